Background: an optimization exercise with open tools, aiming at small area, a short achievable clock period and few clock cycles per item. Do not read the settings as production practice. Where RTL was checked, it was by simulation tests only, not by an equivalence proof against the original. The runs stand in the order in which they began. Some may have run side by side, so a run need not build on the results above it, and the first need not be the original design. Not every run is shown, and edits may drop behaviour that the tests do not exercise. For runs 3 to 6, only the layout was checked, not whether the RTL still works. Power figures rest on the tool's default switching activity, not on a simulated workload.

==> design/flow/design.v <==
module split_enc #(
    parameter CW  = 34,    
    parameter POS = 6,     
    parameter W   = 1,     
    parameter F   = 256    
) (
    input  wire [CW-1:0]      c,
    output wire [POS+W-1:0]   v
);
    wire [CW-1:0] major0 = c / F;
    wire [CW-1:0] minor0 = c % F;
    wire          carry  = (minor0 > ((1 << POS) - 1));
    wire [CW:0]   major1 = {1'b0, major0} + carry;
    /*verilator lint_off UNUSEDSIGNAL*/
    wire [CW-1:0] minor1 = carry ? {CW{1'b0}} : minor0;
    /*verilator lint_on UNUSEDSIGNAL*/
    wire          sat    = (major1 > ((1 << W) - 1));
    assign v = sat ? {(POS+W){1'b1}} : {major1[W-1:0], minor1[POS-1:0]};
endmodule
module nand_timing_unit (
    input  wire        clk,
    input  wire        rst,
    input  wire        wr_en,
    input  wire [4:0]  wr_addr,
    input  wire [31:0] wr_data,
    input  wire        start,
    input  wire [1:0]  op,
    input  wire        bus16,
    input  wire [31:0] mck_hz,
    output wire        ready,
    output reg         done,
    output reg  [7:0]  answer,
    output reg         unsupported,
    output reg  [31:0] result,
    output reg  [31:0] setup_reg,
    output reg  [31:0] pulse_reg,
    output reg  [31:0] cycle_reg,
    output reg  [31:0] timings_reg,
    output reg  [31:0] mode_reg
);
    localparam OP_NTC = 2'd0;
    localparam OP_PER = 2'd1;
    localparam OP_CYC = 2'd2;
    localparam [7:0] ANS_OK           = 8'h00;
    localparam [7:0] ANS_BAD_COMMAND  = 8'h12;
    localparam [7:0] ANS_ZERO_CLOCK   = 8'h13;
    localparam [7:0] ANS_PERIOD_RANGE = 8'h14;
    localparam [7:0] ANS_ZERO_PERIOD  = 8'h15;
    localparam A_P     = 5'd0;
    localparam A_TWP   = 5'd1;
    localparam A_TCLS  = 5'd2;
    localparam A_TCS   = 5'd3;
    localparam A_TALS  = 5'd4;
    localparam A_TDS   = 5'd5;
    localparam A_TCLH  = 5'd6;
    localparam A_TCH   = 5'd7;
    localparam A_TALH  = 5'd8;
    localparam A_TDH   = 5'd9;
    localparam A_TWH   = 5'd10;
    localparam A_TWC   = 5'd11;
    localparam A_TREH  = 5'd12;
    localparam A_TRHOH = 5'd13;
    localparam A_TRHZ  = 5'd14;
    localparam A_TRP   = 5'd15;
    localparam A_TRC   = 5'd16;
    localparam A_TCLR  = 5'd17;
    localparam A_TADL  = 5'd18;
    localparam A_TAR   = 5'd19;
    localparam A_TRR   = 5'd20;
    localparam A_TWB   = 5'd21;
    localparam A_T     = 5'd22;
    localparam N_OPND  = 23;
    localparam Q_WP   = 4'd0;
    localparam Q_WS0  = 4'd1;
    localparam Q_WH   = 4'd2;
    localparam Q_WC   = 4'd3;
    localparam Q_RH   = 4'd4;
    localparam Q_RHZ  = 4'd5;
    localparam Q_RP   = 4'd6;
    localparam Q_RC   = 4'd7;
    localparam Q_CLR  = 4'd8;
    localparam Q_ADL  = 4'd9;
    localparam Q_AR   = 4'd10;
    localparam Q_RR   = 4'd11;
    localparam Q_WB   = 4'd12;
    localparam N_Q    = 13;
    localparam [39:0] PS_PER_S = 40'd1000000000000;
    localparam [31:0] EDO_LIMIT = 32'd30000;
    localparam S_IDLE = 2'd0;
    localparam S_DIV  = 2'd1;
    localparam S_FIN  = 2'd2;
    localparam S_LOAD = 2'd3;
    reg [1:0]  state;
    reg [1:0]  op_r;
    reg        bus16_r;
    reg [31:0] opnd [0:N_OPND-1];
    always @(posedge clk) begin
        if (wr_en && ready && wr_addr < N_OPND)
            opnd[wr_addr] <= wr_data;
    end
    function [31:0] max2(input [31:0] a, input [31:0] b);
        max2 = (a > b) ? a : b;
    endfunction
    wire [31:0] p        = opnd[A_P];
    wire [31:0] t_wsetup = max2(max2(opnd[A_TCLS], opnd[A_TCS]), max2(opnd[A_TALS], opnd[A_TDS]));
    wire [31:0] t_whold  = max2(max2(max2(opnd[A_TCLH], opnd[A_TCH]), max2(opnd[A_TALH], opnd[A_TDH])),
                                opnd[A_TWH]);
    wire [31:0] t_rhold  = max2(opnd[A_TREH], opnd[A_TRHOH]);
    reg [3:0]  q_idx;
    reg [31:0] q_time;
    always @(*) begin
        case (q_idx)
            Q_WP:    q_time = opnd[A_TWP];
            Q_WS0:   q_time = t_wsetup;
            Q_WH:    q_time = t_whold;
            Q_WC:    q_time = opnd[A_TWC];
            Q_RH:    q_time = t_rhold;
            Q_RHZ:   q_time = opnd[A_TRHZ];
            Q_RP:    q_time = opnd[A_TRP];
            Q_RC:    q_time = opnd[A_TRC];
            Q_CLR:   q_time = opnd[A_TCLR];
            Q_ADL:   q_time = opnd[A_TADL];
            Q_AR:    q_time = opnd[A_TAR];
            Q_RR:    q_time = opnd[A_TRR];
            default: q_time = opnd[A_TWB];
        endcase
    end
    reg [39:0] div_q;       
    reg [31:0] div_r;       
    reg [31:0] div_d;       
    reg [5:0]  div_cnt;     
    wire [32:0] r_shift = {div_r, div_q[39]};
    wire        r_ge    = (r_shift >= {1'b0, div_d});
    wire [32:0] r_next  = r_ge ? (r_shift - {1'b0, div_d}) : r_shift;
    wire [39:0] q_next  = {div_q[38:0], r_ge};
    wire [31:0] ceil_q  = q_next[31:0] + {31'd0, (r_next != 33'd0)};
    reg [31:0] cnt [0:N_Q-1];
    wire [31:0] wp  = cnt[Q_WP];
    wire [31:0] ws0 = cnt[Q_WS0];
    wire [31:0] wh  = cnt[Q_WH];
    wire [31:0] rh  = cnt[Q_RH];
    wire [31:0] rp  = cnt[Q_RP];
    wire [31:0] ws      = (ws0 > wp) ? (ws0 - wp) : 32'd0;
    wire [33:0] w_sum   = {2'b0, ws} + {2'b0, wp} + {2'b0, wh};
    wire [33:0] wc      = ({2'b0, cnt[Q_WC]} > w_sum) ? {2'b0, cnt[Q_WC]} : w_sum;
    wire [33:0] r_sum   = {2'b0, rp} + {2'b0, rh};
    wire [33:0] rc      = ({2'b0, cnt[Q_RC]} > r_sum) ? {2'b0, cnt[Q_RC]} : r_sum;
    wire signed [33:0] tdf_diff = $signed({2'b0, cnt[Q_RHZ]}) - $signed({2'b0, rh});
    wire [3:0] tdf = (tdf_diff < 34'sd1)  ? 4'd1  :
                     (tdf_diff > 34'sd15) ? 4'd15 : tdf_diff[3:0];
    wire [5:0] e_ws;
    wire [6:0] e_wp, e_wcp, e_rp, e_rcp;
    wire [8:0] e_wc, e_rc;
    wire [3:0] e_clr, e_adl, e_ar, e_rr, e_wb;
    split_enc #(.CW(34), .POS(5), .W(1), .F(128)) u_enc_ws  (.c({2'b0, ws}), .v(e_ws));
    split_enc #(.CW(34), .POS(6), .W(1), .F(256)) u_enc_wp  (.c({2'b0, wp}), .v(e_wp));
    split_enc #(.CW(34), .POS(6), .W(1), .F(256)) u_enc_wcp (.c(wc),         .v(e_wcp));
    split_enc #(.CW(34), .POS(6), .W(1), .F(256)) u_enc_rp  (.c({2'b0, rp}), .v(e_rp));
    split_enc #(.CW(34), .POS(6), .W(1), .F(256)) u_enc_rcp (.c(rc),         .v(e_rcp));
    split_enc #(.CW(34), .POS(7), .W(2), .F(256)) u_enc_wc  (.c(wc),         .v(e_wc));
    split_enc #(.CW(34), .POS(7), .W(2), .F(256)) u_enc_rc  (.c(rc),         .v(e_rc));
    split_enc #(.CW(34), .POS(3), .W(1), .F(64))  u_enc_clr (.c({2'b0, cnt[Q_CLR]}), .v(e_clr));
    split_enc #(.CW(34), .POS(3), .W(1), .F(64))  u_enc_adl (.c({2'b0, cnt[Q_ADL]}), .v(e_adl));
    split_enc #(.CW(34), .POS(3), .W(1), .F(64))  u_enc_ar  (.c({2'b0, cnt[Q_AR]}),  .v(e_ar));
    split_enc #(.CW(34), .POS(3), .W(1), .F(64))  u_enc_rr  (.c({2'b0, cnt[Q_RR]}),  .v(e_rr));
    split_enc #(.CW(34), .POS(3), .W(1), .F(64))  u_enc_wb  (.c({2'b0, cnt[Q_WB]}),  .v(e_wb));
    assign ready = (state == S_IDLE);
    always @(posedge clk) begin
        if (rst) begin
            state       <= S_IDLE;
            done        <= 1'b0;
            answer      <= ANS_OK;
            unsupported <= 1'b0;
            result      <= 32'd0;
            setup_reg   <= 32'd0;
            pulse_reg   <= 32'd0;
            cycle_reg   <= 32'd0;
            timings_reg <= 32'd0;
            mode_reg    <= 32'd0;
            op_r        <= OP_NTC;
            bus16_r     <= 1'b0;
            q_idx       <= 4'd0;
            div_q       <= 40'd0;
            div_r       <= 32'd0;
            div_d       <= 32'd0;
            div_cnt     <= 6'd0;
        end else begin
            done <= 1'b0;
            case (state)
                S_IDLE: begin
                    if (start) begin
                        op_r        <= op;
                        bus16_r     <= bus16;
                        unsupported <= 1'b0;
                        answer      <= ANS_OK;
                        div_r       <= 32'd0;
                        case (op)
                            OP_PER: begin
                                if (mck_hz == 32'd0) begin
                                    answer <= ANS_ZERO_CLOCK;
                                    done   <= 1'b1;
                                end else begin
                                    div_q   <= PS_PER_S;
                                    div_d   <= mck_hz;
                                    div_cnt <= 6'd40;
                                    state   <= S_DIV;
                                end
                            end
                            OP_CYC: begin
                                if (p == 32'd0) begin
                                    answer <= ANS_ZERO_PERIOD;
                                    done   <= 1'b1;
                                end else begin
                                    div_q   <= {opnd[A_T], 8'd0};
                                    div_d   <= p;
                                    div_cnt <= 6'd32;
                                    state   <= S_DIV;
                                end
                            end
                            OP_NTC: begin
                                if (p == 32'd0) begin
                                    answer <= ANS_ZERO_PERIOD;
                                    done   <= 1'b1;
                                end else if (opnd[A_TRC] < EDO_LIMIT) begin
                                    unsupported <= 1'b1;
                                    done        <= 1'b1;
                                end else begin
                                    q_idx   <= Q_WP;
                                    div_q   <= {opnd[A_TWP], 8'd0};
                                    div_d   <= p;
                                    div_cnt <= 6'd32;
                                    state   <= S_DIV;
                                end
                            end
                            default: begin
                                answer <= ANS_BAD_COMMAND;
                                done   <= 1'b1;
                            end
                        endcase
                    end
                end
                S_DIV: begin
                    div_q   <= q_next;
                    div_r   <= r_next[31:0];
                    div_cnt <= div_cnt - 6'd1;
                    if (div_cnt == 6'd1) begin
                        case (op_r)
                            OP_PER: begin
                                if (q_next[39:32] != 8'd0)
                                    answer <= ANS_PERIOD_RANGE;
                                result <= q_next[31:0];
                                done   <= 1'b1;
                                state  <= S_IDLE;
                            end
                            OP_CYC: begin
                                result <= ceil_q;
                                done   <= 1'b1;
                                state  <= S_IDLE;
                            end
                            default: begin
                                cnt[q_idx] <= ceil_q;
                                if (q_idx == N_Q - 1) begin
                                    state <= S_FIN;
                                end else begin
                                    q_idx <= q_idx + 4'd1;
                                    state <= S_LOAD;
                                end
                            end
                        endcase
                    end
                end
                S_LOAD: begin
                    div_q   <= {q_time, 8'd0};
                    div_r   <= 32'd0;
                    div_cnt <= 6'd32;
                    state   <= S_DIV;
                end
                S_FIN: begin
                    setup_reg   <= {26'd0, e_ws};
                    pulse_reg   <= {1'b0, e_rcp, 1'b0, e_rp, 1'b0, e_wcp, 1'b0, e_wp};
                    cycle_reg   <= {7'd0, e_rc, 7'd0, e_wc};
                    timings_reg <= {1'b1, 3'd0, e_wb, 4'd0, e_rr, 4'd0, e_ar, e_adl, e_clr};
                    mode_reg    <= {11'd0, 1'b1, tdf, 2'd0, 1'b0, bus16_r, 10'd0, 2'b11};
                    done        <= 1'b1;
                    state       <= S_IDLE;
                end
            endcase
        end
    end
endmodule
==> design/flow/run.sh <==
#!/bin/bash
# synth_recipe.tcl (not shown) runs the flow's synth.tcl, then flattens the netlist and writes it again
# the make line also repeats each setting of config.mk as NAME=value (left out here)
make -C /OpenROAD-flow-scripts/flow DESIGN_CONFIG=/design/flow/config.mk WORK_HOME=/design/flow/orfs CLKGATE_MAP_FILE= SYNTH_SCRIPT=/design/flow/synth_recipe.tcl finish
==> design/flow/config.mk <==
export PLATFORM = sky130hd
export DESIGN_NAME = nand_timing_unit
export DESIGN_NICKNAME = nand_timing_unit
export VERILOG_FILES = /design/flow/design.v
export SDC_FILE = /design/flow/constraint.sdc
export NUM_CORES = 4
export LEC_CHECK = 0
export CAP_MARGIN = 20
export CORE_MARGIN = 2
export CORE_UTILIZATION = 40
export PLACE_DENSITY = 0.6
export SLEW_MARGIN = 20
==> design/flow/constraint.sdc <==
create_clock -name core_clock -period 12.0 [get_ports {clk}]
set_input_delay 2.4000 -clock core_clock [delete_from_list [all_inputs] [get_ports {clk}]]
set_output_delay 2.4000 -clock core_clock [all_outputs]
set_load 0.01 [all_outputs]
==> flow_summary_export.csv, run 1 <==
group,metric,value,unit
run_status,status,"no timing/DRC/antenna violations",
timing,clock-skew-final,65.75,ps
setup_path,worst_path_max_delay_cell,"or4_1",
die,core,193000,um2
grt,antenna_found_initial,4,
yosys,synth-simple-area-share,12.90,%
clocking,clock-sinks,1387,
drt,wl_met1,107300,um
setup_path,critPathMaxStageDelay,550,ps
setup_path,cp.required,12650,ps
die,ios,279,
timing,slew-limit-headroom,22.59,%
clocking,path_clk_slew,70,ps
die,die-area,198300,um2
die,rows,161,
yosys,yosys.area_share.adder,9.335,%
yosys,seq_area_frac_synth,50.45,%
grt,gr-total-overflow,0,
yosys,async_reset_ff_share,0,%
grt,grt_max_degree,166,
setup_path,crit_buf_inv,4,
worst_hold_path,min_path_type,"reg2reg",
timing,fin_tns_setup,0,ps
timing,holdWs,460.3,ps
yosys,ys.flop_type,"edfxtp_1",
clocking,root_buffer,"clkbuf_16",
placement,place.detailed.hpwl,184300,um
drt,first_iter_violations,5822,
timing,setup_viol,0,
yosys,synthCells,7226,
layout,largest_reg_flops,736,
placement,portBuffers,195,
yosys,synth_warnings,1,
layout,drive_gt1_share,8.231,%
timing,fin_crit_sh,93.46,%
die,initial_core_util,40.37,%
grt,grt_pass1_wl,380600,um
clocking,cts_tree,"built",
timing,fin_crit,11210,ps
die,die_x,445.3,um
setup_path,critPathCaptureType,"register",
setup_path,crit_path_start_kind,"register",
die,die_y,445.3,um
timing,max_clock_freq,89.17,MHz
drt,ant_nets,0,
grt,grt_pass1_vias,58160,
yosys,syn_area_per_cell,10.78,um2
yosys,synth_comb_area_leader,"compound AO/OA/AOI/OAI gates",
timing,tightest_slew,1151,ps
grt,grt_use_total,25.59,%
setup_path,cp_top_family,"compound AO/OA/AOI/OAI gates",
drt,routed.top_layer,"met5",
yosys,synth_compound_area_share,16.17,%
clocking,cts_made_buffers,155,
layout,layout.nets,8058,
layout,reg_top3,"opnd: 736 flops, cnt: 416 flops, div_q: 40 flops",
drt,vias,60160,
setup_path,arrival,11870,ps
yosys,synth_xor_area_share,2.472,%
drt,viasPerCell,5.965,
drt,wl_met3,18130,um
layout,top_register,"opnd",
power_and_ir_drop,vdd_drop_max,137.0,uV
yosys,ys_ff_latch,1387,
drt,drc,0,
layout,syn2layout_area_growth,13.85,%
setup_path,worstSetupPathType,"reg2reg",
clocking,h-tree-depth,4,
yosys,muxShareOfSynthArea,3.691,%
yosys,synthesis.area,77900,um2
power_and_ir_drop,power_density,140.4,nW/um2
placement,place_congestion,0.9286,
clocking,clkLatencyLatePin,840,ps
yosys,ys_types,105,
layout,final_core_util,45.96,%
drt,detailroute.wirelength.met2,122100,um
drt,wl,259500,um
timing,rsz0062_at_grt,"no",
flow_run,drv_cap,0,
timing,finalHoldViolCount,0,
timing,final-max-slew-violation-count,0,
setup_path,cp_max_fo,16,
yosys,synth_edf_count,1152,
power_and_ir_drop,power_leakage,33.50,nW
clocking,clockBufferDepth,3,
drt,dr.pass1.iters,6,
drt,routedWlPerCell,25.73,um
[per-stage QoR]
step / worst slack (ps) / power (mW) / std cells / area, um2
floorplan: 866.3 / 6.612 / 7308 / 78210
global placement: 647.5 / 7.624 / 9785 / 83300
detailed placement: 462.5 / 7.643 / 9787 / 83330
CTS: 377.6 / 12.50 / 10080 / 88540
global route: 19.72 / 12.81 / 10080 / 88690
finish: 785.2 / 12.45 / 10090 / 88690
[worst min-delay path, stage by stage, from the launching register on]
cell and delay [ps]:
dfxtp_1 310, nand2_1 50, a21oi_1 50
[cells in the mapped netlist, types with 90 or more instances]
library cell / count / area [um2]
a211oi_1: 117 / 878.3
a21oi_1: 364 / 1822
mux2i_1: 216 / 2162
ha_1: 522 / 6531
dfxtp_1: 235 / 4705
nor2_1: 549 / 2061
nand2_1: 501 / 1881
edfxtp_1: 1152 / 34590
nand3_1: 178 / 890.9
a221oi_1: 169 / 1480
xnor2_1: 120 / 1051
clkbuf_1: 229 / 859.6
inv_1: 579 / 2173
a22o_1: 90 / 788.3
o21ai_0: 297 / 1486
nand4_1: 213 / 1333
xor2_1: 98 / 858.3
a21o_1: 177 / 1329
nor3_1: 139 / 695.7
[layout by cell type, fill, tap and decap left out, types with 177 or more instances in the layout]
cell | netlist | layout
nor2_1 | 549 | 515
nand4_1 | 213 | 213
a21oi_1 | 364 | 363
a21o_1 | 177 | 177
nand3_1 | 178 | 178
edfxtp_1 | 1152 | 1152
mux2i_1 | 216 | 216
ha_1 | 522 | 519
inv_1 | 579 | 578
o21ai_0 | 297 | 297
dfxtp_1 | 235 | 235
nand2_1 | 501 | 499
clkdlybuf4s50_1 | 0 | 188
[cell families (layout without fill, tap and decap cells)]
kind of cell               count (synthesis)  after routing
muxes                                    278            278
and+or+nand+nor                         2053           2053
other                                      1             85
DFF                                     1387           1387
AOI/OAI and AO/OA                       1792           1792
buffers and inverters                    937           1186
xor gates and xnor gates                 219            219
adders and majority gates                559            559
[power breakdown]
group,leakage [nW],internal [mW],switching [mW]
Clock,2.51,2.80,2.08
Sequential,12.3,5.45,0.141
Combinational,18.6,0.562,1.41
[cell type report]
| class | instances | area, um2 |
|---|---|---|
| Timing Repair Buffer | 316 | 2930 |
| Clock buffer | 201 | 4113 |
| Sequential cell | 1387 | 39300 |
| Inverter | 579 | 2173 |
| Antenna cell | 2 | 5.005 |
| Fill cell | 17810 | 104300 |
| Clock inverter | 90 | 1097 |
| Multi-Input combinational cell | 4984 | 35910 |
| Tap cell | 2526 | 3161 |
[final timing paths]
path | cells past startpoint | startpoint | end | slack, ps
max | 41 | cnt[0][9] | cycle_reg[6] | 790
max reg2reg | 41 | cnt[0][9] | cycle_reg[6] | 790
min | 2 | bus16_r | bus16_r | 460
min reg2reg | 2 | bus16_r | bus16_r | 460
[repair_timing]
action	CTS	global route
setup buffers	0	1
endpoints found under the setup margin	0	16
hold buffers	0	0
resized for setup	0	11
[routing by layer]
| metal | up-vias | GRT usage [%] |
|---|---|---|
| li1 | 27570 | - |
| met1 | 29690 | 33.47 |
| met2 | 2365 | 42.16 |
| met3 | 535 | 3.785 |
| met4 | 2 | 11.16 |
| met5 | - | 0 |
Testbench counts, summed over its fixed seeds: cycles 88,650, items 192.
==> run 2, diff against run 1 <==
==> design/flow/design.v (replaced) <==
module split_enc #(
    parameter CW  = 34,    
    parameter POS = 6,     
    parameter W   = 1,     
    parameter F   = 256    
) (
    input  wire [CW-1:0]      c,
    output wire [POS+W-1:0]   v
);
    wire [CW-1:0] major0 = c / F;
    wire [CW-1:0] minor0 = c % F;
    wire          carry  = (minor0 > ((1 << POS) - 1));
    wire [CW:0]   major1 = {1'b0, major0} + carry;
    /*verilator lint_off UNUSEDSIGNAL*/
    wire [CW-1:0] minor1 = carry ? {CW{1'b0}} : minor0;
    /*verilator lint_on UNUSEDSIGNAL*/
    wire          sat    = (major1 > ((1 << W) - 1));
    assign v = sat ? {(POS+W){1'b1}} : {major1[W-1:0], minor1[POS-1:0]};
endmodule
module nand_timing_unit (
    input  wire        clk,
    input  wire        rst,
    input  wire        wr_en,
    input  wire [4:0]  wr_addr,
    input  wire [31:0] wr_data,
    input  wire        start,
    input  wire [1:0]  op,
    input  wire        bus16,
    input  wire [31:0] mck_hz,
    output wire        ready,
    output reg         done,
    output wire [7:0]  answer,
    output reg         unsupported,
    output wire [31:0] result,
    output wire [31:0] setup_reg,
    output wire [31:0] pulse_reg,
    output wire [31:0] cycle_reg,
    output wire [31:0] timings_reg,
    output wire [31:0] mode_reg
);
    localparam OP_NTC = 2'd0;
    localparam OP_PER = 2'd1;
    localparam OP_CYC = 2'd2;
    localparam [3:0] A_OK           = 4'b0000;   
    localparam [3:0] A_BAD_COMMAND  = 4'b1010;   
    localparam [3:0] A_ZERO_CLOCK   = 4'b1011;   
    localparam [3:0] A_PERIOD_RANGE = 4'b1100;   
    localparam [3:0] A_ZERO_PERIOD  = 4'b1101;   
    localparam [2:0] H_IDLE   = 3'd0;
    localparam [2:0] H_NCHK   = 3'd1;
    localparam [2:0] H_NWAIT  = 3'd2;
    localparam [2:0] H_DIFF   = 3'd3;
    localparam [2:0] H_PER    = 3'd4;
    localparam [2:0] H_CYCCHK = 3'd5;
    localparam [2:0] H_CYC    = 3'd6;
    localparam [2:0] W_IDLE = 3'd0;
    localparam [2:0] W_LD   = 3'd1;    
    localparam [2:0] W_LD3  = 3'd2;    
    localparam [2:0] W_RUN  = 3'd3;
    localparam [2:0] W_FIN  = 3'd4;
    localparam [2:0] K_CNT = 3'd0;     
    localparam [2:0] K_CYC = 3'd1;
    localparam [2:0] K_PER = 3'd2;
    localparam [2:0] K_Y   = 3'd3;     
    localparam [2:0] K_XWS = 3'd4;     
    localparam [2:0] K_XTD = 3'd5;     
    reg  [2:0] hst;
    reg  [3:0] areg;
    reg        bus16_r;
    assign ready  = (hst == H_IDLE);
    assign answer = {3'b000, areg[3], 1'b0, areg[2:0]};
    reg        in_wr;
    reg [4:0]  in_addr;
    reg [31:0] in_data;
    always @(posedge clk) begin
        in_wr   <= wr_en & ready & ~rst;
        in_addr <= wr_addr;
        in_data <= wr_data;
    end
    wire w_p   = in_wr && (in_addr == 5'd0);
    wire w_f   = in_wr && (in_addr != 5'd0) && (in_addr <= 5'd22);
    wire w_job = in_wr && (in_addr != 5'd0) && (in_addr <= 5'd21);
    reg [31:0] p;
    reg [17:0] p3;         
    reg        trc_lt;     
    wire p_zero  = (p == 32'd0);
    wire p_small = (p[31:16] == 16'd0);
    always @(posedge clk) begin
        if (w_p) begin
            p  <= in_data;
            p3 <= {2'b00, in_data[15:0]} + {1'b0, in_data[15:0], 1'b0};
        end
        if (in_wr && in_addr == 5'd16)
            trc_lt <= (in_data < 32'd30000);
    end
    reg [31:0] s [0:21];
    reg [4:0]  ph;
    wire [5:0] tgt_raw = {1'b0, in_addr} - {1'b0, ph} - 6'd2;
    wire [4:0] tgt     = tgt_raw[5] ? (tgt_raw[4:0] + 5'd22) : tgt_raw[4:0];
    integer k;
    always @(posedge clk) begin
        for (k = 0; k < 22; k = k + 1)
            s[k] <= (w_f && tgt == k) ? in_data : s[(k + 1) % 22];
        if (rst || ph == 5'd21) ph <= 5'd0;
        else                    ph <= ph + 5'd1;
    end
    wire [4:0] idx0  = ph + 5'd1;                                    
    wire [4:0] ph16  = (ph >= 5'd6) ? (ph - 5'd6) : (ph + 5'd16);
    wire [4:0] idx16 = ph16 + 5'd1;                                  
    function [1:0] grp;
        input [4:0] j;
        begin
            if (j >= 5'd2 && j <= 5'd5)       grp = 2'd1;
            else if (j >= 5'd6 && j <= 5'd10) grp = 2'd2;
            else if (j == 5'd12 || j == 5'd13) grp = 2'd3;
            else                              grp = 2'd0;
        end
    endfunction
    reg  [21:1] val;      
    reg  [21:1] pend;     
    reg  [21:1] slow;     
    wire [1:0] wg   = grp(in_addr);
    wire       grst = w_job && (wg != 2'd0) && val[in_addr];
    function kill;
        input [4:0] j;
        begin
            kill = w_p || (w_job && j == in_addr) || (grst && grp(j) == wg);
        end
    endfunction
    function [17:0] st4;     
        input [15:0] r;
        input [1:0]  b;
        reg   [17:0] x4;
        reg   [18:0] d1, d2, d3;
        begin
            x4 = {r, b};
            d1 = {1'b0, x4} - {3'b000, p[15:0]};
            d2 = {1'b0, x4} - {2'b00, p[15:0], 1'b0};
            d3 = {1'b0, x4} - {1'b0, p3};
            if (!d3[18])      st4 = {2'd3, d3[15:0]};
            else if (!d2[18]) st4 = {2'd2, d2[15:0]};
            else if (!d1[18]) st4 = {2'd1, d1[15:0]};
            else              st4 = {2'd0, x4[15:0]};
        end
    endfunction
    wire        scrub   = !w_job && !w_p && (idx0 <= 5'd21) && pend[idx0];
    wire        issue   = w_job || scrub;
    wire [31:0] src_x   = w_job ? in_data : s[0];
    wire [4:0]  src_j   = w_job ? in_addr : idx0;
    wire        src_fast = p_small && (src_x[31:24] == 8'd0) && (src_x[23:8] < p[15:0]);
    reg        v1, v2, v3, v4;
    reg [4:0]  j1, j2, j3, j4;
    reg [15:0] r1, r2, r3, r4;
    reg [5:0]  b1;
    reg [3:0]  b2;
    reg [1:0]  b3;
    reg [1:0]  q1;
    reg [3:0]  q2;
    reg [5:0]  q3;
    reg [7:0]  q4;
    wire [17:0] o1 = st4(src_x[23:8], src_x[7:6]);
    wire [17:0] o2 = st4(r1, b1[5:4]);
    wire [17:0] o3 = st4(r2, b2[3:2]);
    wire [17:0] o4 = st4(r3, b3[1:0]);
    always @(posedge clk) begin
        v1 <= !rst && issue && src_fast;
        v2 <= !rst && v1 && !kill(j1);
        v3 <= !rst && v2 && !kill(j2);
        v4 <= !rst && v3 && !kill(j3);
        j1 <= src_j;  r1 <= o1[15:0]; b1 <= src_x[5:0]; q1 <= o1[17:16];
        j2 <= j1;     r2 <= o2[15:0]; b2 <= b1[3:0];    q2 <= {q1, o2[17:16]};
        j3 <= j2;     r3 <= o3[15:0]; b3 <= b2[1:0];    q3 <= {q2, o3[17:16]};
        j4 <= j3;     r4 <= o4[15:0];                   q4 <= {q3, o4[17:16]};
    end
    wire [8:0] c_fast  = {1'b0, q4} + {8'd0, (r4 != 16'd0)};
    wire       mg_fast = v4 && !kill(j4);
    reg [2:0]  wst;
    reg [2:0]  wkind;
    reg [4:0]  wj;
    reg [31:0] wR;
    reg [31:0] wD;
    reg [33:0] wD3;
    reg [31:0] DQ;         
    reg [3:0]  wcnt;
    reg        wpa;        
    reg        d_is_p;     
    reg signed [10:0] acc;
    reg        ynz;
    reg [2:0]  dph;
    reg [7:0]  ws_ovr;
    reg [3:0]  tdf_ovr;
    reg        use_ws, use_tdf;
    assign result = DQ;
    wire [31:0] per_bits = wpa ? 32'h1000_0000 : 32'hD4A5_1000;
    reg  [1:0]  tap_bits;
    always @(*) begin
        case (wcnt)
            4'd0:  tap_bits = s[15][31:30];
            4'd1:  tap_bits = s[14][29:28];
            4'd2:  tap_bits = s[13][27:26];
            4'd3:  tap_bits = s[12][25:24];
            4'd4:  tap_bits = s[11][23:22];
            4'd5:  tap_bits = s[10][21:20];
            4'd6:  tap_bits = s[9][19:18];
            4'd7:  tap_bits = s[8][17:16];
            4'd8:  tap_bits = s[7][15:14];
            4'd9:  tap_bits = s[6][13:12];
            4'd10: tap_bits = s[5][11:10];
            4'd11: tap_bits = s[4][9:8];
            4'd12: tap_bits = s[3][7:6];
            4'd13: tap_bits = s[2][5:4];
            4'd14: tap_bits = s[1][3:2];
            default: tap_bits = s[0][1:0];
        endcase
    end
    wire [1:0]  wb  = (wkind == K_PER) ? per_bits[31 - 2*wcnt -: 2] : tap_bits;
    wire [33:0] wx4 = {wR, wb};
    wire [34:0] wd1 = {1'b0, wx4} - {3'b000, wD};
    wire [34:0] wd2 = {1'b0, wx4} - {2'b00, wD, 1'b0};
    wire [34:0] wd3 = {1'b0, wx4} - {1'b0, wD3};
    reg  [1:0]  wq;
    reg  [31:0] wRn;
    always @(*) begin
        if (!wd3[34])      begin wq = 2'd3; wRn = wd3[31:0]; end
        else if (!wd2[34]) begin wq = 2'd2; wRn = wd2[31:0]; end
        else if (!wd1[34]) begin wq = 2'd1; wRn = wd1[31:0]; end
        else               begin wq = 2'd0; wRn = wx4[31:0]; end
    end
    wire        w_last = (wkind == K_PER && wpa) ? (wcnt == 4'd7) : (wcnt == 4'd15);
    wire        w_nz   = (wR != 32'd0);
    wire [32:0] dq_inc = {1'b0, DQ} + {32'd0, w_nz};
    wire [9:0]  c_wide = (dq_inc[32:10] != 23'd0) ? 10'd1023 : dq_inc[9:0];
    wire wkill  = (wkind == K_CNT) && (wst == W_RUN || wst == W_FIN) && kill(wj);
    wire mg_wide = !mg_fast && (wst == W_FIN) && (wkind == K_CNT) && !wkill;
    wire [1:0]  qy     = DQ[31:30];
    wire signed [3:0] dd = (wkind == K_XTD) ? ($signed({2'b00, qy}) - $signed({2'b00, wq}))
                                            : ($signed({2'b00, wq}) - $signed({2'b00, qy}));
    wire signed [12:0] acc4 = $signed({acc, 2'b00}) + dd;
    wire signed [10:0] acc_n = (acc4 > 13'sd256)  ? 11'sd256 :
                               (acc4 < -13'sd256) ? -11'sd256 : acc4[10:0];
    wire signed [11:0] dfin = (wkind == K_XTD) ? (acc + $signed({11'd0, ynz}) - $signed({11'd0, w_nz}))
                                               : (acc + $signed({11'd0, w_nz}) - $signed({11'd0, ynz}));
    wire [7:0]  ws_cand  = (dfin < 12'sd1) ? 8'd0 : (dfin > 12'sd255) ? 8'd255 : dfin[7:0];
    wire [3:0]  tdf_cand = (dfin < 12'sd1) ? 4'd1 : (dfin > 12'sd15) ? 4'd15 : dfin[3:0];
    reg [4:0] dtgt;
    reg [2:0] dkind;
    always @(*) begin
        case (dph)
            3'd0: begin dtgt = 5'd1;  dkind = K_Y;   end
            3'd1: begin dtgt = 5'd2;  dkind = K_XWS; end
            3'd2: begin dtgt = 5'd3;  dkind = K_XWS; end
            3'd3: begin dtgt = 5'd4;  dkind = K_XWS; end
            3'd4: begin dtgt = 5'd5;  dkind = K_XWS; end
            3'd5: begin dtgt = 5'd14; dkind = K_Y;   end
            3'd6: begin dtgt = 5'd12; dkind = K_XTD; end
            default: begin dtgt = 5'd13; dkind = K_XTD; end
        endcase
    end
    reg [9:0] c_wp, c_ws0, c_wh, c_wc, c_rh, c_rhz, c_rp, c_rc;
    reg [3:0] e_clr, e_adl, e_ar, e_rr, e_wb;    
    wire       mg = mg_fast || mg_wide;
    wire [4:0] mj = mg_fast ? j4 : wj;
    wire [9:0] mc = mg_fast ? {1'b0, c_fast} : c_wide;
    wire [3:0] mc_em;
    split_enc #(.CW(10), .POS(3), .W(1), .F(64)) u_em (.c(mc), .v(mc_em));
    always @(posedge clk) begin
        if (mg) begin
            case (mj)
                5'd1:  c_wp  <= mc;
                5'd2, 5'd3, 5'd4, 5'd5:
                       c_ws0 <= (|val[5:2] && c_ws0 > mc) ? c_ws0 : mc;
                5'd6, 5'd7, 5'd8, 5'd9, 5'd10:
                       c_wh  <= (|val[10:6] && c_wh > mc) ? c_wh : mc;
                5'd11: c_wc  <= mc;
                5'd12, 5'd13:
                       c_rh  <= (|val[13:12] && c_rh > mc) ? c_rh : mc;
                5'd14: c_rhz <= mc;
                5'd15: c_rp  <= mc;
                5'd16: c_rc  <= mc;
                5'd17: e_clr <= mc_em;
                5'd18: e_adl <= mc_em;
                5'd19: e_ar  <= mc_em;
                5'd20: e_rr  <= mc_em;
                default: e_wb <= mc_em;
            endcase
        end
    end
    wire pick_cnt = (wst == W_IDLE) && d_is_p && !in_wr && !(ready && start) &&
                    (hst == H_IDLE || hst == H_NCHK || hst == H_NWAIT) &&
                    (idx16 <= 5'd21) && slow[idx16];
    wire host_pre = (hst == H_IDLE) && start && !rst && (op == OP_CYC ||
                    (op == OP_PER && mck_hz > 32'd232));
    wire re_slow  = host_pre && (wkind == K_CNT) && !wkill &&
                    (wst == W_RUN || (wst == W_FIN && !mg_wide));
    reg [21:1] val_n, pend_n, slow_n;
    integer m;
    always @(*) begin
        val_n  = val;
        pend_n = pend;
        slow_n = slow;
        if (mg)       val_n[mj] = 1'b1;
        if (re_slow)  slow_n[wj] = 1'b1;
        if (pick_cnt) slow_n[idx16] = 1'b0;
        if (scrub) begin
            pend_n[idx0] = 1'b0;
            if (!src_fast) slow_n[idx0] = 1'b1;
        end
        if (w_job) begin
            if (grst) begin
                for (m = 1; m <= 21; m = m + 1)
                    if (grp(m) == wg) begin
                        val_n[m]  = 1'b0;
                        pend_n[m] = 1'b1;
                        slow_n[m] = 1'b0;
                    end
            end
            val_n[in_addr]  = 1'b0;
            pend_n[in_addr] = 1'b0;
            slow_n[in_addr] = !src_fast;
        end
    end
    always @(posedge clk) begin
        if (rst || w_p) begin
            val  <= 21'd0;
            pend <= {21{1'b1}};
            slow <= 21'd0;
        end else begin
            val  <= val_n;
            pend <= pend_n;
            slow <= slow_n;
        end
    end
    wire all_valid = &val;
    wire all_next  = &val_n;
    wire em_or_none = !mg || (mj >= 5'd17);
    wire        ws_gt  = (c_ws0 > c_wp);
    wire [9:0]  ws_f   = ws_gt ? (c_ws0 - c_wp) : 10'd0;
    wire [10:0] sum_w  = {1'b0, ws_gt ? c_ws0 : c_wp} + {1'b0, c_wh};
    wire [10:0] wc     = ({1'b0, c_wc} > sum_w) ? {1'b0, c_wc} : sum_w;
    wire [10:0] sum_r  = {1'b0, c_rp} + {1'b0, c_rh};
    wire [10:0] rc     = ({1'b0, c_rc} > sum_r) ? {1'b0, c_rc} : sum_r;
    wire signed [11:0] td = $signed({2'b00, c_rhz}) - $signed({2'b00, c_rh});
    wire [3:0]  tdf_f  = (td < 12'sd1) ? 4'd1 : (td > 12'sd15) ? 4'd15 : td[3:0];
    wire [9:0]  ws  = use_ws  ? {2'b00, ws_ovr} : ws_f;
    wire [3:0]  tdf = use_tdf ? tdf_ovr : tdf_f;
    wire amb_ws  = (c_ws0 == 10'd1023) && (c_wp >= 10'd864) && !use_ws;
    wire amb_tdf = (c_rhz == 10'd1023) && (c_rh >= 10'd1009) && !use_tdf;
    wire [5:0] n_ws;
    wire [6:0] n_wp, n_wcp, n_rp, n_rcp;
    wire [8:0] n_wc, n_rc;
    split_enc #(.CW(10), .POS(5), .W(1), .F(128)) u_enc_ws  (.c(ws),   .v(n_ws));
    split_enc #(.CW(10), .POS(6), .W(1), .F(256)) u_enc_wp  (.c(c_wp), .v(n_wp));
    split_enc #(.CW(11), .POS(6), .W(1), .F(256)) u_enc_wcp (.c(wc),   .v(n_wcp));
    split_enc #(.CW(10), .POS(6), .W(1), .F(256)) u_enc_rp  (.c(c_rp), .v(n_rp));
    split_enc #(.CW(11), .POS(6), .W(1), .F(256)) u_enc_rcp (.c(rc),   .v(n_rcp));
    split_enc #(.CW(11), .POS(7), .W(2), .F(256)) u_enc_wc  (.c(wc),   .v(n_wc));
    split_enc #(.CW(11), .POS(7), .W(2), .F(256)) u_enc_rc  (.c(rc),   .v(n_rc));
    reg [5:0] o_ws;
    reg [6:0] o_wp, o_wcp, o_rp, o_rcp;
    reg [8:0] o_wc, o_rc;
    reg [3:0] o_tdf;
    always @(posedge clk) begin
        o_ws  <= n_ws;
        o_wp  <= n_wp;  o_wcp <= n_wcp; o_rp <= n_rp; o_rcp <= n_rcp;
        o_wc  <= n_wc;  o_rc  <= n_rc;
        o_tdf <= tdf;
    end
    assign setup_reg   = {26'd0, o_ws};
    assign pulse_reg   = {1'b0, o_rcp, 1'b0, o_rp, 1'b0, o_wcp, 1'b0, o_wp};
    assign cycle_reg   = {7'd0, o_rc, 7'd0, o_wc};
    assign timings_reg = {1'b1, 3'd0, e_wb, 4'd0, e_rr, 4'd0, e_ar, e_adl, e_clr};
    assign mode_reg    = {11'd0, 1'b1, o_tdf, 2'd0, 1'b0, bus16_r, 10'd0, 2'b11};
    wire ntc_fin = all_next && em_or_none && !amb_ws && !amb_tdf;
    always @(posedge clk) begin
        if (rst) begin
            hst     <= H_IDLE;
            done    <= 1'b0;
            wst     <= W_IDLE;
            wkind   <= K_CNT;
            d_is_p  <= 1'b0;
        end else begin
            done <= 1'b0;
            case (wst)
                W_IDLE: begin
                    if (!d_is_p && !w_p &&
                        (hst == H_CYC || hst == H_DIFF ||
                         ((|slow) && (hst == H_IDLE || hst == H_NCHK || hst == H_NWAIT)))) begin
                        wkind <= K_CNT;
                        wst   <= W_LD;
                    end else if (pick_cnt) begin
                        wkind <= K_CNT; wj <= idx16; wR <= 32'd0; wcnt <= 4'd0; wst <= W_RUN;
                    end else if (d_is_p && hst == H_CYC && idx16 == 5'd22) begin
                        wkind <= K_CYC; wj <= 5'd22; wR <= 32'd0; wcnt <= 4'd0; wst <= W_RUN;
                    end else if (d_is_p && hst == H_DIFF && idx16 == dtgt) begin
                        wkind <= dkind; wj <= dtgt; wR <= 32'd0; wcnt <= 4'd0; wst <= W_RUN;
                        acc <= 11'sd0;
                    end
                end
                W_LD: begin
                    wD  <= p;
                    wst <= W_LD3;
                end
                W_LD3: begin
                    wD3 <= {2'b00, wD} + {1'b0, wD, 1'b0};
                    if (wkind == K_PER) begin
                        wpa  <= (wD > 32'd15258789);
                        wR   <= (wD > 32'd15258789) ? 32'h00E8_D4A5 : 32'h0000_00E8;
                        wcnt <= 4'd0;
                        wst  <= W_RUN;
                    end else begin
                        d_is_p <= 1'b1;
                        wst    <= W_IDLE;
                    end
                end
                W_RUN: begin
                    wR   <= wRn;
                    wcnt <= wcnt + 4'd1;
                    if (wkind == K_XWS || wkind == K_XTD) begin
                        DQ  <= {DQ[29:0], DQ[31:30]};
                        acc <= acc_n;
                    end else begin
                        DQ  <= {DQ[29:0], wq};
                    end
                    if (w_last) wst <= W_FIN;
                end
                W_FIN: begin
                    case (wkind)
                        K_CNT: if (mg_wide) wst <= W_IDLE;
                        K_CYC: begin DQ <= dq_inc[31:0]; wst <= W_IDLE; end
                        K_Y:   begin ynz <= w_nz; wst <= W_IDLE; dph <= dph + 3'd1; end
                        K_XWS: begin
                            if (ws_cand > ws_ovr) ws_ovr <= ws_cand;
                            wst <= W_IDLE;
                            if (dph == 3'd4) begin
                                use_ws <= 1'b1;
                                if (amb_tdf) dph <= 3'd5;
                            end else begin
                                dph <= dph + 3'd1;
                            end
                        end
                        K_XTD: begin
                            if (tdf_cand < tdf_ovr) tdf_ovr <= tdf_cand;
                            wst <= W_IDLE;
                            if (dph == 3'd7) use_tdf <= 1'b1;
                            else             dph <= dph + 3'd1;
                        end
                        default: wst <= W_IDLE;    
                    endcase
                end
                default: wst <= W_IDLE;
            endcase
            if (wkill) wst <= W_IDLE;
            if (w_p) begin
                d_is_p <= 1'b0;
                if (wst == W_LD || wst == W_LD3) wst <= W_IDLE;
            end
            case (hst)
                H_IDLE: begin
                    if (start) begin
                        unsupported <= 1'b0;
                        areg        <= A_OK;
                        case (op)
                            OP_PER: begin
                                if (mck_hz == 32'd0) begin
                                    areg <= A_ZERO_CLOCK;
                                    done <= 1'b1;
                                end else if (mck_hz <= 32'd232) begin
                                    areg <= A_PERIOD_RANGE;
                                    done <= 1'b1;
                                end else begin
                                    hst    <= H_PER;
                                    wkind  <= K_PER;
                                    wD     <= mck_hz;
                                    DQ     <= 32'd0;
                                    d_is_p <= 1'b0;
                                    wst    <= W_LD3;
                                end
                            end
                            OP_CYC: begin
                                hst <= H_CYCCHK;
                                if (wst == W_RUN || wst == W_FIN) wst <= W_IDLE;
                            end
                            OP_NTC: begin
                                hst     <= H_NCHK;
                                bus16_r <= bus16;
                                use_ws  <= 1'b0;
                                use_tdf <= 1'b0;
                            end
                            default: begin
                                areg <= A_BAD_COMMAND;
                                done <= 1'b1;
                            end
                        endcase
                    end
                end
                H_NCHK, H_NWAIT: begin
                    if (hst == H_NCHK && p_zero) begin
                        areg <= A_ZERO_PERIOD;
                        done <= 1'b1;
                        hst  <= H_IDLE;
                    end else if (hst == H_NCHK && trc_lt) begin
                        unsupported <= 1'b1;
                        done        <= 1'b1;
                        hst         <= H_IDLE;
                    end else if (ntc_fin) begin
                        done <= 1'b1;
                        hst  <= H_IDLE;
                    end else if (all_valid && (amb_ws || amb_tdf)) begin
                        hst     <= H_DIFF;
                        dph     <= amb_ws ? 3'd0 : 3'd5;
                        ws_ovr  <= 8'd0;
                        tdf_ovr <= 4'd15;
                    end else begin
                        hst <= H_NWAIT;
                    end
                end
                H_DIFF: begin
                    if (!amb_ws && !amb_tdf) hst <= H_NWAIT;
                end
                H_PER: begin
                    if (wst == W_FIN && wkind == K_PER) begin
                        done <= 1'b1;
                        hst  <= H_IDLE;
                    end
                end
                H_CYCCHK: begin
                    if (p_zero) begin
                        areg <= A_ZERO_PERIOD;
                        done <= 1'b1;
                        hst  <= H_IDLE;
                    end else begin
                        hst <= H_CYC;
                    end
                end
                H_CYC: begin
                    if (wst == W_FIN && wkind == K_CYC) begin
                        done <= 1'b1;
                        hst  <= H_IDLE;
                    end
                end
                default: hst <= H_IDLE;
            endcase
        end
    end
endmodule
==> run 2 against run 1 <==
Net effect:
- total power is 27% higher
- count of clock-buffer cells in the layout is 7 higher
- global-route usage is 2.3 points lower
- combinational power grew to 2.5 times the previous value
- area after synthesis is 4.7% lower
- final area is 5.6% lower
- via count is 1.7% lower
- first-iteration DRC count is 23% lower
==> flow_summary_export.csv, run 2 <==
group,metric,value,unit
layout,layout.nets,8750,
drt,detailroute.wirelength.met2,107500,um
drt,routedWlPerCell,21.43,um
timing,tightest_slew,1252,ps
layout,design_area,83690,um2
yosys,synth_warnings,2,
yosys,synth_top_area_cell,"dfxtp_1",
setup_path,crit_path_start_kind,"register",
timing,final-max-slew-violation-count,0,
placement,portBuffers,191,
yosys,async_reset_ff_share,0,%
setup_path,crit_path_end,"acc[1]",
power_and_ir_drop,totalPowerFinal,15.76,mW
grt,grt_use_total,23.32,%
yosys,synthesis.area,74200,um2
yosys,seq_area_frac_synth,40.05,%
yosys,ys.flop_type,"dfxtp_1",
yosys,ys_ff_latch,1322,
placement,place.detailed.hpwl,166700,um
die,rows,158,
clocking,post_cts.repair.setup_buffers,0,
drt,viasPerCell,5.560,
timing,slew-limit-headroom,16.53,%
clocking,clock-sinks,1322,
die,die_x,434.7,um
setup_path,reg2reg_from,"wcnt[0]",
timing,fin_crit_sh,89.86,%
timing,fin_crit,10780,ps
yosys,synth_top_cells_by_count,"dfxtp_1, nand2_1, o21ai_0, ha_1, mux2_2",
layout,mostFrequentLayoutCells,"dfxtp_1, nand2_1, o21ai_0",
drt,first_iter_violations,4496,
grt,grt_max_degree,67,
timing,clock-skew-final,48.79,ps
yosys,synthCells,7935,
yosys,syn_area_per_cell,9.351,um2
power_and_ir_drop,vdd_drop_max,105.5,uV
setup_path,arrival,11430,ps
setup_path,cp.required,12650,ps
setup_path,critPathCaptureType,"register",
flow_run,drv_cap,0,
drt,wl,228000,um
grt,gr-total-overflow,0,
drt,dr.pass1.iters,7,
setup_path,cp_max_fo,32,
clocking,cts_tree,"built",
clocking,path_clk_slew,70,ps
setup_path,reg2reg_depth,37,
setup_path,cp_common_cell,"a21oi_1",
grt,grt_pass1_vias,57790,
die,initial_core_util,40.14,%
setup_path,worstSetupPathType,"reg2reg",
power_and_ir_drop,power_density,188.3,nW/um2
yosys,synth_edf_count,325,
clocking,holdBufCountCts,0,
timing,rsz0062_at_grt,"no",
die,core,184800,um2
layout,final_common_cell,"dfxtp_1",
setup_path,worst_path_max_delay_cell,"a21oi_1",
setup_path,r2r-end,"acc[1]",
power_and_ir_drop,power_leakage,35.23,nW
drt,wl_met3,11480,um
setup_path,r2r_slack,1220,ps
die,die_y,434.7,um
placement,placed_area,78560,um2
layout,largest_reg_flops,704,
drt,wl_met1,102300,um
clocking,h-tree-depth,4,
layout,drive_gt1_share,12.77,%
layout,top_register,"s",
drt,drc,0,
drt,routed.top_layer,"met4",
timing,finalHoldViolCount,0,
clocking,root_buffer,"clkbuf_16",
clocking,clockBufferDepth,3,
die,die-area,189000,um2
timing,max_clock_freq,92.73,MHz
timing,holdWs,320.4,ps
setup_path,startpoint,"wcnt[0]",
drt,ant_nets,0,
drt,vias,59160,
worst_hold_path,min_path_type,"reg2reg",
die,ios,279,
worst_hold_path,hold_depth,0,
timing,setup_viol,0,
yosys,ys_types,98,
yosys,yosysTopAreaCellShare,26.90,%
timing,fin_tns_setup,0,ps
placement,place_congestion,0.9152,
layout,syn2layout_area_growth,12.79,%
grt,grt_pass1_wl,346800,um
clocking,clkLatencyLatePin,830,ps
setup_path,critPathMaxStageDelay,1020,ps
grt,antenna_found_initial,5,
run_status,status,"no timing/DRC/antenna violations",
layout,reg_top3,"s: 704 flops, wD3: 34 flops",
yosys,synth.most_common_cell,"dfxtp_1",
clocking,cts_made_buffers,150,
clocking,cts_resized,0,
yosys,ys_top_cells_by_area,"dfxtp_1, edfxtp_1, ha_1, mux2_2, o21ai_0",
## run 2: cell types whose count changed after synthesis, sizes merged, moves of 121 or more
cell,before,now
dfxtp,235,997
nand4,213,69
mux2i,217,79
nand2,501,721
mux2,61,550
inv,579,421
a21oi,364,522
edfxtp,1152,325
o21ai,306,647
xnor2,121,242
a221oi,169,12
## run 2: worst min-delay path by stage
stage / from / end / slack [ps]
floorplan: b1[0] / b2[0] / 310
global placement: q2[2] / q3[4] / 310
detailed placement: q2[3] / q3[5] / 310
CTS: q3[4] / q4[6] / 320
global route: b1[2] / b2[2] / 330
finish: q3[4] / q4[6] / 320
## run 2: critical path: cells and delay by family (launching register included)
family | cells | cell delay [ps]
fa+ha+maj | 6 | 2020
buf+inv | 2 | 330
compound gates | 21 | 6210
xor+xnor | 1 | 290
simple gates | 6 | 790
mux | 1 | 410
flops | 1 | 510
## run 2: kinds of logic (layout without fill, tap and decap cells)
family / count (synthesis) / count (layout) / share of synthesized area, %
xor gates and xnor gates: 365 / 365 / 4.347
muxes: 641 / 641 / 9.777
AOI/OAI and AO/OA: 1980 / 1980 / 16.41
other: 2 / 88 / 0.01012
DFF: 1322 / 1322 / 40.05
adders and majority gates: 640 / 640 / 11.06
and+or+nand+nor: 2121 / 2121 / 13.48
buffers and inverters: 864 / 1002 / 4.865
## run 2: per-stage QoR
stage	cells	worst slack [ps]	utilization, %
6_report	10640	1216	45.28
5_1_grt	10640	256.2	45.28
4_1_cts	10640	1324	45.26
3_5_place_dp	10360	1435	42.50
3_3_place_gp	10360	1495	42.50
2_1_floorplan	8020	1751	-
## run 2: area by class of cell
| type | instances | area (um2) |
|---|---|---|
| Fill cell | 17630 | 101100 |
| Inverter | 423 | 1590 |
| Clock inverter | 67 | 760.7 |
| Multi-Input combinational cell | 5834 | 41400 |
| Tap cell | 2480 | 3103 |
| Timing Repair Buffer | 304 | 2780 |
| Clock buffer | 208 | 4338 |
| Sequential cell | 1322 | 29720 |
| Antenna cell | 1 | 2.502 |
## run 2: layer usage
| metal | track usage, % | up-vias |
|---|---|---|
| met5 | 0 | - |
| met4 | 7.469 | 0 |
| met3 | 2.830 | 344 |
| met2 | 39.13 | 1608 |
| met1 | 31.12 | 28760 |
| li1 | - | 28440 |
## run 2: where the power goes
group	total, mW	internal [mW]	switching [mW]
combinational	4.96	2.24	2.72
sequential	6.10	5.62	0.482
clock	4.71	2.73	1.98
total	15.8	10.6	5.17
Testbench counts for the RTL of run 2, summed over its fixed seeds: cycles 7,254, items 192.
==> run 3, diff against run 2 <==
--- a/design/flow/design.v
+++ b/design/flow/design.v
@@ -60,2 +60,3 @@
     localparam [2:0] W_FIN  = 3'd4;
+    localparam [2:0] W_PER1 = 3'd5;    
     localparam [2:0] K_CNT = 3'd0;     
@@ -223,3 +224,3 @@
     always @(*) begin
-        if (!wd3[34])      begin wq = 2'd3; wRn = wd3[31:0]; end
+        if (!wd3[34] && wst != W_PER1) begin wq = 2'd3; wRn = wd3[31:0]; end
         else if (!wd2[34]) begin wq = 2'd2; wRn = wd2[31:0]; end
@@ -403,11 +404,16 @@
                 W_LD3: begin
+                    wD3    <= {2'b00, wD} + {1'b0, wD, 1'b0};
+                    d_is_p <= 1'b1;
+                    wst    <= W_IDLE;
+                end
+                W_PER1: begin
                     wD3 <= {2'b00, wD} + {1'b0, wD, 1'b0};
-                    if (wkind == K_PER) begin
-                        wpa  <= (wD > 32'd15258789);
-                        wR   <= (wD > 32'd15258789) ? 32'h00E8_D4A5 : 32'h0000_00E8;
-                        wcnt <= 4'd0;
-                        wst  <= W_RUN;
-                    end else begin
-                        d_is_p <= 1'b1;
-                        wst    <= W_IDLE;
+                    wst <= W_RUN;
+                    if (wD > 32'd30517578) begin
+                        wR   <= wRn;
+                        DQ   <= {DQ[29:0], wq};
+                        wcnt <= 4'd1;
+                    end else if (wD <= 32'd15258789) begin
+                        wpa <= 1'b0;
+                        wR  <= 32'h0000_00E8;
                     end
@@ -423,3 +429,3 @@
                     end
-                    if (w_last) wst <= W_FIN;
+                    if (w_last) wst <= (wkind == K_PER) ? W_IDLE : W_FIN;
                 end
@@ -473,5 +479,8 @@
                                     wD     <= mck_hz;
+                                    wR     <= 32'h00E8_D4A5;
+                                    wpa    <= 1'b1;
+                                    wcnt   <= 4'd0;
                                     DQ     <= 32'd0;
                                     d_is_p <= 1'b0;
-                                    wst    <= W_LD3;
+                                    wst    <= W_PER1;
                                 end
@@ -520,3 +529,3 @@
                 H_PER: begin
-                    if (wst == W_FIN && wkind == K_PER) begin
+                    if (wst == W_RUN && w_last) begin
                         done <= 1'b1;
--- a/design/flow/config.mk
+++ b/design/flow/config.mk
@@ -7,2 +7,3 @@
 export LEC_CHECK = 0
+export ABC_CLOCK_PERIOD_IN_PS = 4500
 export CAP_MARGIN = 20
@@ -11,2 +12,3 @@
 export PLACE_DENSITY = 0.6
+export SETUP_SLACK_MARGIN = 5
 export SLEW_MARGIN = 20
==> run 3 against run 2 <==
Net effect:
- still clean on timing, DRC and antenna
- combinational power rose by 34%
- cell count rose by 2.0%
- via count rose by 1.3%
- largest cell class unchanged
- highest routed layer unchanged
==> flow_summary_export.csv, run 3 <==
group,metric,value,unit
clocking,clock-sinks,1322,
yosys,yosys.area_share.adder,11.18,%
yosys,synth.most_common_cell,"dfxtp_1",
layout,mostFrequentLayoutCells,"dfxtp_1, o21ai_0, nand2_1",
power_and_ir_drop,totalPowerFinal,17.64,mW
grt,grt_pass1_vias,58030,
drt,vias,59900,
timing,fin_crit,8070,ps
setup_path,critPathCaptureType,"register",
run_status,status,"no timing/DRC/antenna violations",
placement,place_congestion,0.9256,
yosys,syn_area_per_cell,9.446,um2
clocking,clkLatencyLatePin,820,ps
drt,viasPerCell,5.518,
clocking,cts_made_buffers,150,
yosys,synth_top_cells_by_count,"dfxtp_1, o21ai_0, nand2_1, mux2_2, ha_1",
power_and_ir_drop,vdd_drop_max,133.6,uV
clocking,clockBufferDepth,3,
placement,place.detailed.hpwl,159300,um
layout,layout.nets,8980,
power_and_ir_drop,power_leakage,36.84,nW
grt,antenna_found_initial,7,
worst_hold_path,min_path_type,"reg2reg",
yosys,ys_top_cells_by_area,"dfxtp_1, edfxtp_1, ha_1, mux2_2, o21ai_0",
timing,setup_viol,0,
setup_path,cp_max_fo,8,
die,rows,158,
timing,holdWs,321.1,ps
layout,drive_gt1_share,17.62,%
grt,gr-total-overflow,0,
yosys,synth_warnings,2,
yosys,synth-simple-area-share,13.32,%
die,initial_core_util,40.35,%
layout,top_register,"s",
layout,syn2layout_area_growth,16.51,%
yosys,synthCells,7938,
timing,clock-skew-final,56.50,ps
drt,ant_nets,0,
timing,tightest_slew,1194,ps
timing,slew-limit-headroom,20.13,%
setup_path,crit_path_start_kind,"register",
layout,nFillCells,17400,
die,die_x,437.0,um
timing,fin_tns_setup,0,ps
yosys,ys_types,112,
yosys,synthesis.area,74980,um2
drt,wl,225900,um
flow_run,drv_cap,0,
drt,dr.pass1.iters,8,
yosys,ys.flop_type,"dfxtp_1",
grt,grt_pass1_wl,343000,um
drt,first_iter_violations,4242,
die,die_y,437.0,um
timing,max_clock_freq,123.9,MHz
placement,place_ws,2653,ps
clocking,root_buffer,"clkbuf_16",
grt,grt_use_total,22.77,%
setup_path,cp.required,12630,ps
clocking,h-tree-depth,4,
layout,final_common_cell,"dfxtp_1",
layout,largest_reg_flops,704,
timing,fin_crit_sh,67.25,%
yosys,synth_xor_area_share,4.033,%
yosys,synth_top_area_cell,"dfxtp_1",
grt,grt_max_degree,83,
yosys,muxShareOfSynthArea,11.13,%
timing,rsz0062_at_grt,"yes",
die,die-area,190900,um2
yosys,synth_compound_area_share,15.66,%
timing,layout_setup_ws,3930,ps
drt,drc,0,
yosys,seq_area_frac_synth,39.63,%
setup_path,worstSetupPathType,"reg2reg",
timing,finalHoldViolCount,0,
die,core,185800,um2
power_and_ir_drop,power_density,202.0,nW/um2
yosys,async_reset_ff_share,0,%
yosys,synth_comb_area_leader,"compound AO/OA/AOI/OAI gates",
setup_path,arrival,8700,ps
layout,reg_top3,"s: 704 flops, wD3: 34 flops",
clocking,cts_tree,"built",
setup_path,worst_path_max_delay_cell,"edfxtp_1",
clocking,holdBufCountCts,0,
die,ios,279,
setup_path,critPathMaxStageDelay,480,ps
timing,final-max-slew-violation-count,0,
yosys,synth_edf_count,325,
yosys,yosysTopAreaCellShare,26.62,%
drt,routedWlPerCell,20.81,um
yosys,ys_ff_latch,1322,
placement,portBuffers,191,
clocking,path_clk_slew,60,ps
[run 3: metal layers]
metal  wire length, um  track usage, %  share of wire, %
met1             98100           29.14                43
met2            108700           39.00                48
met3             11930           3.303               5.3
met4              7183           7.836               3.2
met5                 0               0                 0
[run 3: path summary, 6_finish.rpt]
path | endpoint | start | slack (ps) | cells past startpoint
worst max-delay path | acc[4] | wcnt[0] | 3930 | 44
worst min-delay path | q3[3] | q2[1] | 320 | 0
worst max register to register | acc[4] | wcnt[0] | 3930 | 44
worst min register to register | q3[3] | q2[1] | 320 | 0
[run 3: final cells by class]
class	count	area, um2	share of cell area (%)
diodes	3	7.507	0.008593
multi-input cells	5795	43250	49.50
repair buffers	498	4388	5.023
flip-flops and latches	1322	29730	34.03
inverters	484	1838	2.104
clock buffers	206	4280	4.899
well taps	2480	3103	3.552
clock inverters	67	774.5	0.8865
[run 3: what timing repair did]
item	CTS	global route
cloned	5	2
setup buffers	110	85
endpoints found under the setup margin	103	100
pin swaps	62	105
gates resized for setup	88	138
[run 3: kinds of logic after synthesis]
family / after synthesis
AND/OR/NAND/NOR: 2064
AO/OA/AOI/OAI: 1903
multiplexers: 742
other: 2
adder cells (fa/ha/maj): 654
XOR/XNOR: 342
buffers and inverters: 909
flip-flops: 1322
[run 3: power by group]
group          switching [mW]  internal [mW]  leakage, nW  total, mW
combinational            3.63           3.04         22.9       6.67
clock                    1.99           2.68         2.46       4.67
sequential              0.571           5.73         11.5       6.30
[run 3: worst max-delay path: cells and delay by family, from the launching register on]
family	cells	cell delay, ps
flops	1	480
xor+xnor	1	280
compound gates	24	4100
buf+inv	5	570
simple gates	8	880
fa+ha+maj	6	1550
[run 3: metrics by stage]
stage	instance area, um2	instances	util (%)
after floorplan	75630	8023	-
after global placement	79620	10380	42.85
after detailed placement	79640	10380	42.86
after CTS	86050	10770	46.31
after global routing	87360	10860	47.01
final	87360	10860	47.01
==> run 4, diff against run 3 <==
--- a/design/flow/design.v
+++ b/design/flow/design.v
@@ -59,4 +59,5 @@
     localparam [2:0] W_RUN  = 3'd3;
-    localparam [2:0] W_FIN  = 3'd4;
-    localparam [2:0] W_PER1 = 3'd5;    
+    localparam [2:0] W_F1   = 3'd4;    
+    localparam [2:0] W_F2   = 3'd5;    
+    localparam [2:0] W_PER1 = 3'd6;    
     localparam [2:0] K_CNT = 3'd0;     
@@ -68,17 +69,28 @@
     reg  [2:0] hst;
+    reg        idle;       
     reg  [3:0] areg;
     reg        bus16_r;
-    assign ready  = (hst == H_IDLE);
+    assign ready  = idle;
     assign answer = {3'b000, areg[3], 1'b0, areg[2:0]};
-    reg        in_wr;
+    reg        w_p;        
+    reg        w_f;        
+    reg        w_job;      
     reg [4:0]  in_addr;
+    reg [4:0]  in_addr_k;  
+    reg [21:1] in_oh;      
+    reg [1:0]  wg;         
     reg [31:0] in_data;
+    wire wr_ok = wr_en && idle && !rst;
+    integer a;
     always @(posedge clk) begin
-        in_wr   <= wr_en & ready & ~rst;
-        in_addr <= wr_addr;
-        in_data <= wr_data;
-    end
-    wire w_p   = in_wr && (in_addr == 5'd0);
-    wire w_f   = in_wr && (in_addr != 5'd0) && (in_addr <= 5'd22);
-    wire w_job = in_wr && (in_addr != 5'd0) && (in_addr <= 5'd21);
+        w_p       <= wr_ok && (wr_addr == 5'd0);
+        w_f       <= wr_ok && (wr_addr != 5'd0) && (wr_addr <= 5'd22);
+        w_job     <= wr_ok && (wr_addr != 5'd0) && (wr_addr <= 5'd21);
+        in_addr   <= wr_addr;
+        in_addr_k <= wr_ok ? wr_addr : 5'd0;
+        for (a = 1; a <= 21; a = a + 1)
+            in_oh[a] <= wr_ok && (wr_addr == a);
+        wg        <= wr_ok ? grp(wr_addr) : 2'd0;
+        in_data   <= wr_data;
+    end
     reg [31:0] p;
@@ -93,3 +105,3 @@
         end
-        if (in_wr && in_addr == 5'd16)
+        if (w_job && in_addr == 5'd16)
             trc_lt <= (in_data < 32'd30000);
@@ -122,8 +134,13 @@
     reg  [21:1] slow;     
-    wire [1:0] wg   = grp(in_addr);
-    wire       grst = w_job && (wg != 2'd0) && val[in_addr];
+    wire       grst = (wg != 2'd0) && (|(in_oh & val));
+    reg  [21:1] gmask;     
+    integer g;
+    always @(*)
+        for (g = 1; g <= 21; g = g + 1)
+            gmask[g] = (grp(g) == wg) && (wg != 2'd0);
     function kill;
         input [4:0] j;
+        input [1:0] jg;
         begin
-            kill = w_p || (w_job && j == in_addr) || (grst && grp(j) == wg);
+            kill = w_p || (w_job && j == in_addr_k) || (grst && jg == wg);
         end
@@ -146,6 +163,6 @@
     endfunction
-    wire        scrub   = !w_job && !w_p && (idx0 <= 5'd21) && pend[idx0];
-    wire        issue   = w_job || scrub;
-    wire [31:0] src_x   = w_job ? in_data : s[0];
-    wire [4:0]  src_j   = w_job ? in_addr : idx0;
+    wire        scrub    = !w_job && !w_p && (idx0 <= 5'd21) && pend[idx0];
+    wire        issue    = w_job || scrub;
+    wire [31:0] src_x    = w_job ? in_data : s[0];
+    wire [4:0]  src_j    = w_job ? in_addr : idx0;
     wire        src_fast = p_small && (src_x[31:24] == 8'd0) && (src_x[23:8] < p[15:0]);
@@ -153,2 +170,4 @@
     reg [4:0]  j1, j2, j3, j4;
+    reg [1:0]  g1, g2, g3, g4;
+    reg        em4;        
     reg [15:0] r1, r2, r3, r4;
@@ -167,5 +186,6 @@
         v1 <= !rst && issue && src_fast;
-        v2 <= !rst && v1 && !kill(j1);
-        v3 <= !rst && v2 && !kill(j2);
-        v4 <= !rst && v3 && !kill(j3);
+        v2 <= !rst && v1 && !kill(j1, g1);
+        v3 <= !rst && v2 && !kill(j2, g2);
+        v4 <= !rst && v3 && !kill(j3, g3);
+        g1 <= grp(src_j); g2 <= g1; g3 <= g2; g4 <= g3;
         j1 <= src_j;  r1 <= o1[15:0]; b1 <= src_x[5:0]; q1 <= o1[17:16];
@@ -174,5 +194,6 @@
         j4 <= j3;     r4 <= o4[15:0];                   q4 <= {q3, o4[17:16]};
+        em4 <= (j3 >= 5'd17);
     end
     wire [8:0] c_fast  = {1'b0, q4} + {8'd0, (r4 != 16'd0)};
-    wire       mg_fast = v4 && !kill(j4);
+    wire       mg_fast = v4 && !kill(j4, g4);
     reg [2:0]  wst;
@@ -186,4 +207,9 @@
     reg        wpa;        
+    reg        pfa;        
     reg        d_is_p;     
+    reg [1:0]  wb;         
+    reg [1:0]  qx_r, qy_r;
     reg signed [10:0] acc;
+    reg        wnz_r;      
+    reg [9:0]  cw_r;       
     reg        ynz;
@@ -194,2 +220,3 @@
     assign result = DQ;
+    wire [3:0]  ncnt     = (wst == W_PER1) ? {3'd0, pfa} : (wst == W_RUN) ? (wcnt + 4'd1) : 4'd0;
     wire [31:0] per_bits = wpa ? 32'h1000_0000 : 32'hD4A5_1000;
@@ -197,22 +224,21 @@
     always @(*) begin
-        case (wcnt)
-            4'd0:  tap_bits = s[15][31:30];
-            4'd1:  tap_bits = s[14][29:28];
-            4'd2:  tap_bits = s[13][27:26];
-            4'd3:  tap_bits = s[12][25:24];
-            4'd4:  tap_bits = s[11][23:22];
-            4'd5:  tap_bits = s[10][21:20];
-            4'd6:  tap_bits = s[9][19:18];
-            4'd7:  tap_bits = s[8][17:16];
-            4'd8:  tap_bits = s[7][15:14];
-            4'd9:  tap_bits = s[6][13:12];
-            4'd10: tap_bits = s[5][11:10];
-            4'd11: tap_bits = s[4][9:8];
-            4'd12: tap_bits = s[3][7:6];
-            4'd13: tap_bits = s[2][5:4];
-            4'd14: tap_bits = s[1][3:2];
-            default: tap_bits = s[0][1:0];
+        case (ncnt)
+            4'd0:  tap_bits = s[16][31:30];
+            4'd1:  tap_bits = s[15][29:28];
+            4'd2:  tap_bits = s[14][27:26];
+            4'd3:  tap_bits = s[13][25:24];
+            4'd4:  tap_bits = s[12][23:22];
+            4'd5:  tap_bits = s[11][21:20];
+            4'd6:  tap_bits = s[10][19:18];
+            4'd7:  tap_bits = s[9][17:16];
+            4'd8:  tap_bits = s[8][15:14];
+            4'd9:  tap_bits = s[7][13:12];
+            4'd10: tap_bits = s[6][11:10];
+            4'd11: tap_bits = s[5][9:8];
+            4'd12: tap_bits = s[4][7:6];
+            4'd13: tap_bits = s[3][5:4];
+            4'd14: tap_bits = s[2][3:2];
+            default: tap_bits = s[1][1:0];
         endcase
     end
-    wire [1:0]  wb  = (wkind == K_PER) ? per_bits[31 - 2*wcnt -: 2] : tap_bits;
     wire [33:0] wx4 = {wR, wb};
@@ -233,7 +259,6 @@
     wire [9:0]  c_wide = (dq_inc[32:10] != 23'd0) ? 10'd1023 : dq_inc[9:0];
-    wire wkill  = (wkind == K_CNT) && (wst == W_RUN || wst == W_FIN) && kill(wj);
-    wire mg_wide = !mg_fast && (wst == W_FIN) && (wkind == K_CNT) && !wkill;
-    wire [1:0]  qy     = DQ[31:30];
-    wire signed [3:0] dd = (wkind == K_XTD) ? ($signed({2'b00, qy}) - $signed({2'b00, wq}))
-                                            : ($signed({2'b00, wq}) - $signed({2'b00, qy}));
+    wire wkill   = (wkind == K_CNT) && (wst == W_RUN || wst == W_F1 || wst == W_F2) && kill(wj, grp(wj));
+    wire mg_wide = !mg_fast && (wst == W_F2) && (wkind == K_CNT) && !wkill;
+    wire signed [3:0] dd = (wkind == K_XTD) ? ($signed({2'b00, qy_r}) - $signed({2'b00, qx_r}))
+                                            : ($signed({2'b00, qx_r}) - $signed({2'b00, qy_r}));
     wire signed [12:0] acc4 = $signed({acc, 2'b00}) + dd;
@@ -241,4 +266,4 @@
                                (acc4 < -13'sd256) ? -11'sd256 : acc4[10:0];
-    wire signed [11:0] dfin = (wkind == K_XTD) ? (acc + $signed({11'd0, ynz}) - $signed({11'd0, w_nz}))
-                                               : (acc + $signed({11'd0, w_nz}) - $signed({11'd0, ynz}));
+    wire signed [11:0] dfin = (wkind == K_XTD) ? (acc + $signed({11'd0, ynz}) - $signed({11'd0, wnz_r}))
+                                               : (acc + $signed({11'd0, wnz_r}) - $signed({11'd0, ynz}));
     wire [7:0]  ws_cand  = (dfin < 12'sd1) ? 8'd0 : (dfin > 12'sd255) ? 8'd255 : dfin[7:0];
@@ -262,4 +287,4 @@
     wire       mg = mg_fast || mg_wide;
-    wire [4:0] mj = mg_fast ? j4 : wj;
-    wire [9:0] mc = mg_fast ? {1'b0, c_fast} : c_wide;
+    wire [4:0] mj = v4 ? j4 : wj;
+    wire [9:0] mc = v4 ? {1'b0, c_fast} : cw_r;
     wire [3:0] mc_em;
@@ -288,9 +313,9 @@
     end
-    wire pick_cnt = (wst == W_IDLE) && d_is_p && !in_wr && !(ready && start) &&
-                    (hst == H_IDLE || hst == H_NCHK || hst == H_NWAIT) &&
+    wire bg_ok    = (hst == H_IDLE || hst == H_NCHK || hst == H_NWAIT);
+    wire pick_cnt = (wst == W_IDLE) && d_is_p && !w_f && !w_p && !(idle && start) && bg_ok &&
                     (idx16 <= 5'd21) && slow[idx16];
-    wire host_pre = (hst == H_IDLE) && start && !rst && (op == OP_CYC ||
+    wire host_pre = idle && start && !rst && (op == OP_CYC ||
                     (op == OP_PER && mck_hz > 32'd232));
     wire re_slow  = host_pre && (wkind == K_CNT) && !wkill &&
-                    (wst == W_RUN || (wst == W_FIN && !mg_wide));
+                    (wst == W_RUN || wst == W_F1 || (wst == W_F2 && !mg_wide));
     reg [21:1] val_n, pend_n, slow_n;
@@ -308,15 +333,10 @@
         end
-        if (w_job) begin
-            if (grst) begin
-                for (m = 1; m <= 21; m = m + 1)
-                    if (grp(m) == wg) begin
-                        val_n[m]  = 1'b0;
-                        pend_n[m] = 1'b1;
-                        slow_n[m] = 1'b0;
-                    end
-            end
-            val_n[in_addr]  = 1'b0;
-            pend_n[in_addr] = 1'b0;
-            slow_n[in_addr] = !src_fast;
+        if (grst) begin
+            val_n  = val_n & ~gmask;
+            pend_n = pend_n | gmask;
+            slow_n = slow_n & ~gmask;
         end
+        val_n  = val_n & ~in_oh;
+        pend_n = pend_n & ~in_oh;
+        slow_n = (slow_n & ~in_oh) | (src_fast ? 21'd0 : in_oh);
     end
@@ -333,17 +353,24 @@
     end
-    wire all_valid = &val;
-    wire all_next  = &val_n;
-    wire em_or_none = !mg || (mj >= 5'd17);
-    wire        ws_gt  = (c_ws0 > c_wp);
-    wire [9:0]  ws_f   = ws_gt ? (c_ws0 - c_wp) : 10'd0;
-    wire [10:0] sum_w  = {1'b0, ws_gt ? c_ws0 : c_wp} + {1'b0, c_wh};
-    wire [10:0] wc     = ({1'b0, c_wc} > sum_w) ? {1'b0, c_wc} : sum_w;
-    wire [10:0] sum_r  = {1'b0, c_rp} + {1'b0, c_rh};
-    wire [10:0] rc     = ({1'b0, c_rc} > sum_r) ? {1'b0, c_rc} : sum_r;
+    reg [9:0]  a_ws;
+    reg [10:0] a_sw, a_sr;
+    reg [3:0]  a_tdf;
+    reg        a_amb_ws, a_amb_tdf;
+    reg        a_ok;               
+    wire        ws_gt = (c_ws0 > c_wp);
     wire signed [11:0] td = $signed({2'b00, c_rhz}) - $signed({2'b00, c_rh});
-    wire [3:0]  tdf_f  = (td < 12'sd1) ? 4'd1 : (td > 12'sd15) ? 4'd15 : td[3:0];
-    wire [9:0]  ws  = use_ws  ? {2'b00, ws_ovr} : ws_f;
-    wire [3:0]  tdf = use_tdf ? tdf_ovr : tdf_f;
-    wire amb_ws  = (c_ws0 == 10'd1023) && (c_wp >= 10'd864) && !use_ws;
-    wire amb_tdf = (c_rhz == 10'd1023) && (c_rh >= 10'd1009) && !use_tdf;
+    always @(posedge clk) begin
+        a_ws      <= ws_gt ? (c_ws0 - c_wp) : 10'd0;
+        a_sw      <= {1'b0, ws_gt ? c_ws0 : c_wp} + {1'b0, c_wh};
+        a_sr      <= {1'b0, c_rp} + {1'b0, c_rh};
+        a_tdf     <= (td < 12'sd1) ? 4'd1 : (td > 12'sd15) ? 4'd15 : td[3:0];
+        a_amb_ws  <= (c_ws0 == 10'd1023) && (c_wp >= 10'd864);
+        a_amb_tdf <= (c_rhz == 10'd1023) && (c_rh >= 10'd1009);
+        a_ok      <= !rst && (&val[16:1]);
+    end
+    wire [10:0] wc  = ({1'b0, c_wc} > a_sw) ? {1'b0, c_wc} : a_sw;
+    wire [10:0] rc  = ({1'b0, c_rc} > a_sr) ? {1'b0, c_rc} : a_sr;
+    wire [9:0]  ws  = use_ws  ? {2'b00, ws_ovr} : a_ws;
+    wire [3:0]  tdf = use_tdf ? tdf_ovr : a_tdf;
+    wire amb_ws  = a_amb_ws  && !use_ws;
+    wire amb_tdf = a_amb_tdf && !use_tdf;
     wire [5:0] n_ws;
@@ -373,3 +400,6 @@
     assign mode_reg    = {11'd0, 1'b1, o_tdf, 2'd0, 1'b0, bus16_r, 10'd0, 2'b11};
-    wire ntc_fin = all_next && em_or_none && !amb_ws && !amb_tdf;
+    wire [21:1] fast_hot = v4 ? (21'd1 << (j4 - 5'd1)) : 21'd0;
+    wire ntc_fin = (&(val | fast_hot)) && (!v4 || em4) && !mg_wide && a_ok &&
+                   !amb_ws && !amb_tdf;
+    reg [2:0] hn;
     always @(posedge clk) begin
@@ -377,2 +407,3 @@
             hst     <= H_IDLE;
+            idle    <= 1'b1;
             done    <= 1'b0;
@@ -383,2 +414,4 @@
             done <= 1'b0;
+            hn   = hst;
+            wb <= wkind == K_PER ? per_bits[31 - 2*ncnt -: 2] : tap_bits;
             case (wst)
@@ -386,4 +419,3 @@
                     if (!d_is_p && !w_p &&
-                        (hst == H_CYC || hst == H_DIFF ||
-                         ((|slow) && (hst == H_IDLE || hst == H_NCHK || hst == H_NWAIT)))) begin
+                        (hst == H_CYC || hst == H_DIFF || ((|slow) && bg_ok))) begin
                         wkind <= K_CNT;
@@ -396,3 +428,3 @@
                         wkind <= dkind; wj <= dtgt; wR <= 32'd0; wcnt <= 4'd0; wst <= W_RUN;
-                        acc <= 11'sd0;
+                        acc <= 11'sd0; qx_r <= 2'd0; qy_r <= 2'd0;
                     end
@@ -411,3 +443,3 @@
                     wst <= W_RUN;
-                    if (wD > 32'd30517578) begin
+                    if (pfa) begin
                         wR   <= wRn;
@@ -415,4 +447,3 @@
                         wcnt <= 4'd1;
-                    end else if (wD <= 32'd15258789) begin
-                        wpa <= 1'b0;
+                    end else if (!wpa) begin
                         wR  <= 32'h0000_00E8;
@@ -423,2 +454,4 @@
                     wcnt <= wcnt + 4'd1;
+                    qx_r <= wq;
+                    qy_r <= DQ[31:30];
                     if (wkind == K_XWS || wkind == K_XTD) begin
@@ -429,9 +462,19 @@
                     end
-                    if (w_last) wst <= (wkind == K_PER) ? W_IDLE : W_FIN;
+                    if (w_last) wst <= (wkind == K_PER) ? W_IDLE : W_F1;
+                end
+                W_F1: begin
+                    acc   <= acc_n;
+                    wnz_r <= w_nz;
+                    cw_r  <= c_wide;
+                    if (wkind == K_CYC) begin
+                        DQ  <= dq_inc[31:0];
+                        wst <= W_IDLE;
+                    end else begin
+                        wst <= W_F2;
+                    end
                 end
-                W_FIN: begin
+                W_F2: begin
                     case (wkind)
                         K_CNT: if (mg_wide) wst <= W_IDLE;
-                        K_CYC: begin DQ <= dq_inc[31:0]; wst <= W_IDLE; end
-                        K_Y:   begin ynz <= w_nz; wst <= W_IDLE; dph <= dph + 3'd1; end
+                        K_Y:   begin ynz <= wnz_r; wst <= W_IDLE; dph <= dph + 3'd1; end
                         K_XWS: begin
@@ -452,3 +495,3 @@
                         end
-                        default: wst <= W_IDLE;    
+                        default: wst <= W_IDLE;
                     endcase
@@ -476,8 +519,10 @@
                                 end else begin
-                                    hst    <= H_PER;
+                                    hn      = H_PER;
                                     wkind  <= K_PER;
                                     wD     <= mck_hz;
-                                    wR     <= 32'h00E8_D4A5;
-                                    wpa    <= 1'b1;
+                                    wR     <= (mck_hz > 32'd15258789) ? 32'h00E8_D4A5 : 32'h0000_00E8;
+                                    wpa    <= (mck_hz > 32'd15258789);
+                                    pfa    <= (mck_hz > 32'd30517578);
                                     wcnt   <= 4'd0;
+                                    wb     <= (mck_hz > 32'd15258789) ? 2'b00 : 2'b11;
                                     DQ     <= 32'd0;
@@ -488,7 +533,7 @@
                             OP_CYC: begin
-                                hst <= H_CYCCHK;
-                                if (wst == W_RUN || wst == W_FIN) wst <= W_IDLE;
+                                hn = H_CYCCHK;
+                                if (wst == W_RUN || wst == W_F1 || wst == W_F2) wst <= W_IDLE;
                             end
                             OP_NTC: begin
-                                hst     <= H_NCHK;
+                                hn       = H_NCHK;
                                 bus16_r <= bus16;
@@ -508,3 +553,3 @@
                         done <= 1'b1;
-                        hst  <= H_IDLE;
+                        hn   = H_IDLE;
                     end else if (hst == H_NCHK && trc_lt) begin
@@ -512,8 +557,8 @@
                         done        <= 1'b1;
-                        hst         <= H_IDLE;
+                        hn          = H_IDLE;
                     end else if (ntc_fin) begin
                         done <= 1'b1;
-                        hst  <= H_IDLE;
-                    end else if (all_valid && (amb_ws || amb_tdf)) begin
-                        hst     <= H_DIFF;
+                        hn   = H_IDLE;
+                    end else if (a_ok && (&val) && (amb_ws || amb_tdf)) begin
+                        hn       = H_DIFF;
                         dph     <= amb_ws ? 3'd0 : 3'd5;
@@ -522,3 +567,3 @@
                     end else begin
-                        hst <= H_NWAIT;
+                        hn = H_NWAIT;
                     end
@@ -526,3 +571,3 @@
                 H_DIFF: begin
-                    if (!amb_ws && !amb_tdf) hst <= H_NWAIT;
+                    if (!amb_ws && !amb_tdf) hn = H_NWAIT;
                 end
@@ -531,3 +576,3 @@
                         done <= 1'b1;
-                        hst  <= H_IDLE;
+                        hn   = H_IDLE;
                     end
@@ -538,5 +583,5 @@
                         done <= 1'b1;
-                        hst  <= H_IDLE;
+                        hn   = H_IDLE;
                     end else begin
-                        hst <= H_CYC;
+                        hn = H_CYC;
                     end
@@ -544,9 +589,11 @@
                 H_CYC: begin
-                    if (wst == W_FIN && wkind == K_CYC) begin
+                    if (wst == W_F1 && wkind == K_CYC) begin
                         done <= 1'b1;
-                        hst  <= H_IDLE;
+                        hn   = H_IDLE;
                     end
                 end
-                default: hst <= H_IDLE;
+                default: hn = H_IDLE;
             endcase
+            hst  <= hn;
+            idle <= (hn == H_IDLE);
         end
==> design/flow/flow/run.sh (new file) <==
#!/bin/bash
cp standard.sh standard.sh.txt 2>/dev/null
cat config.mk > config.mk.orig.txt
cat >> config.mk <<'CFG'
export SETUP_SLACK_MARGIN = 7.5
export ABC_CLOCK_PERIOD_IN_PS = 4000
CFG
bash standard.sh > standard.log 2>&1
==> design/flow/standard.sh (new file) <==
#!/bin/bash
# synth_recipe.tcl (not shown) runs the flow's synth.tcl, then flattens the netlist and writes it again
# the make line also repeats each setting of config.mk as NAME=value (left out here)
make -C /OpenROAD-flow-scripts/flow DESIGN_CONFIG=/design/flow/config.mk WORK_HOME=/design/flow/orfs CLKGATE_MAP_FILE= SYNTH_SCRIPT=/design/flow/synth_recipe.tcl "${@:-finish}"
--- a/design/flow/config.mk
+++ b/design/flow/config.mk
@@ -7,3 +7,2 @@
 export LEC_CHECK = 0
-export ABC_CLOCK_PERIOD_IN_PS = 4500
 export CAP_MARGIN = 20
@@ -12,3 +11,4 @@
 export PLACE_DENSITY = 0.6
-export SETUP_SLACK_MARGIN = 5
 export SLEW_MARGIN = 20
+export SETUP_SLACK_MARGIN = 7.5
+export ABC_CLOCK_PERIOD_IN_PS = 4000
removed: design/flow/run.sh
==> run 4 against run 3 <==
Net effect:
- highest routed layer unchanged
- via count is 0.73% higher
- combinational power is 15% lower
- hold slack better by 5.0 ps
==> flow_summary_export.csv, run 4 <==
group,metric,value,unit
yosys,ys_types,102,
setup_path,arrival,4960,ps
layout,final_core_util,46.38,%
layout,largest_reg_flops,704,
die,die-area,197800,um2
grt,grt_use_total,22.64,%
timing,fin_crit,4416,ps
clocking,clockBufferDepth,3,
power_and_ir_drop,power_density,193.1,nW/um2
timing,finalHoldViolCount,0,
die,die_y,444.8,um
yosys,async_reset_ff_share,0,%
clocking,cts_made_buffers,154,
die,initial_core_util,40.31,%
die,die_x,444.8,um
yosys,synth_edf_count,343,
grt,grt_pass1_vias,59090,
worst_hold_path,min_path_type,"reg2reg",
yosys,synthesis.area,77700,um2
yosys,ys.flop_type,"dfxtp_1",
drt,viasPerCell,5.615,
drt,first_iter_violations,4141,
clocking,root_buffer,"clkbuf_16",
timing,rsz0062_at_grt,"yes",
timing,clock-skew-final,50.76,ps
power_and_ir_drop,vdd_drop_max,163.3,uV
timing,tightest_slew,1050,ps
die,rows,161,
yosys,synth_top_area_cell,"dfxtp_1",
timing,slew-limit-headroom,28.20,%
setup_path,worst_path_max_delay_cell,"clkdlybuf4s50_1",
clocking,holdBufCountCts,0,
timing,fin_tns_setup,0,ps
grt,grt_max_degree,79,
timing,final-max-slew-violation-count,0,
yosys,seq_area_frac_synth,40.98,%
yosys,synth_warnings,2,
setup_path,crit_path_start_kind,"primary input",
grt,antenna_found_initial,10,
layout,stdcell_count,10750,
setup_path,r2r_slack,7620,ps
timing,setup_viol,0,
clocking,cts_tree,"built",
layout,register_area,31860,um2
flow_run,drv_cap,0,
placement,place_congestion,0.9370,
power_and_ir_drop,power_leakage,36.72,nW
layout,reg_top3,"s: 704 flops, wD3: 34 flops",
layout,multiInputGateArea,44090,um2
drt,wl,232100,um
clocking,clock-sinks,1419,
layout,nFillCells,18000,
timing,fin_crit_sh,36.80,%
grt,gr-total-overflow,0,
placement,dpl.cell_count,10390,
die,core,192800,um2
drt,vias,60340,
layout,final_common_cell,"dfxtp_1",
drt,ant_nets,0,
timing,max_clock_freq,226.4,MHz
yosys,ys_ff_latch,1419,
yosys,yosysTopAreaCellShare,27.72,%
layout,mostFrequentLayoutCells,"dfxtp_1, mux2_2, ha_1",
layout,drive_gt1_share,17.83,%
setup_path,crit_chain,"clkdlybuf4s50_1, nor3_1, nand4b_1, a31o_2, a21oi_1, o221ai_4, or2_2, and2_1, a221o_1",
yosys,synth_top_cells_by_count,"dfxtp_1, mux2_2, ha_1, nor2_1, a21oi_1",
layout,syn2layout_area_growth,15.07,%
yosys,ys_top_cells_by_area,"dfxtp_1, edfxtp_1, mux2_2, ha_1, a21oi_1",
setup_path,critPathMaxStageDelay,530,ps
clocking,clkLatencyLatePin,830,ps
setup_path,worstSetupPathType,"in2reg",
yosys,synth.most_common_cell,"dfxtp_1",
run_status,status,"no timing/DRC/antenna violations",
setup_path,cp_max_fo,7,
die,ios,279,
clocking,h-tree-depth,4,
placement,portBuffers,191,
layout,layout.nets,8779,
setup_path,cp.required,12550,ps
layout,top_register,"s",
setup_path,critPathCaptureType,"register",
drt,drc,0,
grt,grt_pass1_wl,351000,um
placement,place.detailed.hpwl,168800,um
clocking,path_clk_slew,60,ps
yosys,syn_area_per_cell,9.846,um2
drt,dr.pass1.iters,6,
drt,routedWlPerCell,21.60,um
yosys,synthCells,7892,
-- run 4: changes by cell type after synthesis, moves of 50 or more --
| cell | previous run | this run |
|---|---|---|
| nor2_1 | 468 | 525 |
| inv_1 | 482 | 387 |
| mux2_2 | 631 | 756 |
| o21ai_0 | 664 | 448 |
| a21boi_0 | 77 | 27 |
| o21a_1 | 46 | 109 |
| nand2_1 | 651 | 471 |
| dfxtp_1 | 997 | 1076 |
-- run 4: metal layers --
metal / vias up / wire (um) / track usage, %
li1: 28970 / - / -
met1: 29450 / 100400 / 28.76
met2: 1543 / 112600 / 39.26
met3: 377 / 10380 / 2.766
met4: 0 / 8649 / 8.298
met5: - / 0 / 0
-- run 4: power breakdown --
| part | switching, mW | leakage [nW] | internal, mW |
|---|---|---|---|
| Sequential | 0.593 | 12.0 | 6.01 |
| Combinational | 3.03 | 22.1 | 2.62 |
| Clock | 2.07 | 2.63 | 2.94 |
| Total | 5.70 | 36.7 | 11.6 |
-- run 4: cell type report --
type                    count  share of cell area (%)
clock inverters            73                   1.110
repair buffers            364                   3.816
multi-input cells        5761                   49.31
inverters                 388                   1.640
flip-flops and latches   1419                   35.63
diodes                      3                0.008396
well taps                2526                   3.535
clock buffers             211                   4.943
-- run 4: repair_timing --
item,in CTS,in global routing
endpoints found under the setup margin,904,901
resized for setup,97,153
pin swaps,14,44
gates cloned,3,1
setup buffers,26,42
-- run 4: final timing paths --
| path | startpoint | endpoint | cells after the start |
|---|---|---|---|
| setup / recovery | mck_hz[3] | wR[2] | 9 |
| hold / removal | q3[5] | q4[7] | 0 |
| setup reg to reg | wnz_r | tdf_ovr[2] | 21 |
| hold reg to reg | q3[5] | q4[7] | 0 |
-- run 4: logic make-up after synthesis --
kind of cell	after synthesis	synth area share, %
DFF	1419	40.98
muxes	892	12.79
other	2	0.009665
adders and majority gates	615	10.16
and+or+nand+nor	1952	12.25
AOI/OAI and AO/OA	1845	15.27
xor gates and xnor gates	366	4.199
buffers and inverters	801	4.344
-- run 4: critical path, delay by kind of cell --
kind	cells	cell delay (ps)
AO/OA/AOI/OAI	4	1070
AND/OR/NAND/NOR	4	950
buffers and inverters	1	530
-- run 4: per-stage QoR --
stage | hold slack, ps | cell area (um2) | total power [mW] | setup slack [ps]
2_1_floorplan | 309.6 | 78180 | 10.69 | 7047
5_1_grt | 335.7 | 89410 | 18.24 | 7386
4_1_cts | 326.4 | 88380 | 17.27 | 7386
3_5_place_dp | 312.1 | 82290 | 12.16 | 5630
6_report | 326.1 | 89410 | 17.26 | 7584
3_3_place_gp | 310.9 | 82280 | 12.04 | 5649
==> run 5, diff against run 4 <==
--- a/design/flow/design.v
+++ b/design/flow/design.v
@@ -61,3 +61,3 @@
     localparam [2:0] W_F2   = 3'd5;    
-    localparam [2:0] W_PER1 = 3'd6;    
+    localparam [2:0] W_F3   = 3'd6;    
     localparam [2:0] K_CNT = 3'd0;     
@@ -82,2 +82,3 @@
     reg [31:0] in_data;
+    reg [21:0] tgt_oh;     
     wire wr_ok = wr_en && idle && !rst;
@@ -94,2 +95,4 @@
         in_data   <= wr_data;
+        for (a = 0; a < 22; a = a + 1)
+            tgt_oh[a] <= wr_ok && (wr_addr != 5'd0) && (wr_addr <= 5'd22) && (tgt_in == a);
     end
@@ -109,5 +112,10 @@
     reg [31:0] s [0:21];
-    reg [4:0]  ph;
-    wire [5:0] tgt_raw = {1'b0, in_addr} - {1'b0, ph} - 6'd2;
-    wire [4:0] tgt     = tgt_raw[5] ? (tgt_raw[4:0] + 5'd22) : tgt_raw[4:0];
+    reg [4:0]  php3;       
+    reg [22:1] oh0;        
+    reg [22:1] oh16;       
+    reg [4:0]  idx0;       
+    reg [4:0]  idx16;      
+    wire signed [5:0] tgt_v  = $signed({1'b0, wr_addr}) - $signed({1'b0, php3});
+    wire [4:0]        tgt_in = (tgt_v < 0) ? (tgt_v[4:0] + 5'd22) :
+                               (tgt_v >= 22) ? (tgt_v[4:0] - 5'd22) : tgt_v[4:0];
     integer k;
@@ -115,9 +123,17 @@
         for (k = 0; k < 22; k = k + 1)
-            s[k] <= (w_f && tgt == k) ? in_data : s[(k + 1) % 22];
-        if (rst || ph == 5'd21) ph <= 5'd0;
-        else                    ph <= ph + 5'd1;
-    end
-    wire [4:0] idx0  = ph + 5'd1;                                    
-    wire [4:0] ph16  = (ph >= 5'd6) ? (ph - 5'd6) : (ph + 5'd16);
-    wire [4:0] idx16 = ph16 + 5'd1;                                  
+            s[k] <= tgt_oh[k] ? in_data : s[(k + 1) % 22];
+        if (rst) begin
+            php3  <= 5'd3;
+            oh0   <= 22'd1;
+            oh16  <= 22'd1 << 16;
+            idx0  <= 5'd1;
+            idx16 <= 5'd17;
+        end else begin
+            php3  <= (php3 == 5'd21) ? 5'd0 : php3 + 5'd1;
+            oh0   <= {oh0[21:1], oh0[22]};
+            oh16  <= {oh16[21:1], oh16[22]};
+            idx0  <= (idx0 == 5'd22) ? 5'd1 : idx0 + 5'd1;
+            idx16 <= (idx16 == 5'd22) ? 5'd1 : idx16 + 5'd1;
+        end
+    end
     function [1:0] grp;
@@ -163,3 +179,3 @@
     endfunction
-    wire        scrub    = !w_job && !w_p && (idx0 <= 5'd21) && pend[idx0];
+    wire        scrub    = !w_job && !w_p && (|(pend & oh0[21:1]));
     wire        issue    = w_job || scrub;
@@ -167,11 +183,10 @@
     wire [4:0]  src_j    = w_job ? in_addr : idx0;
-    wire        src_fast = p_small && (src_x[31:24] == 8'd0) && (src_x[23:8] < p[15:0]);
-    reg        v1, v2, v3, v4;
-    reg [4:0]  j1, j2, j3, j4;
-    reg [1:0]  g1, g2, g3, g4;
-    reg        em4;        
-    reg [15:0] r1, r2, r3, r4;
-    reg [5:0]  b1;
-    reg [3:0]  b2;
-    reg [1:0]  b3;
+    wire        src_fast = p_small && (src_x[31:23] == 9'd0) && (src_x[22:7] < p[15:0]);
+    reg        v1, v2, v3, v5;
+    reg [4:0]  j1, j2, j3, j5;
+    reg [1:0]  g1, g2, g3, g5;
+    reg [15:0] r1, r2, r3;
+    reg [4:0]  b1;
+    reg [2:0]  b2;
+    reg        b3;
     reg [1:0]  q1;
@@ -179,7 +194,15 @@
     reg [5:0]  q3;
-    reg [7:0]  q4;
-    wire [17:0] o1 = st4(src_x[23:8], src_x[7:6]);
-    wire [17:0] o2 = st4(r1, b1[5:4]);
-    wire [17:0] o3 = st4(r2, b2[3:2]);
-    wire [17:0] o4 = st4(r3, b3[1:0]);
+    reg [7:0]  c5;         
+    wire [17:0] o1 = st4(src_x[22:7], src_x[6:5]);
+    wire [17:0] o2 = st4(r1, b1[4:3]);
+    wire [17:0] o3 = st4(r2, b2[2:1]);
+    wire [16:0] x2   = {r3, b3};
+    wire [17:0] d2f  = {1'b0, x2} - {2'b00, p[15:0]};
+    wire        q0   = !d2f[17];
+    wire        nz4  = q0 ? (x2 != {1'b0, p[15:0]}) : (x2 != 17'd0);
+    wire [7:0]  c_fast = {q3, q0} + {7'd0, nz4};    
+    wire        v4   = v3;
+    wire [4:0]  j4   = j3;
+    wire [1:0]  g4   = g3;
+    wire        em4  = (j3 >= 5'd17);
     always @(posedge clk) begin
@@ -188,12 +211,11 @@
         v3 <= !rst && v2 && !kill(j2, g2);
-        v4 <= !rst && v3 && !kill(j3, g3);
-        g1 <= grp(src_j); g2 <= g1; g3 <= g2; g4 <= g3;
-        j1 <= src_j;  r1 <= o1[15:0]; b1 <= src_x[5:0]; q1 <= o1[17:16];
-        j2 <= j1;     r2 <= o2[15:0]; b2 <= b1[3:0];    q2 <= {q1, o2[17:16]};
-        j3 <= j2;     r3 <= o3[15:0]; b3 <= b2[1:0];    q3 <= {q2, o3[17:16]};
-        j4 <= j3;     r4 <= o4[15:0];                   q4 <= {q3, o4[17:16]};
-        em4 <= (j3 >= 5'd17);
+        v5 <= !rst && v3 && !em4 && !kill(j3, g3);
+        g1 <= grp(src_j); g2 <= g1; g3 <= g2; g5 <= g3;
+        j1 <= src_j;  r1 <= o1[15:0]; b1 <= src_x[4:0]; q1 <= o1[17:16];
+        j2 <= j1;     r2 <= o2[15:0]; b2 <= b1[2:0];    q2 <= {q1, o2[17:16]};
+        j3 <= j2;     r3 <= o3[15:0]; b3 <= b2[0];      q3 <= {q2, o3[17:16]};
+        j5 <= j3;     c5 <= c_fast;
     end
-    wire [8:0] c_fast  = {1'b0, q4} + {8'd0, (r4 != 16'd0)};
-    wire       mg_fast = v4 && !kill(j4, g4);
+    wire       mg_em   = v4 && em4 && !kill(j4, g4);
+    wire       mg_fast = v5 && !kill(j5, g5);
     reg [2:0]  wst;
@@ -207,3 +229,2 @@
     reg        wpa;        
-    reg        pfa;        
     reg        d_is_p;     
@@ -214,2 +235,4 @@
     reg [9:0]  cw_r;       
+    reg [7:0]  wsc_r;      
+    reg [3:0]  tdc_r;      
     reg        ynz;
@@ -220,3 +243,3 @@
     assign result = DQ;
-    wire [3:0]  ncnt     = (wst == W_PER1) ? {3'd0, pfa} : (wst == W_RUN) ? (wcnt + 4'd1) : 4'd0;
+    wire [3:0]  ncnt     = (wst == W_RUN) ? (wcnt + 4'd1) : 4'd0;
     wire [31:0] per_bits = wpa ? 32'h1000_0000 : 32'hD4A5_1000;
@@ -250,3 +273,3 @@
     always @(*) begin
-        if (!wd3[34] && wst != W_PER1) begin wq = 2'd3; wRn = wd3[31:0]; end
+        if (!wd3[34])      begin wq = 2'd3; wRn = wd3[31:0]; end
         else if (!wd2[34]) begin wq = 2'd2; wRn = wd2[31:0]; end
@@ -257,6 +280,7 @@
     wire        w_nz   = (wR != 32'd0);
-    wire [32:0] dq_inc = {1'b0, DQ} + {32'd0, w_nz};
+    wire [32:0] dq_inc = {1'b0, DQ} + {32'd0, wnz_r};
     wire [9:0]  c_wide = (dq_inc[32:10] != 23'd0) ? 10'd1023 : dq_inc[9:0];
-    wire wkill   = (wkind == K_CNT) && (wst == W_RUN || wst == W_F1 || wst == W_F2) && kill(wj, grp(wj));
-    wire mg_wide = !mg_fast && (wst == W_F2) && (wkind == K_CNT) && !wkill;
+    wire wkill   = (wkind == K_CNT) && (wst == W_RUN || wst == W_F1 || wst == W_F2 || wst == W_F3) &&
+                   kill(wj, grp(wj));
+    wire mg_wide = !v5 && (wst == W_F3) && (wkind == K_CNT) && !wkill;
     wire signed [3:0] dd = (wkind == K_XTD) ? ($signed({2'b00, qy_r}) - $signed({2'b00, qx_r}))
@@ -287,7 +311,17 @@
     wire       mg = mg_fast || mg_wide;
-    wire [4:0] mj = v4 ? j4 : wj;
-    wire [9:0] mc = v4 ? {1'b0, c_fast} : cw_r;
-    wire [3:0] mc_em;
-    split_enc #(.CW(10), .POS(3), .W(1), .F(64)) u_em (.c(mc), .v(mc_em));
+    wire [4:0] mj = v5 ? j5 : wj;
+    wire [9:0] mc = v5 ? {2'b00, c5} : cw_r;
+    wire [3:0] mc_em, cf_em;
+    split_enc #(.CW(10), .POS(3), .W(1), .F(64)) u_em  (.c(mc), .v(mc_em));
+    split_enc #(.CW(8),  .POS(3), .W(1), .F(64)) u_emf (.c(c_fast), .v(cf_em));
     always @(posedge clk) begin
+        if (mg_em) begin
+            case (j4)
+                5'd17: e_clr <= cf_em;
+                5'd18: e_adl <= cf_em;
+                5'd19: e_ar  <= cf_em;
+                5'd20: e_rr  <= cf_em;
+                default: e_wb <= cf_em;
+            endcase
+        end
         if (mg) begin
@@ -315,3 +349,3 @@
     wire pick_cnt = (wst == W_IDLE) && d_is_p && !w_f && !w_p && !(idle && start) && bg_ok &&
-                    (idx16 <= 5'd21) && slow[idx16];
+                    (|(slow & oh16[21:1]));
     wire host_pre = idle && start && !rst && (op == OP_CYC ||
@@ -319,3 +353,3 @@
     wire re_slow  = host_pre && (wkind == K_CNT) && !wkill &&
-                    (wst == W_RUN || wst == W_F1 || (wst == W_F2 && !mg_wide));
+                    (wst == W_RUN || wst == W_F1 || wst == W_F2 || (wst == W_F3 && !mg_wide));
     reg [21:1] val_n, pend_n, slow_n;
@@ -327,7 +361,8 @@
         if (mg)       val_n[mj] = 1'b1;
+        if (mg_em)    val_n[j4] = 1'b1;
         if (re_slow)  slow_n[wj] = 1'b1;
-        if (pick_cnt) slow_n[idx16] = 1'b0;
+        if (pick_cnt) slow_n = slow_n & ~oh16[21:1];
         if (scrub) begin
-            pend_n[idx0] = 1'b0;
-            if (!src_fast) slow_n[idx0] = 1'b1;
+            pend_n = pend_n & ~oh0[21:1];
+            if (!src_fast) slow_n = slow_n | oh0[21:1];
         end
@@ -400,4 +435,4 @@
     assign mode_reg    = {11'd0, 1'b1, o_tdf, 2'd0, 1'b0, bus16_r, 10'd0, 2'b11};
-    wire [21:1] fast_hot = v4 ? (21'd1 << (j4 - 5'd1)) : 21'd0;
-    wire ntc_fin = (&(val | fast_hot)) && (!v4 || em4) && !mg_wide && a_ok &&
+    wire [21:1] fast_hot = (v4 && em4) ? (21'd1 << (j4 - 5'd1)) : 21'd0;
+    wire ntc_fin = (&(val | fast_hot)) && !mg && a_ok &&
                    !amb_ws && !amb_tdf;
@@ -424,3 +459,3 @@
                         wkind <= K_CNT; wj <= idx16; wR <= 32'd0; wcnt <= 4'd0; wst <= W_RUN;
-                    end else if (d_is_p && hst == H_CYC && idx16 == 5'd22) begin
+                    end else if (d_is_p && hst == H_CYC && oh16[22]) begin
                         wkind <= K_CYC; wj <= 5'd22; wR <= 32'd0; wcnt <= 4'd0; wst <= W_RUN;
@@ -440,13 +475,2 @@
                 end
-                W_PER1: begin
-                    wD3 <= {2'b00, wD} + {1'b0, wD, 1'b0};
-                    wst <= W_RUN;
-                    if (pfa) begin
-                        wR   <= wRn;
-                        DQ   <= {DQ[29:0], wq};
-                        wcnt <= 4'd1;
-                    end else if (!wpa) begin
-                        wR  <= 32'h0000_00E8;
-                    end
-                end
                 W_RUN: begin
@@ -467,3 +491,8 @@
                     wnz_r <= w_nz;
+                    wst   <= W_F2;
+                end
+                W_F2: begin
                     cw_r  <= c_wide;
+                    wsc_r <= ws_cand;
+                    tdc_r <= tdf_cand;
                     if (wkind == K_CYC) begin
@@ -471,12 +500,15 @@
                         wst <= W_IDLE;
+                    end else if (wkind == K_Y) begin
+                        ynz <= wnz_r;
+                        wst <= W_IDLE;
+                        dph <= dph + 3'd1;
                     end else begin
-                        wst <= W_F2;
+                        wst <= W_F3;
                     end
                 end
-                W_F2: begin
+                W_F3: begin
                     case (wkind)
                         K_CNT: if (mg_wide) wst <= W_IDLE;
-                        K_Y:   begin ynz <= wnz_r; wst <= W_IDLE; dph <= dph + 3'd1; end
                         K_XWS: begin
-                            if (ws_cand > ws_ovr) ws_ovr <= ws_cand;
+                            if (wsc_r > ws_ovr) ws_ovr <= wsc_r;
                             wst <= W_IDLE;
@@ -490,3 +522,3 @@
                         K_XTD: begin
-                            if (tdf_cand < tdf_ovr) tdf_ovr <= tdf_cand;
+                            if (tdc_r < tdf_ovr) tdf_ovr <= tdc_r;
                             wst <= W_IDLE;
@@ -522,10 +554,22 @@
                                     wD     <= mck_hz;
-                                    wR     <= (mck_hz > 32'd15258789) ? 32'h00E8_D4A5 : 32'h0000_00E8;
+                                    wD3    <= {2'b00, mck_hz} + {1'b0, mck_hz, 1'b0};
                                     wpa    <= (mck_hz > 32'd15258789);
-                                    pfa    <= (mck_hz > 32'd30517578);
-                                    wcnt   <= 4'd0;
-                                    wb     <= (mck_hz > 32'd15258789) ? 2'b00 : 2'b11;
-                                    DQ     <= 32'd0;
                                     d_is_p <= 1'b0;
-                                    wst    <= W_PER1;
+                                    wst    <= W_RUN;
+                                    if (mck_hz > 32'd30517578) begin
+                                        wR   <= (mck_hz <= 32'd61035156) ? (32'd61035156 - mck_hz) : 32'd61035156;
+                                        DQ   <= {31'd0, (mck_hz <= 32'd61035156)};
+                                        wcnt <= 4'd1;
+                                        wb   <= 2'b01;
+                                    end else if (mck_hz > 32'd15258789) begin
+                                        wR   <= 32'h00E8_D4A5;
+                                        DQ   <= 32'd0;
+                                        wcnt <= 4'd0;
+                                        wb   <= 2'b00;
+                                    end else begin
+                                        wR   <= 32'h0000_00E8;
+                                        DQ   <= 32'd0;
+                                        wcnt <= 4'd0;
+                                        wb   <= 2'b11;
+                                    end
                                 end
@@ -534,3 +578,3 @@
                                 hn = H_CYCCHK;
-                                if (wst == W_RUN || wst == W_F1 || wst == W_F2) wst <= W_IDLE;
+                                if (wst == W_RUN || wst == W_F1 || wst == W_F2 || wst == W_F3) wst <= W_IDLE;
                             end
@@ -589,3 +633,3 @@
                 H_CYC: begin
-                    if (wst == W_F1 && wkind == K_CYC) begin
+                    if (wst == W_F2 && wkind == K_CYC) begin
                         done <= 1'b1;
==> run 5 against run 4 <==
Net effect:
- still clean
- core utilization rose by 0.24 points
- hold slack improved by 2.4 ps
- maximum frequency fell by 3.9%
- clock power rose by 5.4%
- routed wire length rose by 9.6%
- sequential power fell by 3%
- register-to-register slack got worse by 160 ps
- via count rose by 5.0%
- final area rose by 4.4%
- total power fell by 1.7%
- critical path depth rose by 5
==> flow_summary_export.csv, run 5 <==
group,metric,value,unit
run_status,status,"no timing/DRC/antenna violations",
yosys,syn_area_per_cell,9.857,um2
timing,setup_viol,0,
layout,stdcell_count,11210,
die,core,200300,um2
layout,design_area,93360,um2
layout,final_common_cell,"dfxtp_1",
timing,tightest_slew,1152,ps
drt,first_iter_violations,5097,
yosys,ys_ff_latch,1486,
die,rows,164,
timing,slew-limit-headroom,23.20,%
power_and_ir_drop,power_leakage,38.35,nW
timing,fin_crit_sh,38.29,%
clocking,clockBufferDepth,3,
clocking,root_buffer,"clkbuf_16",
drt,dr.pass1.iters,9,
drt,routedWlPerCell,22.69,um
layout,nFillCells,18730,
timing,clock-skew-final,49.34,ps
die,initial_core_util,40.32,%
worst_hold_path,min_path_type,"reg2reg",
setup_path,cp.required,12520,ps
drt,wl,254400,um
clocking,clock-sinks,1486,
setup_path,critPathCaptureType,"register",
timing,finalHoldViolCount,0,
yosys,synthesis.area,80750,um2
yosys,synth_top_area_cell,"dfxtp_1",
yosys,synth.most_common_cell,"dfxtp_1",
layout,layout.nets,9161,
timing,fin_crit,4594,ps
setup_path,worstSetupPathType,"in2reg",
timing,rsz0062_at_grt,"yes",
power_and_ir_drop,power_density,181.8,nW/um2
yosys,synth_top_cells_by_count,"dfxtp_1, mux2_2, ha_1, a21oi_1, nor2_1",
placement,place.detailed.hpwl,184900,um
die,die_x,453.3,um
grt,grt_max_degree,96,
layout,register_area,33130,um2
clocking,path_clk_slew,60,ps
timing,max_clock_freq,217.7,MHz
timing,final-max-slew-violation-count,0,
grt,grt_use_total,23.98,%
clocking,cts_made_buffers,163,
layout,syn2layout_area_growth,15.62,%
grt,gr-total-overflow,0,
die,die-area,205500,um2
clocking,holdBufCountCts,0,
layout,reg_top3,"s: 704 flops, wD3: 34 flops",
placement,portBuffers,191,
flow_run,drv_cap,0,
clocking,cts_tree,"built",
yosys,ys.flop_type,"dfxtp_1",
die,die_y,453.3,um
clocking,h-tree-depth,4,
yosys,synthCells,8192,
yosys,async_reset_ff_share,0,%
setup_path,arrival,5110,ps
clocking,clkLatencyLatePin,830,ps
yosys,synth_warnings,2,
layout,drive_gt1_share,19.75,%
setup_path,cp_max_fo,4,
grt,grt_pass1_vias,62090,
drt,ant_nets,0,
drt,drc,0,
setup_path,crit_path_start_kind,"primary input",
layout,mostFrequentLayoutCells,"dfxtp_1, mux2_2, ha_1",
layout,final_core_util,46.62,%
drt,viasPerCell,5.651,
layout,largest_reg_flops,704,
layout,top_register,"s",
drt,vias,63360,
placement,dpl.cell_count,10750,
grt,grt_pass1_wl,381100,um
yosys,ys_types,103,
placement,placed_area,85290,um2
grt,antenna_found_initial,20,
yosys,synth_edf_count,334,
layout,multiInputGateArea,45700,um2
placement,place_congestion,0.9368,
setup_path,r2r_slack,7460,ps
yosys,yosysTopAreaCellShare,28.56,%
yosys,seq_area_frac_synth,40.98,%
yosys,ys_top_cells_by_area,"dfxtp_1, edfxtp_1, mux2_2, ha_1, a21oi_1",
power_and_ir_drop,vdd_drop_max,182.2,uV
timing,fin_tns_setup,0,ps
die,ios,279,
## run 5: cell types whose count changed after synthesis, sizes merged, moves of 27 or more
cell | before | now
a211o | 16 | 43
ha | 588 | 650
dfxtp | 1076 | 1152
nor2b | 89 | 133
o21ai | 461 | 378
buf | 145 | 197
a21oi | 498 | 539
inv | 387 | 434
a211oi | 59 | 101
## run 5: critical path, stage by stage
cell and delay [ps]:
buf_12 90, clkinvlp_4 120, ha_4 270, a2111o_1 470
o221a_2 280, and3_4 160, o21ai_4 70, a21oi_2 80
buf_6 130, o31ai_4 290, o211ai_1 170, a21o_1 220
a211oi_2 290, a311oi_2 70
## run 5: final timing paths
kind         endpoint  cells past startpoint  startpoint
max           wD3[33]                     14   mck_hz[9]
min             q3[5]                      0       q2[3]
max reg2reg   wD3[33]                     13       wD[0]
min reg2reg     q3[5]                      0       q2[3]
## run 5: what timing repair did
item / CTS / global route
gates cloned: 4 / 3
pin swaps: 33 / 61
setup buffers: 81 / 67
gates resized for setup: 277 / 205
endpoints found under the setup margin: 264 / 166
## run 5: power breakdown
group          internal (mW)  switching [mW]  total (mW)
Sequential              5.92           0.481        6.40
Clock                   3.08            2.19        5.27
Combinational           2.34            2.96        5.30
## run 5: through the flow
step	worst slack, ps	total power [mW]	hold WS [ps]
final	7406	16.97	328.4
after global routing	7349	17.84	331.6
after CTS	7486	16.91	330.2
after detailed placement	4744	11.50	312.1
after global placement	4849	11.42	313.9
after floorplan	7077	10.06	309.6
## run 5: cell families (layout without fill, tap and decap cells)
family	Yosys count	after routing	share of synthesized area [%]
xor gates and xnor gates	355	355	3.851
buffers and inverters	900	1169	4.635
adders and majority gates	675	675	10.69
DFF	1486	1486	40.98
other	2	92	0.009300
AOI/OAI and AO/OA	1897	1898	15.36
muxes	885	885	12.17
and+or+nand+nor	1992	1996	12.30
## run 5: cell type report
type	instances	area share, %
diodes	5	0.01340
clock buffers	220	4.991
clock inverters	86	1.110
inverters	435	1.894
multi-input cells	5896	48.94
flip-flops and latches	1486	35.49
well taps	2656	3.559
repair buffers	428	4.002
## run 5: metal layers
layer / vias up / wire length [um] / track usage, %
met5: - / 42 / 0
met4: 6 / 11020 / 9.712
met3: 505 / 14600 / 3.515
met2: 1970 / 116800 / 39.39
met1: 30940 / 112000 / 31.52
li1: 29940 / - / -
==> run 6, diff against run 5 <==
--- a/design/flow/design.v
+++ b/design/flow/design.v
@@ -62,2 +62,3 @@
     localparam [2:0] W_F3   = 3'd6;    
+    localparam [2:0] W_PER1 = 3'd7;    
     localparam [2:0] K_CNT = 3'd0;     
@@ -82,3 +83,2 @@
     reg [31:0] in_data;
-    reg [21:0] tgt_oh;     
     wire wr_ok = wr_en && idle && !rst;
@@ -95,4 +95,2 @@
         in_data   <= wr_data;
-        for (a = 0; a < 22; a = a + 1)
-            tgt_oh[a] <= wr_ok && (wr_addr != 5'd0) && (wr_addr <= 5'd22) && (tgt_in == a);
     end
@@ -114,8 +112,8 @@
     reg [22:1] oh0;        
-    reg [22:1] oh16;       
     reg [4:0]  idx0;       
     reg [4:0]  idx16;      
-    wire signed [5:0] tgt_v  = $signed({1'b0, wr_addr}) - $signed({1'b0, php3});
-    wire [4:0]        tgt_in = (tgt_v < 0) ? (tgt_v[4:0] + 5'd22) :
-                               (tgt_v >= 22) ? (tgt_v[4:0] - 5'd22) : tgt_v[4:0];
+    wire signed [6:0] tgt_v = $signed({2'b00, in_addr}) + 7'sd1 - $signed({2'b00, php3});
+    wire [4:0]        tgt   = (tgt_v < 0) ? (tgt_v[4:0] + 5'd22) :
+                              (tgt_v >= 22) ? (tgt_v[4:0] - 5'd22) : tgt_v[4:0];
+    wire [22:1] oh16 = {oh0[6:1], oh0[22:7]};
     integer k;
@@ -123,3 +121,3 @@
         for (k = 0; k < 22; k = k + 1)
-            s[k] <= tgt_oh[k] ? in_data : s[(k + 1) % 22];
+            s[k] <= (w_f && tgt == k) ? in_data : s[(k + 1) % 22];
         if (rst) begin
@@ -127,3 +125,2 @@
             oh0   <= 22'd1;
-            oh16  <= 22'd1 << 16;
             idx0  <= 5'd1;
@@ -133,3 +130,2 @@
             oh0   <= {oh0[21:1], oh0[22]};
-            oh16  <= {oh16[21:1], oh16[22]};
             idx0  <= (idx0 == 5'd22) ? 5'd1 : idx0 + 5'd1;
@@ -229,2 +225,3 @@
     reg        wpa;        
+    reg        pfa;        
     reg        d_is_p;     
@@ -243,3 +240,3 @@
     assign result = DQ;
-    wire [3:0]  ncnt     = (wst == W_RUN) ? (wcnt + 4'd1) : 4'd0;
+    wire [3:0]  ncnt     = (wst == W_PER1) ? {3'd0, pfa} : (wst == W_RUN) ? (wcnt + 4'd1) : 4'd0;
     wire [31:0] per_bits = wpa ? 32'h1000_0000 : 32'hD4A5_1000;
@@ -266,2 +263,3 @@
     end
+    wire [33:0] d3_sum = {2'b00, wD} + {1'b0, wD, 1'b0};
     wire [33:0] wx4 = {wR, wb};
@@ -273,3 +271,3 @@
     always @(*) begin
-        if (!wd3[34])      begin wq = 2'd3; wRn = wd3[31:0]; end
+        if (!wd3[34] && wst != W_PER1) begin wq = 2'd3; wRn = wd3[31:0]; end
         else if (!wd2[34]) begin wq = 2'd2; wRn = wd2[31:0]; end
@@ -471,3 +469,3 @@
                 W_LD3: begin
-                    wD3    <= {2'b00, wD} + {1'b0, wD, 1'b0};
+                    wD3    <= d3_sum;
                     d_is_p <= 1'b1;
@@ -475,2 +473,11 @@
                 end
+                W_PER1: begin
+                    wD3 <= d3_sum;
+                    wst <= W_RUN;
+                    if (pfa) begin
+                        wR   <= wRn;
+                        DQ   <= {DQ[29:0], wq};
+                        wcnt <= 4'd1;
+                    end
+                end
                 W_RUN: begin
@@ -554,22 +561,10 @@
                                     wD     <= mck_hz;
-                                    wD3    <= {2'b00, mck_hz} + {1'b0, mck_hz, 1'b0};
+                                    wR     <= (mck_hz > 32'd15258789) ? 32'h00E8_D4A5 : 32'h0000_00E8;
                                     wpa    <= (mck_hz > 32'd15258789);
+                                    pfa    <= (mck_hz > 32'd30517578);
+                                    wcnt   <= 4'd0;
+                                    wb     <= (mck_hz > 32'd15258789) ? 2'b00 : 2'b11;
+                                    DQ     <= 32'd0;
                                     d_is_p <= 1'b0;
-                                    wst    <= W_RUN;
-                                    if (mck_hz > 32'd30517578) begin
-                                        wR   <= (mck_hz <= 32'd61035156) ? (32'd61035156 - mck_hz) : 32'd61035156;
-                                        DQ   <= {31'd0, (mck_hz <= 32'd61035156)};
-                                        wcnt <= 4'd1;
-                                        wb   <= 2'b01;
-                                    end else if (mck_hz > 32'd15258789) begin
-                                        wR   <= 32'h00E8_D4A5;
-                                        DQ   <= 32'd0;
-                                        wcnt <= 4'd0;
-                                        wb   <= 2'b00;
-                                    end else begin
-                                        wR   <= 32'h0000_00E8;
-                                        DQ   <= 32'd0;
-                                        wcnt <= 4'd0;
-                                        wb   <= 2'b11;
-                                    end
+                                    wst    <= W_PER1;
                                 end
--- a/design/flow/config.mk
+++ b/design/flow/config.mk
@@ -9,4 +9,4 @@
 export CORE_MARGIN = 2
-export CORE_UTILIZATION = 40
-export PLACE_DENSITY = 0.6
+export CORE_UTILIZATION = 55
+export PLACE_DENSITY = 0.7
 export SLEW_MARGIN = 20
==> run 6 against run 5 <==
Net effect:
- still clean
- total power down 4.3%
- final area fell by 8.0%
- routed wire length fell by 16%
- maximum frequency up 0.43%
- area after synthesis decreased by 6.4%
- clock skew grew 16 ps
==> flow_summary_export.csv, run 6 <==
group,metric,value,unit
layout,mostFrequentLayoutCells,"dfxtp_1, mux2_2, ha_1",
drt,routedWlPerCell,22.19,um
run_status,status,"no timing/DRC/antenna violations",
grt,grt_pass1_wl,324600,um
yosys,synth_edf_count,335,
yosys,synth.most_common_cell,"dfxtp_1",
timing,fin_crit_sh,38.12,%
setup_path,cp_common_cell,"o21a_1",
power_and_ir_drop,totalPowerFinal,16.24,mW
placement,portBuffers,191,
die,core,137000,um2
power_and_ir_drop,power_density,189.2,nW/um2
timing,fin_tns_setup,0,ps
power_and_ir_drop,vdd_drop_max,159.0,uV
yosys,ys.flop_type,"dfxtp_1",
layout,layout.nets,8354,
drt,viasPerCell,6.025,
layout,reg_top3,"s: 704 flops, wD3: 34 flops",
yosys,synth_warnings,2,
yosys,ys_ff_latch,1443,
yosys,synthCells,7509,
yosys,yosys.area_share.adder,9.795,%
yosys,synth-simple-area-share,12.01,%
grt,grt_use_total,29.44,%
die,ios,279,
clocking,clkLatencyLatePin,830,ps
grt,antenna_found_initial,7,
grt,grt_max_degree,129,
drt,wl,213700,um
power_and_ir_drop,power_leakage,35.66,nW
die,initial_core_util,55.20,%
setup_path,crit_path_start_kind,"register",
yosys,seq_area_frac_synth,42.64,%
yosys,ys_types,107,
yosys,synth_top_cells_by_count,"dfxtp_1, mux2_2, ha_1, nand2_1, nor2_1",
drt,drc,0,
timing,finalHoldViolCount,0,
layout,final_common_cell,"dfxtp_1",
yosys,muxShareOfSynthArea,12.71,%
setup_path,critPathMaxStageDelay,520,ps
timing,clock-skew-final,65.22,ps
clocking,clock-sinks,1443,
timing,rsz0062_at_grt,"yes",
clocking,path_clk_slew,60,ps
layout,top_register,"s",
setup_path,critPathCaptureType,"register",
timing,final-max-slew-violation-count,0,
yosys,ys_top_cells_by_area,"dfxtp_1, edfxtp_1, mux2_2, ha_1, a21oi_1",
timing,max_clock_freq,218.6,MHz
timing,slew-limit-headroom,29.36,%
setup_path,cp_max_fo,4,
grt,gr-total-overflow,0,
die,die-area,140500,um2
yosys,synth_comb_area_leader,"compound AO/OA/AOI/OAI gates",
layout,drive_gt1_share,18.01,%
timing,setup_viol,0,
setup_path,worst_path_max_delay_cell,"edfxtp_1",
clocking,holdBufCountCts,0,
layout,largest_reg_flops,704,
grt,grt_pass1_vias,55550,
clocking,cts_made_buffers,150,
yosys,syn_area_per_cell,10.07,um2
die,die_x,374.8,um
placement,place_congestion,0.9578,
yosys,synth_compound_area_share,14.38,%
yosys,synth_xor_area_share,3.938,%
setup_path,worstSetupPathType,"reg2reg",
timing,fin_crit,4575,ps
die,die_y,374.8,um
flow_run,drv_cap,0,
yosys,async_reset_ff_share,0,%
worst_hold_path,min_path_type,"reg2reg",
timing,tightest_slew,1050,ps
setup_path,cp.required,12690,ps
drt,ant_nets,0,
layout,syn2layout_area_growth,13.53,%
die,rows,136,
yosys,synth_top_area_cell,"dfxtp_1",
clocking,root_buffer,"clkbuf_16",
drt,dr.pass1.iters,6,
clocking,cts_tree,"built",
placement,place.detailed.hpwl,150400,um
clocking,h-tree-depth,4,
yosys,synthesis.area,75620,um2
yosys,yosysTopAreaCellShare,29.33,%
drt,vias,58020,
clocking,clockBufferDepth,3,
setup_path,arrival,5260,ps
setup_path,crit_chain,"clkinvlp_4, ha_4, o21a_1, o21a_1, o21a_1, o21a_1, o21a_1, o21a_1, o21ai_2, a21oi_2, mux2i_1, ha_2, ha_4, nand3_2, xor2_1, inv_1, nor3_4, inv_2, ha_4, or3_4, buf_4, o211ai_1, o21ai_0",
timing,holdWs,320.7,ps
drt,first_iter_violations,5408,
-- run 6: repair_timing --
| item | 4_1_cts | 5_1_grt |
|---|---|---|
| gates cloned | 1 | 1 |
| endpoints found under the setup margin | 864 | 717 |
| pin swaps | 21 | 30 |
| resized for setup | 113 | 120 |
| setup buffers | 28 | 52 |
-- run 6: worst paths after layout --
| check | startpoint | to | slack (ps) | cells past startpoint |
|---|---|---|---|---|
| min reg2reg | b2[0] | b3 | 320 | 0 |
| min | b2[0] | b3 | 320 | 0 |
| max reg2reg | p[2] | e_wb[3] | 7430 | 23 |
| max | p[2] | e_wb[3] | 7430 | 23 |
-- run 6: cells by family after synthesis --
kind of cell | Yosys count
AND/OR/NAND/NOR | 1822
AO/OA/AOI/OAI | 1672
flip-flops | 1443
multiplexers | 866
buffers and inverters | 787
adder cells (fa/ha/maj) | 577
XOR/XNOR | 340
other | 2
-- run 6: area by class of cell --
| class | instances | area, um2 |
|---|---|---|
| repair buffers | 361 | 3383 |
| diodes | 10 | 25.02 |
| clock inverters | 57 | 750.7 |
| well taps | 1794 | 2245 |
| multi-input cells | 5366 | 41260 |
| inverters | 379 | 1460 |
| fillers | 11080 | 51130 |
| flip-flops and latches | 1443 | 32250 |
| clock buffers | 221 | 4482 |
-- run 6: where the power goes --
group / total (mW) / internal, mW / leakage [nW] / switching, mW
sequential: 6.39 / 5.89 / 12.2 / 0.497
combinational: 5.02 / 2.31 / 20.9 / 2.70
clock: 4.84 / 2.77 / 2.56 / 2.07
-- run 6: through the flow --
stage,worst slack [ps],std cells,utilization (%),instance area (um2)
after floorplan,7307,7594,-,76140
after detailed placement,5558,9261,57.76,79120
final,7426,9631,62.68,85850
after global placement,5596,9261,57.76,79120
after global routing,7284,9626,62.67,85840
after CTS,7449,9568,62.04,84980
-- run 6: worst max-delay path, delay by kind of cell, from the launching register on --
family / cells / cell delay, ps
AO/OA/AOI/OAI: 10 / 1370
buffers and inverters: 4 / 600
multiplexers: 1 / 170
AND/OR/NAND/NOR: 3 / 680
adder cells (fa/ha/maj): 4 / 970
flip-flops: 1 / 520
XOR/XNOR: 1 / 160
-- run 6: routing by layer --
metal  wire length, um  track usage [%]  share of wire (%)
met2             98020            47.62                 46
met1             92410            39.42                 43
met3             15260            4.746                7.1
met5                 0                0                  0
met4              8023            11.53                3.8
==> run 7, diff against run 6 <==
--- a/design/flow/design.v
+++ b/design/flow/design.v
@@ -114,5 +114,7 @@
     reg [4:0]  idx16;      
-    wire signed [6:0] tgt_v = $signed({2'b00, in_addr}) + 7'sd1 - $signed({2'b00, php3});
-    wire [4:0]        tgt   = (tgt_v < 0) ? (tgt_v[4:0] + 5'd22) :
-                              (tgt_v >= 22) ? (tgt_v[4:0] - 5'd22) : tgt_v[4:0];
+    wire signed [5:0] tgt_v  = $signed({1'b0, wr_addr}) - $signed({1'b0, php3});
+    wire [4:0]        tgt_in = (tgt_v < 0) ? (tgt_v[4:0] + 5'd22) :
+                               (tgt_v >= 22) ? (tgt_v[4:0] - 5'd22) : tgt_v[4:0];
+    reg  [4:0]        tgt;
+    always @(posedge clk) tgt <= tgt_in;
     wire [22:1] oh16 = {oh0[6:1], oh0[22:7]};
@@ -146,3 +148,3 @@
     reg  [21:1] slow;     
-    wire       grst = (wg != 2'd0) && (|(in_oh & val));
+    wire       grst = (wg != 2'd0) && (|(in_oh & ~(pend | slow)));
     reg  [21:1] gmask;     
@@ -190,3 +192,4 @@
     reg [5:0]  q3;
-    reg [7:0]  c5;         
+    reg [5:0]  q5;         
+    reg [1:0]  a5;
     wire [17:0] o1 = st4(src_x[22:7], src_x[6:5]);
@@ -198,3 +201,8 @@
     wire        nz4  = q0 ? (x2 != {1'b0, p[15:0]}) : (x2 != 17'd0);
-    wire [7:0]  c_fast = {q3, q0} + {7'd0, nz4};    
+    wire [1:0]  c_add  = {1'b0, q0} + {1'b0, nz4};
+    wire [3:0]  em_c0, em_c1, em_c2;
+    split_enc #(.CW(8), .POS(3), .W(1), .F(64)) u_emf0 (.c({1'b0, q3, 1'b0}), .v(em_c0));
+    split_enc #(.CW(8), .POS(3), .W(1), .F(64)) u_emf1 (.c({1'b0, q3, 1'b1}), .v(em_c1));
+    split_enc #(.CW(8), .POS(3), .W(1), .F(64)) u_emf2 (.c({1'b0, q3, 1'b0} + 8'd2), .v(em_c2));
+    wire [3:0]  cf_em  = c_add[1] ? em_c2 : c_add[0] ? em_c1 : em_c0;
     wire        v4   = v3;
@@ -212,3 +220,3 @@
         j3 <= j2;     r3 <= o3[15:0]; b3 <= b2[0];      q3 <= {q2, o3[17:16]};
-        j5 <= j3;     c5 <= c_fast;
+        j5 <= j3;     q5 <= q3; a5 <= c_add;
     end
@@ -225,3 +233,2 @@
     reg        wpa;        
-    reg        pfa;        
     reg        d_is_p;     
@@ -240,4 +247,6 @@
     assign result = DQ;
-    wire [3:0]  ncnt     = (wst == W_PER1) ? {3'd0, pfa} : (wst == W_RUN) ? (wcnt + 4'd1) : 4'd0;
-    wire [31:0] per_bits = wpa ? 32'h1000_0000 : 32'hD4A5_1000;
+    wire        d_a      = (wD > 32'd15258789);
+    wire        d_fa     = (wD > 32'd30517578);
+    wire [3:0]  ncnt     = (wst == W_PER1) ? {3'd0, d_fa} : (wst == W_RUN) ? (wcnt + 4'd1) : 4'd0;
+    wire [31:0] per_bits = ((wst == W_PER1) ? d_a : wpa) ? 32'h1000_0000 : 32'hD4A5_1000;
     reg  [1:0]  tap_bits;
@@ -282,3 +291,4 @@
                    kill(wj, grp(wj));
-    wire mg_wide = !v5 && (wst == W_F3) && (wkind == K_CNT) && !wkill;
+    wire wr_wide = !v5 && (wst == W_F3) && (wkind == K_CNT);
+    wire mg_wide = wr_wide && !wkill;
     wire signed [3:0] dd = (wkind == K_XTD) ? ($signed({2'b00, qy_r}) - $signed({2'b00, qx_r}))
@@ -309,9 +319,10 @@
     wire       mg = mg_fast || mg_wide;
+    wire       wr_cnt = v5 || wr_wide;
     wire [4:0] mj = v5 ? j5 : wj;
+    wire [7:0] c5 = {1'b0, q5, 1'b0} + {6'd0, a5};
     wire [9:0] mc = v5 ? {2'b00, c5} : cw_r;
-    wire [3:0] mc_em, cf_em;
+    wire [3:0] mc_em;
     split_enc #(.CW(10), .POS(3), .W(1), .F(64)) u_em  (.c(mc), .v(mc_em));
-    split_enc #(.CW(8),  .POS(3), .W(1), .F(64)) u_emf (.c(c_fast), .v(cf_em));
     always @(posedge clk) begin
-        if (mg_em) begin
+        if (v4 && em4) begin
             case (j4)
@@ -324,3 +335,3 @@
         end
-        if (mg) begin
+        if (wr_cnt) begin
             case (mj)
@@ -348,6 +359,5 @@
                     (|(slow & oh16[21:1]));
-    wire host_pre = idle && start && !rst && (op == OP_CYC ||
-                    (op == OP_PER && mck_hz > 32'd232));
+    wire host_pre = idle && start && !rst && (op == OP_CYC || op == OP_PER);
     wire re_slow  = host_pre && (wkind == K_CNT) && !wkill &&
-                    (wst == W_RUN || wst == W_F1 || wst == W_F2 || (wst == W_F3 && !mg_wide));
+                    (wst == W_RUN || wst == W_F1 || wst == W_F2 || (wst == W_F3 && !wr_wide));
     reg [21:1] val_n, pend_n, slow_n;
@@ -476,3 +486,4 @@
                     wst <= W_RUN;
-                    if (pfa) begin
+                    wpa <= d_a;
+                    if (d_fa) begin
                         wR   <= wRn;
@@ -480,2 +491,4 @@
                         wcnt <= 4'd1;
+                    end else if (!d_a) begin
+                        wR   <= 32'h0000_00E8;
                     end
@@ -517,3 +530,3 @@
                     case (wkind)
-                        K_CNT: if (mg_wide) wst <= W_IDLE;
+                        K_CNT: if (wr_wide) wst <= W_IDLE;
                         K_XWS: begin
@@ -551,21 +564,11 @@
                             OP_PER: begin
-                                if (mck_hz == 32'd0) begin
-                                    areg <= A_ZERO_CLOCK;
-                                    done <= 1'b1;
-                                end else if (mck_hz <= 32'd232) begin
-                                    areg <= A_PERIOD_RANGE;
-                                    done <= 1'b1;
-                                end else begin
-                                    hn      = H_PER;
-                                    wkind  <= K_PER;
-                                    wD     <= mck_hz;
-                                    wR     <= (mck_hz > 32'd15258789) ? 32'h00E8_D4A5 : 32'h0000_00E8;
-                                    wpa    <= (mck_hz > 32'd15258789);
-                                    pfa    <= (mck_hz > 32'd30517578);
-                                    wcnt   <= 4'd0;
-                                    wb     <= (mck_hz > 32'd15258789) ? 2'b00 : 2'b11;
-                                    DQ     <= 32'd0;
-                                    d_is_p <= 1'b0;
-                                    wst    <= W_PER1;
-                                end
+                                hn      = H_PER;
+                                wkind  <= K_PER;
+                                wD     <= mck_hz;
+                                wR     <= 32'h00E8_D4A5;
+                                wcnt   <= 4'd0;
+                                wb     <= 2'b00;
+                                DQ     <= 32'd0;
+                                d_is_p <= 1'b0;
+                                wst    <= W_PER1;
                             end
@@ -613,3 +616,13 @@
                 H_PER: begin
-                    if (wst == W_RUN && w_last) begin
+                    if (wst == W_PER1 && wD == 32'd0) begin
+                        areg <= A_ZERO_CLOCK;
+                        done <= 1'b1;
+                        hn   = H_IDLE;
+                        wst  <= W_IDLE;
+                    end else if (wst == W_PER1 && wD <= 32'd232) begin
+                        areg <= A_PERIOD_RANGE;
+                        done <= 1'b1;
+                        hn   = H_IDLE;
+                        wst  <= W_IDLE;
+                    end else if (wst == W_RUN && w_last) begin
                         done <= 1'b1;
==> run 7 against run 6 <==
Net effect:
- largest cell class unchanged
- non-clock buffer count down 41
- sequential cell count up 4
- first-iteration DRC count up 4.2%
- sequential power up 11%
- die area up 1.3%
- sequential share of layout area about the same
- routed wire length up 1.5%
- still clean
==> flow_summary_export.csv, run 7 <==
group,metric,value,unit
placement,place.detailed.hpwl,154900,um
grt,gr-total-overflow,0,
drt,vias,59860,
drt,dr.pass1.iters,6,
yosys,synthesis.area,76610,um2
yosys,synth_xor_area_share,3.714,%
die,die_y,377.2,um
yosys,synth_top_area_cell,"dfxtp_1",
yosys,synth_top_cells_by_count,"dfxtp_1, mux2_2, ha_1, nand2_1, nor2_1",
timing,setup_viol,0,
setup_path,cp_top_family,"flip-flops",
timing,fin_crit_sh,37.22,%
yosys,ys_top_cells_by_area,"dfxtp_1, edfxtp_1, ha_1, mux2_2, a21oi_1",
placement,portBuffers,191,
yosys,synth.most_common_cell,"dfxtp_1",
flow_run,drv_cap,0,
yosys,synth_compound_area_share,15.51,%
clocking,h-tree-depth,4,
setup_path,worst_path_max_delay_cell,"edfxtp_1",
worst_hold_path,min_path_type,"reg2reg",
layout,largest_reg_flops,704,
die,rows,136,
setup_path,worstSetupPathType,"reg2out",
power_and_ir_drop,totalPowerFinal,17.81,mW
layout,top_register,"s",
clocking,clockBufferDepth,3,
yosys,syn_area_per_cell,9.790,um2
clocking,clkLatencyLatePin,830,ps
run_status,status,"no timing/DRC/antenna violations",
setup_path,crit_chain,"clkdlybuf4s50_1",
grt,grt_max_degree,128,
yosys,ys.flop_type,"dfxtp_1",
setup_path,crit_path_start_kind,"register",
layout,nFillCells,11210,
die,core,137800,um2
layout,layout.nets,8655,
yosys,ys_types,99,
setup_path,arrival,2070,ps
yosys,ys_ff_latch,1447,
timing,fin_crit,4466,ps
power_and_ir_drop,power_leakage,35.84,nW
yosys,async_reset_ff_share,0,%
timing,final-max-slew-violation-count,0,
timing,tightest_slew,1143,ps
timing,fin_tns_setup,0,ps
drt,wl,217000,um
grt,grt_pass1_vias,56950,
placement,dpl.cell_count,9550,
layout,mostFrequentLayoutCells,"dfxtp_1, mux2_2, ha_1",
yosys,synthCells,7826,
clocking,holdBufCountCts,0,
grt,grt_use_total,29.72,%
yosys,yosys.area_share.adder,10.44,%
layout,final_common_cell,"dfxtp_1",
yosys,synth_warnings,2,
grt,grt_pass1_wl,332000,um
drt,first_iter_violations,5633,
timing,max_clock_freq,223.9,MHz
layout,drive_gt1_share,14.78,%
layout,stdcell_count,9875,
timing,finalHoldViolCount,0,
clocking,cts_made_buffers,150,
power_and_ir_drop,power_density,207.0,nW/um2
layout,reg_top3,"s: 704 flops, wD3: 34 flops",
yosys,synth_edf_count,334,
power_and_ir_drop,vdd_drop_max,153.6,uV
die,initial_core_util,55.58,%
drt,ant_nets,0,
yosys,synth_comb_area_leader,"compound AO/OA/AOI/OAI gates",
clocking,cts_tree,"built",
yosys,yosysTopAreaCellShare,29.08,%
setup_path,critPathCaptureType,"primary output",
timing,rsz0062_at_grt,"no",
layout,syn2layout_area_growth,12.30,%
placement,place_congestion,0.9814,
die,ios,279,
grt,antenna_found_initial,11,
drt,routedWlPerCell,21.98,um
yosys,seq_area_frac_synth,42.17,%
setup_path,cp_max_fo,8,
drt,viasPerCell,6.062,
drt,drc,0,
clocking,clock-sinks,1447,
timing,clock-skew-final,60.98,ps
yosys,muxShareOfSynthArea,10.84,%
die,die-area,142300,um2
clocking,root_buffer,"clkbuf_16",
setup_path,critPathMaxStageDelay,620,ps
setup_path,cp.required,9600,ps
setup_path,crit_buf_inv,1,
clocking,path_clk_slew,60,ps
yosys,synth-simple-area-share,12.87,%
die,die_x,377.2,um
timing,slew-limit-headroom,23.51,%
[run 7: changes by cell type after synthesis, sizes merged, moves of 15 or more]
cell / change
mux2i: -28
nand3: +15
ha: +49
a221oi: -17
a21oi: +38
o21ai: +71
a211oi: +33
nand2: +79
a22oi: +16
buf: -58
nor2: +70
clkbuf: +80
a21o: +25
mux2: -92
[run 7: per-layer routing]
layer	vias to the layer above	part of all wire (%)	wire length [um]	GRT usage, %
li1	28440	-	-	-
met1	28650	43	93220	40.03
met2	2303	46	99570	48.54
met3	457	8.0	17320	4.985
met4	10	3.2	6863	9.615
met5	-	0.026	56	0
[run 7: timing repair]
action | 4_1_cts | 5_1_grt
cloned | 0 | 2
pin swaps | 1 | 8
endpoints found under the hold margin | 0 | 0
setup buffers | 2 | 38
endpoints found under the setup margin | 64 | 177
resized for setup | 20 | 61
[run 7: final cells by class]
type                       count  area (um2)  share of cell area, %
multi-input combinational   5661       41800                  48.59
sequential                  1447       32320                  37.56
clock buffer                 212        4323                  5.024
timing repair buffer         320        2993                  3.478
tap                         1794        2245                  2.609
inverter                     374        1419                  1.649
clock inverter                62       925.9                  1.076
antenna                        5       12.51                0.01454
[run 7: final timing paths]
kind          start         end  slack, ps  depth (start not counted)
min reg2reg   b1[2]       b2[2]        330                          0
max reg2reg   wb[0]       wR[1]       7640                         15
max          DQ[30]  result[30]       7530                          1
min           b1[2]       b2[2]        330                          0
[run 7: per-stage QoR]
| step | utilization (%) | area (um2) | hold WS (ps) | setup slack [ps] |
|---|---|---|---|---|
| after floorplan | - | 77010 | 309.6 | 6639 |
| after global placement | 58.02 | 79980 | 311.9 | 6167 |
| after detailed placement | 58.05 | 80010 | 312.1 | 6118 |
| after CTS | 61.93 | 85360 | 328.0 | 7476 |
| after global routing | 62.41 | 86030 | 331.8 | 7462 |
| final | 62.42 | 86040 | 326.3 | 7534 |
[run 7: cell families after synthesis]
group / after synthesis
other cells: 2
buf+inv: 804
fa+ha+maj: 625
xor+xnor: 324
simple gates: 2029
flops: 1447
compound gates: 1849
mux: 746
[run 7: power breakdown]
part	leakage [nW]	total, mW	switching (mW)	internal [mW]
Sequential	12.3	7.08	0.678	6.40
Clock	2.55	4.89	2.08	2.82
Combinational	21.0	5.84	3.13	2.71
Testbench counts for the RTL of run 7, summed over its fixed seeds: cycles 6,692, items 192.
==> run 8, diff against run 7 <==
--- a/design/flow/design.v
+++ b/design/flow/design.v
@@ -123,3 +123,3 @@
         for (k = 0; k < 22; k = k + 1)
-            s[k] <= (w_f && tgt == k) ? in_data : s[(k + 1) % 22];
+            s[k] <= (w_f && tgt == k) ? ((k % 2) ? ~in_data : in_data) : ~s[(k + 1) % 22];
         if (rst) begin
@@ -255,17 +255,17 @@
             4'd0:  tap_bits = s[16][31:30];
-            4'd1:  tap_bits = s[15][29:28];
+            4'd1:  tap_bits = ~s[15][29:28];
             4'd2:  tap_bits = s[14][27:26];
-            4'd3:  tap_bits = s[13][25:24];
+            4'd3:  tap_bits = ~s[13][25:24];
             4'd4:  tap_bits = s[12][23:22];
-            4'd5:  tap_bits = s[11][21:20];
+            4'd5:  tap_bits = ~s[11][21:20];
             4'd6:  tap_bits = s[10][19:18];
-            4'd7:  tap_bits = s[9][17:16];
+            4'd7:  tap_bits = ~s[9][17:16];
             4'd8:  tap_bits = s[8][15:14];
-            4'd9:  tap_bits = s[7][13:12];
+            4'd9:  tap_bits = ~s[7][13:12];
             4'd10: tap_bits = s[6][11:10];
-            4'd11: tap_bits = s[5][9:8];
+            4'd11: tap_bits = ~s[5][9:8];
             4'd12: tap_bits = s[4][7:6];
-            4'd13: tap_bits = s[3][5:4];
+            4'd13: tap_bits = ~s[3][5:4];
             4'd14: tap_bits = s[2][3:2];
-            default: tap_bits = s[1][1:0];
+            default: tap_bits = ~s[1][1:0];
         endcase
==> design/flow/flow/run.sh (replaced) <==
#!/bin/bash
cat >> config.mk <<'CFG'
export SETUP_SLACK_MARGIN = 7.5
CFG
bash standard.sh > standard.log 2>&1
--- a/design/flow/config.mk
+++ b/design/flow/config.mk
@@ -7,2 +7,3 @@
 export LEC_CHECK = 0
+export ABC_CLOCK_PERIOD_IN_PS = 4000
 export CAP_MARGIN = 20
@@ -13,2 +14 @@
 export SETUP_SLACK_MARGIN = 7.5
-export ABC_CLOCK_PERIOD_IN_PS = 4000
==> run 8 against run 7 <==
Net effect:
- die area shrank 1.4%
- clock power shrank 3%
- cell count grew 2.8%
- non-clock buffer count grew 5
- critical path type is now in2reg
- highest routed layer unchanged
- synthesized cell count grew 4.1%
- clock skew shrank 3.1 ps
- area after synthesis shrank 1.5%
==> flow_summary_export.csv, run 8 <==
group,metric,value,unit
clocking,clock-sinks,1447,
layout,nFillCells,11370,
yosys,synth_warnings,2,
power_and_ir_drop,power_density,195.9,nW/um2
worst_hold_path,min_from,"b1[1]",
die,ios,279,
setup_path,cp.required,12690,ps
timing,fin_crit,4425,ps
layout,largest_reg_flops,704,
timing,finalHoldViolCount,0,
clocking,h-tree-depth,4,
drt,dr.pass1.iters,8,
setup_path,cp_max_fo,51,
setup_path,reg2reg_from,"wj[1]",
timing,layout_setup_ws,7575,ps
timing,fin_tns_setup,0,ps
yosys,ys_ff_latch,1447,
placement,portBuffers,191,
clocking,cts_made_buffers,148,
drt,routedWlPerCell,21.76,um
layout,layout.nets,8957,
setup_path,critPathMaxStageDelay,560,ps
drt,wl,220900,um
yosys,syn_area_per_cell,9.271,um2
setup_path,worst_path_max_delay_cell,"or4_4",
layout,final_common_cell,"dfxtp_1",
yosys,synth_top_cells_by_count,"dfxtp_1, a21oi_1, nor2_1, ha_1, nand2_1",
grt,grt_use_total,30.51,%
drt,viasPerCell,6.034,
timing,setup_viol,0,
power_and_ir_drop,totalPowerFinal,16.59,mW
power_and_ir_drop,power_leakage,35.75,nW
layout,drive_gt1_share,7.372,%
layout,top_register,"s",
setup_path,cp_common_cell,"a21oi_1",
clocking,clockBufferDepth,3,
setup_path,worstSetupPathType,"in2reg",
placement,place.detailed.hpwl,160200,um
die,die_x,374.5,um
yosys,synthCells,8143,
yosys,synth_edf_count,334,
yosys,synthesis.area,75500,um2
clocking,root_buffer,"clkbuf_16",
grt,grt_pass1_vias,59010,
yosys,ys_top_cells_by_area,"dfxtp_1, edfxtp_1, ha_1, a21oi_1, mux2i_1",
die,die_y,374.5,um
power_and_ir_drop,vdd_drop_max,164.8,uV
setup_path,startpoint,"rst",
worst_hold_path,min_path_type,"reg2reg",
yosys,ys_types,95,
timing,final-max-slew-violation-count,0,
yosys,seq_area_frac_synth,42.80,%
timing,slew-limit-headroom,32.16,%
yosys,async_reset_ff_share,0,%
yosys,synth_top_area_cell,"dfxtp_1",
clocking,path_clk_slew,60,ps
yosys,synth.most_common_cell,"dfxtp_1",
drt,first_iter_violations,5516,
grt,grt_pass1_wl,339300,um
clocking,cts_tree,"built",
timing,fin_crit_sh,36.87,%
yosys,ys.flop_type,"dfxtp_1",
die,initial_core_util,55.59,%
layout,syn2layout_area_growth,12.16,%
drt,drc,0,
setup_path,cp_top_family,"compound AO/OA/AOI/OAI gates",
timing,tightest_slew,1018,ps
die,core,135800,um2
layout,mostFrequentLayoutCells,"dfxtp_1, a21oi_1, nor2_1",
placement,place_congestion,0.9575,
timing,rsz0062_at_grt,"yes",
setup_path,crit_path_start_kind,"primary input",
timing,clock-skew-final,57.88,ps
timing,max_clock_freq,226.0,MHz
run_status,status,"no timing/DRC/antenna violations",
grt,grt_max_degree,77,
clocking,clkLatencyLatePin,800,ps
grt,antenna_found_initial,6,
yosys,yosysTopAreaCellShare,29.51,%
layout,reg_top3,"s: 704 flops, wD3: 34 flops",
setup_path,critPathCaptureType,"register",
setup_path,crit_buf_inv,3,
grt,gr-total-overflow,0,
drt,ant_nets,0,
die,rows,135,
flow_run,drv_cap,0,
setup_path,arrival,5110,ps
setup_path,crit_chain,"buf_2, buf_4, clkinvlp_4, nand2_1, or4_4, a2111oi_4, nor3b_4, a21oi_1, a21oi_1, a31oi_1, o31ai_1",
die,die-area,140200,um2
drt,vias,61260,
placement,place_ws,6650,ps
## run 8: cell types whose count changed in the layout (fill, tap and decap cells not counted), moves of 20 or more
cell | previous run | this run
mux2_2 | 656 | 66
a21oi_1 | 472 | 910
nor2_1 | 516 | 861
mux2i_1 | 83 | 397
nand2_1 | 525 | 449
o21ai_0 | 464 | 396
nor3_1 | 165 | 140
a21o_1 | 131 | 111
## run 8: cell type report
type / count / area (um2) / share of cell area (%)
timing repair buffer: 325 / 2988 / 3.529
clock buffer: 211 / 4317 / 5.098
sequential: 1447 / 32330 / 38.18
tap: 1781 / 2228 / 2.632
clock inverter: 59 / 820.8 / 0.9693
antenna: 2 / 5.005 / 0.005911
inverter: 387 / 1475 / 1.742
multi-input combinational: 5940 / 40520 / 47.85
## run 8: cells by family after synthesis
logic type / Yosys count / synth area share, %
AOI/OAI and AO/OA: 2159 / 17.45
and+or+nand+nor: 2264 / 14.22
muxes: 466 / 6.288
DFF: 1447 / 42.80
adders and majority gates: 632 / 10.71
buffers and inverters: 841 / 4.669
xor gates and xnor gates: 332 / 3.852
other: 2 / 0.009948
## run 8: where the power goes
group	switching (mW)	internal [mW]
logic	2.81	2.13
clock network	2.02	2.74
registers	0.652	6.23
## run 8: path summary, 6_finish.rpt
kind | end | slack, ps | cells past startpoint
min | b2[1] | 330 | 0
max | slow[10] | 7580 | 11
max reg2reg | done | 7620 | 11
min reg2reg | b2[1] | 330 | 0
## run 8: routing by layer
| layer | global-route usage [%] | share of wire (%) | routed length, um |
|---|---|---|---|
| met2 | 51.26 | 47 | 104200 |
| met5 | 0 | 0.0041 | 9 |
| met3 | 4.192 | 6.1 | 13430 |
| met4 | 11.66 | 3.7 | 8114 |
| met1 | 39.84 | 43 | 95150 |
## run 8: what timing repair did
action,CTS,global route
gates resized for setup,18,71
pin swaps,1,10
cloned,0,1
hold buffers,0,0
endpoints found under the setup margin,85,125
setup buffers,3,30
## run 8: metrics by stage
step	instances	area (um2)	hold WS (ps)	utilization (%)
floorplan	8228	75910	309.6	-
global placement	9844	78860	314.4	58.07
detailed placement	9845	78870	312.8	58.08
CTS	10120	84090	334.1	61.92
global route	10150	84680	342.1	62.35
finish	10150	84680	333.3	62.35
Testbench counts for the RTL of run 8, summed over its fixed seeds: cycles 6,692, items 192.
==> run 9, diff against run 8 <==
==> design/flow/flow/run.sh (replaced) <==
#!/bin/bash
cat >> config.mk <<'CFG'
export SETUP_SLACK_MARGIN = 8.0
CFG
bash standard.sh > standard.log 2>&1
--- a/design/flow/config.mk
+++ b/design/flow/config.mk
@@ -13,2 +13,2 @@
 export SLEW_MARGIN = 20
-export SETUP_SLACK_MARGIN = 7.5
+export SETUP_SLACK_MARGIN = 8.0
==> run 9 against run 8 <==
Net effect:
- final area increased by 3.2%
- total power up 2.8%
- routed wire length up 2.6%
- critical path depth up 14
- cell count increased by 1.8%
- combinational power up 7.9%
- register-to-register slack gained 100 ps
- non-clock buffer count rose by 176
- clock skew is 5.2 ps higher
- critical endpoint is now a_sw[10]
- largest cell class unchanged
==> flow_summary_export.csv, run 9 <==
group,metric,value,unit
run_status,status,"no timing/DRC/antenna violations",
worst_hold_path,hold_end,"q3[4]",
clocking,cts_made_buffers,151,
clocking,root_buffer,"clkbuf_16",
yosys,async_reset_ff_share,0,%
worst_hold_path,min_path_type,"reg2reg",
timing,fin_crit_sh,35.64,%
layout,nFillCells,11160,
grt,grt_use_total,31.06,%
placement,place_ws,6595,ps
die,die_x,374.5,um
yosys,yosysTopAreaCellShare,29.51,%
layout,drive_gt1_share,11.59,%
yosys,synthesis.area,75500,um2
drt,first_iter_violations,5373,
timing,clock-skew-final,63.09,ps
layout,final_common_cell,"dfxtp_1",
timing,layout_setup_ws,7724,ps
placement,dpl.cell_count,9839,
clocking,cts_tree,"built",
grt,busiest_layer,"met2",
die,die_y,374.5,um
placement,place.detailed.hpwl,155300,um
flow_run,drv_cap,0,
worst_hold_path,min_from,"q2[2]",
layout,syn2layout_area_growth,15.80,%
clocking,clkLatencyLatePin,820,ps
setup_path,crit_path_start_kind,"register",
drt,routedWlPerCell,21.92,um
yosys,syn_area_per_cell,9.271,um2
power_and_ir_drop,p_switching,5.656,mW
grt,grt_max_degree,84,
grt,grtUsageMet3,5.375,%
setup_path,cp_max_fo,3,
die,ios,279,
grt,met1_usage,40.30,%
drt,viasPerCell,6.068,
drt,vias,62730,
die,initial_core_util,55.59,%
clocking,clockBufferDepth,3,
die,die-area,140200,um2
setup_path,worstSetupPathType,"reg2reg",
grt,grt_pass1_vias,60540,
timing,finalHoldViolCount,0,
setup_path,reg2reg_depth,25,
clocking,clock-sinks,1447,
drt,drc,0,
power_and_ir_drop,power_frac_comb,31.3,%
layout,mostFrequentLayoutCells,"dfxtp_1, a21oi_1, nor2_1",
timing,fin_tns_setup,0,ps
drt,wl,226600,um
setup_path,critPathCaptureType,"register",
grt,grt_pass1_wl,344600,um
layout,reg_top3,"s: 704 flops, wD3: 34 flops",
setup_path,r2r-end,"a_sw[10]",
layout,largest_reg_flops,704,
yosys,ys.flop_type,"dfxtp_1",
clocking,holdBufCountCts,0,
timing,fin_crit,4276,ps
layout,final_core_util,64.37,%
yosys,synth_warnings,2,
power_and_ir_drop,vdd_drop_max,172.0,uV
timing,final-max-slew-violation-count,0,
timing,rsz0062_at_grt,"yes",
timing,setup_viol,0,
setup_path,arrival,4960,ps
clocking,h-tree-depth,4,
power_and_ir_drop,swShare,33.16,%
power_and_ir_drop,seqPwrFrac,40.2,%
power_and_ir_drop,clkPwrFrac,28.5,%
drt,dr.pass1.iters,8,
layout,stdcell_count,10340,
power_and_ir_drop,power_leakage,37.03,nW
timing,slew-limit-headroom,28.30,%
grt,use_met2,50.87,%
grt,antenna_found_initial,4,
yosys,ys_types,95,
yosys,ys_top_cells_by_area,"dfxtp_1, edfxtp_1, ha_1, a21oi_1, mux2i_1",
setup_path,r2r_slack,7720,ps
power_and_ir_drop,power_density,195.1,nW/um2
yosys,ys_ff_latch,1447,
yosys,synth_edf_count,334,
timing,max_clock_freq,233.8,MHz
drt,ant_nets,0,
timing,tightest_slew,1074,ps
setup_path,cp.required,12680,ps
yosys,synthCells,8143,
worst_hold_path,hold_depth,0,
yosys,synth_top_area_cell,"dfxtp_1",
yosys,seq_area_frac_synth,42.80,%
die,core,135800,um2
die,rows,135,
yosys,synth_top_cells_by_count,"dfxtp_1, a21oi_1, nor2_1, ha_1, nand2_1",
placement,place_congestion,0.9775,
yosys,synth.most_common_cell,"dfxtp_1",
power_and_ir_drop,internal_power,11.40,mW
grt,gr-total-overflow,0,
layout,layout.nets,9140,
clocking,path_clk_slew,60,ps
setup_path,reg2reg_from,"c_wp[0]",
placement,portBuffers,191,
layout,top_register,"s",
[run 9: cell counts after synthesis]
No cell type changed its count.
[run 9: worst max-delay path, stage by stage (launching register included)]
cell and delay, ps:
edfxtp_1 450, ha_4 200, fa_2 340, nor2b_2 150, o21ai_1 80, nand2b_1 110, nand2b_1 80, nand2_1 90
a21oi_2 70, nor2b_2 150, o21ai_1 100, nand2b_1 120, o31a_4 180, mux2_4 310, ha_4 170, fa_2 400
a21oi_2 140, nor2_1 60, nor2_1 170, o21bai_1 110, a21oi_2 170, o21bai_2 100, a21oi_2 160, nor2b_1 60
o21ai_1 140, nand2b_1 60
[run 9: metal layers]
metal | wire length, um | vias up
met1 | 95840 | 30140
met2 | 103800 | 2487
met3 | 16660 | 539
met5 | 13 | -
li1 | - | 29560
met4 | 10270 | 2
[run 9: kinds of logic (layout without fill, tap and decap cells)]
kind of cell	Yosys count	count (layout)	synth area share [%]
AOI/OAI and AO/OA	2159	2161	17.45
muxes	466	466	6.288
xor gates and xnor gates	332	332	3.852
other	2	91	0.009948
and+or+nand+nor	2264	2266	14.22
buffers and inverters	841	1161	4.669
adders and majority gates	632	632	10.71
DFF	1447	1447	42.80
[run 9: power groups by stage]
stage | clock network [mW] | registers [mW] | logic, mW
3_3_place_gp | 0 | 6.93 | 4.65
2_1_floorplan | 0 | 6.67 | 3.72
5_1_grt | 5.12 | 6.95 | 5.86
3_5_place_dp | 0 | 6.95 | 4.77
4_1_cts | 4.92 | 6.84 | 4.98
6_report | 4.86 | 6.86 | 5.33
[run 9: worst max path at each step]
stage,startpoint,endpoint,depth (start not counted)
2_1_floorplan,rst,slow[12],9
3_3_place_gp,rst,slow[10],12
3_5_place_dp,rst,slow[10],12
4_1_cts,p[1],e_ar[2],23
5_1_grt,c_wp[0],a_sw[10],25
6_report,c_wp[0],a_sw[10],25
[run 9: area by class of cell]
| cell class | count | area, um2 | area share [%] |
|---|---|---|---|
| Multi-Input combinational cell | 5944 | 41630 | 47.62 |
| Sequential cell | 1447 | 32330 | 36.99 |
| Timing Repair Buffer | 501 | 4484 | 5.130 |
| Clock buffer | 213 | 4372 | 5.001 |
| Tap cell | 1781 | 2228 | 2.549 |
| Inverter | 387 | 1528 | 1.748 |
| Clock inverter | 60 | 832.0 | 0.9518 |
| Antenna cell | 4 | 10.01 | 0.01145 |
[run 9: what timing repair did]
item                       CTS  global route
setup buffers              101           109
pin swaps                   30            87
resized for setup          284           252
cloned                       7             3
setup endpoints to repair  357           194
[run 9: metrics by stage]
| stage | hold slack [ps] | cell area, um2 | power [mW] |
|---|---|---|---|
| 2_1_floorplan | 309.6 | 76100 | 10.39 |
| 3_3_place_gp | 314.7 | 78980 | 11.58 |
| 3_5_place_dp | 312.8 | 78990 | 11.72 |
| 4_1_cts | 317.1 | 85500 | 16.74 |
| 5_1_grt | 323.0 | 87410 | 17.93 |
| 6_report | 318.7 | 87420 | 17.06 |
==> run 10, diff against run 9 <==
--- a/design/flow/design.v
+++ b/design/flow/design.v
@@ -78,2 +78,3 @@
     reg        w_job;      
+    reg        w_any;      
     reg [4:0]  in_addr;
@@ -89,2 +90,3 @@
         w_job     <= wr_ok && (wr_addr != 5'd0) && (wr_addr <= 5'd21);
+        w_any     <= wr_ok;
         in_addr   <= wr_addr;
@@ -94,3 +96,3 @@
         wg        <= wr_ok ? grp(wr_addr) : 2'd0;
-        in_data   <= wr_data;
+        in_data   <= wr_ok ? wr_data : (w_f && tgt == 5'd0) ? in_data : ~s[1];
     end
@@ -177,5 +179,5 @@
     endfunction
-    wire        scrub    = !w_job && !w_p && (|(pend & oh0[21:1]));
+    wire        scrub    = !w_any && (|(pend & oh0[21:1]));
     wire        issue    = w_job || scrub;
-    wire [31:0] src_x    = w_job ? in_data : s[0];
+    wire [31:0] src_x    = in_data;
     wire [4:0]  src_j    = w_job ? in_addr : idx0;
@@ -238,3 +240,4 @@
     reg        wnz_r;      
-    reg [9:0]  cw_r;       
+    reg [10:0] cw_lo;      
+    reg        cw_hi;      
     reg [7:0]  wsc_r;      
@@ -288,3 +291,3 @@
     wire [32:0] dq_inc = {1'b0, DQ} + {32'd0, wnz_r};
-    wire [9:0]  c_wide = (dq_inc[32:10] != 23'd0) ? 10'd1023 : dq_inc[9:0];
+    wire [9:0]  cw_r   = (cw_hi || cw_lo[10]) ? 10'd1023 : cw_lo[9:0];
     wire wkill   = (wkind == K_CNT) && (wst == W_RUN || wst == W_F1 || wst == W_F2 || wst == W_F3) &&
@@ -357,7 +360,10 @@
     wire bg_ok    = (hst == H_IDLE || hst == H_NCHK || hst == H_NWAIT);
-    wire pick_cnt = (wst == W_IDLE) && d_is_p && !w_f && !w_p && !(idle && start) && bg_ok &&
+    wire pick_cnt = (wst == W_IDLE) && d_is_p && !w_f && !w_p && bg_ok &&
                     (|(slow & oh16[21:1]));
-    wire host_pre = idle && start && !rst && (op == OP_CYC || op == OP_PER);
-    wire re_slow  = host_pre && (wkind == K_CNT) && !wkill &&
-                    (wst == W_RUN || wst == W_F1 || wst == W_F2 || (wst == W_F3 && !wr_wide));
+    reg  lost_job;
+    always @(posedge clk)
+        lost_job <= !rst && idle && start && (op == OP_CYC || op == OP_PER) && !wkill &&
+                    (pick_cnt || ((wkind == K_CNT) &&
+                     (wst == W_RUN || wst == W_F1 || wst == W_F2 || (wst == W_F3 && !wr_wide))));
+    wire re_slow  = lost_job;
     reg [21:1] val_n, pend_n, slow_n;
@@ -396,7 +402,7 @@
     end
-    reg [9:0]  a_ws;
-    reg [10:0] a_sw, a_sr;
+    reg [9:0]  a_ws, a_mx;
+    reg [10:0] a_sr, b_sw;
     reg [3:0]  a_tdf;
     reg        a_amb_ws, a_amb_tdf;
-    reg        a_ok;               
+    reg        a_ok, b_ok;         
     wire        ws_gt = (c_ws0 > c_wp);
@@ -405,3 +411,4 @@
         a_ws      <= ws_gt ? (c_ws0 - c_wp) : 10'd0;
-        a_sw      <= {1'b0, ws_gt ? c_ws0 : c_wp} + {1'b0, c_wh};
+        a_mx      <= ws_gt ? c_ws0 : c_wp;
+        b_sw      <= {1'b0, a_mx} + {1'b0, c_wh};
         a_sr      <= {1'b0, c_rp} + {1'b0, c_rh};
@@ -411,4 +418,5 @@
         a_ok      <= !rst && (&val[16:1]);
+        b_ok      <= !rst && a_ok && (&val[16:1]);
     end
-    wire [10:0] wc  = ({1'b0, c_wc} > a_sw) ? {1'b0, c_wc} : a_sw;
+    wire [10:0] wc  = ({1'b0, c_wc} > b_sw) ? {1'b0, c_wc} : b_sw;
     wire [10:0] rc  = ({1'b0, c_rc} > a_sr) ? {1'b0, c_rc} : a_sr;
@@ -444,3 +452,3 @@
     wire [21:1] fast_hot = (v4 && em4) ? (21'd1 << (j4 - 5'd1)) : 21'd0;
-    wire ntc_fin = (&(val | fast_hot)) && !mg && a_ok &&
+    wire ntc_fin = (&(val | fast_hot)) && !mg && b_ok &&
                    !amb_ws && !amb_tdf;
@@ -514,3 +522,4 @@
                 W_F2: begin
-                    cw_r  <= c_wide;
+                    cw_lo <= {1'b0, DQ[9:0]} + {10'd0, wnz_r};
+                    cw_hi <= (DQ[31:10] != 22'd0);
                     wsc_r <= ws_cand;
@@ -576,3 +585,3 @@
                                 hn = H_CYCCHK;
-                                if (wst == W_RUN || wst == W_F1 || wst == W_F2 || wst == W_F3) wst <= W_IDLE;
+                                if (wst != W_LD && wst != W_LD3) wst <= W_IDLE;
                             end
@@ -603,3 +612,3 @@
                         hn   = H_IDLE;
-                    end else if (a_ok && (&val) && (amb_ws || amb_tdf)) begin
+                    end else if (b_ok && (&val) && (amb_ws || amb_tdf)) begin
                         hn       = H_DIFF;
==> design/flow/flow/run.sh (replaced) <==
#!/bin/bash
cat >> config.mk <<'CFG'
export SETUP_SLACK_MARGIN = 7.5
CFG
bash standard.sh > standard.log 2>&1
--- a/design/flow/config.mk
+++ b/design/flow/config.mk
@@ -13,2 +13,2 @@
 export SLEW_MARGIN = 20
-export SETUP_SLACK_MARGIN = 8.0
+export SETUP_SLACK_MARGIN = 7.5
==> run 10 against run 9 <==
Net effect:
- clock power rose by 1%
- still clean
- non-clock buffer count is 174 lower
- synthesized cell count is 0.58% lower
==> flow_summary_export.csv, run 10 <==
group,metric,value,unit
run_status,status,"no timing/DRC/antenna violations",
yosys,synth_top_cells_by_count,"dfxtp_1, a21oi_1, nor2_1, ha_1, nand2_1",
die,ios,279,
power_and_ir_drop,power_density,204.4,nW/um2
yosys,synthesis.area,75210,um2
drt,vias,60570,
grt,grt_pass1_vias,56910,
power_and_ir_drop,vdd_drop_max,248.3,uV
worst_hold_path,min_from,"q2[3]",
die,core,135600,um2
die,initial_core_util,55.45,%
placement,place_congestion,0.9542,
setup_path,worstSetupPathType,"reg2reg",
clocking,holdBufCountCts,0,
yosys,ys_ff_latch,1462,
clocking,h-tree-depth,4,
timing,setup_viol,0,
clocking,cts_tree,"built",
clocking,clock-sinks,1462,
layout,final_common_cell,"dfxtp_1",
timing,slew-limit-headroom,29.49,%
setup_path,cp_max_fo,8,
power_and_ir_drop,internal_power,11.37,mW
power_and_ir_drop,swShare,34.20,%
layout,reg_top3,"s: 704 flops, wD3: 34 flops",
die,die_x,373.8,um
setup_path,crit_chain,"inv_1, ha_1, nand4_1, nor4_1, o21ai_0, o21ai_2, nand2b_1, o21ai_2, inv_2, ha_1, a2111oi_1, nor2b_1, a2111oi_1, a221oi_1",
timing,clock-skew-final,57.66,ps
clocking,clkLatencyLatePin,830,ps
power_and_ir_drop,totalPowerFinal,17.28,mW
clocking,clockBufferDepth,3,
placement,portBuffers,191,
setup_path,reg2reg_from,"wD[18]",
power_and_ir_drop,power_frac_comb,31.6,%
placement,place.detailed.hpwl,153400,um
yosys,ys_types,95,
yosys,seq_area_frac_synth,43.39,%
layout,mostFrequentLayoutCells,"dfxtp_1, a21oi_1, nor2_1",
setup_path,critPathMaxStageDelay,550,ps
drt,viasPerCell,5.981,
layout,drive_gt1_share,7.264,%
timing,max_clock_freq,224.2,MHz
die,rows,135,
power_and_ir_drop,power_leakage,35.60,nW
power_and_ir_drop,seqPwrFrac,40.0,%
yosys,synth_edf_count,336,
grt,grt_use_total,29.42,%
power_and_ir_drop,clkPwrFrac,28.5,%
drt,first_iter_violations,5495,
setup_path,startpoint,"wD[18]",
setup_path,crit_buf_inv,2,
timing,rsz0062_at_grt,"yes",
die,die-area,139700,um2
timing,layout_setup_ws,7540,ps
timing,fin_tns_setup,0,ps
drt,ant_nets,0,
drt,routedWlPerCell,20.99,um
setup_path,worst_path_max_delay_cell,"a2111oi_1",
layout,nFillCells,11240,
clocking,path_clk_slew,60,ps
yosys,synth.most_common_cell,"dfxtp_1",
layout,syn2layout_area_growth,12.39,%
setup_path,crit_path_start_kind,"register",
timing,finalHoldViolCount,0,
placement,place_ws,6671,ps
clocking,cts_made_buffers,154,
setup_path,critPathCaptureType,"register",
timing,final-max-slew-violation-count,0,
yosys,syn_area_per_cell,9.290,um2
flow_run,drv_cap,0,
yosys,synth_warnings,2,
die,die_y,373.8,um
timing,fin_crit,4460,ps
timing,fin_crit_sh,37.17,%
drt,drc,0,
worst_hold_path,min_path_type,"reg2reg",
layout,final_core_util,62.32,%
yosys,synthCells,8096,
clocking,root_buffer,"clkbuf_16",
layout,largest_reg_flops,704,
timing,tightest_slew,1050,ps
setup_path,arrival,4940,ps
yosys,synth_top_area_cell,"dfxtp_1",
layout,layout.nets,8925,
yosys,async_reset_ff_share,0,%
yosys,yosysTopAreaCellShare,29.97,%
setup_path,cp.required,12480,ps
setup_path,cp_top_family,"compound AO/OA/AOI/OAI gates",
layout,top_register,"s",
grt,antenna_found_initial,8,
grt,grt_pass1_wl,326900,um
drt,dr.pass1.iters,6,
grt,gr-total-overflow,0,
grt,grt_max_degree,83,
yosys,ys_top_cells_by_area,"dfxtp_1, edfxtp_1, ha_1, a21oi_1, mux2i_1",
yosys,ys.flop_type,"dfxtp_1",
drt,wl,212600,um
setup_path,r2r_slack,7540,ps
power_and_ir_drop,p_switching,5.911,mW
-- run 10: cell type report --
cell class / instances / area (um2) / area share [%]
clock inverters: 59 / 752.0 / 0.8896
inverters: 369 / 1400 / 1.656
repair buffers: 327 / 2964 / 3.506
diodes: 3 / 7.507 / 0.008881
flip-flops and latches: 1462 / 32640 / 38.61
multi-input cells: 5905 / 39950 / 47.26
well taps: 1781 / 2228 / 2.636
clock buffers: 220 / 4594 / 5.435
-- run 10: routing by layer --
layer  wire, um  global-route usage (%)
met5         20                       0
met3      15650                   4.649
met4       6432                   9.518
met2      93410                   45.78
met1      97060                   41.74
-- run 10: repair_timing --
item,CTS,global route
pin swaps,4,19
setup endpoints to repair,68,140
gates resized for setup,24,63
endpoints found under the hold margin,0,0
setup buffers,13,22
-- run 10: logic make-up after synthesis --
group           after synthesis  synth area share [%]
buf+inv                     814                 4.535
fa+ha+maj                   630                 10.72
simple gates               2284                 14.22
flops                      1462                 43.39
mux                         451                 6.119
xor+xnor                    318                 3.703
other cells                   2              0.009985
compound gates             2135                 17.31
-- run 10: path summary, 6_finish.rpt --
path / endpoint / cells past startpoint
setup / recovery: wb[0] / 14
hold / removal: q3[5] / 0
setup reg to reg: wb[0] / 14
hold reg to reg: q3[5] / 0
-- run 10: worst reg2reg max path, cell delays in order, from the launching register on --
cell and delay, ps:
edfxtp_1 410, inv_1 250, ha_1 260, nand4_1 200, nor4_1 520, o21ai_0 300
o21ai_2 240, nand2b_1 230, o21ai_2 170, inv_2 200, ha_1 330, a2111oi_1 140
nor2b_1 160, a2111oi_1 550, a221oi_1 190
-- run 10: power by group through the flow --
stage	sequential (mW)	combinational, mW	clock [mW]
floorplan	6.75	4.06	0
global placement	6.96	5.15	0
finish	6.90	5.45	4.92
global route	7.00	6.07	5.19
detailed placement	6.98	5.28	0
CTS	6.89	5.33	4.99
-- run 10: through the flow --
step	hold WS (ps)	std cells	instance area (um2)
2_1_floorplan	309.6	8181	75570
3_3_place_gp	310.7	9808	78570
3_5_place_dp	312.1	9808	78570
4_1_cts	313.1	10100	84100
5_1_grt	323.2	10120	84530
6_report	304.4	10130	84530
Testbench counts for the RTL of run 10, summed over its fixed seeds: cycles 6,692, items 192.
==> run 11, diff against run 10 <==
==> design/flow/flow/run.sh (replaced) <==
#!/bin/bash
cat >> config.mk <<'CFG'
export SETUP_SLACK_MARGIN = 8.0
CFG
bash standard.sh > standard.log 2>&1
--- a/design/flow/config.mk
+++ b/design/flow/config.mk
@@ -13,2 +13,2 @@
 export SLEW_MARGIN = 20
-export SETUP_SLACK_MARGIN = 7.5
+export SETUP_SLACK_MARGIN = 8.0
==> run 11 against run 10 <==
Net effect:
- still clean
- routed wire length is 5.1% higher
- core utilization grew 1.4 points
- sequential cell count did not move
- final area grew 2.3%
- area after synthesis did not move
- synthesized cell count did not move
- count of clock-buffer cells in the layout down 17
- first-iteration DRC count up 0.15%
- via count is 2.2% higher
- global-route usage is 1.4 points higher
==> flow_summary_export.csv, run 11 <==
group,metric,value,unit
placement,place_congestion,0.9681,
yosys,synth.most_common_cell,"dfxtp_1",
power_and_ir_drop,internal_power,11.49,mW
layout,top_register,"s",
timing,layout_setup_ws,7720,ps
drt,drc,0,
yosys,synth_top_area_cell,"dfxtp_1",
layout,largest_reg_flops,704,
setup_path,crit_path_start_kind,"register",
die,initial_core_util,55.45,%
drt,first_iter_violations,5503,
yosys,yosysTopAreaCellShare,29.97,%
grt,grt_use_total,30.85,%
timing,max_clock_freq,233.6,MHz
power_and_ir_drop,p_switching,6.159,mW
clocking,root_buffer,"clkbuf_16",
placement,dpl.cell_count,9808,
setup_path,startpoint,"wj[1]",
setup_path,r2r_slack,7720,ps
setup_path,cp_max_fo,5,
yosys,synth_top_cells_by_count,"dfxtp_1, a21oi_1, nor2_1, ha_1, nand2_1",
setup_path,arrival,5000,ps
yosys,synthCells,8096,
layout,drive_gt1_share,10.93,%
setup_path,cp.required,12720,ps
drt,wl,223500,um
layout,reg_top3,"s: 704 flops, wD3: 34 flops",
die,rows,135,
placement,place_ws,6689,ps
setup_path,critPathMaxStageDelay,540,ps
clocking,h-tree-depth,4,
clocking,path_clk_slew,60,ps
yosys,ys.flop_type,"dfxtp_1",
timing,holdWs,330.9,ps
timing,finalHoldViolCount,0,
yosys,ys_top_cells_by_area,"dfxtp_1, edfxtp_1, ha_1, a21oi_1, mux2i_1",
timing,fin_tns_setup,0,ps
layout,layout.nets,9049,
clocking,clkLatencyLatePin,820,ps
power_and_ir_drop,power_frac_comb,32.6,%
power_and_ir_drop,seqPwrFrac,39.1,%
die,ios,279,
yosys,async_reset_ff_share,0,%
yosys,synth_warnings,2,
power_and_ir_drop,power_density,204.1,nW/um2
timing,final-max-slew-violation-count,0,
setup_path,crit_path_end,"slow[18]",
flow_run,drv_cap,0,
grt,grt_pass1_wl,340200,um
timing,clock-skew-final,77.12,ps
yosys,synthesis.area,75210,um2
die,die_x,373.8,um
clocking,clock-sinks,1462,
setup_path,cp_common_cell,"buf_6",
drt,routedWlPerCell,21.79,um
placement,portBuffers,191,
layout,syn2layout_area_growth,14.94,%
worst_hold_path,hold_depth,0,
timing,setup_viol,0,
timing,slew-limit-headroom,17.49,%
clocking,cts_tree,"built",
grt,grt_pass1_vias,58360,
setup_path,r2r-end,"slow[18]",
drt,dr.pass1.iters,8,
setup_path,reg2reg_from,"wj[1]",
setup_path,worst_path_max_delay_cell,"or4b_4",
clocking,cts_made_buffers,151,
drt,viasPerCell,6.036,
timing,fin_crit,4280,ps
drt,vias,61910,
setup_path,reg2reg_depth,22,
timing,tightest_slew,1226,ps
yosys,syn_area_per_cell,9.290,um2
layout,mostFrequentLayoutCells,"dfxtp_1, nor2_1, a21oi_1",
die,die_y,373.8,um
setup_path,worstSetupPathType,"reg2reg",
drt,ant_nets,0,
placement,placed_area,78710,um2
timing,rsz0062_at_grt,"yes",
yosys,seq_area_frac_synth,43.39,%
clocking,clockBufferDepth,3,
yosys,ys_ff_latch,1462,
power_and_ir_drop,power_leakage,36.53,nW
power_and_ir_drop,swShare,34.91,%
worst_hold_path,min_path_type,"reg2reg",
setup_path,critPathCaptureType,"register",
grt,antenna_found_initial,11,
die,die-area,139700,um2
layout,design_area,86450,um2
grt,gr-total-overflow,0,
placement,place.detailed.hpwl,156200,um
power_and_ir_drop,vdd_drop_max,240.4,uV
grt,grt_max_degree,72,
yosys,synth_edf_count,336,
setup_path,crit_chain,"inv_4, ha_4, a21boi_4, xnor2_2, and3b_2, nand3_2, ha_4, or4b_4, nor4_4, a21oi_2, a2111oi_4, nand4_1, buf_6, buf_4, buf_6, nor3b_4, buf_6, buf_4, a21oi_2, a211oi_2, nor2_1, nor2_1",
layout,stdcell_count,10260,
yosys,ys_types,95,
timing,fin_crit_sh,35.67,%
power_and_ir_drop,clkPwrFrac,28.4,%
die,core,135600,um2
run_status,status,"no timing/DRC/antenna violations",
layout,final_common_cell,"dfxtp_1",
run 11: cell counts after synthesis:
Identical to the previous run, type by type.
run 11: worst min-delay path by stage:
stage	start	end	slack [ps]
2_1_floorplan	b1[0]	b2[0]	310
3_3_place_gp	q2[3]	q3[5]	310
3_5_place_dp	q2[3]	q3[5]	310
4_1_cts	q2[3]	q3[5]	330
5_1_grt	q2[3]	q3[5]	340
6_report	q2[3]	q3[5]	330
run 11: what timing repair did:
action                     4_1_cts  5_1_grt
pin swaps                       26       59
gates resized for setup        277      188
hold buffers                     0        0
setup buffers                   93       66
setup endpoints to repair      435      227
gates cloned                     3        1
run 11: layer usage:
layer	vias up	wire length [um]	GRT usage (%)	part of all wire [%]
li1	29310	-	-	-
met1	29710	98120	42.69	44
met2	2453	100700	49.00	45
met3	431	17870	5.546	8.0
met4	4	6754	9.541	3.0
met5	-	29	0	0.013
run 11: cells by family (layout without fill, tap and decap cells):
| kind of cell | count (synthesis) | in the layout | share of synthesized area, % |
|---|---|---|---|
| AND/OR/NAND/NOR | 2284 | 2288 | 14.22 |
| adder cells (fa/ha/maj) | 630 | 630 | 10.72 |
| AO/OA/AOI/OAI | 2135 | 2135 | 17.31 |
| multiplexers | 451 | 451 | 6.119 |
| flip-flops | 1462 | 1462 | 43.39 |
| buffers and inverters | 814 | 1102 | 4.535 |
| XOR/XNOR | 318 | 318 | 3.703 |
| other | 2 | 89 | 0.009985 |
run 11: worst max-delay path: cells and delay by family, from the launching register on:
kind | cells | cell delay [ps]
AO/OA/AOI/OAI | 5 | 780
AND/OR/NAND/NOR | 8 | 1560
flip-flops | 1 | 480
adder cells (fa/ha/maj) | 2 | 390
XOR/XNOR | 1 | 140
buffers and inverters | 6 | 840
run 11: power by group through the flow:
stage                     Clock, mW  Combinational [mW]  Sequential (mW)
after detailed placement          0                5.38             6.98
after CTS                      5.06                5.51             6.87
after global placement            0                5.26             6.96
after floorplan                   0                4.07             6.75
after global routing           5.27                6.33             6.99
final                          5.01                5.74             6.90
run 11: layout make-up:
class                   count  area (um2)
multi-input cells        5909       40880
inverters                 369        1446
repair buffers            450        3809
well taps                1781        2228
diodes                      2       5.005
clock inverters            80        1117
clock buffers             203        4300
flip-flops and latches   1462       32660
fillers                 11260       49190
run 11: metrics by stage:
| stage | util, % | total power [mW] |
|---|---|---|
| floorplan | - | 10.83 |
| global placement | 58.03 | 12.23 |
| detailed placement | 58.03 | 12.36 |
| CTS | 62.80 | 17.45 |
| global route | 63.73 | 18.58 |
| finish | 63.74 | 17.64 |
==> run 12, diff against run 11 <==
--- a/design/flow/config.mk
+++ b/design/flow/config.mk
@@ -11,2 +11,3 @@
 export CORE_UTILIZATION = 55
+export CTS_BUF_LIST = sky130_fd_sc_hd__clkbuf_8
 export PLACE_DENSITY = 0.7
==> run 12 against run 11 <==
Net effect:
- cell count increased by 1.3%
- maximum frequency up 1.1%
- global-route usage shrank 0.091 points
- die area is the same
- critical path type unchanged
- largest power group unchanged
==> flow_summary_export.csv, run 12 <==
group,metric,value,unit
run_status,status,"no timing/DRC/antenna violations",
setup_path,cp.required,12930,ps
drt,first_iter_violations,5484,
timing,slew-limit-headroom,17.65,%
placement,place_ws,6689,ps
grt,gr-total-overflow,0,
setup_path,critPathCaptureType,"register",
layout,final_common_cell,"dfxtp_1",
yosys,synth_edf_count,336,
grt,grt_use_total,30.76,%
yosys,synth_top_cells_by_count,"dfxtp_1, a21oi_1, nor2_1, ha_1, nand2_1",
clocking,root_buffer,"clkbuf_8",
timing,max_clock_freq,236.1,MHz
yosys,syn_area_per_cell,9.290,um2
drt,vias,61990,
timing,rsz0062_at_grt,"yes",
worst_hold_path,min_path_type,"reg2reg",
power_and_ir_drop,power_leakage,36.57,nW
placement,place.detailed.hpwl,156200,um
layout,syn2layout_area_growth,13.79,%
yosys,synth.most_common_cell,"dfxtp_1",
clocking,holdBufCountCts,0,
die,die-area,139700,um2
power_and_ir_drop,totalPowerFinal,16.96,mW
yosys,synth_warnings,2,
timing,layout_setup_ws,7764,ps
die,die_x,373.8,um
timing,fin_tns_setup,0,ps
setup_path,arrival,5170,ps
clocking,cts_made_buffers,228,
placement,portBuffers,191,
die,core,135600,um2
setup_path,r2r_slack,7760,ps
yosys,synth_top_area_cell,"dfxtp_1",
yosys,synthesis.area,75210,um2
drt,wl,223200,um
clocking,clkLatencyLatePin,1030,ps
layout,reg_top3,"s: 704 flops, wD3: 34 flops",
setup_path,critPathMaxStageDelay,540,ps
layout,register_area,32670,um2
timing,fin_crit,4236,ps
yosys,ys_top_cells_by_area,"dfxtp_1, edfxtp_1, ha_1, a21oi_1, mux2i_1",
drt,dr.pass1.iters,7,
setup_path,crit_chain,"inv_4, ha_4, a21boi_4, xnor2_2, and3b_2, nand3_2, ha_4, or4b_4, nor4_4, a21oi_2, a2111oi_4, nand4_1, buf_6, buf_12, nor3b_4, buf_6, a21oi_2, a2111oi_2, a21oi_1, o21ai_1",
timing,setup_viol,0,
yosys,seq_area_frac_synth,43.39,%
yosys,ys_ff_latch,1462,
timing,fin_crit_sh,35.30,%
layout,drive_gt1_share,12.92,%
setup_path,cp_top_family,"simple AND/OR/NAND/NOR gates",
die,initial_core_util,55.45,%
timing,clock-skew-final,93.00,ps
grt,antenna_found_initial,11,
power_and_ir_drop,power_density,198.2,nW/um2
grt,grt_pass1_wl,339400,um
clocking,h-tree-depth,4,
timing,holdWs,323.4,ps
timing,finalHoldViolCount,0,
placement,place_congestion,0.9681,
clocking,cts_tree,"built",
flow_run,drv_cap,0,
layout,mostFrequentLayoutCells,"dfxtp_1, nor2_1, a21oi_1",
setup_path,worstSetupPathType,"reg2reg",
die,ios,279,
timing,tightest_slew,1224,ps
setup_path,crit_buf_inv,4,
yosys,ys.flop_type,"dfxtp_1",
setup_path,crit_path_start_kind,"register",
layout,layout.nets,9120,
timing,final-max-slew-violation-count,0,
yosys,ys_types,95,
drt,viasPerCell,5.968,
drt,routedWlPerCell,21.49,um
yosys,async_reset_ff_share,0,%
clocking,clockBufferDepth,3,
drt,ant_nets,0,
yosys,synthCells,8096,
layout,multiInputGateArea,40900,um2
grt,grt_pass1_vias,58560,
die,rows,135,
layout,nFillCells,11370,
layout,final_core_util,63.10,%
drt,drc,0,
layout,top_register,"s",
die,die_y,373.8,um
setup_path,cp_max_fo,6,
yosys,yosysTopAreaCellShare,29.97,%
clocking,path_clk_slew,70,ps
grt,grt_max_degree,72,
setup_path,worst_path_max_delay_cell,"or4b_4",
clocking,clock-sinks,1462,
power_and_ir_drop,vdd_drop_max,190.3,uV
layout,largest_reg_flops,704,
## run 12: cell count changes in the layout (fill, tap and decap cells not counted), sizes merged
cell | before | now
clkinvlp | 20 | 13
clkdlybuf4s50 | 71 | 72
and3 | 46 | 45
buf | 262 | 357
clkbuf | 207 | 280
dlygate4sd2 | 109 | 2
clkdlybuf4s15 | 3 | 13
bufinv | 14 | 5
diode | 2 | 4
clkinv | 51 | 40
inv | 364 | 449
## run 12: stage by stage
| stage | instances | instance area [um2] |
|---|---|---|
| CTS | 10320 | 84260 |
| global route | 10380 | 85580 |
| global placement | 9808 | 78710 |
| floorplan | 8181 | 75790 |
| detailed placement | 9808 | 78710 |
| finish | 10390 | 85590 |
## run 12: final cells by class
| cell class | instances | share of cell area, % |
|---|---|---|
| Tap cell | 1781 | 2.604 |
| Clock buffer | 280 | 4.503 |
| Multi-Input combinational cell | 5908 | 47.78 |
| Clock inverter | 138 | 1.114 |
| Antenna cell | 4 | 0.01170 |
| Inverter | 369 | 1.689 |
| Timing Repair Buffer | 445 | 4.126 |
| Sequential cell | 1462 | 38.17 |
## run 12: cell families after synthesis
logic type	after synthesis	synth area share, %
xor+xnor	318	3.703
compound gates	2135	17.31
flops	1462	43.39
buf+inv	814	4.535
simple gates	2284	14.22
other cells	2	0.009985
fa+ha+maj	630	10.72
mux	451	6.119
## run 12: final timing paths
path | from | to | cells after the start
worst max-delay path | wj[1] | slow[6] | 20
worst min-delay path | q2[3] | q3[5] | 0
worst max register to register | wj[1] | slow[6] | 20
worst min register to register | q2[3] | q3[5] | 0
## run 12: layer usage
layer  up-vias  wire length [um]  global-route usage [%]
met5         -                43                       0
met4         6              6688                   10.14
met3       441             17540                   5.440
met2      2405            100100                   48.57
met1     29700             98870                   42.61
li1      29440                 -                       -
## run 12: what timing repair did
item                       CTS  global route
resized for setup          600           204
pin swaps                   31            77
setup buffers               93            61
setup endpoints to repair  329           283
gates cloned                 2             1
## run 12: power by group
group / switching, mW / internal, mW
logic: 3.39 / 2.35
clock network: 2.08 / 2.25
registers: 0.626 / 6.27
==> run 13, diff against run 12 <==
--- a/design/flow/design.v
+++ b/design/flow/design.v
@@ -250,4 +250,13 @@
     assign result = DQ;
-    wire        d_a      = (wD > 32'd15258789);
-    wire        d_fa     = (wD > 32'd30517578);
+    reg         d_a;       
+    reg         d_fa;      
+    reg         d_z;       
+    reg         d_r;       
+    always @(posedge clk)
+        if (idle) begin
+            d_a  <= (mck_hz > 32'd15258789);
+            d_fa <= (mck_hz > 32'd30517578);
+            d_z  <= (mck_hz == 32'd0);
+            d_r  <= (mck_hz <= 32'd232);
+        end
     wire [3:0]  ncnt     = (wst == W_PER1) ? {3'd0, d_fa} : (wst == W_RUN) ? (wcnt + 4'd1) : 4'd0;
@@ -495,2 +504,3 @@
                     wpa <= d_a;
+                    wb  <= d_fa ? 2'b01 : d_a ? 2'b00 : 2'b11;
                     if (d_fa) begin
@@ -625,3 +635,3 @@
                 H_PER: begin
-                    if (wst == W_PER1 && wD == 32'd0) begin
+                    if (wst == W_PER1 && d_z) begin
                         areg <= A_ZERO_CLOCK;
@@ -630,3 +640,3 @@
                         wst  <= W_IDLE;
-                    end else if (wst == W_PER1 && wD <= 32'd232) begin
+                    end else if (wst == W_PER1 && d_r) begin
                         areg <= A_PERIOD_RANGE;
--- a/design/flow/config.mk
+++ b/design/flow/config.mk
@@ -11,3 +11,2 @@
 export CORE_UTILIZATION = 55
-export CTS_BUF_LIST = sky130_fd_sc_hd__clkbuf_8
 export PLACE_DENSITY = 0.7
==> run 13 against run 12 <==
Net effect:
- core utilization hardly changed
- clock skew is 28 ps lower
- critical path depth is 6 lower
- first-iteration DRC count is 3.6% higher
- routed wire length is 4.3% lower
==> flow_summary_export.csv, run 13 <==
group,metric,value,unit
run_status,status,"no timing/DRC/antenna violations",
setup_path,cp.required,12680,ps
yosys,async_reset_ff_share,0,%
die,initial_core_util,55.33,%
yosys,seq_area_frac_synth,43.75,%
drt,drc,0,
grt,grt_max_degree,130,
die,ios,279,
clocking,cts_tree,"built",
setup_path,critPathMaxStageDelay,610,ps
layout,drive_gt1_share,9.436,%
grt,antenna_found_initial,11,
yosys,ys_top_cells_by_area,"dfxtp_1, edfxtp_1, ha_1, a21oi_1, mux2i_1",
grt,grt_pass1_vias,57190,
power_and_ir_drop,vdd_drop_max,200.2,uV
timing,fin_tns_setup,0,ps
timing,slew-limit-headroom,24.88,%
layout,mostFrequentLayoutCells,"dfxtp_1, nor2_1, a21oi_1",
timing,max_clock_freq,246.6,MHz
clocking,root_buffer,"clkbuf_16",
placement,place_congestion,0.9420,
timing,finalHoldViolCount,0,
clocking,path_clk_slew,50,ps
grt,grt_pass1_wl,327900,um
clocking,clockBufferDepth,3,
yosys,syn_area_per_cell,9.318,um2
drt,ant_nets,0,
drt,vias,60820,
die,die-area,139100,um2
timing,clock-skew-final,64.56,ps
yosys,synthesis.area,74860,um2
yosys,ys_types,99,
layout,stdcell_count,10140,
clocking,h-tree-depth,4,
grt,gr-total-overflow,0,
yosys,synth_top_cells_by_count,"dfxtp_1, nor2_1, a21oi_1, ha_1, nand2_1",
clocking,holdBufCountCts,0,
setup_path,arrival,4740,ps
power_and_ir_drop,power_density,208.2,nW/um2
layout,largest_reg_flops,704,
drt,dr.pass1.iters,8,
timing,tightest_slew,1111,ps
setup_path,crit_chain,"clkinvlp_4, xnor2_1, o31ai_4, buf_4, nand3_2, ha_4, or4b_4, nor4_4, a21oi_1, or4_4, or4_4, nor3b_4, a21oi_1, a211oi_1",
placement,portBuffers,191,
die,core,135300,um2
drt,first_iter_violations,5684,
layout,reg_top3,"s: 704 flops, wD3: 34 flops",
yosys,ys_ff_latch,1466,
setup_path,cp_max_fo,6,
placement,place.detailed.hpwl,149900,um
setup_path,crit_path_start_kind,"register",
worst_hold_path,min_path_type,"reg2reg",
timing,fin_crit,4056,ps
drt,routedWlPerCell,21.09,um
yosys,synth_top_area_cell,"dfxtp_1",
timing,setup_viol,0,
die,die_x,372.9,um
setup_path,worstSetupPathType,"reg2reg",
drt,viasPerCell,6.001,
yosys,synthCells,8034,
yosys,synth_warnings,2,
yosys,ys.flop_type,"dfxtp_1",
die,die_y,372.9,um
layout,design_area,85370,um2
yosys,synth_edf_count,340,
clocking,cts_made_buffers,153,
yosys,yosysTopAreaCellShare,30.11,%
yosys,synth.most_common_cell,"dfxtp_1",
drt,wl,213700,um
placement,placed_area,78250,um2
placement,dpl.cell_count,9741,
timing,rsz0062_at_grt,"yes",
layout,top_register,"s",
setup_path,cp_top_family,"simple AND/OR/NAND/NOR gates",
flow_run,drv_cap,0,
layout,final_common_cell,"dfxtp_1",
layout,syn2layout_area_growth,14.04,%
layout,layout.nets,8873,
power_and_ir_drop,power_leakage,36.00,nW
die,rows,135,
grt,grt_use_total,29.64,%
setup_path,worst_path_max_delay_cell,"or4_4",
setup_path,crit_buf_inv,2,
clocking,clkLatencyLatePin,830,ps
layout,final_core_util,63.10,%
setup_path,critPathCaptureType,"register",
timing,fin_crit_sh,33.80,%
clocking,clock-sinks,1466,
timing,final-max-slew-violation-count,0,
==> run 13: cell count changes after synthesis, sizes merged, moves of 14 or more <==
cell,before,now
ha,606,551
a21oi,927,892
nand2,465,430
xnor2,191,214
nor2,918,940
a222oi,2,22
o22ai,28,14
==> run 13: metrics by stage <==
stage	hold WS (ps)	worst slack [ps]	total power, mW
after floorplan	309.6	7734	11.05
after global placement	312.2	6846	12.37
after detailed placement	312.1	6696	12.54
after CTS	324.1	7941	17.65
after global routing	325.4	7834	18.73
final	324.5	7944	17.77
==> run 13: cells by family (layout without fill, tap and decap cells) <==
| kind of cell | after synthesis | in the layout | share of synthesized area, % |
|---|---|---|---|
| AO/OA/AOI/OAI | 2124 | 2124 | 17.52 |
| XOR/XNOR | 331 | 331 | 3.873 |
| adder cells (fa/ha/maj) | 575 | 575 | 9.851 |
| buffers and inverters | 812 | 1043 | 4.570 |
| flip-flops | 1466 | 1466 | 43.75 |
| multiplexers | 460 | 460 | 6.269 |
| other | 2 | 90 | 0.01003 |
| AND/OR/NAND/NOR | 2264 | 2265 | 14.16 |
==> run 13: worst paths after layout <==
| check | from | to | slack, ps | cells past startpoint |
|---|---|---|---|---|
| worst max-delay path | j3[3] | val[8] | 7940 | 14 |
| worst min-delay path | q2[0] | q3[2] | 320 | 0 |
| worst max register to register | j3[3] | val[8] | 7940 | 14 |
| worst min register to register | q2[0] | q3[2] | 320 | 0 |
==> run 13: repair_timing <==
item                                   in CTS  in global routing
cloned                                      1                  1
gates resized for setup                   205                150
pin swaps                                  19                 31
setup endpoints to repair                 307                176
setup buffers                              65                 40
endpoints found under the hold margin       0                  0
==> run 13: layer usage <==
layer / global-route usage [%] / part of all wire [%] / up-vias
met3: 4.797 / 7.1 / 371
met2: 47.38 / 45 / 2224
met4: 9.718 / 3.0 / 10
met5: 0 / 0.031 / -
li1: - / - / 29030
met1: 40.86 / 45 / 29190
==> run 13: power by group <==
part / leakage [nW] / switching (mW) / internal [mW]
sequential: 12.6 / 0.682 / 6.33
clock: 2.67 / 2.10 / 2.93
combinational: 20.8 / 3.32 / 2.41
total: 36.0 / 6.11 / 11.7
==> run 13: worst register-to-register path: cells and delay by family, from the launching register on <==
family,cells,cell delay (ps)
compound gates,4,720
xor+xnor,1,160
fa+ha+maj,1,240
buf+inv,2,290
flops,1,430
simple gates,6,2150
==> run 13: final cells by class <==
type                            instances  area [um2]
Fill cell                           11300       49930
Multi-Input combinational cell       5842       40100
Sequential cell                      1466       32780
Clock buffer                          218        4512
Timing Repair Buffer                  389        3341
Tap cell                             1781        2228
Inverter                              370        1431
Clock inverter                         66       965.9
Antenna cell                            3       7.507
Testbench counts for the RTL of run 13, summed over its fixed seeds: cycles 6,692, items 192.
==> run 14, diff against run 13 <==
--- a/design/flow/config.mk
+++ b/design/flow/config.mk
@@ -11,2 +11,3 @@
 export CORE_UTILIZATION = 55
+export CTS_BUF_LIST = sky130_fd_sc_hd__clkbuf_8
 export PLACE_DENSITY = 0.7
==> run 14 against run 13 <==
Net effect:
- still clean on timing, DRC and antenna
- count of clock-buffer cells in the layout increased by 56
- non-clock buffer count is 13 higher
- register-to-register slack improved by 30 ps
- maximum frequency about the same
- sequential cell count stayed put
- worst setup slack improved by 0.74 ps
- hold slack lost 0.50 ps
- cell count is 1.5% higher
- clock power decreased by 11%
- synthesized cell count is the same
- first-iteration DRC count increased by 2.4%
- critical endpoint is now unsupported
==> flow_summary_export.csv, run 14 <==
group,metric,value,unit
die,die_y,372.9,um
clocking,root_buffer,"clkbuf_8",
timing,final-max-slew-violation-count,0,
yosys,synth_warnings,2,
setup_path,worstSetupPathType,"reg2out",
layout,reg_top3,"s: 704 flops, wD3: 34 flops",
timing,finalHoldViolCount,0,
die,rows,135,
timing,layout_setup_ws,7945,ps
yosys,syn_area_per_cell,9.318,um2
yosys,synth_top_cells_by_count,"dfxtp_1, nor2_1, a21oi_1, ha_1, nand2_1",
flow_run,drv_cap,0,
clocking,holdBufCountCts,0,
layout,final_common_cell,"dfxtp_1",
yosys,async_reset_ff_share,0,%
placement,portBuffers,191,
yosys,ys.flop_type,"dfxtp_1",
timing,setup_viol,0,
clocking,path_clk_slew,70,ps
clocking,clkLatencyLatePin,1020,ps
drt,wl,213700,um
layout,layout.nets,8964,
setup_path,critPathMaxStageDelay,500,ps
die,die-area,139100,um2
yosys,synth_top_area_cell,"dfxtp_1",
drt,routedWlPerCell,20.78,um
timing,fin_tns_setup,0,ps
setup_path,critPathCaptureType,"primary output",
drt,vias,61130,
setup_path,cp_top_family,"flip-flops",
yosys,synth_edf_count,340,
drt,ant_nets,0,
grt,grt_use_total,29.60,%
drt,dr.pass1.iters,8,
yosys,yosysTopAreaCellShare,30.11,%
power_and_ir_drop,power_density,203.1,nW/um2
grt,grt_pass1_vias,57650,
layout,multiInputGateArea,39990,um2
placement,place_congestion,0.9420,
timing,tightest_slew,1129,ps
clocking,clockBufferDepth,3,
yosys,seq_area_frac_synth,43.75,%
yosys,synthCells,8034,
run_status,status,"no timing/DRC/antenna violations",
placement,dpl.cell_count,9741,
timing,fin_crit_sh,33.79,%
die,die_x,372.9,um
clocking,clock-sinks,1466,
clocking,h-tree-depth,4,
timing,max_clock_freq,246.6,MHz
layout,top_register,"s",
drt,first_iter_violations,5820,
timing,rsz0062_at_grt,"yes",
placement,place.detailed.hpwl,149900,um
setup_path,worst_path_max_delay_cell,"edfxtp_1",
drt,viasPerCell,5.946,
power_and_ir_drop,vdd_drop_max,178.5,uV
clocking,cts_tree,"built",
die,core,135300,um2
timing,clock-skew-final,89.31,ps
timing,fin_crit,4055,ps
timing,slew-limit-headroom,23.67,%
yosys,ys_types,99,
drt,drc,0,
grt,antenna_found_initial,13,
setup_path,crit_buf_inv,1,
setup_path,crit_chain,"buf_2",
layout,syn2layout_area_growth,13.10,%
layout,largest_reg_flops,704,
yosys,ys_ff_latch,1466,
yosys,ys_top_cells_by_area,"dfxtp_1, edfxtp_1, ha_1, a21oi_1, mux2i_1",
setup_path,cp_max_fo,1,
die,ios,279,
layout,register_area,32790,um2
power_and_ir_drop,power_leakage,36.08,nW
layout,stdcell_count,10280,
setup_path,arrival,1650,ps
power_and_ir_drop,totalPowerFinal,17.19,mW
yosys,synth.most_common_cell,"dfxtp_1",
placement,place_ws,6696,ps
grt,grt_pass1_wl,327900,um
die,initial_core_util,55.33,%
worst_hold_path,min_path_type,"reg2reg",
grt,grt_max_degree,130,
layout,mostFrequentLayoutCells,"dfxtp_1, nor2_1, a21oi_1",
layout,drive_gt1_share,11.62,%
clocking,cts_made_buffers,231,
setup_path,crit_path_start_kind,"register",
setup_path,cp.required,9600,ps
layout,nFillCells,11450,
grt,gr-total-overflow,0,
yosys,synthesis.area,74860,um2
==> run 14: metrics by stage <==
step | hold WS (ps) | util [%] | instance area (um2)
6_report | 324.0 | 62.58 | 84660
5_1_grt | 327.8 | 62.57 | 84660
4_1_cts | 326.3 | 61.95 | 83820
3_5_place_dp | 312.1 | 57.84 | 78250
3_3_place_gp | 312.2 | 57.84 | 78250
2_1_floorplan | 309.6 | - | 75330
==> run 14: layout make-up <==
class	count	share of cell area [%]
sequential	1466	38.73
inverter	370	1.691
clock inverter	140	1.422
timing repair buffer	402	3.820
tap	1781	2.632
clock buffer	274	4.454
multi-input combinational	5842	47.23
antenna	7	0.02069
==> run 14: worst paths after layout <==
| kind | startpoint | end | slack [ps] | cells after the start |
|---|---|---|---|---|
| max | unsupported | unsupported | 7950 | 1 |
| min | g1[1] | g2[1] | 320 | 0 |
| min reg2reg | g1[1] | g2[1] | 320 | 0 |
| max reg2reg | j3[0] | val[8] | 7970 | 12 |
==> run 14: cells by family (layout without fill, tap and decap cells) <==
logic type / count (synthesis) / after routing / synth area share, %
flops: 1466 / 1466 / 43.75
xor+xnor: 331 / 331 / 3.873
compound gates: 2124 / 2124 / 17.52
fa+ha+maj: 575 / 575 / 9.851
mux: 460 / 460 / 6.269
simple gates: 2264 / 2265 / 14.16
other cells: 2 / 94 / 0.01003
buf+inv: 812 / 1186 / 4.570
==> run 14: report_power, final <==
part | internal [mW] | total [mW] | leakage [nW] | switching (mW)
logic | 2.42 | 5.73 | 20.7 | 3.31
clock network | 2.38 | 4.46 | 2.80 | 2.08
registers | 6.33 | 7.00 | 12.6 | 0.672
==> run 14: metal layers <==
metal / global-route usage, % / wire length (um) / vias to the layer above
met2: 47.23 / 96020 / 2239
met1: 40.79 / 95400 / 29240
li1: - / - / 29230
met4: 9.626 / 6333 / 12
met3: 4.954 / 15890 / 412
met5: 0 / 78 / -
==> run 14: repair_timing <==
action	CTS	global route
setup buffers	70	48
pin swaps	19	40
resized for setup	506	138
endpoints found under the setup margin	298	230
cloned	1	1
==> run 15, diff against run 14 <==
==> design/flow/flow/run.sh (replaced) <==
#!/bin/bash
cat >> config.mk <<'CFG'
export SETUP_SLACK_MARGIN = 8.3
CFG
bash standard.sh > standard.log 2>&1
--- a/design/flow/config.mk
+++ b/design/flow/config.mk
@@ -14,2 +14,2 @@
 export SLEW_MARGIN = 20
-export SETUP_SLACK_MARGIN = 8.0
+export SETUP_SLACK_MARGIN = 8.3
==> run 15 against run 14 <==
Net effect:
- still clean
- area after synthesis stayed put
- sequential share of layout area is 1.1 points lower
- final area is 3.2% higher
- sequential cell count stayed put
- non-clock buffer count is 99 higher
- critical path type unchanged
==> flow_summary_export.csv, run 15 <==
group,metric,value,unit
clocking,root_buffer,"clkbuf_8",
setup_path,arrival,1670,ps
setup_path,r2r-end,"val[6]",
die,initial_core_util,55.33,%
setup_path,crit_path_start_kind,"register",
yosys,syn_area_per_cell,9.318,um2
drt,ant_nets,0,
die,die-area,139100,um2
layout,top_register,"s",
yosys,yosysTopAreaCellShare,30.11,%
layout,drive_gt1_share,15.60,%
die,core,135300,um2
flow_run,drv_cap,0,
clocking,h-tree-depth,4,
placement,portBuffers,191,
timing,fin_crit_sh,33.95,%
yosys,ys_top_cells_by_area,"dfxtp_1, edfxtp_1, ha_1, a21oi_1, mux2i_1",
setup_path,critPathMaxStageDelay,520,ps
setup_path,worstSetupPathType,"reg2out",
timing,fin_crit,4074,ps
timing,finalHoldViolCount,0,
worst_hold_path,min_path_type,"reg2reg",
clocking,cts_made_buffers,233,
layout,syn2layout_area_growth,16.68,%
layout,layout.nets,9069,
grt,antenna_found_initial,13,
setup_path,reg2reg_from,"j3[1]",
setup_path,cp_top_family,"flip-flops",
yosys,ys.flop_type,"dfxtp_1",
yosys,synth.most_common_cell,"dfxtp_1",
die,die_y,372.9,um
setup_path,cp_max_fo,1,
layout,reg_top3,"s: 704 flops, wD3: 34 flops",
placement,place.detailed.hpwl,150100,um
grt,grt_max_degree,75,
yosys,synth_top_area_cell,"dfxtp_1",
layout,stdcell_count,10410,
setup_path,worst_path_max_delay_cell,"edfxtp_1",
clocking,cts_tree,"built",
grt,gr-total-overflow,0,
yosys,synth_warnings,2,
drt,dr.pass1.iters,9,
layout,final_core_util,64.56,%
setup_path,crit_buf_inv,1,
timing,max_clock_freq,245.5,MHz
worst_hold_path,hold_end,"b2[0]",
drt,routedWlPerCell,21.05,um
drt,vias,62070,
die,die_x,372.9,um
yosys,synthCells,8034,
power_and_ir_drop,power_density,202.0,nW/um2
yosys,synthesis.area,74860,um2
layout,final_common_cell,"dfxtp_1",
die,ios,279,
placement,place_congestion,0.9710,
timing,clock-skew-final,122.0,ps
timing,holdWs,264.7,ps
die,rows,135,
yosys,synth_top_cells_by_count,"dfxtp_1, nor2_1, a21oi_1, ha_1, nand2_1",
drt,drc,0,
power_and_ir_drop,power_leakage,36.99,nW
placement,placed_area,78470,um2
placement,dpl.cell_count,9739,
layout,largest_reg_flops,704,
power_and_ir_drop,vdd_drop_max,224.0,uV
yosys,synth_edf_count,340,
setup_path,critPathCaptureType,"primary output",
yosys,ys_types,99,
layout,mostFrequentLayoutCells,"dfxtp_1, nor2_1, a21oi_1",
worst_hold_path,min_from,"b1[0]",
layout,nFillCells,11000,
yosys,ys_ff_latch,1466,
timing,rsz0062_at_grt,"yes",
drt,first_iter_violations,5901,
setup_path,reg2reg_depth,11,
drt,wl,219100,um
yosys,seq_area_frac_synth,43.75,%
worst_hold_path,hold_depth,0,
setup_path,cp.required,9600,ps
yosys,async_reset_ff_share,0,%
clocking,clock-sinks,1466,
grt,grt_pass1_vias,58300,
timing,setup_viol,0,
timing,fin_tns_setup,0,ps
layout,design_area,87350,um2
timing,final-max-slew-violation-count,0,
setup_path,r2r_slack,8080,ps
clocking,clkLatencyLatePin,1030,ps
timing,slew-limit-headroom,22.58,%
setup_path,crit_chain,"buf_2",
clocking,path_clk_slew,60,ps
run_status,status,"no timing/DRC/antenna violations",
timing,tightest_slew,1154,ps
clocking,holdBufCountCts,0,
grt,grt_use_total,29.96,%
drt,viasPerCell,5.962,
grt,grt_pass1_wl,331100,um
clocking,clockBufferDepth,3,
==> run 15: cell families after synthesis <==
kind of cell,synth area share (%)
xor+xnor,3.873
other cells,0.01003
buf+inv,4.570
mux,6.269
simple gates,14.16
fa+ha+maj,9.851
compound gates,17.52
flops,43.75
==> run 15: what timing repair did <==
| item | 4_1_cts | 5_1_grt |
|---|---|---|
| setup buffers | 116 | 99 |
| pin swaps | 51 | 103 |
| hold endpoints to repair | 0 | 0 |
| gates cloned | 5 | 5 |
| gates resized for setup | 726 | 348 |
| setup endpoints to repair | 427 | 388 |
==> run 15: worst max path at each step <==
stage | startpoint | depth (start not counted) | endpoint
2_1_floorplan | wr_addr[0] | 12 | tgt[2]
3_3_place_gp | wr_addr[0] | 12 | tgt[2]
3_5_place_dp | wr_addr[1] | 9 | tgt[4]
4_1_cts | unsupported | 1 | unsupported
5_1_grt | unsupported | 1 | unsupported
6_report | unsupported | 1 | unsupported
==> run 15: routing by layer <==
layer	track usage, %	wire (um)
met4	10.41	6858
met5	0	80
met1	41.34	96270
met2	47.40	98720
met3	5.115	17190
==> run 15: power by group <==
group          leakage, nW  switching (mW)  internal (mW)
registers             12.6           0.640           6.33
logic                 21.5            3.52           2.63
clock network         2.90            2.13           2.40
total                 37.0            6.29           11.4
==> run 15: cell type report <==
type | instances | area, um2 | share of cell area (%)
multi-input combinational | 5845 | 41350 | 47.34
sequential | 1466 | 32850 | 37.61
timing repair buffer | 501 | 4274 | 4.893
clock buffer | 294 | 4046 | 4.633
tap | 1781 | 2228 | 2.551
inverter | 370 | 1460 | 1.672
clock inverter | 145 | 1102 | 1.262
antenna | 8 | 20.02 | 0.02292
timing repair inverter | 1 | 16.27 | 0.01862
==> run 15: stage by stage <==
step	power, mW	worst slack [ps]
after global routing	18.65	7867
after CTS	17.29	7813
after detailed placement	12.55	6766
final	17.65	7926
after floorplan	11.06	7734
after global placement	12.38	6750
==> run 16, diff against run 15 <==
==> design/flow/flow/run.sh (replaced) <==
#!/bin/bash
cat >> config.mk <<'CFG'
export SETUP_SLACK_MARGIN = 8.0
CFG
bash standard.sh > standard.log 2>&1
--- a/design/flow/config.mk
+++ b/design/flow/config.mk
@@ -10,6 +10,6 @@
 export CORE_MARGIN = 2
-export CORE_UTILIZATION = 55
+export CORE_UTILIZATION = 62
 export CTS_BUF_LIST = sky130_fd_sc_hd__clkbuf_8
-export PLACE_DENSITY = 0.7
+export PLACE_DENSITY = 0.75
 export SLEW_MARGIN = 20
-export SETUP_SLACK_MARGIN = 8.3
+export SETUP_SLACK_MARGIN = 8.0
==> run 16 against run 15 <==
Net effect:
- global-route usage is 4.6 points higher
- sequential cell count stayed put
- largest power group unchanged
- combinational power is 4.9% lower
- maximum frequency is 0.95% higher
- critical endpoint is now result[5]
- non-clock buffer count is 85 lower
- die area is 11% lower
- total power is 1.8% lower
- routed wire length is 0.41% higher
- clock skew is 42 ps lower
- core utilization is 6.3 points higher
- still clean on timing, DRC and antenna
==> flow_summary_export.csv, run 16 <==
group,metric,value,unit
grt,antenna_found_initial,19,
drt,wl,220000,um
yosys,async_reset_ff_share,0,%
setup_path,worstSetupPathType,"reg2out",
clocking,cts_tree,"built",
flow_run,drv_cap,0,
clocking,clkLatencyLatePin,990,ps
layout,mostFrequentLayoutCells,"dfxtp_1, nor2_1, a21oi_1",
setup_path,crit_chain,"buf_6",
timing,max_clock_freq,247.8,MHz
timing,fin_tns_setup,0,ps
grt,gr-total-overflow,0,
grt,grt_use_total,34.54,%
yosys,synth_xor_area_share,3.873,%
power_and_ir_drop,power_density,204.0,nW/um2
yosys,yosys.area_share.adder,9.851,%
clocking,clockBufferDepth,3,
layout,layout.nets,8979,
timing,slew-limit-headroom,29.28,%
placement,portBuffers,191,
clocking,path_clk_slew,70,ps
setup_path,critPathMaxStageDelay,480,ps
timing,clock-skew-final,80.36,ps
power_and_ir_drop,power_leakage,36.21,nW
clocking,h-tree-depth,4,
run_status,status,"no timing/DRC/antenna violations",
drt,first_iter_violations,6383,
drt,viasPerCell,6.132,
clocking,cts_made_buffers,231,
layout,syn2layout_area_growth,13.49,%
setup_path,worst_path_max_delay_cell,"edfxtp_1",
timing,rsz0062_at_grt,"yes",
yosys,synthCells,8034,
yosys,ys_types,99,
timing,fin_crit_sh,33.63,%
die,die-area,123500,um2
setup_path,cp.required,9600,ps
setup_path,crit_cells,1,
drt,vias,62250,
worst_hold_path,hold_depth,0,
grt,grt_pass1_vias,58890,
drt,dr.pass1.iters,9,
die,initial_core_util,62.48,%
clocking,clock-sinks,1466,
yosys,muxShareOfSynthArea,6.269,%
drt,drc,0,
layout,final_core_util,70.91,%
yosys,synth_top_area_cell,"dfxtp_1",
timing,setup_viol,0,
placement,place.detailed.hpwl,151100,um
layout,drive_gt1_share,11.38,%
grt,grt_pass1_wl,334400,um
setup_path,critPathCaptureType,"primary output",
setup_path,reg2reg_depth,12,
timing,final-max-slew-violation-count,0,
setup_path,reg2reg_from,"wj[0]",
layout,top_register,"s",
die,ios,279,
setup_path,cp_top_family,"flip-flops",
yosys,ys.flop_type,"dfxtp_1",
layout,largest_reg_flops,704,
drt,routedWlPerCell,21.67,um
setup_path,crit_path_start_kind,"register",
layout,reg_top3,"s: 704 flops, wD3: 34 flops",
timing,finalHoldViolCount,0,
yosys,syn_area_per_cell,9.318,um2
worst_hold_path,min_path_type,"reg2reg",
yosys,synth.most_common_cell,"dfxtp_1",
setup_path,crit_buf_inv,1,
setup_path,startpoint,"DQ[5]",
timing,tightest_slew,1058,ps
yosys,seq_area_frac_synth,43.75,%
yosys,synth_comb_area_leader,"compound AO/OA/AOI/OAI gates",
yosys,synth-simple-area-share,14.16,%
yosys,synthesis.area,74860,um2
layout,final_common_cell,"dfxtp_1",
yosys,synth_compound_area_share,17.52,%
yosys,synth_edf_count,340,
setup_path,cp_max_fo,2,
yosys,ys_ff_latch,1466,
setup_path,arrival,1640,ps
die,rows,127,
yosys,yosysTopAreaCellShare,30.11,%
yosys,synth_warnings,2,
drt,ant_nets,0,
yosys,synth_top_cells_by_count,"dfxtp_1, nor2_1, a21oi_1, ha_1, nand2_1",
die,die_x,351.5,um
die,core,119800,um2
grt,grt_max_degree,76,
die,die_y,351.5,um
yosys,ys_top_cells_by_area,"dfxtp_1, edfxtp_1, ha_1, a21oi_1, mux2i_1",
clocking,root_buffer,"clkbuf_8",
power_and_ir_drop,vdd_drop_max,207.4,uV
placement,place_congestion,0.9592,
timing,fin_crit,4036,ps
worst_hold_path,min_from,"b1[1]",
## run 16: cell counts after synthesis
Identical to the previous run, type by type.
## run 16: metal layers
layer | vias up | track usage, % | part of all wire (%)
met5 | - | 0 | 0.058
met1 | 29690 | 47.58 | 43
li1 | 29290 | - | -
met3 | 426 | 7.199 | 9.8
met4 | 18 | 11.67 | 2.8
met2 | 2828 | 54.05 | 44
## run 16: kinds of logic after synthesis
group	Yosys count
and+or+nand+nor	2264
DFF	1466
xor gates and xnor gates	331
other	2
muxes	460
buffers and inverters	812
AOI/OAI and AO/OA	2124
adders and majority gates	575
## run 16: where the power goes
| part | internal [mW] | switching [mW] |
|---|---|---|
| logic | 2.42 | 3.42 |
| clock network | 2.44 | 2.13 |
| registers | 6.33 | 0.595 |
## run 16: path summary, 6_finish.rpt
check	endpoint	slack (ps)
setup / recovery	result[5]	7960
hold / removal	b2[1]	310
setup reg to reg	val[19]	8010
hold reg to reg	b2[1]	310
## run 16: timing repair
action,4_1_cts,5_1_grt
setup buffers,70,55
gates cloned,2,0
pin swaps,25,28
hold buffers,0,0
resized for setup,395,123
setup endpoints to repair,332,228
hold endpoints to repair,0,0
## run 16: stage by stage
step           setup slack [ps]  hold slack (ps)  cell area (um2)  power, mW  instances
3_3_place_gp               6697            311.8            78110      12.38       9580
3_5_place_dp               6635            312.1            78120      12.54       9580
5_1_grt                    7806            312.1            84940      18.28      10150
4_1_cts                    7887            294.5            83960      17.18      10090
2_1_floorplan              7734            309.6            75330      11.05       8119
6_report                   7964            314.7            84960      17.33      10150
## run 16: area by class of cell
| class | instances | area, um2 |
|---|---|---|
| diodes | 9 | 22.52 |
| clock buffers | 277 | 3812 |
| clock inverters | 158 | 1280 |
| fillers | 9159 | 34850 |
| inverters | 370 | 1459 |
| multi-input cells | 5842 | 40070 |
| flip-flops and latches | 1466 | 32790 |
| well taps | 1612 | 2017 |
| repair buffers | 416 | 3493 |
| repair inverters | 1 | 16.27 |

separate check: timing with driven ports:
No port has a modelled driver above. Below, the same layouts with a new extraction and two added sets of constraints. Step 1: set_driving_cell puts a clkbuf_16 on clk and a buf_2 on each other input, an assumption about the parent block. Step 2 times the ports against the registers' clock, not the clock port: input delays grow and output delays shrink by t, the midpoint of the rising clock arrivals with the driver on. a / b / c = ideal ports / drivers / drivers and shift; a / b = the first two.
run | t, ns | setup slack, ns | clock arrival spread, ns | slew at the worst register clock pin (ns) | cell pins on the clock port's net
run 1 | 0.903 | 0.785 / 0.785 / 0.785 | 0.067 / 0.067 | 0.07 / 0.07 | 1
run 2 | 0.879 | 1.216 / 1.216 / 1.216 | 0.049 / 0.049 | 0.07 / 0.07 | 1
run 3 | 0.880 | 3.930 / 3.930 / 3.930 | 0.056 / 0.056 | 0.07 / 0.07 | 1
run 4 | 0.889 | 7.584 / 7.521 / 6.747 | 0.053 / 0.053 | 0.07 / 0.07 | 1
run 5 | 0.896 | 7.406 / 7.425 / 6.529 | 0.051 / 0.050 | 0.07 / 0.07 | 1
run 6 | 0.869 | 7.426 / 7.426 / 6.692 | 0.066 / 0.067 | 0.07 / 0.07 | 1
run 7 | 0.879 | 7.534 / 7.454 / 6.779 | 0.066 / 0.067 | 0.07 / 0.07 | 1
run 8 | 0.853 | 7.575 / 7.529 / 6.780 | 0.065 / 0.065 | 0.07 / 0.07 | 1
run 9 | 0.860 | 7.724 / 7.724 / 7.236 | 0.072 / 0.072 | 0.07 / 0.07 | 1
run 10 | 0.881 | 7.540 / 7.486 / 6.844 | 0.058 / 0.059 | 0.07 / 0.07 | 1
run 11 | 0.861 | 7.720 / 7.720 / 7.215 | 0.079 / 0.079 | 0.07 / 0.07 | 1
run 12 | 1.059 | 7.764 / 7.764 / 7.055 | 0.102 / 0.102 | 0.07 / 0.07 | 1
run 13 | 0.881 | 7.944 / 7.944 / 7.191 | 0.065 / 0.065 | 0.07 / 0.07 | 1
run 14 | 1.059 | 7.945 / 7.867 / 7.059 | 0.098 / 0.098 | 0.07 / 0.07 | 1
run 15 | 1.041 | 7.926 / 7.858 / 7.322 | 0.124 / 0.124 | 0.08 / 0.08 | 1
run 16 | 1.018 | 7.964 / 7.893 / 6.996 | 0.084 / 0.083 | 0.07 / 0.07 | 1
After both steps every run listed still meets setup and hold. The setup slack of run 16, which loses most, moves by -0.071 ns with the drivers and by -0.968 ns with both steps.
